Background: an optimization exercise with open tools, aiming at small area. Do not read the settings as production practice. RTL that was checked went through simulation tests only; none was proved equivalent to the original. Runs are listed by start time; runs that overlapped did not see each other's results, and the first one shown may already differ from the original design. Some runs may be left out. An edit can pass the tests and still lose a function that they never use. For runs 4 and 5, only the layout was checked, not whether the RTL still works.

### flow/config.mk
export PLATFORM = sky130hd
export DESIGN_NAME = keysynth
export DESIGN_NICKNAME = keysynth
export VERILOG_FILES = /design/flow/design.v
export SDC_FILE = /design/flow/constraint.sdc
export NUM_CORES = 4
export LEC_CHECK = 0
export CAP_MARGIN = 20
export CORE_MARGIN = 2
export CORE_UTILIZATION = 25
export SLEW_MARGIN = 20
export SYNTH_MEMORY_MAX_BITS = 65536
### flow/constraint.sdc
create_clock -name core_clock -period 22.0 [get_ports {clk}]
set_input_delay 4.4000 -clock core_clock [delete_from_list [all_inputs] [get_ports {clk}]]
set_output_delay 4.4000 -clock core_clock [all_outputs]
set_load 0.01 [all_outputs]
### flow/design.v
module ks_wavetable (
    input  wire        [9:0]  idx,
    output reg  signed [15:0] sample
);
    always @(*) begin
        case (idx)
            10'd0: sample = 16'sd0;
            10'd1: sample = 16'sd206;
            10'd2: sample = 16'sd412;
            10'd3: sample = 16'sd618;
            10'd4: sample = 16'sd823;
            10'd5: sample = 16'sd1029;
            10'd6: sample = 16'sd1235;
            10'd7: sample = 16'sd1441;
            10'd8: sample = 16'sd1646;
            10'd9: sample = 16'sd1852;
            10'd10: sample = 16'sd2057;
            10'd11: sample = 16'sd2263;
            10'd12: sample = 16'sd2468;
            10'd13: sample = 16'sd2673;
            10'd14: sample = 16'sd2879;
            10'd15: sample = 16'sd3084;
            10'd16: sample = 16'sd3289;
            10'd17: sample = 16'sd3493;
            10'd18: sample = 16'sd3698;
            10'd19: sample = 16'sd3902;
            10'd20: sample = 16'sd4107;
            10'd21: sample = 16'sd4311;
            10'd22: sample = 16'sd4515;
            10'd23: sample = 16'sd4719;
            10'd24: sample = 16'sd4922;
            10'd25: sample = 16'sd5126;
            10'd26: sample = 16'sd5329;
            10'd27: sample = 16'sd5532;
            10'd28: sample = 16'sd5735;
            10'd29: sample = 16'sd5938;
            10'd30: sample = 16'sd6140;
            10'd31: sample = 16'sd6342;
            10'd32: sample = 16'sd6544;
            10'd33: sample = 16'sd6746;
            10'd34: sample = 16'sd6947;
            10'd35: sample = 16'sd7148;
            10'd36: sample = 16'sd7349;
            10'd37: sample = 16'sd7549;
            10'd38: sample = 16'sd7749;
            10'd39: sample = 16'sd7949;
            10'd40: sample = 16'sd8149;
            10'd41: sample = 16'sd8348;
            10'd42: sample = 16'sd8547;
            10'd43: sample = 16'sd8746;
            10'd44: sample = 16'sd8944;
            10'd45: sample = 16'sd9142;
            10'd46: sample = 16'sd9339;
            10'd47: sample = 16'sd9536;
            10'd48: sample = 16'sd9733;
            10'd49: sample = 16'sd9930;
            10'd50: sample = 16'sd10126;
            10'd51: sample = 16'sd10321;
            10'd52: sample = 16'sd10516;
            10'd53: sample = 16'sd10711;
            10'd54: sample = 16'sd10905;
            10'd55: sample = 16'sd11099;
            10'd56: sample = 16'sd11293;
            10'd57: sample = 16'sd11486;
            10'd58: sample = 16'sd11679;
            10'd59: sample = 16'sd11871;
            10'd60: sample = 16'sd12062;
            10'd61: sample = 16'sd12254;
            10'd62: sample = 16'sd12444;
            10'd63: sample = 16'sd12634;
            10'd64: sample = 16'sd12824;
            10'd65: sample = 16'sd13013;
            10'd66: sample = 16'sd13202;
            10'd67: sample = 16'sd13390;
            10'd68: sample = 16'sd13578;
            10'd69: sample = 16'sd13765;
            10'd70: sample = 16'sd13952;
            10'd71: sample = 16'sd14138;
            10'd72: sample = 16'sd14323;
            10'd73: sample = 16'sd14508;
            10'd74: sample = 16'sd14692;
            10'd75: sample = 16'sd14876;
            10'd76: sample = 16'sd15059;
            10'd77: sample = 16'sd15242;
            10'd78: sample = 16'sd15424;
            10'd79: sample = 16'sd15605;
            10'd80: sample = 16'sd15786;
            10'd81: sample = 16'sd15966;
            10'd82: sample = 16'sd16145;
            10'd83: sample = 16'sd16324;
            10'd84: sample = 16'sd16502;
            10'd85: sample = 16'sd16680;
            10'd86: sample = 16'sd16857;
            10'd87: sample = 16'sd17033;
            10'd88: sample = 16'sd17208;
            10'd89: sample = 16'sd17383;
            10'd90: sample = 16'sd17557;
            10'd91: sample = 16'sd17731;
            10'd92: sample = 16'sd17904;
            10'd93: sample = 16'sd18076;
            10'd94: sample = 16'sd18247;
            10'd95: sample = 16'sd18418;
            10'd96: sample = 16'sd18588;
            10'd97: sample = 16'sd18757;
            10'd98: sample = 16'sd18925;
            10'd99: sample = 16'sd19093;
            10'd100: sample = 16'sd19260;
            10'd101: sample = 16'sd19426;
            10'd102: sample = 16'sd19592;
            10'd103: sample = 16'sd19756;
            10'd104: sample = 16'sd19920;
            10'd105: sample = 16'sd20083;
            10'd106: sample = 16'sd20245;
            10'd107: sample = 16'sd20407;
            10'd108: sample = 16'sd20568;
            10'd109: sample = 16'sd20727;
            10'd110: sample = 16'sd20886;
            10'd111: sample = 16'sd21045;
            10'd112: sample = 16'sd21202;
            10'd113: sample = 16'sd21359;
            10'd114: sample = 16'sd21514;
            10'd115: sample = 16'sd21669;
            10'd116: sample = 16'sd21823;
            10'd117: sample = 16'sd21976;
            10'd118: sample = 16'sd22129;
            10'd119: sample = 16'sd22280;
            10'd120: sample = 16'sd22431;
            10'd121: sample = 16'sd22580;
            10'd122: sample = 16'sd22729;
            10'd123: sample = 16'sd22877;
            10'd124: sample = 16'sd23024;
            10'd125: sample = 16'sd23170;
            10'd126: sample = 16'sd23315;
            10'd127: sample = 16'sd23459;
            10'd128: sample = 16'sd23602;
            10'd129: sample = 16'sd23745;
            10'd130: sample = 16'sd23886;
            10'd131: sample = 16'sd24027;
            10'd132: sample = 16'sd24166;
            10'd133: sample = 16'sd24305;
            10'd134: sample = 16'sd24442;
            10'd135: sample = 16'sd24579;
            10'd136: sample = 16'sd24715;
            10'd137: sample = 16'sd24849;
            10'd138: sample = 16'sd24983;
            10'd139: sample = 16'sd25116;
            10'd140: sample = 16'sd25247;
            10'd141: sample = 16'sd25378;
            10'd142: sample = 16'sd25508;
            10'd143: sample = 16'sd25637;
            10'd144: sample = 16'sd25764;
            10'd145: sample = 16'sd25891;
            10'd146: sample = 16'sd26017;
            10'd147: sample = 16'sd26141;
            10'd148: sample = 16'sd26265;
            10'd149: sample = 16'sd26388;
            10'd150: sample = 16'sd26509;
            10'd151: sample = 16'sd26630;
            10'd152: sample = 16'sd26749;
            10'd153: sample = 16'sd26867;
            10'd154: sample = 16'sd26985;
            10'd155: sample = 16'sd27101;
            10'd156: sample = 16'sd27216;
            10'd157: sample = 16'sd27330;
            10'd158: sample = 16'sd27443;
            10'd159: sample = 16'sd27555;
            10'd160: sample = 16'sd27666;
            10'd161: sample = 16'sd27776;
            10'd162: sample = 16'sd27885;
            10'd163: sample = 16'sd27992;
            10'd164: sample = 16'sd28099;
            10'd165: sample = 16'sd28204;
            10'd166: sample = 16'sd28308;
            10'd167: sample = 16'sd28411;
            10'd168: sample = 16'sd28513;
            10'd169: sample = 16'sd28614;
            10'd170: sample = 16'sd28714;
            10'd171: sample = 16'sd28813;
            10'd172: sample = 16'sd28910;
            10'd173: sample = 16'sd29006;
            10'd174: sample = 16'sd29102;
            10'd175: sample = 16'sd29196;
            10'd176: sample = 16'sd29289;
            10'd177: sample = 16'sd29380;
            10'd178: sample = 16'sd29471;
            10'd179: sample = 16'sd29560;
            10'd180: sample = 16'sd29648;
            10'd181: sample = 16'sd29736;
            10'd182: sample = 16'sd29821;
            10'd183: sample = 16'sd29906;
            10'd184: sample = 16'sd29990;
            10'd185: sample = 16'sd30072;
            10'd186: sample = 16'sd30153;
            10'd187: sample = 16'sd30233;
            10'd188: sample = 16'sd30312;
            10'd189: sample = 16'sd30390;
            10'd190: sample = 16'sd30466;
            10'd191: sample = 16'sd30541;
            10'd192: sample = 16'sd30615;
            10'd193: sample = 16'sd30688;
            10'd194: sample = 16'sd30759;
            10'd195: sample = 16'sd30830;
            10'd196: sample = 16'sd30899;
            10'd197: sample = 16'sd30967;
            10'd198: sample = 16'sd31034;
            10'd199: sample = 16'sd31099;
            10'd200: sample = 16'sd31163;
            10'd201: sample = 16'sd31226;
            10'd202: sample = 16'sd31288;
            10'd203: sample = 16'sd31349;
            10'd204: sample = 16'sd31408;
            10'd205: sample = 16'sd31466;
            10'd206: sample = 16'sd31523;
            10'd207: sample = 16'sd31578;
            10'd208: sample = 16'sd31633;
            10'd209: sample = 16'sd31686;
            10'd210: sample = 16'sd31738;
            10'd211: sample = 16'sd31788;
            10'd212: sample = 16'sd31837;
            10'd213: sample = 16'sd31886;
            10'd214: sample = 16'sd31932;
            10'd215: sample = 16'sd31978;
            10'd216: sample = 16'sd32022;
            10'd217: sample = 16'sd32065;
            10'd218: sample = 16'sd32107;
            10'd219: sample = 16'sd32147;
            10'd220: sample = 16'sd32187;
            10'd221: sample = 16'sd32225;
            10'd222: sample = 16'sd32261;
            10'd223: sample = 16'sd32297;
            10'd224: sample = 16'sd32331;
            10'd225: sample = 16'sd32364;
            10'd226: sample = 16'sd32395;
            10'd227: sample = 16'sd32425;
            10'd228: sample = 16'sd32454;
            10'd229: sample = 16'sd32482;
            10'd230: sample = 16'sd32509;
            10'd231: sample = 16'sd32534;
            10'd232: sample = 16'sd32558;
            10'd233: sample = 16'sd32580;
            10'd234: sample = 16'sd32602;
            10'd235: sample = 16'sd32622;
            10'd236: sample = 16'sd32640;
            10'd237: sample = 16'sd32658;
            10'd238: sample = 16'sd32674;
            10'd239: sample = 16'sd32689;
            10'd240: sample = 16'sd32702;
            10'd241: sample = 16'sd32715;
            10'd242: sample = 16'sd32726;
            10'd243: sample = 16'sd32735;
            10'd244: sample = 16'sd32744;
            10'd245: sample = 16'sd32751;
            10'd246: sample = 16'sd32757;
            10'd247: sample = 16'sd32761;
            10'd248: sample = 16'sd32764;
            10'd249: sample = 16'sd32766;
            10'd250: sample = 16'sd32767;
            10'd251: sample = 16'sd32766;
            10'd252: sample = 16'sd32764;
            10'd253: sample = 16'sd32761;
            10'd254: sample = 16'sd32757;
            10'd255: sample = 16'sd32751;
            10'd256: sample = 16'sd32744;
            10'd257: sample = 16'sd32735;
            10'd258: sample = 16'sd32726;
            10'd259: sample = 16'sd32715;
            10'd260: sample = 16'sd32702;
            10'd261: sample = 16'sd32689;
            10'd262: sample = 16'sd32674;
            10'd263: sample = 16'sd32658;
            10'd264: sample = 16'sd32640;
            10'd265: sample = 16'sd32622;
            10'd266: sample = 16'sd32602;
            10'd267: sample = 16'sd32580;
            10'd268: sample = 16'sd32558;
            10'd269: sample = 16'sd32534;
            10'd270: sample = 16'sd32509;
            10'd271: sample = 16'sd32482;
            10'd272: sample = 16'sd32454;
            10'd273: sample = 16'sd32425;
            10'd274: sample = 16'sd32395;
            10'd275: sample = 16'sd32364;
            10'd276: sample = 16'sd32331;
            10'd277: sample = 16'sd32297;
            10'd278: sample = 16'sd32261;
            10'd279: sample = 16'sd32225;
            10'd280: sample = 16'sd32187;
            10'd281: sample = 16'sd32147;
            10'd282: sample = 16'sd32107;
            10'd283: sample = 16'sd32065;
            10'd284: sample = 16'sd32022;
            10'd285: sample = 16'sd31978;
            10'd286: sample = 16'sd31932;
            10'd287: sample = 16'sd31886;
            10'd288: sample = 16'sd31837;
            10'd289: sample = 16'sd31788;
            10'd290: sample = 16'sd31738;
            10'd291: sample = 16'sd31686;
            10'd292: sample = 16'sd31633;
            10'd293: sample = 16'sd31578;
            10'd294: sample = 16'sd31523;
            10'd295: sample = 16'sd31466;
            10'd296: sample = 16'sd31408;
            10'd297: sample = 16'sd31349;
            10'd298: sample = 16'sd31288;
            10'd299: sample = 16'sd31226;
            10'd300: sample = 16'sd31163;
            10'd301: sample = 16'sd31099;
            10'd302: sample = 16'sd31034;
            10'd303: sample = 16'sd30967;
            10'd304: sample = 16'sd30899;
            10'd305: sample = 16'sd30830;
            10'd306: sample = 16'sd30759;
            10'd307: sample = 16'sd30688;
            10'd308: sample = 16'sd30615;
            10'd309: sample = 16'sd30541;
            10'd310: sample = 16'sd30466;
            10'd311: sample = 16'sd30390;
            10'd312: sample = 16'sd30312;
            10'd313: sample = 16'sd30233;
            10'd314: sample = 16'sd30153;
            10'd315: sample = 16'sd30072;
            10'd316: sample = 16'sd29990;
            10'd317: sample = 16'sd29906;
            10'd318: sample = 16'sd29821;
            10'd319: sample = 16'sd29736;
            10'd320: sample = 16'sd29648;
            10'd321: sample = 16'sd29560;
            10'd322: sample = 16'sd29471;
            10'd323: sample = 16'sd29380;
            10'd324: sample = 16'sd29289;
            10'd325: sample = 16'sd29196;
            10'd326: sample = 16'sd29102;
            10'd327: sample = 16'sd29006;
            10'd328: sample = 16'sd28910;
            10'd329: sample = 16'sd28813;
            10'd330: sample = 16'sd28714;
            10'd331: sample = 16'sd28614;
            10'd332: sample = 16'sd28513;
            10'd333: sample = 16'sd28411;
            10'd334: sample = 16'sd28308;
            10'd335: sample = 16'sd28204;
            10'd336: sample = 16'sd28099;
            10'd337: sample = 16'sd27992;
            10'd338: sample = 16'sd27885;
            10'd339: sample = 16'sd27776;
            10'd340: sample = 16'sd27666;
            10'd341: sample = 16'sd27555;
            10'd342: sample = 16'sd27443;
            10'd343: sample = 16'sd27330;
            10'd344: sample = 16'sd27216;
            10'd345: sample = 16'sd27101;
            10'd346: sample = 16'sd26985;
            10'd347: sample = 16'sd26867;
            10'd348: sample = 16'sd26749;
            10'd349: sample = 16'sd26630;
            10'd350: sample = 16'sd26509;
            10'd351: sample = 16'sd26388;
            10'd352: sample = 16'sd26265;
            10'd353: sample = 16'sd26141;
            10'd354: sample = 16'sd26017;
            10'd355: sample = 16'sd25891;
            10'd356: sample = 16'sd25764;
            10'd357: sample = 16'sd25637;
            10'd358: sample = 16'sd25508;
            10'd359: sample = 16'sd25378;
            10'd360: sample = 16'sd25247;
            10'd361: sample = 16'sd25116;
            10'd362: sample = 16'sd24983;
            10'd363: sample = 16'sd24849;
            10'd364: sample = 16'sd24715;
            10'd365: sample = 16'sd24579;
            10'd366: sample = 16'sd24442;
            10'd367: sample = 16'sd24305;
            10'd368: sample = 16'sd24166;
            10'd369: sample = 16'sd24027;
            10'd370: sample = 16'sd23886;
            10'd371: sample = 16'sd23745;
            10'd372: sample = 16'sd23602;
            10'd373: sample = 16'sd23459;
            10'd374: sample = 16'sd23315;
            10'd375: sample = 16'sd23170;
            10'd376: sample = 16'sd23024;
            10'd377: sample = 16'sd22877;
            10'd378: sample = 16'sd22729;
            10'd379: sample = 16'sd22580;
            10'd380: sample = 16'sd22431;
            10'd381: sample = 16'sd22280;
            10'd382: sample = 16'sd22129;
            10'd383: sample = 16'sd21976;
            10'd384: sample = 16'sd21823;
            10'd385: sample = 16'sd21669;
            10'd386: sample = 16'sd21514;
            10'd387: sample = 16'sd21359;
            10'd388: sample = 16'sd21202;
            10'd389: sample = 16'sd21045;
            10'd390: sample = 16'sd20886;
            10'd391: sample = 16'sd20727;
            10'd392: sample = 16'sd20568;
            10'd393: sample = 16'sd20407;
            10'd394: sample = 16'sd20245;
            10'd395: sample = 16'sd20083;
            10'd396: sample = 16'sd19920;
            10'd397: sample = 16'sd19756;
            10'd398: sample = 16'sd19592;
            10'd399: sample = 16'sd19426;
            10'd400: sample = 16'sd19260;
            10'd401: sample = 16'sd19093;
            10'd402: sample = 16'sd18925;
            10'd403: sample = 16'sd18757;
            10'd404: sample = 16'sd18588;
            10'd405: sample = 16'sd18418;
            10'd406: sample = 16'sd18247;
            10'd407: sample = 16'sd18076;
            10'd408: sample = 16'sd17904;
            10'd409: sample = 16'sd17731;
            10'd410: sample = 16'sd17557;
            10'd411: sample = 16'sd17383;
            10'd412: sample = 16'sd17208;
            10'd413: sample = 16'sd17033;
            10'd414: sample = 16'sd16857;
            10'd415: sample = 16'sd16680;
            10'd416: sample = 16'sd16502;
            10'd417: sample = 16'sd16324;
            10'd418: sample = 16'sd16145;
            10'd419: sample = 16'sd15966;
            10'd420: sample = 16'sd15786;
            10'd421: sample = 16'sd15605;
            10'd422: sample = 16'sd15424;
            10'd423: sample = 16'sd15242;
            10'd424: sample = 16'sd15059;
            10'd425: sample = 16'sd14876;
            10'd426: sample = 16'sd14692;
            10'd427: sample = 16'sd14508;
            10'd428: sample = 16'sd14323;
            10'd429: sample = 16'sd14138;
            10'd430: sample = 16'sd13952;
            10'd431: sample = 16'sd13765;
            10'd432: sample = 16'sd13578;
            10'd433: sample = 16'sd13390;
            10'd434: sample = 16'sd13202;
            10'd435: sample = 16'sd13013;
            10'd436: sample = 16'sd12824;
            10'd437: sample = 16'sd12634;
            10'd438: sample = 16'sd12444;
            10'd439: sample = 16'sd12254;
            10'd440: sample = 16'sd12062;
            10'd441: sample = 16'sd11871;
            10'd442: sample = 16'sd11679;
            10'd443: sample = 16'sd11486;
            10'd444: sample = 16'sd11293;
            10'd445: sample = 16'sd11099;
            10'd446: sample = 16'sd10905;
            10'd447: sample = 16'sd10711;
            10'd448: sample = 16'sd10516;
            10'd449: sample = 16'sd10321;
            10'd450: sample = 16'sd10126;
            10'd451: sample = 16'sd9930;
            10'd452: sample = 16'sd9733;
            10'd453: sample = 16'sd9536;
            10'd454: sample = 16'sd9339;
            10'd455: sample = 16'sd9142;
            10'd456: sample = 16'sd8944;
            10'd457: sample = 16'sd8746;
            10'd458: sample = 16'sd8547;
            10'd459: sample = 16'sd8348;
            10'd460: sample = 16'sd8149;
            10'd461: sample = 16'sd7949;
            10'd462: sample = 16'sd7749;
            10'd463: sample = 16'sd7549;
            10'd464: sample = 16'sd7349;
            10'd465: sample = 16'sd7148;
            10'd466: sample = 16'sd6947;
            10'd467: sample = 16'sd6746;
            10'd468: sample = 16'sd6544;
            10'd469: sample = 16'sd6342;
            10'd470: sample = 16'sd6140;
            10'd471: sample = 16'sd5938;
            10'd472: sample = 16'sd5735;
            10'd473: sample = 16'sd5532;
            10'd474: sample = 16'sd5329;
            10'd475: sample = 16'sd5126;
            10'd476: sample = 16'sd4922;
            10'd477: sample = 16'sd4719;
            10'd478: sample = 16'sd4515;
            10'd479: sample = 16'sd4311;
            10'd480: sample = 16'sd4107;
            10'd481: sample = 16'sd3902;
            10'd482: sample = 16'sd3698;
            10'd483: sample = 16'sd3493;
            10'd484: sample = 16'sd3289;
            10'd485: sample = 16'sd3084;
            10'd486: sample = 16'sd2879;
            10'd487: sample = 16'sd2673;
            10'd488: sample = 16'sd2468;
            10'd489: sample = 16'sd2263;
            10'd490: sample = 16'sd2057;
            10'd491: sample = 16'sd1852;
            10'd492: sample = 16'sd1646;
            10'd493: sample = 16'sd1441;
            10'd494: sample = 16'sd1235;
            10'd495: sample = 16'sd1029;
            10'd496: sample = 16'sd823;
            10'd497: sample = 16'sd618;
            10'd498: sample = 16'sd412;
            10'd499: sample = 16'sd206;
            10'd500: sample = 16'sd0;
            10'd501: sample = -16'sd206;
            10'd502: sample = -16'sd412;
            10'd503: sample = -16'sd618;
            10'd504: sample = -16'sd823;
            10'd505: sample = -16'sd1029;
            10'd506: sample = -16'sd1235;
            10'd507: sample = -16'sd1441;
            10'd508: sample = -16'sd1646;
            10'd509: sample = -16'sd1852;
            10'd510: sample = -16'sd2057;
            10'd511: sample = -16'sd2263;
            10'd512: sample = -16'sd2468;
            10'd513: sample = -16'sd2673;
            10'd514: sample = -16'sd2879;
            10'd515: sample = -16'sd3084;
            10'd516: sample = -16'sd3289;
            10'd517: sample = -16'sd3493;
            10'd518: sample = -16'sd3698;
            10'd519: sample = -16'sd3902;
            10'd520: sample = -16'sd4107;
            10'd521: sample = -16'sd4311;
            10'd522: sample = -16'sd4515;
            10'd523: sample = -16'sd4719;
            10'd524: sample = -16'sd4922;
            10'd525: sample = -16'sd5126;
            10'd526: sample = -16'sd5329;
            10'd527: sample = -16'sd5532;
            10'd528: sample = -16'sd5735;
            10'd529: sample = -16'sd5938;
            10'd530: sample = -16'sd6140;
            10'd531: sample = -16'sd6342;
            10'd532: sample = -16'sd6544;
            10'd533: sample = -16'sd6746;
            10'd534: sample = -16'sd6947;
            10'd535: sample = -16'sd7148;
            10'd536: sample = -16'sd7349;
            10'd537: sample = -16'sd7549;
            10'd538: sample = -16'sd7749;
            10'd539: sample = -16'sd7949;
            10'd540: sample = -16'sd8149;
            10'd541: sample = -16'sd8348;
            10'd542: sample = -16'sd8547;
            10'd543: sample = -16'sd8746;
            10'd544: sample = -16'sd8944;
            10'd545: sample = -16'sd9142;
            10'd546: sample = -16'sd9339;
            10'd547: sample = -16'sd9536;
            10'd548: sample = -16'sd9733;
            10'd549: sample = -16'sd9930;
            10'd550: sample = -16'sd10126;
            10'd551: sample = -16'sd10321;
            10'd552: sample = -16'sd10516;
            10'd553: sample = -16'sd10711;
            10'd554: sample = -16'sd10905;
            10'd555: sample = -16'sd11099;
            10'd556: sample = -16'sd11293;
            10'd557: sample = -16'sd11486;
            10'd558: sample = -16'sd11679;
            10'd559: sample = -16'sd11871;
            10'd560: sample = -16'sd12062;
            10'd561: sample = -16'sd12254;
            10'd562: sample = -16'sd12444;
            10'd563: sample = -16'sd12634;
            10'd564: sample = -16'sd12824;
            10'd565: sample = -16'sd13013;
            10'd566: sample = -16'sd13202;
            10'd567: sample = -16'sd13390;
            10'd568: sample = -16'sd13578;
            10'd569: sample = -16'sd13765;
            10'd570: sample = -16'sd13952;
            10'd571: sample = -16'sd14138;
            10'd572: sample = -16'sd14323;
            10'd573: sample = -16'sd14508;
            10'd574: sample = -16'sd14692;
            10'd575: sample = -16'sd14876;
            10'd576: sample = -16'sd15059;
            10'd577: sample = -16'sd15242;
            10'd578: sample = -16'sd15424;
            10'd579: sample = -16'sd15605;
            10'd580: sample = -16'sd15786;
            10'd581: sample = -16'sd15966;
            10'd582: sample = -16'sd16145;
            10'd583: sample = -16'sd16324;
            10'd584: sample = -16'sd16502;
            10'd585: sample = -16'sd16680;
            10'd586: sample = -16'sd16857;
            10'd587: sample = -16'sd17033;
            10'd588: sample = -16'sd17208;
            10'd589: sample = -16'sd17383;
            10'd590: sample = -16'sd17557;
            10'd591: sample = -16'sd17731;
            10'd592: sample = -16'sd17904;
            10'd593: sample = -16'sd18076;
            10'd594: sample = -16'sd18247;
            10'd595: sample = -16'sd18418;
            10'd596: sample = -16'sd18588;
            10'd597: sample = -16'sd18757;
            10'd598: sample = -16'sd18925;
            10'd599: sample = -16'sd19093;
            10'd600: sample = -16'sd19260;
            10'd601: sample = -16'sd19426;
            10'd602: sample = -16'sd19592;
            10'd603: sample = -16'sd19756;
            10'd604: sample = -16'sd19920;
            10'd605: sample = -16'sd20083;
            10'd606: sample = -16'sd20245;
            10'd607: sample = -16'sd20407;
            10'd608: sample = -16'sd20568;
            10'd609: sample = -16'sd20727;
            10'd610: sample = -16'sd20886;
            10'd611: sample = -16'sd21045;
            10'd612: sample = -16'sd21202;
            10'd613: sample = -16'sd21359;
            10'd614: sample = -16'sd21514;
            10'd615: sample = -16'sd21669;
            10'd616: sample = -16'sd21823;
            10'd617: sample = -16'sd21976;
            10'd618: sample = -16'sd22129;
            10'd619: sample = -16'sd22280;
            10'd620: sample = -16'sd22431;
            10'd621: sample = -16'sd22580;
            10'd622: sample = -16'sd22729;
            10'd623: sample = -16'sd22877;
            10'd624: sample = -16'sd23024;
            10'd625: sample = -16'sd23170;
            10'd626: sample = -16'sd23315;
            10'd627: sample = -16'sd23459;
            10'd628: sample = -16'sd23602;
            10'd629: sample = -16'sd23745;
            10'd630: sample = -16'sd23886;
            10'd631: sample = -16'sd24027;
            10'd632: sample = -16'sd24166;
            10'd633: sample = -16'sd24305;
            10'd634: sample = -16'sd24442;
            10'd635: sample = -16'sd24579;
            10'd636: sample = -16'sd24715;
            10'd637: sample = -16'sd24849;
            10'd638: sample = -16'sd24983;
            10'd639: sample = -16'sd25116;
            10'd640: sample = -16'sd25247;
            10'd641: sample = -16'sd25378;
            10'd642: sample = -16'sd25508;
            10'd643: sample = -16'sd25637;
            10'd644: sample = -16'sd25764;
            10'd645: sample = -16'sd25891;
            10'd646: sample = -16'sd26017;
            10'd647: sample = -16'sd26141;
            10'd648: sample = -16'sd26265;
            10'd649: sample = -16'sd26388;
            10'd650: sample = -16'sd26509;
            10'd651: sample = -16'sd26630;
            10'd652: sample = -16'sd26749;
            10'd653: sample = -16'sd26867;
            10'd654: sample = -16'sd26985;
            10'd655: sample = -16'sd27101;
            10'd656: sample = -16'sd27216;
            10'd657: sample = -16'sd27330;
            10'd658: sample = -16'sd27443;
            10'd659: sample = -16'sd27555;
            10'd660: sample = -16'sd27666;
            10'd661: sample = -16'sd27776;
            10'd662: sample = -16'sd27885;
            10'd663: sample = -16'sd27992;
            10'd664: sample = -16'sd28099;
            10'd665: sample = -16'sd28204;
            10'd666: sample = -16'sd28308;
            10'd667: sample = -16'sd28411;
            10'd668: sample = -16'sd28513;
            10'd669: sample = -16'sd28614;
            10'd670: sample = -16'sd28714;
            10'd671: sample = -16'sd28813;
            10'd672: sample = -16'sd28910;
            10'd673: sample = -16'sd29006;
            10'd674: sample = -16'sd29102;
            10'd675: sample = -16'sd29196;
            10'd676: sample = -16'sd29289;
            10'd677: sample = -16'sd29380;
            10'd678: sample = -16'sd29471;
            10'd679: sample = -16'sd29560;
            10'd680: sample = -16'sd29648;
            10'd681: sample = -16'sd29736;
            10'd682: sample = -16'sd29821;
            10'd683: sample = -16'sd29906;
            10'd684: sample = -16'sd29990;
            10'd685: sample = -16'sd30072;
            10'd686: sample = -16'sd30153;
            10'd687: sample = -16'sd30233;
            10'd688: sample = -16'sd30312;
            10'd689: sample = -16'sd30390;
            10'd690: sample = -16'sd30466;
            10'd691: sample = -16'sd30541;
            10'd692: sample = -16'sd30615;
            10'd693: sample = -16'sd30688;
            10'd694: sample = -16'sd30759;
            10'd695: sample = -16'sd30830;
            10'd696: sample = -16'sd30899;
            10'd697: sample = -16'sd30967;
            10'd698: sample = -16'sd31034;
            10'd699: sample = -16'sd31099;
            10'd700: sample = -16'sd31163;
            10'd701: sample = -16'sd31226;
            10'd702: sample = -16'sd31288;
            10'd703: sample = -16'sd31349;
            10'd704: sample = -16'sd31408;
            10'd705: sample = -16'sd31466;
            10'd706: sample = -16'sd31523;
            10'd707: sample = -16'sd31578;
            10'd708: sample = -16'sd31633;
            10'd709: sample = -16'sd31686;
            10'd710: sample = -16'sd31738;
            10'd711: sample = -16'sd31788;
            10'd712: sample = -16'sd31837;
            10'd713: sample = -16'sd31886;
            10'd714: sample = -16'sd31932;
            10'd715: sample = -16'sd31978;
            10'd716: sample = -16'sd32022;
            10'd717: sample = -16'sd32065;
            10'd718: sample = -16'sd32107;
            10'd719: sample = -16'sd32147;
            10'd720: sample = -16'sd32187;
            10'd721: sample = -16'sd32225;
            10'd722: sample = -16'sd32261;
            10'd723: sample = -16'sd32297;
            10'd724: sample = -16'sd32331;
            10'd725: sample = -16'sd32364;
            10'd726: sample = -16'sd32395;
            10'd727: sample = -16'sd32425;
            10'd728: sample = -16'sd32454;
            10'd729: sample = -16'sd32482;
            10'd730: sample = -16'sd32509;
            10'd731: sample = -16'sd32534;
            10'd732: sample = -16'sd32558;
            10'd733: sample = -16'sd32580;
            10'd734: sample = -16'sd32602;
            10'd735: sample = -16'sd32622;
            10'd736: sample = -16'sd32640;
            10'd737: sample = -16'sd32658;
            10'd738: sample = -16'sd32674;
            10'd739: sample = -16'sd32689;
            10'd740: sample = -16'sd32702;
            10'd741: sample = -16'sd32715;
            10'd742: sample = -16'sd32726;
            10'd743: sample = -16'sd32735;
            10'd744: sample = -16'sd32744;
            10'd745: sample = -16'sd32751;
            10'd746: sample = -16'sd32757;
            10'd747: sample = -16'sd32761;
            10'd748: sample = -16'sd32764;
            10'd749: sample = -16'sd32766;
            10'd750: sample = -16'sd32767;
            10'd751: sample = -16'sd32766;
            10'd752: sample = -16'sd32764;
            10'd753: sample = -16'sd32761;
            10'd754: sample = -16'sd32757;
            10'd755: sample = -16'sd32751;
            10'd756: sample = -16'sd32744;
            10'd757: sample = -16'sd32735;
            10'd758: sample = -16'sd32726;
            10'd759: sample = -16'sd32715;
            10'd760: sample = -16'sd32702;
            10'd761: sample = -16'sd32689;
            10'd762: sample = -16'sd32674;
            10'd763: sample = -16'sd32658;
            10'd764: sample = -16'sd32640;
            10'd765: sample = -16'sd32622;
            10'd766: sample = -16'sd32602;
            10'd767: sample = -16'sd32580;
            10'd768: sample = -16'sd32558;
            10'd769: sample = -16'sd32534;
            10'd770: sample = -16'sd32509;
            10'd771: sample = -16'sd32482;
            10'd772: sample = -16'sd32454;
            10'd773: sample = -16'sd32425;
            10'd774: sample = -16'sd32395;
            10'd775: sample = -16'sd32364;
            10'd776: sample = -16'sd32331;
            10'd777: sample = -16'sd32297;
            10'd778: sample = -16'sd32261;
            10'd779: sample = -16'sd32225;
            10'd780: sample = -16'sd32187;
            10'd781: sample = -16'sd32147;
            10'd782: sample = -16'sd32107;
            10'd783: sample = -16'sd32065;
            10'd784: sample = -16'sd32022;
            10'd785: sample = -16'sd31978;
            10'd786: sample = -16'sd31932;
            10'd787: sample = -16'sd31886;
            10'd788: sample = -16'sd31837;
            10'd789: sample = -16'sd31788;
            10'd790: sample = -16'sd31738;
            10'd791: sample = -16'sd31686;
            10'd792: sample = -16'sd31633;
            10'd793: sample = -16'sd31578;
            10'd794: sample = -16'sd31523;
            10'd795: sample = -16'sd31466;
            10'd796: sample = -16'sd31408;
            10'd797: sample = -16'sd31349;
            10'd798: sample = -16'sd31288;
            10'd799: sample = -16'sd31226;
            10'd800: sample = -16'sd31163;
            10'd801: sample = -16'sd31099;
            10'd802: sample = -16'sd31034;
            10'd803: sample = -16'sd30967;
            10'd804: sample = -16'sd30899;
            10'd805: sample = -16'sd30830;
            10'd806: sample = -16'sd30759;
            10'd807: sample = -16'sd30688;
            10'd808: sample = -16'sd30615;
            10'd809: sample = -16'sd30541;
            10'd810: sample = -16'sd30466;
            10'd811: sample = -16'sd30390;
            10'd812: sample = -16'sd30312;
            10'd813: sample = -16'sd30233;
            10'd814: sample = -16'sd30153;
            10'd815: sample = -16'sd30072;
            10'd816: sample = -16'sd29990;
            10'd817: sample = -16'sd29906;
            10'd818: sample = -16'sd29821;
            10'd819: sample = -16'sd29736;
            10'd820: sample = -16'sd29648;
            10'd821: sample = -16'sd29560;
            10'd822: sample = -16'sd29471;
            10'd823: sample = -16'sd29380;
            10'd824: sample = -16'sd29289;
            10'd825: sample = -16'sd29196;
            10'd826: sample = -16'sd29102;
            10'd827: sample = -16'sd29006;
            10'd828: sample = -16'sd28910;
            10'd829: sample = -16'sd28813;
            10'd830: sample = -16'sd28714;
            10'd831: sample = -16'sd28614;
            10'd832: sample = -16'sd28513;
            10'd833: sample = -16'sd28411;
            10'd834: sample = -16'sd28308;
            10'd835: sample = -16'sd28204;
            10'd836: sample = -16'sd28099;
            10'd837: sample = -16'sd27992;
            10'd838: sample = -16'sd27885;
            10'd839: sample = -16'sd27776;
            10'd840: sample = -16'sd27666;
            10'd841: sample = -16'sd27555;
            10'd842: sample = -16'sd27443;
            10'd843: sample = -16'sd27330;
            10'd844: sample = -16'sd27216;
            10'd845: sample = -16'sd27101;
            10'd846: sample = -16'sd26985;
            10'd847: sample = -16'sd26867;
            10'd848: sample = -16'sd26749;
            10'd849: sample = -16'sd26630;
            10'd850: sample = -16'sd26509;
            10'd851: sample = -16'sd26388;
            10'd852: sample = -16'sd26265;
            10'd853: sample = -16'sd26141;
            10'd854: sample = -16'sd26017;
            10'd855: sample = -16'sd25891;
            10'd856: sample = -16'sd25764;
            10'd857: sample = -16'sd25637;
            10'd858: sample = -16'sd25508;
            10'd859: sample = -16'sd25378;
            10'd860: sample = -16'sd25247;
            10'd861: sample = -16'sd25116;
            10'd862: sample = -16'sd24983;
            10'd863: sample = -16'sd24849;
            10'd864: sample = -16'sd24715;
            10'd865: sample = -16'sd24579;
            10'd866: sample = -16'sd24442;
            10'd867: sample = -16'sd24305;
            10'd868: sample = -16'sd24166;
            10'd869: sample = -16'sd24027;
            10'd870: sample = -16'sd23886;
            10'd871: sample = -16'sd23745;
            10'd872: sample = -16'sd23602;
            10'd873: sample = -16'sd23459;
            10'd874: sample = -16'sd23315;
            10'd875: sample = -16'sd23170;
            10'd876: sample = -16'sd23024;
            10'd877: sample = -16'sd22877;
            10'd878: sample = -16'sd22729;
            10'd879: sample = -16'sd22580;
            10'd880: sample = -16'sd22431;
            10'd881: sample = -16'sd22280;
            10'd882: sample = -16'sd22129;
            10'd883: sample = -16'sd21976;
            10'd884: sample = -16'sd21823;
            10'd885: sample = -16'sd21669;
            10'd886: sample = -16'sd21514;
            10'd887: sample = -16'sd21359;
            10'd888: sample = -16'sd21202;
            10'd889: sample = -16'sd21045;
            10'd890: sample = -16'sd20886;
            10'd891: sample = -16'sd20727;
            10'd892: sample = -16'sd20568;
            10'd893: sample = -16'sd20407;
            10'd894: sample = -16'sd20245;
            10'd895: sample = -16'sd20083;
            10'd896: sample = -16'sd19920;
            10'd897: sample = -16'sd19756;
            10'd898: sample = -16'sd19592;
            10'd899: sample = -16'sd19426;
            10'd900: sample = -16'sd19260;
            10'd901: sample = -16'sd19093;
            10'd902: sample = -16'sd18925;
            10'd903: sample = -16'sd18757;
            10'd904: sample = -16'sd18588;
            10'd905: sample = -16'sd18418;
            10'd906: sample = -16'sd18247;
            10'd907: sample = -16'sd18076;
            10'd908: sample = -16'sd17904;
            10'd909: sample = -16'sd17731;
            10'd910: sample = -16'sd17557;
            10'd911: sample = -16'sd17383;
            10'd912: sample = -16'sd17208;
            10'd913: sample = -16'sd17033;
            10'd914: sample = -16'sd16857;
            10'd915: sample = -16'sd16680;
            10'd916: sample = -16'sd16502;
            10'd917: sample = -16'sd16324;
            10'd918: sample = -16'sd16145;
            10'd919: sample = -16'sd15966;
            10'd920: sample = -16'sd15786;
            10'd921: sample = -16'sd15605;
            10'd922: sample = -16'sd15424;
            10'd923: sample = -16'sd15242;
            10'd924: sample = -16'sd15059;
            10'd925: sample = -16'sd14876;
            10'd926: sample = -16'sd14692;
            10'd927: sample = -16'sd14508;
            10'd928: sample = -16'sd14323;
            10'd929: sample = -16'sd14138;
            10'd930: sample = -16'sd13952;
            10'd931: sample = -16'sd13765;
            10'd932: sample = -16'sd13578;
            10'd933: sample = -16'sd13390;
            10'd934: sample = -16'sd13202;
            10'd935: sample = -16'sd13013;
            10'd936: sample = -16'sd12824;
            10'd937: sample = -16'sd12634;
            10'd938: sample = -16'sd12444;
            10'd939: sample = -16'sd12254;
            10'd940: sample = -16'sd12062;
            10'd941: sample = -16'sd11871;
            10'd942: sample = -16'sd11679;
            10'd943: sample = -16'sd11486;
            10'd944: sample = -16'sd11293;
            10'd945: sample = -16'sd11099;
            10'd946: sample = -16'sd10905;
            10'd947: sample = -16'sd10711;
            10'd948: sample = -16'sd10516;
            10'd949: sample = -16'sd10321;
            10'd950: sample = -16'sd10126;
            10'd951: sample = -16'sd9930;
            10'd952: sample = -16'sd9733;
            10'd953: sample = -16'sd9536;
            10'd954: sample = -16'sd9339;
            10'd955: sample = -16'sd9142;
            10'd956: sample = -16'sd8944;
            10'd957: sample = -16'sd8746;
            10'd958: sample = -16'sd8547;
            10'd959: sample = -16'sd8348;
            10'd960: sample = -16'sd8149;
            10'd961: sample = -16'sd7949;
            10'd962: sample = -16'sd7749;
            10'd963: sample = -16'sd7549;
            10'd964: sample = -16'sd7349;
            10'd965: sample = -16'sd7148;
            10'd966: sample = -16'sd6947;
            10'd967: sample = -16'sd6746;
            10'd968: sample = -16'sd6544;
            10'd969: sample = -16'sd6342;
            10'd970: sample = -16'sd6140;
            10'd971: sample = -16'sd5938;
            10'd972: sample = -16'sd5735;
            10'd973: sample = -16'sd5532;
            10'd974: sample = -16'sd5329;
            10'd975: sample = -16'sd5126;
            10'd976: sample = -16'sd4922;
            10'd977: sample = -16'sd4719;
            10'd978: sample = -16'sd4515;
            10'd979: sample = -16'sd4311;
            10'd980: sample = -16'sd4107;
            10'd981: sample = -16'sd3902;
            10'd982: sample = -16'sd3698;
            10'd983: sample = -16'sd3493;
            10'd984: sample = -16'sd3289;
            10'd985: sample = -16'sd3084;
            10'd986: sample = -16'sd2879;
            10'd987: sample = -16'sd2673;
            10'd988: sample = -16'sd2468;
            10'd989: sample = -16'sd2263;
            10'd990: sample = -16'sd2057;
            10'd991: sample = -16'sd1852;
            10'd992: sample = -16'sd1646;
            10'd993: sample = -16'sd1441;
            10'd994: sample = -16'sd1235;
            10'd995: sample = -16'sd1029;
            10'd996: sample = -16'sd823;
            10'd997: sample = -16'sd618;
            10'd998: sample = -16'sd412;
            10'd999: sample = -16'sd206;
            default: sample = 16'sd0;
        endcase
    end
endmodule
module keysynth (
    input  wire        clk,
    input  wire        rst,         
    input  wire        req_valid,
    input  wire [31:0] req,
    output reg         resp_valid,
    output reg  [15:0] resp,
    output wire [3:0]  coldrv,
    output wire [11:0] dacout
);
    localparam [3:0] OP_SCAN = 4'h1;
    localparam [3:0] OP_POLL = 4'h2;
    localparam [3:0] OP_TICK = 4'h3;
    localparam [3:0] OP_FREQ = 4'h4;
    localparam [3:0] OP_VOL  = 4'h5;
    localparam integer K = 8;                    
    localparam [31:0]  M = 32'd65536000;         
    function [6:0] keymap(input [3:0] k);
        case (k)
            4'd0:  keymap = 7'h31;   
            4'd1:  keymap = 7'h34;   
            4'd2:  keymap = 7'h37;   
            4'd3:  keymap = 7'h2A;   
            4'd4:  keymap = 7'h32;   
            4'd5:  keymap = 7'h35;   
            4'd6:  keymap = 7'h38;   
            4'd7:  keymap = 7'h30;   
            4'd8:  keymap = 7'h33;   
            4'd9:  keymap = 7'h36;   
            4'd10: keymap = 7'h39;   
            4'd11: keymap = 7'h23;   
            4'd12: keymap = 7'h41;   
            4'd13: keymap = 7'h42;   
            4'd14: keymap = 7'h43;   
            default: keymap = 7'h44;  
        endcase
    endfunction
    reg [K-1:0]  hist [0:15];
    reg [15:0]   stable;
    reg [1:0]    col;
    reg [31:0]   phase_acc [0:1];
    reg [31:0]   step      [0:1];
    reg [3:0]    volshift;
    reg [11:0]   dac;
    assign coldrv = 4'b0001 << col;
    assign dacout = dac;
    wire [3:0] op = req[31:28];
    reg legal;
    always @(*) begin
        case (op)
            OP_SCAN: legal = (req[27:4] == 24'd0);
            OP_POLL: legal = (req[27:0] == 28'd0);
            OP_TICK: legal = (req[27:0] == 28'd0);
            OP_FREQ: legal = (req[27:17] == 11'd0);
            OP_VOL:  legal = (req[27:4] == 24'd0) && (req[3:0] >= 4'd5);
            default: legal = 1'b0;
        endcase
    end
    wire do_scan = req_valid && legal && (op == OP_SCAN);
    wire do_poll = req_valid && legal && (op == OP_POLL);
    wire do_tick = req_valid && legal && (op == OP_TICK);
    wire do_freq = req_valid && legal && (op == OP_FREQ);
    wire do_vol  = req_valid && legal && (op == OP_VOL);
    wire [1:0] col_next = col + 2'd1;
    reg        ev_found;
    reg [3:0]  ev_key;
    reg        ev_release;
    integer    k;
    always @(*) begin
        ev_found   = 1'b0;
        ev_key     = 4'd0;
        ev_release = 1'b0;
        for (k = 15; k >= 0; k = k - 1) begin
            if (hist[k][4:0] == 5'b11111 && !stable[k]) begin
                ev_found   = 1'b1;
                ev_key     = k[3:0];
                ev_release = 1'b0;
            end else if (hist[k][4:0] == 5'b00000 && stable[k]) begin
                ev_found   = 1'b1;
                ev_key     = k[3:0];
                ev_release = 1'b1;
            end
        end
    end
    wire [7:0] ev_code = {ev_release, keymap(ev_key)};
    wire        freq_ch  = req[16];
    wire [15:0] freq_hz  = req[15:0];
    wire [19:0] frac_num = {freq_hz, 3'b000} + 20'd5;
    wire [19:0] frac_quo = frac_num / 20'd10;
    wire [31:0] step_new = (freq_hz == 16'd0) ? 32'd0
                         : freq_hz * 32'd3276 + {12'd0, frac_quo};
    function [31:0] wrap_m(input [31:0] sum);
        if (sum >= 4 * M)
            wrap_m = sum - 4 * M;
        else if (sum >= 3 * M)
            wrap_m = sum - 3 * M;
        else if (sum >= 2 * M)
            wrap_m = sum - 2 * M;
        else if (sum >= M)
            wrap_m = sum - M;
        else
            wrap_m = sum;
    endfunction
    wire [31:0] ph0_next = wrap_m(phase_acc[0] + step[0]);
    wire [31:0] ph1_next = wrap_m(phase_acc[1] + step[1]);
    wire signed [15:0] s0, s1;
    ks_wavetable u_wt0 (.idx(ph0_next[25:16]), .sample(s0));
    ks_wavetable u_wt1 (.idx(ph1_next[25:16]), .sample(s1));
    wire signed [17:0] mix    = {{2{s0[15]}}, s0} + {{2{s1[15]}}, s1};
    wire signed [17:0] scaled = mix >>> volshift;
    wire        [11:0] dac_next = scaled[11:0] + 12'd2048;
    integer i;
    always @(posedge clk) begin
        if (rst) begin
            for (i = 0; i < 16; i = i + 1)
                hist[i] <= {K{1'b0}};
            stable       <= 16'd0;
            col          <= 2'd0;
            phase_acc[0] <= 32'd0;
            phase_acc[1] <= 32'd0;
            step[0]      <= 32'd0;
            step[1]      <= 32'd0;
            volshift     <= 4'd5;
            dac          <= 12'd2048;
            resp_valid   <= 1'b0;
            resp         <= 16'd0;
        end else begin
            resp_valid <= req_valid;
            if (req_valid && !legal)
                resp <= 16'h8000;
            if (do_scan) begin
                for (i = 0; i < 4; i = i + 1)
                    hist[{col, i[1:0]}] <= {hist[{col, i[1:0]}][K-2:0], req[i]};
                col  <= col_next;
                resp <= {4'b0000, 6'd0, col_next, 4'b0001 << col_next};
            end
            if (do_poll) begin
                if (ev_found) begin
                    stable[ev_key] <= !ev_release;
                    resp <= {2'b01, 6'd0, ev_code};
                end else begin
                    resp <= 16'h0000;
                end
            end
            if (do_tick) begin
                phase_acc[0] <= ph0_next;
                phase_acc[1] <= ph1_next;
                dac          <= dac_next;
                resp         <= {4'b0000, dac_next};
            end
            if (do_freq) begin
                step[freq_ch] <= step_new;
                if (step_new == 32'd0)
                    phase_acc[freq_ch] <= 32'd0;
                resp <= 16'h0000;
            end
            if (do_vol) begin
                volshift <= req[3:0];
                resp     <= 16'h0000;
            end
        end
    end
endmodule
### flow/run.sh
#!/bin/bash
# synth_recipe.tcl (not shown) runs the flow's synth.tcl, then flattens the netlist and writes it again
# the make line also repeats each setting of config.mk as NAME=value (left out here)
make -C /OpenROAD-flow-scripts/flow DESIGN_CONFIG=/design/flow/config.mk WORK_HOME=/design/flow/orfs CLKGATE_MAP_FILE= SYNTH_SCRIPT=/design/flow/synth_recipe.tcl finish
==> results of run 1 <==
cell usage in the layout (no fill, tap or decap), types with 93 or more instances in the layout:
cell type and n:
sky130_fd_sc_hd__nor3_1 236, sky130_fd_sc_hd__ha_1 271, sky130_fd_sc_hd__edfxtp_1 138, sky130_fd_sc_hd__a31oi_1 151, sky130_fd_sc_hd__o211ai_1 227, sky130_fd_sc_hd__buf_4 945
sky130_fd_sc_hd__a311oi_1 112, sky130_fd_sc_hd__nand2_1 947, sky130_fd_sc_hd__and3_1 124, sky130_fd_sc_hd__nor2_1 844, sky130_fd_sc_hd__a221oi_1 98, sky130_fd_sc_hd__a211oi_1 204
sky130_fd_sc_hd__xnor2_1 162, sky130_fd_sc_hd__o21ai_0 629, sky130_fd_sc_hd__o311ai_0 93, sky130_fd_sc_hd__a21oi_1 783, sky130_fd_sc_hd__nand3_1 256, sky130_fd_sc_hd__inv_1 236
sky130_fd_sc_hd__o22ai_1 107, sky130_fd_sc_hd__dfxtp_1 114
worst max-delay path: cells and delay by family:
| family | cells | cell delay, ns |
|---|---|---|
| compound gates | 37 | 7.55 |
| fa+ha+maj | 3 | 0.86 |
| simple gates | 25 | 5.60 |
| xor+xnor | 2 | 0.19 |
| buf+inv | 16 | 2.93 |
routing by layer:
layer  part of all wire (%)  vias to the layer above
met2                     41                     5592
met3                     12                     1668
met5                  0.054                        -
met4                    9.2                       18
li1                       -                    30650
met1                     38                    35250
kinds of logic after synthesis:
| group | Yosys count | synth area share [%] |
|---|---|---|
| AOI/OAI and AO/OA | 3098 | 39.32 |
| xor gates and xnor gates | 230 | 3.889 |
| adders and majority gates | 331 | 8.608 |
| buffers and inverters | 996 | 7.348 |
| DFF | 253 | 12.22 |
| muxes | 126 | 3.397 |
| other | 1 | 0.007111 |
| and+or+nand+nor | 2895 | 25.21 |
per-stage QoR:
stage,TNS (ns),hold slack [ns],instances,setup WS [ns]
6_report,0,0.4544,11110,0.8872
5_1_grt,-0.6382,0.4824,11080,-0.06051
4_1_cts,0,0.4585,11060,0.1725
3_5_place_dp,-17.68,0.4496,11010,-0.3478
3_3_place_gp,-30.99,0.4429,11010,-0.5681
2_1_floorplan,0,0.4575,7931,0.8817
path summary, 6_finish.rpt:
path / to / slack [ns] / cells past startpoint
setup / recovery: phase_acc[0][17]$_SDFFE_PP0P_ / 0.89 / 83
hold / removal: dac[7]$_SDFFE_PP0P_ / 0.45 / 2
setup reg to reg: resp[7]$_SDFFE_PP0P_ / 2.30 / 72
hold reg to reg: dac[7]$_SDFFE_PP0P_ / 0.45 / 2
layout make-up:
| type | instances | area [um2] |
|---|---|---|
| sequential | 253 | 6447 |
| antenna | 34 | 85.08 |
| clock buffer | 34 | 673.1 |
| tap | 2805 | 3510 |
| clock inverter | 12 | 125.1 |
| timing repair buffer | 1030 | 8160 |
| fill | 23070 | 146400 |
| multi-input combinational | 6682 | 43190 |
| inverter | 255 | 962.2 |
sequential cells by signal, summed over array words and instances (netlist names), named ones only:
register and flops:
hist 80, phase_acc 64, step 58, stable 16, resp 14, dac 12
volshift 4, col 2, resp_valid 1
what timing repair did:
item / 4_1_cts / 5_1_grt
gates resized for setup: 0 / 72
setup buffers: 0 / 11
endpoints found under the setup margin: 0 / 80
==> run notes, run 1 <==
Run status
The flow ran to the end and the layout has no timing, DRC or antenna violations.

STA
The share of the clock period used by the worst path is 95.97%. Setup violations remaining at the end of the flow were counted as 0. The final-report hold violation count is 0. After layout, the minimum clock period comes to 21.11 ns. Based on the critical path, the design can be clocked at up to 47.36 MHz. Headroom to the max-slew limit came out at 12.47%. The count of final max-slew check failures was 0.

The slew of the pin with the lowest slew margin is between 1 and 1.5 ns. The clock skew after layout is 0.03137 ns.

Synthesis
After synthesis, the netlist uses 136 different library cells. Among all cell types in the netlist, the one instantiated most often is sky130_fd_sc_hd__nand2_1. The synthesized area per cell is 6.650 um2. sky130_fd_sc_hd__edfxtp_1 takes more of the synthesized area than any other cell. For this run, the leading register cell type out of synthesis is sky130_fd_sc_hd__edfxtp_1. After synthesis the netlist holds a flip-flop and latch count of 253. The cell area after technology mapping is 0.05274 mm2.

The synthesized design contains between 100 and 150 enable-type register cells. The sequential element share of the synthesized area is 12.22%. In the post-synthesis netlist, the biggest area contributors are sky130_fd_sc_hd__edfxtp_1, sky130_fd_sc_hd__a21oi_1, sky130_fd_sc_hd__nand2_1, sky130_fd_sc_hd__ha_1, sky130_fd_sc_hd__nor2_1. In this run the biggest area consumer among cell types represents under 10% of the synthesized area. The synthesized instance count is 7930.

The commonest cells after synthesis are sky130_fd_sc_hd__nand2_1, sky130_fd_sc_hd__nor2_1, sky130_fd_sc_hd__a21oi_1. The share of synthesized flip-flops with an asynchronous set or reset is 0%. The Yosys step of the flow raised 2 warnings.

Global routing
The first-pass GRT wire length is 524100 um. The global routing usage on met3 is 10.10%. Entering global routing, the biggest net connects 143 pins. The number of antenna violations at the first check in global routing came to 27. The all-layer global routing usage is 33.03%. The met1 capacity usage during global routing is 40.87%. The met2 usage in global routing is 48.22%. The via count of the first global-routing pass is 68040. After global routing the overflow that remains totals 0. The global routing stage identified its most utilized layer as met2.

Route
The DRC marker count from the first detailed-route iteration is 11370. The average vias per placed instance is 6.589. In the routed design, unresolved DRC markers number 0. The final route contains 73170 vias. After detailed routing, the average wire length per cell comes to 33.91 um. Wires add up to 376600 um. Once detail routing completed, the nets flagged for antenna violations numbered 0. The pre-antenna-repair detailed-routing pass consisted of 9 iterations.

Floorplanning
The standard-cell row count is about 170. The y dimension of the die is 463.3 um. The total core area is 0.2096 mm2. The horizontal extent of the die is 463.3 um. During I/O placement, the number of pins put on the boundary was 68. The starting density of the core is 25.16%.

The die covers 0.2146 mm2.

Clock network
The maximum level of the CTS H-tree is 1. The CTS tree is done. The source-to-sink clock delay at the later pin of the worst-skew pair is roughly 0.59 ns.

Clock tree synthesis found a total of 253 sinks. Clock-pin slew was measured on the worst setup and hold paths at 0.06 ns. The total of hold buffers inserted after clock tree synthesis is 0.

The clock tree root buffer cell is sky130_fd_sc_hd__clkbuf_16. The maximum root-to-sink buffer count is 3. Counting the buffers created by CTS gives 25.

Place
The count of buffers added on input and output ports is 65. The final RePlAce weighted congestion is 1.092. The post-DP HPWL is 272000 um.

The placed cell area is ~0.06 mm2.

Setup path
The critical path in this run is classified as primary input to register. The maximum single-stage delay on the critical path is 0.58 ns. The maximum fanout along the worst path is 21. The arrival time reported for the critical path endpoint is 21.50 ns. The worst setup path is launched from a primary input. The largest individual stage delay along the critical path comes from the cell sky130_fd_sc_hd__clkdlybuf4s50_1.

The data required time at the worst endpoint is 22.39 ns. In this run the critical register-to-register path is launched from phase_acc[0][0]$_SDFFE_PP0P_. Tracing the worst setup path back leads to its startpoint at req[7]. The worst setup path is captured at a register. In this design, the critical path's most frequently occurring cell is sky130_fd_sc_hd__buf_4.

Finish
Summing all non-filler instances in the final layout gives an area of 0.06315 mm2. The fraction of final layout cells sized beyond drive strength 1 is between 15 and 20%. Relative to the synthesized area, the layout overhead comes to 19.75%. In the final design database the tool counted 8613 nets. The core occupancy in the finished layout is 30.14%.

Flow run
Across the run, the number of max-cap violations was 0.

Min path
The path class of the lowest-slack min-delay path is register to register. In this run the most critical hold path is launched from dac[7]$_SDFFE_PP0P_.
Power of run 1 is not shown: the default activity estimate is doubtful for this run.
==> run 2: changes to the inputs <==
==> flow/design.v (replaced) <==
module ks_wavetable (
    input  wire [7:0]  j,
    output reg  [14:0] q
);
    always @(*) begin
        case (j)
            8'd0: q = 15'd0;
            8'd1: q = 15'd206;
            8'd2: q = 15'd412;
            8'd3: q = 15'd618;
            8'd4: q = 15'd823;
            8'd5: q = 15'd1029;
            8'd6: q = 15'd1235;
            8'd7: q = 15'd1441;
            8'd8: q = 15'd1646;
            8'd9: q = 15'd1852;
            8'd10: q = 15'd2057;
            8'd11: q = 15'd2263;
            8'd12: q = 15'd2468;
            8'd13: q = 15'd2673;
            8'd14: q = 15'd2879;
            8'd15: q = 15'd3084;
            8'd16: q = 15'd3289;
            8'd17: q = 15'd3493;
            8'd18: q = 15'd3698;
            8'd19: q = 15'd3902;
            8'd20: q = 15'd4107;
            8'd21: q = 15'd4311;
            8'd22: q = 15'd4515;
            8'd23: q = 15'd4719;
            8'd24: q = 15'd4922;
            8'd25: q = 15'd5126;
            8'd26: q = 15'd5329;
            8'd27: q = 15'd5532;
            8'd28: q = 15'd5735;
            8'd29: q = 15'd5938;
            8'd30: q = 15'd6140;
            8'd31: q = 15'd6342;
            8'd32: q = 15'd6544;
            8'd33: q = 15'd6746;
            8'd34: q = 15'd6947;
            8'd35: q = 15'd7148;
            8'd36: q = 15'd7349;
            8'd37: q = 15'd7549;
            8'd38: q = 15'd7749;
            8'd39: q = 15'd7949;
            8'd40: q = 15'd8149;
            8'd41: q = 15'd8348;
            8'd42: q = 15'd8547;
            8'd43: q = 15'd8746;
            8'd44: q = 15'd8944;
            8'd45: q = 15'd9142;
            8'd46: q = 15'd9339;
            8'd47: q = 15'd9536;
            8'd48: q = 15'd9733;
            8'd49: q = 15'd9930;
            8'd50: q = 15'd10126;
            8'd51: q = 15'd10321;
            8'd52: q = 15'd10516;
            8'd53: q = 15'd10711;
            8'd54: q = 15'd10905;
            8'd55: q = 15'd11099;
            8'd56: q = 15'd11293;
            8'd57: q = 15'd11486;
            8'd58: q = 15'd11679;
            8'd59: q = 15'd11871;
            8'd60: q = 15'd12062;
            8'd61: q = 15'd12254;
            8'd62: q = 15'd12444;
            8'd63: q = 15'd12634;
            8'd64: q = 15'd12824;
            8'd65: q = 15'd13013;
            8'd66: q = 15'd13202;
            8'd67: q = 15'd13390;
            8'd68: q = 15'd13578;
            8'd69: q = 15'd13765;
            8'd70: q = 15'd13952;
            8'd71: q = 15'd14138;
            8'd72: q = 15'd14323;
            8'd73: q = 15'd14508;
            8'd74: q = 15'd14692;
            8'd75: q = 15'd14876;
            8'd76: q = 15'd15059;
            8'd77: q = 15'd15242;
            8'd78: q = 15'd15424;
            8'd79: q = 15'd15605;
            8'd80: q = 15'd15786;
            8'd81: q = 15'd15966;
            8'd82: q = 15'd16145;
            8'd83: q = 15'd16324;
            8'd84: q = 15'd16502;
            8'd85: q = 15'd16680;
            8'd86: q = 15'd16857;
            8'd87: q = 15'd17033;
            8'd88: q = 15'd17208;
            8'd89: q = 15'd17383;
            8'd90: q = 15'd17557;
            8'd91: q = 15'd17731;
            8'd92: q = 15'd17904;
            8'd93: q = 15'd18076;
            8'd94: q = 15'd18247;
            8'd95: q = 15'd18418;
            8'd96: q = 15'd18588;
            8'd97: q = 15'd18757;
            8'd98: q = 15'd18925;
            8'd99: q = 15'd19093;
            8'd100: q = 15'd19260;
            8'd101: q = 15'd19426;
            8'd102: q = 15'd19592;
            8'd103: q = 15'd19756;
            8'd104: q = 15'd19920;
            8'd105: q = 15'd20083;
            8'd106: q = 15'd20245;
            8'd107: q = 15'd20407;
            8'd108: q = 15'd20568;
            8'd109: q = 15'd20727;
            8'd110: q = 15'd20886;
            8'd111: q = 15'd21045;
            8'd112: q = 15'd21202;
            8'd113: q = 15'd21359;
            8'd114: q = 15'd21514;
            8'd115: q = 15'd21669;
            8'd116: q = 15'd21823;
            8'd117: q = 15'd21976;
            8'd118: q = 15'd22129;
            8'd119: q = 15'd22280;
            8'd120: q = 15'd22431;
            8'd121: q = 15'd22580;
            8'd122: q = 15'd22729;
            8'd123: q = 15'd22877;
            8'd124: q = 15'd23024;
            8'd125: q = 15'd23170;
            8'd126: q = 15'd23315;
            8'd127: q = 15'd23459;
            8'd128: q = 15'd23602;
            8'd129: q = 15'd23745;
            8'd130: q = 15'd23886;
            8'd131: q = 15'd24027;
            8'd132: q = 15'd24166;
            8'd133: q = 15'd24305;
            8'd134: q = 15'd24442;
            8'd135: q = 15'd24579;
            8'd136: q = 15'd24715;
            8'd137: q = 15'd24849;
            8'd138: q = 15'd24983;
            8'd139: q = 15'd25116;
            8'd140: q = 15'd25247;
            8'd141: q = 15'd25378;
            8'd142: q = 15'd25508;
            8'd143: q = 15'd25637;
            8'd144: q = 15'd25764;
            8'd145: q = 15'd25891;
            8'd146: q = 15'd26017;
            8'd147: q = 15'd26141;
            8'd148: q = 15'd26265;
            8'd149: q = 15'd26388;
            8'd150: q = 15'd26509;
            8'd151: q = 15'd26630;
            8'd152: q = 15'd26749;
            8'd153: q = 15'd26867;
            8'd154: q = 15'd26985;
            8'd155: q = 15'd27101;
            8'd156: q = 15'd27216;
            8'd157: q = 15'd27330;
            8'd158: q = 15'd27443;
            8'd159: q = 15'd27555;
            8'd160: q = 15'd27666;
            8'd161: q = 15'd27776;
            8'd162: q = 15'd27885;
            8'd163: q = 15'd27992;
            8'd164: q = 15'd28099;
            8'd165: q = 15'd28204;
            8'd166: q = 15'd28308;
            8'd167: q = 15'd28411;
            8'd168: q = 15'd28513;
            8'd169: q = 15'd28614;
            8'd170: q = 15'd28714;
            8'd171: q = 15'd28813;
            8'd172: q = 15'd28910;
            8'd173: q = 15'd29006;
            8'd174: q = 15'd29102;
            8'd175: q = 15'd29196;
            8'd176: q = 15'd29289;
            8'd177: q = 15'd29380;
            8'd178: q = 15'd29471;
            8'd179: q = 15'd29560;
            8'd180: q = 15'd29648;
            8'd181: q = 15'd29736;
            8'd182: q = 15'd29821;
            8'd183: q = 15'd29906;
            8'd184: q = 15'd29990;
            8'd185: q = 15'd30072;
            8'd186: q = 15'd30153;
            8'd187: q = 15'd30233;
            8'd188: q = 15'd30312;
            8'd189: q = 15'd30390;
            8'd190: q = 15'd30466;
            8'd191: q = 15'd30541;
            8'd192: q = 15'd30615;
            8'd193: q = 15'd30688;
            8'd194: q = 15'd30759;
            8'd195: q = 15'd30830;
            8'd196: q = 15'd30899;
            8'd197: q = 15'd30967;
            8'd198: q = 15'd31034;
            8'd199: q = 15'd31099;
            8'd200: q = 15'd31163;
            8'd201: q = 15'd31226;
            8'd202: q = 15'd31288;
            8'd203: q = 15'd31349;
            8'd204: q = 15'd31408;
            8'd205: q = 15'd31466;
            8'd206: q = 15'd31523;
            8'd207: q = 15'd31578;
            8'd208: q = 15'd31633;
            8'd209: q = 15'd31686;
            8'd210: q = 15'd31738;
            8'd211: q = 15'd31788;
            8'd212: q = 15'd31837;
            8'd213: q = 15'd31886;
            8'd214: q = 15'd31932;
            8'd215: q = 15'd31978;
            8'd216: q = 15'd32022;
            8'd217: q = 15'd32065;
            8'd218: q = 15'd32107;
            8'd219: q = 15'd32147;
            8'd220: q = 15'd32187;
            8'd221: q = 15'd32225;
            8'd222: q = 15'd32261;
            8'd223: q = 15'd32297;
            8'd224: q = 15'd32331;
            8'd225: q = 15'd32364;
            8'd226: q = 15'd32395;
            8'd227: q = 15'd32425;
            8'd228: q = 15'd32454;
            8'd229: q = 15'd32482;
            8'd230: q = 15'd32509;
            8'd231: q = 15'd32534;
            8'd232: q = 15'd32558;
            8'd233: q = 15'd32580;
            8'd234: q = 15'd32602;
            8'd235: q = 15'd32622;
            8'd236: q = 15'd32640;
            8'd237: q = 15'd32658;
            8'd238: q = 15'd32674;
            8'd239: q = 15'd32689;
            8'd240: q = 15'd32702;
            8'd241: q = 15'd32715;
            8'd242: q = 15'd32726;
            8'd243: q = 15'd32735;
            8'd244: q = 15'd32744;
            8'd245: q = 15'd32751;
            8'd246: q = 15'd32757;
            8'd247: q = 15'd32761;
            8'd248: q = 15'd32764;
            8'd249: q = 15'd32766;
            8'd250: q = 15'd32767;
            default: q = 15'd0;
        endcase
    end
endmodule
module keysynth (
    input  wire        clk,
    input  wire        rst,         
    input  wire        req_valid,
    input  wire [31:0] req,
    output reg         resp_valid,
    output wire [15:0] resp,
    output wire [3:0]  coldrv,
    output wire [11:0] dacout
);
    wire [3:0] op = req[31:28];
    reg legal;
    always @(*) begin
        case (op)
            4'h1: legal = (req[27:4] == 24'd0);
            4'h2: legal = (req[27:0] == 28'd0);
            4'h3: legal = (req[27:0] == 28'd0);
            4'h4: legal = (req[27:17] == 11'd0);
            4'h5: legal = (req[27:4] == 24'd0) && (req[3:0] >= 4'd5);
            default: legal = 1'b0;
        endcase
    end
    wire n_scan = req_valid && legal && (op == 4'h1);
    wire n_poll = req_valid && legal && (op == 4'h2);
    wire n_tick = req_valid && legal && (op == 4'h3);
    wire n_freq = req_valid && legal && (op == 4'h4);
    wire n_vol  = req_valid && legal && (op == 4'h5);
    wire n_ill  = req_valid && !legal;
    reg [3:0] c13;           
    reg       dirty_p;       
    reg [2:0] kb;            
    reg [1:0] ks;            
    reg       dirty_k;       
    wire c13_last = (c13 == 4'd12);
    wire kp_last  = (kb == 3'd5) && (ks == 2'd3);
    always @(posedge clk) begin
        if (rst) begin
            c13 <= 4'd0; dirty_p <= 1'b1;
            kb <= 3'd0; ks <= 2'd0; dirty_k <= 1'b1;
        end else begin
            c13 <= c13_last ? 4'd0 : c13 + 4'd1;
            if (c13_last) dirty_p <= 1'b0;
            kb <= (kb == 3'd5) ? 3'd0 : kb + 3'd1;
            if (kb == 3'd5) ks <= ks + 2'd1;
            if (kp_last) dirty_k <= 1'b0;
        end
    end
    localparam [3:0] S_IDLE  = 4'd0,
                     S_SCANW = 4'd1, S_SCANR = 4'd2,
                     S_POLLW = 4'd3, S_POLLR = 4'd4,
                     S_TICKW = 4'd5, S_TLOW  = 4'd6, S_THIGH = 4'd7,
                     S_TPOST = 4'd8, S_TSHIFT = 4'd9,
                     S_FDIV  = 4'd10, S_FWAIT = 4'd11, S_FWR = 4'd12;
    reg [3:0] st;
    reg [3:0] sq;            
    reg       is_tick, is_scan, is_poll, is_ill;    
    reg [1:0] col;
    reg [3:0] volshift;
    reg [3:0] rows;
    reg       fch;           
    reg [2:0] hzlo;          
    reg       hz0;           
    reg [2:0] r5;            
    reg [7:0] r250;          
    reg [1:0] uq;            
    reg       found, prel;
    reg [3:0] pkey;
    reg [23:0] kr0, kr1, kr2, kr3;
    wire [23:0] kr [0:3];
    assign kr[0] = kr0; assign kr[1] = kr1; assign kr[2] = kr2; assign kr[3] = kr3;
    wire scan_run  = (st == S_SCANR);
    wire poll_run  = (st == S_POLLR);
    wire scan_skip = scan_run && (kb != 3'd4);
    wire scan_ins  = scan_run && (kb == 3'd4);
    wire poll_chk  = poll_run && (kb == 3'd5);
    reg  [3:0] ev;
    integer r;
    always @(*) begin
        for (r = 0; r < 4; r = r + 1)
            ev[r] = kr[r][23] ? (kr[r][4:0] == 5'b00000) : (kr[r][4:0] == 5'b11111);
    end
    wire [3:0] evm = found ? 4'b0000 : ev;
    wire [3:0] evsel = evm & ~{evm[2:0] | {evm[1:0], 1'b0} | {evm[0], 2'b00}, 1'b0};
    wire [1:0] evrow = evm[0] ? 2'd0 : evm[1] ? 2'd1 : evm[2] ? 2'd2 : 2'd3;
    function kw(input [23:0] x, input rowbit, input sel);
        if (dirty_k)        kw = 1'b0;
        else if (scan_skip) kw = x[22];
        else if (scan_ins)  kw = rowbit;
        else if (poll_chk && sel) kw = ~x[23];
        else                kw = x[23];
    endfunction
    always @(posedge clk) begin
        kr0 <= {kr0[22:0], kw(kr0, rows[0], evsel[0])};
        kr1 <= {kr1[22:0], kw(kr1, rows[1], evsel[1])};
        kr2 <= {kr2[22:0], kw(kr2, rows[2], evsel[2])};
        kr3 <= {kr3[22:0], kw(kr3, rows[3], evsel[3])};
    end
    reg [12:0] pl0, ph0, sl0, sh0, pl1, ph1, sl1, sh1;
    wire t_low  = (st == S_TLOW);
    wire t_high = (st == S_THIGH);
    wire f_wr   = (st == S_FWR);
    reg  cy0, cy1, fl0, fl1, cc0, cc1;
    wire a0 = t_low ? pl0[12] : ph0[12];
    wire b0 = t_low ? sl0[12] : sh0[12];
    wire a1 = t_low ? pl1[12] : ph1[12];
    wire b1 = t_low ? sl1[12] : sh1[12];
    wire ci0 = (t_low && c13 == 4'd0) ? 1'b0 : (t_high && c13 == 4'd11) ? fl0 : cy0;
    wire ci1 = (t_low && c13 == 4'd0) ? 1'b0 : (t_high && c13 == 4'd11) ? fl1 : cy1;
    wire s0 = a0 ^ b0 ^ ci0;
    wire s1 = a1 ^ b1 ^ ci1;
    wire co0 = (a0 & b0) | (a0 & ci0) | (b0 & ci0);
    wire co1 = (a1 & b1) | (a1 & ci1) | (b1 & ci1);
    always @(posedge clk) begin
        if (t_low || t_high) begin
            cy0 <= co0;
            cy1 <= co1;
        end
        if (t_high) begin
            case (c13)
                4'd4: begin fl0 <= s0; fl1 <= s1; end
                4'd5: begin fl0 <= fl0 | s0; fl1 <= fl1 | s1; end
                4'd6, 4'd7, 4'd8, 4'd9: begin fl0 <= fl0 & s0; fl1 <= fl1 & s1; end
                4'd10: begin fl0 <= (fl0 & s0) | co0; fl1 <= (fl1 & s1) | co1; end
                default: ;
            endcase
        end
    end
    wire w_on = (t_high && (c13 == 4'd11 || c13 == 4'd12)) || (st == S_TPOST && c13 <= 4'd5);
    wire [2:0] wk = t_high ? (c13 == 4'd11 ? 3'd0 : 3'd1) : c13[2:0] + 3'd2;
    wire wkc = (wk == 3'd1) || (wk == 3'd2);      
    wire wci0 = (wk == 3'd0) ? 1'b0 : cc0;
    wire wci1 = (wk == 3'd0) ? 1'b0 : cc1;
    wire wb0  = wkc & fl0;
    wire wb1  = wkc & fl1;
    wire wo0  = ph0[7] ^ wb0 ^ wci0;
    wire wo1  = ph1[7] ^ wb1 ^ wci1;
    always @(posedge clk) begin
        if (w_on) begin
            cc0 <= (ph0[7] & wb0) | (ph0[7] & wci0) | (wb0 & wci0);
            cc1 <= (ph1[7] & wb1) | (ph1[7] & wci1) | (wb1 & wci1);
        end
    end
    wire [13:0] lr1 = 14'd3277, lr2 = 14'd6554, lr3 = 14'd9830, lr4 = 14'd13107;
    wire [13:0] lrv = (r5 == 3'd1) ? lr1 : (r5 == 3'd2) ? lr2 : (r5 == 3'd3) ? lr3 :
                      (r5 == 3'd4) ? lr4 : 14'd0;
    wire fl_bit = lrv[c13];
    reg  fh_bit;
    always @(*) begin
        case (c13)
            4'd0: fh_bit = lrv[13];
            4'd1: fh_bit = hzlo[0];
            4'd2: fh_bit = hzlo[1];
            4'd11: fh_bit = uq[0];
            4'd12: fh_bit = uq[1];
            default: fh_bit = r250[c13 - 4'd3];
        endcase
    end
    wire load0 = n_freq && !req[16];
    wire load1 = n_freq &&  req[16];
    wire fw0 = f_wr && !fch;
    wire fw1 = f_wr &&  fch;
    wire clean = dirty_p;
    always @(posedge clk) begin
        pl0 <= {pl0[11:0], clean ? 1'b0 : t_low ? s0 : (fw0 && hz0) ? 1'b0 : pl0[12]};
        pl1 <= {pl1[11:0], clean ? 1'b0 : t_low ? s1 : (fw1 && hz0) ? 1'b0 : pl1[12]};
        ph0 <= {ph0[11:8], w_on ? wo0 : ph0[7], ph0[6:0],
                clean ? 1'b0 : t_high ? s0 : (fw0 && hz0) ? 1'b0 : ph0[12]};
        ph1 <= {ph1[11:8], w_on ? wo1 : ph1[7], ph1[6:0],
                clean ? 1'b0 : t_high ? s1 : (fw1 && hz0) ? 1'b0 : ph1[12]};
        if (load0) sl0 <= {req[15:3]};
        else       sl0 <= {sl0[11:0], clean ? 1'b0 : fw0 ? fl_bit : sl0[12]};
        if (load1) sl1 <= {req[15:3]};
        else       sl1 <= {sl1[11:0], clean ? 1'b0 : fw1 ? fl_bit : sl1[12]};
        sh0 <= {sh0[11:0], clean ? 1'b0 : fw0 ? fh_bit : sh0[12]};
        sh1 <= {sh1[11:0], clean ? 1'b0 : fw1 ? fh_bit : sh1[12]};
    end
    wire       dbit = (sq >= 4'd13) ? hzlo[2] : (fch ? sl1[12] : sl0[12]);
    wire [3:0] t5   = {r5, dbit};
    wire       qb   = (t5 >= 4'd5);
    wire [3:0] t5n  = qb ? t5 - 4'd5 : t5;
    wire [8:0] t250 = {r250, qb};
    wire       ub   = (t250 >= 9'd250);
    wire [8:0] t250n = ub ? t250 - 9'd250 : t250;
    wire rom_a = (st == S_TPOST) && (c13 == 4'd6);
    wire rom_b = (st == S_TPOST) && (c13 == 4'd7);
    wire [7:0] o_a = {ph0[8], ph0[9], ph0[10], ph0[11], ph0[12], ph0[0], ph0[1], ph0[2]};
    wire [1:0] q_a = {ph0[6], ph0[7]};
    wire [7:0] o_b = {ph1[9], ph1[10], ph1[11], ph1[12], ph1[0], ph1[1], ph1[2], ph1[3]};
    wire [1:0] q_b = {ph1[7], ph1[8]};
    wire [7:0] o_s = rom_b ? o_b : o_a;
    wire [1:0] q_s = rom_b ? q_b : q_a;
    wire [7:0] jx  = q_s[0] ? (8'd250 - o_s) : o_s;
    wire [14:0] qv;
    ks_wavetable u_wt (.j(jx), .q(qv));
    wire [16:0] sx  = {2'b00, qv} ^ {17{q_s[1]}};
    reg  [11:0] dac;         
    reg  [4:0]  lo;          
    wire [16:0] acc = rom_b ? {dac, lo} : 17'd0;
    wire [17:0] sum1 = {acc, 1'b1} + {sx, q_s[1]};
    wire [16:0] sum = sum1[17:1];
    wire        sh_go = (st == S_TSHIFT) && (sq < volshift);
    always @(posedge clk) begin
        lo <= sum[4:0];
        if (rst)
            dac <= 12'd0;
        else if (rom_a || rom_b)
            dac <= sum[16:5];
        else if (sh_go)
            dac <= {dac[11], dac[11:1]};
    end
    assign dacout = {~dac[11], dac[10:0]};
    assign coldrv = 4'b0001 << col;
    wire scan_go = (kb == 3'd5) && (ks + 2'd1 == col) && (!dirty_k || kp_last);
    reg  done;
    always @(*) begin
        done = 1'b0;
        case (st)
            S_SCANR:  done = (kb == 3'd4);
            S_POLLR:  done = kp_last;
            S_TSHIFT: done = !sh_go;
            S_FWR:    done = c13_last;
            default:  done = 1'b0;
        endcase
    end
    always @(posedge clk) begin
        if (rst) begin
            st <= S_IDLE;
            sq <= 4'd0;
            resp_valid <= 1'b0;
            is_tick <= 1'b0; is_scan <= 1'b0; is_poll <= 1'b0; is_ill <= 1'b0;
            col <= 2'd0;
            volshift <= 4'd5;
            found <= 1'b0;
        end else begin
            resp_valid <= done || n_vol || n_ill;
            if (req_valid) begin
                is_tick <= n_tick; is_scan <= n_scan; is_poll <= n_poll; is_ill <= n_ill;
            end
            if (n_vol) volshift <= req[3:0];
            if (n_scan) begin
                rows <= req[3:0];
                st <= scan_go ? S_SCANR : S_SCANW;
            end
            if (n_poll) begin
                found <= 1'b0;
                st <= kp_last ? S_POLLR : S_POLLW;
            end
            if (n_tick) st <= c13_last ? S_TLOW : S_TICKW;
            if (n_freq) begin
                fch  <= req[16];
                hzlo <= req[2:0];
                hz0  <= (req[15:0] == 16'd0);
                r5   <= 3'd0;
                r250 <= 8'd0;
                sq   <= 4'd0;
                st   <= S_FDIV;
            end
            case (st)
                S_SCANW: if (scan_go) st <= S_SCANR;
                S_SCANR: if (kb == 3'd4) begin col <= col + 2'd1; st <= S_IDLE; end
                S_POLLW: if (kp_last) st <= S_POLLR;
                S_POLLR: begin
                    if (poll_chk && !found && ev != 4'd0) begin
                        found <= 1'b1;
                        pkey  <= {ks, evrow};
                        prel  <= kr[evrow][23];
                    end
                    if (kp_last) st <= S_IDLE;
                end
                S_TICKW: if (c13_last) st <= S_TLOW;
                S_TLOW:  if (c13_last) st <= S_THIGH;
                S_THIGH: if (c13_last) st <= S_TPOST;
                S_TPOST: if (c13 == 4'd7) begin st <= S_TSHIFT; sq <= 4'd5; end
                S_TSHIFT: begin
                    if (sh_go) sq <= sq + 4'd1;
                    else st <= S_IDLE;
                end
                S_FDIV: begin
                    r5   <= t5n[2:0];
                    if (sq <= 4'd13) begin
                        r250 <= t250n[7:0];
                        uq   <= {uq[0], ub};
                    end
                    if (sq >= 4'd13) hzlo <= {hzlo[1:0], qb};
                    sq   <= sq + 4'd1;
                    if (sq == 4'd15) st <= c13_last ? S_FWR : S_FWAIT;
                end
                S_FWAIT: if (c13_last) st <= S_FWR;
                S_FWR:   if (c13_last) st <= S_IDLE;
                default: ;
            endcase
        end
    end
    wire [1:0] kc = pkey[3:2];
    wire [1:0] kr_ = pkey[1:0];
    wire [6:0] kchar = (kc == 2'd3) ? 7'h41 + {5'b00000, kr_} :
                       (kr_ == 2'd3) ? ((kc == 2'd0) ? 7'h2A : (kc == 2'd1) ? 7'h30 : 7'h23) :
                       7'h31 + {3'b000, kr_, 2'b00} - {5'b00000, kr_} + {5'b00000, kc};
    wire pev = is_poll && found;
    assign resp[15]    = is_ill;
    assign resp[14]    = pev;
    assign resp[13:12] = 2'b00;
    assign resp[11:8]  = is_tick ? dacout[11:8] : 4'd0;
    assign resp[7:0]   = is_tick ? dacout[7:0]
                       : is_scan ? {2'b00, col, coldrv}
                       : pev ? {prel, kchar} : 8'd0;
endmodule
--- a/flow/config.mk
+++ b/flow/config.mk
@@ -7,5 +7,7 @@
 export LEC_CHECK = 0
+export ABC_AREA = 1
 export CAP_MARGIN = 20
 export CORE_MARGIN = 2
-export CORE_UTILIZATION = 25
+export CORE_UTILIZATION = 50
+export CTS_BUF_LIST = sky130_fd_sc_hd__clkbuf_4
 export SLEW_MARGIN = 20
==> run notes, run 2 <==
STA
The clock skew after layout is 0.05153 ns (+0.02016 ns). Setup repair after global routing left no endpoint under its margin. The fmax came to 127.7 MHz (+170%). The setup-violating endpoint count in the final report is 0 (unchanged).

The count of final max-slew check failures is 0 (unchanged). The final-report hold violation count is 0 (unchanged). The slew of the pin with the lowest slew margin came to 1.063 ns (-0.2357 ns). The share of the clock period used by the worst path came to 35.60% (-60 points).

The final critical delay including setup and external delays is 7.833 ns (-13.28 ns). The headroom to the max-slew limit came to 29.02% (+17 points). The setup TNS after final layout came to 0 ns (unchanged).

Synthesis
The simple-gate share of the synthesized area is 23.11% (-2.1 points). The proportion of netlist area held by the largest area contributor is 33.17% (+25 points). The cell area after technology mapping was 0.01497 mm2 (-72%).

The flip-flop and latch count after synthesis is 281 (+11%). The mux contribution to synthesized area is 0.1337% (-3.3 points). The synthesized area per cell is 7.381 um2 (+11%). The most common cell in the synthesized netlist is sky130_fd_sc_hd__nand2_1. By area, the combinational part of the netlist is dominated by simple AND/OR/NAND/NOR gates.

Sorting the synthesized cells by how often they occur yields sky130_fd_sc_hd__nand2_1, sky130_fd_sc_hd__dfxtp_1, sky130_fd_sc_hd__inv_1. The share of synthesized flip-flops with an asynchronous set or reset is 0% (unchanged). The area fraction in compound gates after synthesis is 19.66% (-20 points). The synthesized instance count came to 2028 (-74%).

The fraction of the mapped netlist area in adder cells is 6.018% (-2.6 points). The count of different cell masters after synthesis is 68 (-50%). The number of flops mapped to enable cells by yosys is 33 (-76%). The xor and xnor area share after synthesis was 2.156% (-1.7 points). The number of warnings printed during yosys synthesis is 2 (unchanged). The sequential element share of the synthesized area is 39.79% (+28 points).

The most area-hungry cell type in the Yosys netlist is sky130_fd_sc_hd__dfxtp_1. In the synthesized netlist the dominant register cell turns out to be sky130_fd_sc_hd__dfxtp_1. By area the synthesized netlist is led by sky130_fd_sc_hd__dfxtp_1, sky130_fd_sc_hd__nand2_1, sky130_fd_sc_hd__edfxtp_1, sky130_fd_sc_hd__o21ai_0, sky130_fd_sc_hd__inv_1.

Finish
The core occupancy in the finished layout is 56.48% (+26 points). The fraction of final layout cells sized beyond drive strength 1 is 7.853% (-8.1 points). The post-route non-filler standard cell count came to 2544 (-77%). The count of fill cells added during filler insertion is 2871 (-88%). Relative to the synthesized area, the layout overhead comes to 11.53%. The final cell area excluding filler cells is 0.01669 mm2 (-74%). The most common cell after layout, fill and taps aside is sky130_fd_sc_hd__nand2_1. In the layout the commonest cells are sky130_fd_sc_hd__nand2_1, sky130_fd_sc_hd__dfxtp_1, sky130_fd_sc_hd__inv_1. The number of nets in the layout is 2203 (-74%).

Clock network
The source-to-sink clock delay at the later pin of the worst-skew pair is 0.68 ns (+0.09 ns). The CTS buffer count is 71 (+180%). TritonCTS built the clock tree. The number of gates resized after cts is 0 (unchanged). The post-CTS setup repair buffer count is 0 (unchanged). The number of sinks handled by clock tree synthesis was 281 (+11%).

The maximum root-to-sink buffer count was 3 (unchanged). The tree is rooted in a sky130_fd_sc_hd__clkbuf_4. The maximum level of the CTS H-tree is 3 (+2). The total of hold buffers inserted after clock tree synthesis is 0 (unchanged).

The register clock-pin slew on the reported worst setup and hold paths came to 0.08 ns (+0.02 ns).

Setup path
The worst-case reg-to-reg path depth was 33 (-54%). In this run the worst setup path begins at c13[0]$_SDFF_PP0_. The capturing element type of the critical path is a register. The critical path is of the register to register type. The data required time at the worst endpoint is 22.60 ns (+0.21 ns).

The cell type of the slowest stage on the worst timing path is sky130_fd_sc_hd__ha_1. The maximum fanout along the worst path is 28 (+33%). The maximum single-stage delay on the critical path is 0.62 ns (+0.04 ns). The flop-to-flop setup slack came to 14.17 ns (+11.87 ns). The number of buffer and inverter instances along the worst setup path was 1 (-15). The most frequent cell on the critical path is sky130_fd_sc_hd__nand2_1. The worst setup path is launched from a register. The arrival time reported for the critical path endpoint is 8.44 ns (-13.06 ns).

In this run the critical register-to-register path is captured at dac[11]$_SDFFE_PP0N_. The cell type group with the largest total delay on the critical path is compound AO/OA/AOI/OAI gates. In this run the critical register-to-register path is launched from c13[0]$_SDFF_PP0_.

Global routing
The all-layer global routing usage is 30.46% (-2.6 points). The first-pass GRT wire length is 74460 um (-86%). The via count of the first global-routing pass is 13900 (-80%). The aggregate global routing overflow was 0 (unchanged).

The maximum number of pins on one net before global-route repair is 61 (-57%). The number of antenna violations at the first check in global routing came to 1 (-96%).

Floorplanning
The number of ports placed on the die boundary was 68 (unchanged). The standard-cell row count is 63 (-63%). The y dimension of the die was 177.0 um (-62%). The area enclosed by the die boundary was 0.03134 mm2 (-85%).

The starting density of the core is 50.64% (+25 points). The total core area came to 0.02956 mm2 (-86%). The horizontal extent of the die is 177.0 um (-62%).

Place
The placed cell area is 0.01579 mm2 (-74%). The post-DP HPWL came to 34760 um (-87%). The cell count after placement is 2416 (-78%). The final RePlAce weighted congestion is 1.042 (-4.6%).

The total of buffers placed on input and output ports was 65 (unchanged).

Min path
The number of cells traversed by the worst hold path is 0 (-2). The tightest min-delay check is of the register to register type. For hold timing, the worst endpoint is pl1[4]$_DFF_P_. The startpoint identified for the worst hold timing path is pl1[3]$_DFF_P_.

Route
The wire length the detailed router placed on met1 is 19630 um (-86%). The detailed-routed wire length on met3 came to 4720 um (-89%). The average wire per cell in the routed design is 18.82 um (-44%). The via count of the routed design is 14740 (-80%). The number of remaining DRC errors is 0 (unchanged).

The average vias per placed instance is 5.794 (-12%). The highest signal layer in the routed design is met4. The number of antenna-violating nets in the routed design was 0 (unchanged). The number of detailed-routing iterations run before antenna repair is 6 (-3). The overall routed net length is 47890 um (-87%).

The DRC marker count from the first detailed-route iteration was 1886 (-83%). The met2 wirelength from detailed routing is 20890 um (-86%).

Flow run
The number of maximum-capacitance constraint violations was 0 (unchanged).

Run status
The run finished with no timing, DRC or antenna violations.
run 2: cell types whose count changed in the layout (fill, tap and decap cells not counted), sizes merged, moves of 198 or more:
cell,previous run,this run
buf,966,12
nor2,866,197
a21oi,798,136
nand2,950,440
o21ai,651,190
nor3,243,23
ha,278,64
a211oi,215,17
run 2: layer usage:
metal  up-vias  global-route usage (%)
met4         0                   16.32
met5         -                       0
met2       890                   47.05
li1       7001                       -
met1      6632                   39.58
met3       216                   6.894
run 2: metrics by stage:
step | hold WS (ns) | setup slack (ns)
2_1_floorplan | 0.3096 | 15.33
3_3_place_gp | 0.3102 | 14.40
3_5_place_dp | 0.3121 | 14.33
4_1_cts | 0.3027 | 14.31
5_1_grt | 0.2862 | 13.49
6_report | 0.3039 | 14.17
run 2: cell type report:
class / count / area [um2] / area share, %
inverter: 254 / 953.4 / 5.711
multi-input combinational: 1414 / 7654 / 45.84
clock buffer: 95 / 713.2 / 4.272
timing repair buffer: 77 / 740.7 / 4.437
sequential: 281 / 5956 / 35.67
tap: 390 / 488.0 / 2.923
antenna: 2 / 5.005 / 0.02998
clock inverter: 31 / 185.2 / 1.109
run 2: cell families after synthesis:
group                    Yosys count
AO/OA/AOI/OAI                    492
XOR/XNOR                          36
adder cells (fa/ha/maj)           69
buffers and inverters            334
flip-flops                       281
multiplexers                       2
other                              1
AND/OR/NAND/NOR                  813
run 2: worst max-delay path by stage:
stage | endpoint | depth (start not counted)
3_5_place_dp | r5[0]$_SDFFCE_PN0P_ | 10
4_1_cts | dac[11]$_SDFFE_PP0N_ | 33
2_1_floorplan | r5[0]$_SDFFCE_PN0P_ | 11
3_3_place_gp | r5[0]$_SDFFCE_PN0P_ | 10
6_report | dac[11]$_SDFFE_PP0N_ | 33
5_1_grt | dac[11]$_SDFFE_PP0N_ | 33
Power of run 2 is not shown: the default activity estimate is doubtful for this run.
==> run 3: changes to the inputs <==
--- a/flow/design.v
+++ b/flow/design.v
@@ -319,5 +319,4 @@
     reg [3:0] volshift;
-    reg [3:0] rows;
     reg       fch;           
-    reg [2:0] hzlo;          
+    reg [3:0] rq;            
     reg       hz0;           
@@ -353,6 +352,6 @@
     always @(posedge clk) begin
-        kr0 <= {kr0[22:0], kw(kr0, rows[0], evsel[0])};
-        kr1 <= {kr1[22:0], kw(kr1, rows[1], evsel[1])};
-        kr2 <= {kr2[22:0], kw(kr2, rows[2], evsel[2])};
-        kr3 <= {kr3[22:0], kw(kr3, rows[3], evsel[3])};
+        kr0 <= {kr0[22:0], kw(kr0, rq[0], evsel[0])};
+        kr1 <= {kr1[22:0], kw(kr1, rq[1], evsel[1])};
+        kr2 <= {kr2[22:0], kw(kr2, rq[2], evsel[2])};
+        kr3 <= {kr3[22:0], kw(kr3, rq[3], evsel[3])};
     end
@@ -362,3 +361,3 @@
     wire f_wr   = (st == S_FWR);
-    reg  cy0, cy1, fl0, fl1, cc0, cc1;
+    reg  cy0, cy1, fl0, fl1;
     wire a0 = t_low ? pl0[12] : ph0[12];
@@ -373,6 +372,17 @@
     wire co1 = (a1 & b1) | (a1 & ci1) | (b1 & ci1);
+    wire w_on = (t_high && c13_last) || (st == S_TPOST && c13 <= 4'd5);
+    wire wkc  = t_high || (c13 == 4'd0);         
+    wire wci0 = t_high ? 1'b0 : cy0;
+    wire wci1 = t_high ? 1'b0 : cy1;
+    wire wb0  = wkc & fl0;
+    wire wb1  = wkc & fl1;
+    wire wo0  = ph0[7] ^ wb0 ^ wci0;
+    wire wo1  = ph1[7] ^ wb1 ^ wci1;
     always @(posedge clk) begin
-        if (t_low || t_high) begin
+        if (t_low || (t_high && !c13_last)) begin
             cy0 <= co0;
             cy1 <= co1;
+        end else if (w_on) begin
+            cy0 <= (ph0[7] & wb0) | (ph0[7] & wci0) | (wb0 & wci0);
+            cy1 <= (ph1[7] & wb1) | (ph1[7] & wci1) | (wb1 & wci1);
         end
@@ -388,17 +398,2 @@
     end
-    wire w_on = (t_high && (c13 == 4'd11 || c13 == 4'd12)) || (st == S_TPOST && c13 <= 4'd5);
-    wire [2:0] wk = t_high ? (c13 == 4'd11 ? 3'd0 : 3'd1) : c13[2:0] + 3'd2;
-    wire wkc = (wk == 3'd1) || (wk == 3'd2);      
-    wire wci0 = (wk == 3'd0) ? 1'b0 : cc0;
-    wire wci1 = (wk == 3'd0) ? 1'b0 : cc1;
-    wire wb0  = wkc & fl0;
-    wire wb1  = wkc & fl1;
-    wire wo0  = ph0[7] ^ wb0 ^ wci0;
-    wire wo1  = ph1[7] ^ wb1 ^ wci1;
-    always @(posedge clk) begin
-        if (w_on) begin
-            cc0 <= (ph0[7] & wb0) | (ph0[7] & wci0) | (wb0 & wci0);
-            cc1 <= (ph1[7] & wb1) | (ph1[7] & wci1) | (wb1 & wci1);
-        end
-    end
     wire [13:0] lr1 = 14'd3277, lr2 = 14'd6554, lr3 = 14'd9830, lr4 = 14'd13107;
@@ -411,4 +406,4 @@
             4'd0: fh_bit = lrv[13];
-            4'd1: fh_bit = hzlo[0];
-            4'd2: fh_bit = hzlo[1];
+            4'd1: fh_bit = rq[0];
+            4'd2: fh_bit = rq[1];
             4'd11: fh_bit = uq[0];
@@ -437,3 +432,3 @@
     end
-    wire       dbit = (sq >= 4'd13) ? hzlo[2] : (fch ? sl1[12] : sl0[12]);
+    wire       dbit = (sq >= 4'd13) ? rq[2] : (fch ? sl1[12] : sl0[12]);
     wire [3:0] t5   = {r5, dbit};
@@ -500,4 +495,4 @@
             if (n_vol) volshift <= req[3:0];
+            if (n_scan || n_freq) rq <= req[3:0];
             if (n_scan) begin
-                rows <= req[3:0];
                 st <= scan_go ? S_SCANR : S_SCANW;
@@ -511,3 +506,2 @@
                 fch  <= req[16];
-                hzlo <= req[2:0];
                 hz0  <= (req[15:0] == 16'd0);
@@ -544,3 +538,3 @@
                     end
-                    if (sq >= 4'd13) hzlo <= {hzlo[1:0], qb};
+                    if (sq >= 4'd13) rq[2:0] <= {rq[1:0], qb};
                     sq   <= sq + 4'd1;
@@ -554,7 +548,10 @@
     end
-    wire [1:0] kc = pkey[3:2];
-    wire [1:0] kr_ = pkey[1:0];
-    wire [6:0] kchar = (kc == 2'd3) ? 7'h41 + {5'b00000, kr_} :
-                       (kr_ == 2'd3) ? ((kc == 2'd0) ? 7'h2A : (kc == 2'd1) ? 7'h30 : 7'h23) :
-                       7'h31 + {3'b000, kr_, 2'b00} - {5'b00000, kr_} + {5'b00000, kc};
+    wire [15:0] km0 = 16'h5D25;
+    wire [15:0] km1 = 16'h6B1C;
+    wire [15:0] km2 = 16'h8226;
+    wire [15:0] km3 = 16'h0448;
+    wire [15:0] km4 = 16'h07F7;
+    wire [15:0] km5 = 16'h0FFF;
+    wire [15:0] km6 = 16'hF000;
+    wire [6:0] kchar = {km6[pkey], km5[pkey], km4[pkey], km3[pkey], km2[pkey], km1[pkey], km0[pkey]};
     wire pev = is_poll && found;
==> flow/flow/run.sh (new file) <==
#!/bin/bash
# Layout flow: the standard flow (standard.sh) with two changes:
#  - synthesis maps the combinational logic with an area-oriented abc
#    script (flow/area.abc) instead of ORFS's abc_area.script; everything
#    else in synthesis (registers, flattening, renaming) is the standard flow's;
#  - port buffers use sky130_fd_sc_hd__buf_1.
set -euo pipefail
here=$(pwd)
{
  head -n 1 synth_recipe.tcl
  cat <<EOF
proc abc {args} {
  set out {}
  set i 0
  while {\$i < [llength \$args]} {
    set a [lindex \$args \$i]
    if {\$a eq "-script"} {
      lappend out -script $here/flow/area.abc
      incr i 2
      continue
    }
    lappend out \$a
    incr i
  }
  yosys abc {*}\$out
}
EOF
  tail -n +2 synth_recipe.tcl
} > my_synth.tcl
sed "s#SYNTH_SCRIPT=[^ ]*#SYNTH_SCRIPT=$here/my_synth.tcl#" standard.sh > my_standard.sh
bash my_standard.sh "BUFFER_PORTS_ARGS=-buffer_cell sky130_fd_sc_hd__buf_1" finish > flow_make.log 2>&1
==> flow/flow/area.abc (new file) <==
strash
&get -n
&deepsyn -T 60
&put
dch -f
map -a
topo
==> flow/standard.sh (new file) <==
#!/bin/bash
# synth_recipe.tcl (not shown) runs the flow's synth.tcl, then flattens the netlist and writes it again
# the make line also repeats each setting of config.mk as NAME=value (left out here)
make -C /OpenROAD-flow-scripts/flow DESIGN_CONFIG=/design/flow/config.mk WORK_HOME=/design/flow/orfs CLKGATE_MAP_FILE= SYNTH_SCRIPT=/design/flow/synth_recipe.tcl "${@:-finish}"
removed: flow/run.sh
==> run notes, run 3 <==
Synthesis
The most area-hungry cell type in the Yosys netlist is sky130_fd_sc_hd__dfxtp_1. The fraction of the mapped netlist area in adder cells was 6.282% (+0.26 points). The flip-flop and latch count after synthesis was 276 (-1.8%). The area fraction in compound gates after synthesis is 20.34% (+0.68 points).

The number of flops mapped to enable cells by yosys came to 28 (-15%). The share of synthesized flip-flops with an asynchronous set or reset is 0% (unchanged). The synthesized instance count is 1791 (-12%).

The sequential element share of the synthesized area is 42.62% (+2.8 points). Among all cell types in the netlist, the one instantiated most often is sky130_fd_sc_hd__nor2_1. Yosys attributes the largest share of cell area to sky130_fd_sc_hd__dfxtp_1, sky130_fd_sc_hd__nor2_1, sky130_fd_sc_hd__clkinv_1, sky130_fd_sc_hd__edfxtp_1, sky130_fd_sc_hd__ha_1. The cell area after technology mapping is 0.01362 mm2 (-9.0%).

The dominant register cell in the synthesized netlist is sky130_fd_sc_hd__dfxtp_1. The number of warnings printed during yosys synthesis is 2 (unchanged). The count of different cell masters after synthesis is 49 (-28%). Sorting the synthesized cells by how often they occur yields sky130_fd_sc_hd__nor2_1, sky130_fd_sc_hd__clkinv_1, sky130_fd_sc_hd__dfxtp_1. The mux contribution to synthesized area came to 0.1470% (+0.013 points).

The synthesized area per cell is 7.606 um2 (+3.0%). The combinational family with the most area after synthesis is simple AND/OR/NAND/NOR gates. The xor and xnor area share after synthesis is 1.414% (-0.74 points). The proportion of netlist area held by the largest area contributor is 36.44% (+3.3 points).

The simple-gate share of the synthesized area was 20.44% (-2.7 points).

STA
The setup TNS after final layout was 0 ns (unchanged). Setup repair after global routing left no endpoint under its margin. The setup-violating endpoint count in the final report came to 0 (unchanged).

The headroom to the max-slew limit was 32.10% (+3.1 points). The count of final max-slew check failures was 0 (unchanged). The slew of the pin with the lowest slew margin is 1.008 ns (-0.05567 ns). The clock skew after layout was 0.08102 ns (+0.02949 ns). The fmax is 95.31 MHz (-25%). The share of the clock period used by the worst path came to 47.69% (+12 points). The final critical delay including setup and external delays is 10.49 ns (+2.660 ns). The final-report hold violation count was 0 (unchanged).

Global routing
The first-pass GRT wire length is 81520 um (+9.5%). The all-layer global routing usage is 37.91% (+7.4 points). The via count of the first global-routing pass is 13780 (-0.86%). The aggregate global routing overflow is 0 (unchanged). The maximum number of pins on one net before global-route repair is 38 (-38%).

The number of antenna violations at the first check in global routing is 4 (+3).

Route
The number of remaining DRC errors was 0 (unchanged). The via count of the routed design is 14330 (-2.8%). The DRC marker count from the first detailed-route iteration is 1964 (+4.1%).

The number of antenna-violating nets in the routed design is 0 (unchanged). The overall routed net length came to 54670 um (+14%). The number of detailed-routing iterations run before antenna repair is 12 (+6).

The average wire per cell in the routed design is 23.48 um (+25%). The average vias per placed instance is 6.153 (+6.2%).

Setup path
The class of the most critical setup path is register to register. STA classifies the critical path startpoint as a register. The arrival time reported for the critical path endpoint is 11.03 ns (+2.59 ns). The worst setup path is captured at a register. The cell type of the slowest stage on the worst timing path is sky130_fd_sc_hd__nor2_1. Among the stages of the critical path, the cell type that occurs most often is sky130_fd_sc_hd__nor2_1. The maximum fanout along the worst path was 22 (-21%). The data required time at the worst endpoint is 22.54 ns (-0.06 ns). The maximum single-stage delay on the critical path is 0.80 ns (+0.18 ns).

Min path
The path class of the lowest-slack min-delay path is register to register.

Finish
The number of nets in the layout is 2038 (-7.5%). The fraction of final layout cells sized beyond drive strength 1 was 7.553% (-0.30 points). In the layout the commonest cells are sky130_fd_sc_hd__nor2_1, sky130_fd_sc_hd__clkinv_1, sky130_fd_sc_hd__dfxtp_1.

The most common cell after layout, fill and taps aside is sky130_fd_sc_hd__nor2_1. The multi-input logic area came to 0.006654 mm2 (-13%). The layout overhead on the synthesized area is 12.34%. The post-route non-filler standard cell count was 2329 (-8.5%). The final cell area excluding filler cells is 0.01530 mm2 (-8.3%).

The area used by sequential logic in the layout came to 0.005806 mm2 (-2.5%). The count of fill cells added during filler insertion is 2495 (-13%).

Clock network
The register clock-pin slew on the reported worst setup and hold paths is 0.07 ns (about the same). The CTS buffer count is 69 (-2.8%). The source-to-sink clock delay at the later pin of the worst-skew pair came to 0.70 ns (+0.02 ns). The post-CTS setup repair buffer count is 0 (unchanged). The clock tree root buffer cell is sky130_fd_sc_hd__clkbuf_4. The number of sinks handled by clock tree synthesis is 276 (-1.8%). The number of gates resized after cts is 0 (unchanged). The total of hold buffers inserted after clock tree synthesis was 0 (unchanged). The maximum root-to-sink buffer count is 3 (unchanged). The CTS tree is done. The maximum level of the CTS H-tree is 3 (unchanged).

Floorplanning
The standard-cell row count is 60 (-4.8%). The y dimension of the die came to 169.1 um (-4.5%). The starting density of the core is 50.69% (about the same). The area enclosed by the die boundary was 0.02858 mm2 (-8.8%). The total core area is 0.02688 mm2 (-9.1%).

The horizontal extent of the die is 169.1 um (-4.5%). The number of ports placed on the die boundary is 68 (unchanged).

Place
The final RePlAce weighted congestion is 1.089 (+4.5%). The cell count after placement was 2205 (-8.7%). The total of buffers placed on input and output ports is 65 (unchanged). The post-DP HPWL is 41570 um (+20%). The placed cell area is 0.01437 mm2 (-9.0%).

Flow run
The number of maximum-capacitance constraint violations came to 0 (unchanged).

Run status
The flow ran to the end and the layout has no timing, DRC or antenna violations.
==> run 3: final cells by class <==
| cell class | count | share of cell area, % |
|---|---|---|
| flip-flops and latches | 276 | 37.93 |
| clock inverters | 21 | 1.071 |
| inverters | 286 | 7.014 |
| repair buffers | 90 | 2.829 |
| multi-input cells | 1214 | 43.48 |
| diodes | 2 | 0.03270 |
| well taps | 341 | 2.788 |
| clock buffers | 99 | 4.856 |
==> run 3: critical path, delay by kind of cell, from the launching register on <==
kind / cells / cell delay (ns)
compound gates: 13 / 2.74
buf+inv: 16 / 3.16
xor+xnor: 1 / 0.14
simple gates: 30 / 3.53
fa+ha+maj: 1 / 0.35
flops: 1 / 0.44
==> run 3: metal layers <==
metal | GRT usage (%) | wire length (um) | vias to the layer above
li1 | - | - | 6490
met1 | 49.40 | 21820 | 6544
met2 | 56.02 | 22420 | 1027
met3 | 10.31 | 6602 | 266
met4 | 23.26 | 3800 | 4
met5 | 0 | 30 | -
==> run 3: path summary, 6_finish.rpt <==
kind                     from  depth (start not counted)              endpoint  slack (ns)
max          st[3]$_SDFF_PP0_                         61  dac[11]$_SDFFE_PP0N_       11.51
min reg2reg    ph0[3]$_DFF_P_                          0        ph0[4]$_DFF_P_        0.29
min            ph0[3]$_DFF_P_                          0        ph0[4]$_DFF_P_        0.29
max reg2reg  st[3]$_SDFF_PP0_                         61  dac[11]$_SDFFE_PP0N_       11.51
==> run 3: kinds of logic (layout without fill, tap and decap cells) <==
logic type      count (synthesis)  count (layout)
simple gates                  675             675
flops                         276             276
buf+inv                       302             496
xor+xnor                       22              22
other cells                     1               4
compound gates                447             447
mux                             2               2
fa+ha+maj                      66              66
==> run 3: metrics by stage <==
| stage | worst slack [ns] | hold WS, ns | utilization, % |
|---|---|---|---|
| 2_1_floorplan | 11.42 | 0.3096 | - |
| 3_3_place_gp | 12.14 | 0.3096 | 53.47 |
| 3_5_place_dp | 11.98 | 0.3121 | 53.47 |
| 4_1_cts | 11.77 | 0.2718 | 56.85 |
| 5_1_grt | 10.31 | 0.2846 | 56.94 |
| 6_report | 11.51 | 0.2859 | 56.95 |
Power of run 3 is not shown: the default activity estimate is doubtful for this run.
==> run 4: changes to the inputs <==
--- a/flow/design.v
+++ b/flow/design.v
@@ -257,3 +257,3 @@
             8'd250: q = 15'd32767;
-            default: q = 15'd0;
+            default: q = 15'd32767;    
         endcase
@@ -295,3 +295,3 @@
     wire c13_last = (c13 == 4'd12);
-    wire kp_last  = (kb == 3'd5) && (ks == 2'd3);
+    wire kp_last  = (kb == 3'd4) && (ks == 2'd3);
     always @(posedge clk) begin
@@ -303,4 +303,4 @@
             if (c13_last) dirty_p <= 1'b0;
-            kb <= (kb == 3'd5) ? 3'd0 : kb + 3'd1;
-            if (kb == 3'd5) ks <= ks + 2'd1;
+            kb <= (kb == 3'd4) ? 3'd0 : kb + 3'd1;
+            if (kb == 3'd4) ks <= ks + 2'd1;
             if (kp_last) dirty_k <= 1'b0;
@@ -327,4 +327,4 @@
     reg [3:0] pkey;
-    reg [23:0] kr0, kr1, kr2, kr3;
-    wire [23:0] kr [0:3];
+    reg [19:0] kr0, kr1, kr2, kr3;
+    wire [19:0] kr [0:3];
     assign kr[0] = kr0; assign kr[1] = kr1; assign kr[2] = kr2; assign kr[3] = kr3;
@@ -332,5 +332,3 @@
     wire poll_run  = (st == S_POLLR);
-    wire scan_skip = scan_run && (kb != 3'd4);
-    wire scan_ins  = scan_run && (kb == 3'd4);
-    wire poll_chk  = poll_run && (kb == 3'd5);
+    wire poll_chk  = poll_run && (kb == 3'd4);
     reg  [3:0] ev;
@@ -339,3 +337,3 @@
         for (r = 0; r < 4; r = r + 1)
-            ev[r] = kr[r][23] ? (kr[r][4:0] == 5'b00000) : (kr[r][4:0] == 5'b11111);
+            ev[r] = (kr[r][3:1] == 3'b000) && (kr[r][0] != kr[r][19]);
     end
@@ -344,14 +342,24 @@
     wire [1:0] evrow = evm[0] ? 2'd0 : evm[1] ? 2'd1 : evm[2] ? 2'd2 : 2'd3;
-    function kw(input [23:0] x, input rowbit, input sel);
-        if (dirty_k)        kw = 1'b0;
-        else if (scan_skip) kw = x[22];
-        else if (scan_ins)  kw = rowbit;
-        else if (poll_chk && sel) kw = ~x[23];
-        else                kw = x[23];
+    wire k0 = scan_run && (kb == 3'd0);
+    wire k1 = scan_run && (kb == 3'd1);
+    wire k2 = scan_run && (kb == 3'd2);
+    wire k3 = scan_run && (kb == 3'd3);
+    function kw(input [19:0] x, input b, input sel);
+        reg h0;
+        begin
+            h0 = k0 ? x[16] : k1 ? x[17] : x[18];
+            if (dirty_k)  kw = 1'b0;
+            else if (k0)  kw = ~(b ^ h0) & (x[19] ^ x[17]);                  
+            else if (k1)  kw = ~(b ^ h0) & (x[19] ^ (x[18] & ~x[0]));        
+            else if (k2)  kw = ~(~(b ^ h0) & ~(x[19] & (x[0] | x[1])));      
+            else if (k3)  kw = b;                                            
+            else if (poll_chk && sel) kw = ~x[19];
+            else kw = x[19];
+        end
     endfunction
     always @(posedge clk) begin
-        kr0 <= {kr0[22:0], kw(kr0, rq[0], evsel[0])};
-        kr1 <= {kr1[22:0], kw(kr1, rq[1], evsel[1])};
-        kr2 <= {kr2[22:0], kw(kr2, rq[2], evsel[2])};
-        kr3 <= {kr3[22:0], kw(kr3, rq[3], evsel[3])};
+        kr0 <= {kr0[18:0], kw(kr0, rq[0], evsel[0])};
+        kr1 <= {kr1[18:0], kw(kr1, rq[1], evsel[1])};
+        kr2 <= {kr2[18:0], kw(kr2, rq[2], evsel[2])};
+        kr3 <= {kr3[18:0], kw(kr3, rq[3], evsel[3])};
     end
@@ -468,3 +476,3 @@
     assign coldrv = 4'b0001 << col;
-    wire scan_go = (kb == 3'd5) && (ks + 2'd1 == col) && (!dirty_k || kp_last);
+    wire scan_go = (kb == 3'd4) && (ks + 2'd1 == col);
     reg  done;
@@ -473,3 +481,3 @@
         case (st)
-            S_SCANR:  done = (kb == 3'd4);
+            S_SCANR:  done = (kb == 3'd3);
             S_POLLR:  done = kp_last;
@@ -514,3 +522,3 @@
                 S_SCANW: if (scan_go) st <= S_SCANR;
-                S_SCANR: if (kb == 3'd4) begin col <= col + 2'd1; st <= S_IDLE; end
+                S_SCANR: if (kb == 3'd3) begin col <= col + 2'd1; st <= S_IDLE; end
                 S_POLLW: if (kp_last) st <= S_POLLR;
@@ -520,3 +528,3 @@
                         pkey  <= {ks, evrow};
-                        prel  <= kr[evrow][23];
+                        prel  <= kr[evrow][19];
                     end
--- a/flow/flow/run.sh
+++ b/flow/flow/run.sh
@@ -30,2 +30,2 @@
 sed "s#SYNTH_SCRIPT=[^ ]*#SYNTH_SCRIPT=$here/my_synth.tcl#" standard.sh > my_standard.sh
-bash my_standard.sh "BUFFER_PORTS_ARGS=-buffer_cell sky130_fd_sc_hd__buf_1" finish > flow_make.log 2>&1
+bash my_standard.sh "BUFFER_PORTS_ARGS=-buffer_cell sky130_fd_sc_hd__buf_1" ADDER_MAP_FILE= "CTS_ARGS=-sink_clustering_enable -repair_clock_nets -buf_list sky130_fd_sc_hd__clkbuf_8 -sink_clustering_size 12 -sink_clustering_max_diameter 60" finish > flow_make.log 2>&1
==> flow/flow/area.abc (replaced) <==
strash
dc2
dc2
&get -n
&deepsyn -T 120
&put
dch -f
amap
topo
==> run notes, run 4 <==
Run status
The flow ran to the end and the layout has no timing, DRC or antenna violations.

Setup path
The maximum fanout along the worst path was 27 (+23%). The arrival time reported for the critical path endpoint was 12.44 ns (+1.41 ns). The data required time at the worst endpoint was 22.50 ns (-0.04 ns). The most frequent cell on the critical path is sky130_fd_sc_hd__nor2_1. By startpoint and endpoint, the worst setup path is classified as register to register. The worst setup path is captured at a register. The worst setup path is launched from a register. The maximum single-stage delay on the critical path was 0.97 ns (+0.17 ns). The cell type of the slowest stage on the worst timing path is sky130_fd_sc_hd__o22ai_1.

Place
The post-DP HPWL is 34180 um (-18%). The final RePlAce weighted congestion is 1.065 (-2.2%). The total of buffers placed on input and output ports came to 65 (unchanged).

Clock network
The number of sinks handled by clock tree synthesis came to 260 (-5.8%). The source-to-sink clock delay at the later pin of the worst-skew pair is 0.57 ns (-0.13 ns). The post-CTS setup repair buffer count is 0 (unchanged).

The total of hold buffers inserted after clock tree synthesis is 0 (unchanged). The maximum level of the CTS H-tree is 1 (-2). The register clock-pin slew on the reported worst setup and hold paths is 0.09 ns (+0.02 ns). The number of gates resized after cts is 0 (unchanged). The tree is rooted in a sky130_fd_sc_hd__clkbuf_8.

The maximum root-to-sink buffer count is 3 (unchanged). TritonCTS built the clock tree. The CTS buffer count is 26 (-62%).

Synthesis
The simple-gate share of the synthesized area came to 23.58% (+3.1 points). The sequential element share of the synthesized area came to 44.28% (+1.7 points). The biggest area contributor in the post-synthesis netlist is sky130_fd_sc_hd__dfxtp_1. The area fraction in compound gates after synthesis is 25.72% (+5.4 points).

After synthesis, the largest family of logic cells by area is compound AO/OA/AOI/OAI gates. The fraction of the mapped netlist area in adder cells is 0% (-6.3 points). The xor and xnor area share after synthesis is 0% (-1.4 points). The synthesized area per cell is 7.530 um2 (-1.0%). For this run, the leading register cell type out of synthesis is sky130_fd_sc_hd__dfxtp_1. The proportion of netlist area held by the largest area contributor was 37.49% (+1.1 points). The mux contribution to synthesized area came to 0% (-0.15 points).

The share of synthesized flip-flops with an asynchronous set or reset is 0% (unchanged). The number of warnings printed during yosys synthesis was 2 (unchanged). The cell area after technology mapping is 0.01239 mm2 (-9.1%). The synthesized instance count is 1645 (-8.2%). The flip-flop and latch count after synthesis is 260 (-5.8%). Ranked by total cell area, the synthesized netlist is headed by sky130_fd_sc_hd__dfxtp_1, sky130_fd_sc_hd__nor2_1, sky130_fd_sc_hd__edfxtp_1, sky130_fd_sc_hd__clkinv_1, sky130_fd_sc_hd__a21oi_1.

The most common cell in the synthesized netlist is sky130_fd_sc_hd__nor2_1. The count of different cell masters after synthesis is 51 (+4.1%). Counting instances in the post-synthesis netlist gives the leading cell types as sky130_fd_sc_hd__nor2_1, sky130_fd_sc_hd__dfxtp_1, sky130_fd_sc_hd__clkinv_1. The number of flops mapped to enable cells by yosys is 28 (unchanged).

STA
The fmax is 83.76 MHz (-12%). Setup repair after global routing left no endpoint under its margin. The setup TNS after final layout is 0 ns (unchanged). The clock skew after layout is 0.04444 ns (-0.03659 ns). The headroom to the max-slew limit is 27.89% (-4.2 points). The slew of the pin with the lowest slew margin was 1.054 ns (+0.04653 ns). The final critical delay including setup and external delays is 11.94 ns (+1.446 ns).

The setup-violating endpoint count in the final report came to 0 (unchanged). The final-report hold violation count came to 0 (unchanged). The count of final max-slew check failures came to 0 (unchanged). The share of the clock period used by the worst path is 54.27% (+6.6 points).

Route
The number of detailed-routing iterations run before antenna repair is 6 (-6). The number of antenna-violating nets in the routed design came to 0 (unchanged). The number of remaining DRC errors is 0 (unchanged).

The average wire per cell in the routed design was 21.76 um (-7.3%). The via count of the routed design is 12840 (-10%). The average vias per placed instance came to 6.175 (+0.35%). The overall routed net length is 45250 um (-17%).

The DRC marker count from the first detailed-route iteration was 1539 (-22%).

Floorplanning
The horizontal extent of the die is 161.4 um (-4.5%). The y dimension of the die is 161.4 um (-4.5%). The total core area is 0.02432 mm2 (-9.5%). The area enclosed by the die boundary is 0.02605 mm2 (-8.9%).

The standard-cell row count came to 57 (-5.0%). The starting density of the core is 50.93% (+0.24 points). The number of ports placed on the die boundary is 68 (unchanged).

Global routing
The number of antenna violations at the first check in global routing was 0 (-4). The maximum number of pins on one net before global-route repair is 51 (+34%). The via count of the first global-routing pass is 12380 (-10%). The aggregate global routing overflow came to 0 (unchanged).

The all-layer global routing usage is 34.44% (-3.5 points). The first-pass GRT wire length is 70120 um (-14%).

Finish
Compared with the post-synthesis result, the final layout area differs by 9.192%. The number of inserted diodes is 0 (-2). The fraction of final layout cells sized beyond drive strength 1 is 3.018% (-4.5 points). The number of nets in the layout came to 1778 (-13%). The count of fill cells added during filler insertion was 2289 (-8.3%). The most common cell after layout, fill and taps aside is sky130_fd_sc_hd__nor2_1. In the layout the commonest cells are sky130_fd_sc_hd__nor2_1, sky130_fd_sc_hd__dfxtp_1, sky130_fd_sc_hd__clkinv_1.

Flow run
The number of maximum-capacitance constraint violations is 0 (unchanged).

Min path
The path class of the lowest-slack min-delay path is register to register.
run 4: cell types whose count changed in the layout (fill, tap and decap cells not counted), moves of 17 or more:
| cell | before | now |
|---|---|---|
| sky130_fd_sc_hd__clkbuf_8 | 0 | 27 |
| sky130_fd_sc_hd__nand2_1 | 193 | 114 |
| sky130_fd_sc_hd__clkbuf_4 | 99 | 0 |
| sky130_fd_sc_hd__o22ai_1 | 14 | 53 |
| sky130_fd_sc_hd__nor2_1 | 329 | 428 |
| sky130_fd_sc_hd__nand4_1 | 21 | 2 |
| sky130_fd_sc_hd__xor2_1 | 21 | 0 |
| sky130_fd_sc_hd__clkinv_1 | 296 | 181 |
| sky130_fd_sc_hd__o22a_1 | 0 | 35 |
| sky130_fd_sc_hd__ha_1 | 62 | 0 |
| sky130_fd_sc_hd__o21ai_0 | 128 | 111 |
| sky130_fd_sc_hd__nand3_1 | 73 | 17 |
| sky130_fd_sc_hd__nor3_1 | 32 | 76 |
run 4: layout make-up:
class | count | area, um2 | area share [%]
Clock buffer | 27 | 371.6 | 2.747
Clock inverter | 14 | 63.81 | 0.4718
Inverter | 181 | 679.4 | 5.023
Multi-Input combinational cell | 1190 | 6132 | 45.34
Sequential cell | 260 | 5485 | 40.55
Tap cell | 324 | 405.4 | 2.997
Timing Repair Buffer | 84 | 387.9 | 2.868
run 4: cells by family (layout without fill, tap and decap cells):
kind of cell    count (synthesis)  in the layout
simple gates                  700            700
compound gates                488            488
flops                         260            260
buf+inv                       196            306
other cells                     1              2
run 4: worst paths after layout:
check | from | to | slack (ns) | cells past startpoint
setup / recovery | c13[0]$_SDFF_PP0_ | dac[11]$_SDFFE_PP0N_ | 10.06 | 59
hold / removal | pl1[7]$_DFF_P_ | pl1[8]$_DFF_P_ | 0.32 | 0
setup reg to reg | c13[0]$_SDFF_PP0_ | dac[11]$_SDFFE_PP0N_ | 10.06 | 59
hold reg to reg | pl1[7]$_DFF_P_ | pl1[8]$_DFF_P_ | 0.32 | 0
run 4: critical path: cells and delay by family (launching register included):
| family | cells | cell delay, ns |
|---|---|---|
| AND/OR/NAND/NOR | 32 | 4.44 |
| AO/OA/AOI/OAI | 20 | 4.40 |
| buffers and inverters | 7 | 2.61 |
| flip-flops | 1 | 0.38 |
run 4: layer usage:
metal,vias up,wire length [um],GRT usage (%)
li1,6054,-,-
met1,5961,17790,42.64
met2,654,20930,57.69
met3,175,3754,6.061
met4,0,2782,17.69
met5,-,0,0
run 4: through the flow:
step	setup WS (ns)	cell area [um2]	util [%]	hold slack (ns)	instances
after detailed placement	10.37	13090	53.83	0.3121	2039
after CTS	10.37	13530	55.62	0.3275	2080
after floorplan	8.879	12390	-	0.3096	1646
after global routing	8.773	13530	55.62	0.3320	2080
final	10.06	13530	55.62	0.3240	2080
after global placement	10.93	13090	53.83	0.3099	2039
Power of run 4 is not shown: the default activity estimate is doubtful for this run.
==> run 5: changes to the inputs <==
--- a/flow/flow/run.sh
+++ b/flow/flow/run.sh
@@ -30,2 +30,2 @@
 sed "s#SYNTH_SCRIPT=[^ ]*#SYNTH_SCRIPT=$here/my_synth.tcl#" standard.sh > my_standard.sh
-bash my_standard.sh "BUFFER_PORTS_ARGS=-buffer_cell sky130_fd_sc_hd__buf_1" ADDER_MAP_FILE= "CTS_ARGS=-sink_clustering_enable -repair_clock_nets -buf_list sky130_fd_sc_hd__clkbuf_8 -sink_clustering_size 12 -sink_clustering_max_diameter 60" finish > flow_make.log 2>&1
+bash my_standard.sh "BUFFER_PORTS_ARGS=-buffer_cell sky130_fd_sc_hd__buf_1" ADDER_MAP_FILE= "CTS_ARGS=-sink_clustering_enable -repair_clock_nets -buf_list sky130_fd_sc_hd__clkbuf_8 -sink_clustering_size 16 -sink_clustering_max_diameter 50 -dont_use_dummy_load" finish > flow_make.log 2>&1
==> run notes, run 5 <==
Run status
The flow ran to the end and the layout has no timing, DRC or antenna violations.

Finish
The number of nets in the layout is 1778 (unchanged). The top cell types in the final layout, fill and taps aside, are sky130_fd_sc_hd__nor2_1, sky130_fd_sc_hd__dfxtp_1, sky130_fd_sc_hd__clkinv_1. The fraction of final layout cells sized beyond drive strength 1 was 2.814% (-0.20 points). The number of inserted diodes is 0 (unchanged).

The layout overhead on the synthesized area is 8.566%. The count of fill cells added during filler insertion is 2290 (+0.044%). The final cell area excluding filler cells is 0.01345 mm2 (-0.57%). The most common cell after layout, fill and taps aside is sky130_fd_sc_hd__nor2_1.

Setup path
The most frequent cell on the critical path is sky130_fd_sc_hd__nor2_1. The critical path is of the register to register type. The flop-to-flop setup slack is 10.07 ns (about the same). The number of buffer and inverter instances along the worst setup path is 7 (unchanged). The data required time at the worst endpoint is 22.43 ns (-0.07 ns). The maximum single-stage delay on the critical path was 0.95 ns (-0.02 ns). The maximum fanout along the worst path is 27 (unchanged).

The worst setup path is launched from a register. STA classifies the critical path endpoint as a register. The cell type group with the largest total delay on the critical path is simple AND/OR/NAND/NOR gates.

The arrival time reported for the critical path endpoint is 12.36 ns (-0.08 ns). The cell type of the slowest stage on the worst timing path is sky130_fd_sc_hd__o22ai_1.

Synthesis
In the synthesized netlist, the cells that appear most often are sky130_fd_sc_hd__nor2_1, sky130_fd_sc_hd__dfxtp_1, sky130_fd_sc_hd__clkinv_1. The cell area after technology mapping is 0.01239 mm2 (unchanged). The count of different cell masters after synthesis is 51 (unchanged). The flip-flop and latch count after synthesis is 260 (unchanged). The proportion of netlist area held by the largest area contributor is 37.49% (unchanged). After synthesis, the cell types taking the most area are sky130_fd_sc_hd__dfxtp_1, sky130_fd_sc_hd__nor2_1, sky130_fd_sc_hd__edfxtp_1, sky130_fd_sc_hd__clkinv_1, sky130_fd_sc_hd__a21oi_1. The synthesized instance count came to 1645 (unchanged).

sky130_fd_sc_hd__dfxtp_1 takes more of the synthesized area than any other cell. The number of flops mapped to enable cells by yosys was 28 (unchanged). The sequential element share of the synthesized area came to 44.28% (unchanged). The most common cell in the synthesized netlist is sky130_fd_sc_hd__nor2_1. The share of synthesized flip-flops with an asynchronous set or reset is 0% (unchanged). For this run, the leading register cell type out of synthesis is sky130_fd_sc_hd__dfxtp_1. The synthesized area per cell is 7.530 um2 (unchanged). The number of warnings printed during yosys synthesis is 2 (unchanged).

STA
The setup-violating endpoint count in the final report was 0 (unchanged). The share of the clock period used by the worst path was 54.22% (about the same). The clock skew after layout came to 0.1014 ns (+0.05698 ns).

The count of final max-slew check failures came to 0 (unchanged). The fmax is 83.84 MHz (about the same). Setup repair after global routing left no endpoint under its margin.

The setup TNS after final layout was 0 ns (unchanged). The final critical delay including setup and external delays was 11.93 ns (-0.01040 ns). The headroom to the max-slew limit is 28.06% (+0.17 points). The final-report hold violation count is 0 (unchanged). The slew of the pin with the lowest slew margin is 1.052 ns (-0.002454 ns).

Route
The number of antenna-violating nets in the routed design came to 0 (unchanged). The average wire per cell in the routed design is 21.75 um (about the same). The DRC marker count from the first detailed-route iteration is 1467 (-4.7%). The via count of the routed design is 12850 (+0.070%).

The overall routed net length is 44910 um (-0.75%). The number of remaining DRC errors is 0 (unchanged). The number of detailed-routing iterations run before antenna repair is 6 (unchanged). The average vias per placed instance is 6.224 (+0.80%).

Global routing
The first-pass GRT wire length is 69480 um (-0.90%). The via count of the first global-routing pass is 12350 (-0.27%). The number of antenna violations at the first check in global routing is 0 (unchanged). The maximum number of pins on one net before global-route repair is 51 (unchanged). The aggregate global routing overflow was 0 (unchanged). The all-layer global routing usage is 34.09% (-0.35 points).

Place
The total of buffers placed on input and output ports is 65 (unchanged). The post-DP HPWL is 34180 um (unchanged). The final RePlAce weighted congestion came to 1.065 (unchanged). The placed cell area is 0.01309 mm2 (unchanged).

Clock network
The post-CTS setup repair buffer count came to 0 (unchanged). The source-to-sink clock delay at the later pin of the worst-skew pair was 0.58 ns (about the same). The register clock-pin slew on the reported worst setup and hold paths was 0.09 ns (about the same). The CTS tree is done. The total of hold buffers inserted after clock tree synthesis was 0 (unchanged). The number of sinks handled by clock tree synthesis is 260 (unchanged). The CTS buffer count came to 26 (unchanged). The clock tree root buffer cell is sky130_fd_sc_hd__clkbuf_8. The number of gates resized after cts came to 0 (unchanged). The maximum level of the CTS H-tree came to 1 (unchanged). The maximum root-to-sink buffer count came to 3 (unchanged).

Flow run
The number of maximum-capacitance constraint violations is 0 (unchanged).

Floorplanning
The area enclosed by the die boundary is 0.02605 mm2 (unchanged). The standard-cell row count is 57 (unchanged). The total core area is 0.02432 mm2 (unchanged).

The y dimension of the die was 161.4 um (unchanged). The horizontal extent of the die came to 161.4 um (unchanged). The number of ports placed on the die boundary was 68 (unchanged). The starting density of the core came to 50.93% (unchanged).

Min path
In this run the worst hold path is classified as register to register.
==> run 5: changes by cell type in the layout (fill, tap and decap cells not counted) <==
cell | previous run | this run
sky130_fd_sc_hd__clkbuf_8 | 27 | 26
sky130_fd_sc_hd__inv_1 | 11 | 0
sky130_fd_sc_hd__clkinv_2 | 1 | 0
sky130_fd_sc_hd__inv_6 | 2 | 0
==> run 5: worst paths after layout <==
| check | start | cells past startpoint | endpoint |
|---|---|---|---|
| max | c13[0]$_SDFF_PP0_ | 59 | dac[11]$_SDFFE_PP0N_ |
| min | pl0[8]$_DFF_P_ | 0 | pl0[9]$_DFF_P_ |
| max reg2reg | c13[0]$_SDFF_PP0_ | 59 | dac[11]$_SDFFE_PP0N_ |
| min reg2reg | pl0[8]$_DFF_P_ | 0 | pl0[9]$_DFF_P_ |
==> run 5: area by class of cell <==
class	instances	area [um2]	share of cell area, %
multi-input combinational	1190	6132	45.60
timing repair buffer	84	387.9	2.884
tap	324	405.4	3.015
sequential	260	5485	40.79
clock buffer	26	357.8	2.661
inverter	181	679.4	5.052
==> run 5: routing by layer <==
layer  track usage [%]  vias up  wire length, um  part of all wire [%]
li1                  -     6032                -                     -
met1             41.82     5912            17490                    39
met2             56.49      723            20560                    46
met3             6.394      186             3848                   8.6
met4             19.16        0             3013                   6.7
met5                 0        -                0                     0
==> run 5: per-stage QoR <==
stage | std cells | hold WS [ns] | setup WS (ns) | utilization, %
detailed placement | 2039 | 0.3121 | 10.37 | 53.83
floorplan | 1646 | 0.3096 | 8.879 | -
global placement | 2039 | 0.3099 | 10.93 | 53.83
global route | 2065 | 0.2441 | 8.738 | 55.30
finish | 2065 | 0.2443 | 10.07 | 55.30
CTS | 2065 | 0.2495 | 10.32 | 55.30
==> run 5: cell families (layout without fill, tap and decap cells) <==
kind of cell	Yosys count	count (layout)	synth area share, %
and+or+nand+nor	700	700	23.58
AOI/OAI and AO/OA	488	488	25.72
DFF	260	260	44.28
buffers and inverters	196	291	6.394
other	1	2	0.03027
==> run 5: worst reg2reg max path: cells and delay by family, from the launching register on <==
kind	cells	cell delay, ns
buffers and inverters	7	2.62
AO/OA/AOI/OAI	20	4.36
AND/OR/NAND/NOR	32	4.43
flip-flops	1	0.38
Power of run 5 is not shown: the default activity estimate is doubtful for this run.
==> run 6: changes to the inputs <==
--- a/flow/design.v
+++ b/flow/design.v
@@ -325,4 +325,5 @@
     reg [1:0] uq;            
-    reg       found, prel;
-    reg [3:0] pkey;
+    wire       found = r250[5];
+    wire       prel  = r250[4];
+    wire [3:0] pkey  = r250[3:0];
     reg [19:0] kr0, kr1, kr2, kr3;
@@ -496,3 +497,2 @@
             volshift <= 4'd5;
-            found <= 1'b0;
         end else begin
@@ -508,3 +508,3 @@
             if (n_poll) begin
-                found <= 1'b0;
+                r250[5] <= 1'b0;
                 st <= kp_last ? S_POLLR : S_POLLW;
@@ -526,5 +526,3 @@
                     if (poll_chk && !found && ev != 4'd0) begin
-                        found <= 1'b1;
-                        pkey  <= {ks, evrow};
-                        prel  <= kr[evrow][19];
+                        r250[5:0] <= {1'b1, kr[evrow][19], ks, evrow};
                     end
==> flow/flow/run.sh (replaced) <==
#!/bin/bash
# Layout flow: the standard flow (standard.sh) with these changes:
#  - synthesis maps the combinational logic with an area-oriented abc
#    script (flow/area.abc) instead of ORFS's abc_area.script, and without
#    ORFS's adder extraction (ADDER_MAP_FILE empty); everything else in
#    synthesis (registers, flattening, renaming) is the standard flow's;
#  - port buffers and pass-through buffers use sky130_fd_sc_hd__buf_1;
#  - clock tree: clkbuf_8 buffers, sink clusters of up to 16 flip-flops
#    within 50 um, no dummy loads.
set -euo pipefail
here=$(pwd)
{
  head -n 1 synth_recipe.tcl
  cat <<EOF
proc abc {args} {
  set out {}
  set i 0
  while {\$i < [llength \$args]} {
    set a [lindex \$args \$i]
    if {\$a eq "-script"} {
      lappend out -script $here/flow/area.abc
      incr i 2
      continue
    }
    lappend out \$a
    incr i
  }
  yosys abc {*}\$out
}
EOF
  tail -n +2 synth_recipe.tcl
} > my_synth.tcl
sed "s#SYNTH_SCRIPT=[^ ]*#SYNTH_SCRIPT=$here/my_synth.tcl#" standard.sh > my_standard.sh
bash my_standard.sh "BUFFER_PORTS_ARGS=-buffer_cell sky130_fd_sc_hd__buf_1" ADDER_MAP_FILE= "MIN_BUF_CELL_AND_PORTS=sky130_fd_sc_hd__buf_1 A X" "CTS_ARGS=-sink_clustering_enable -repair_clock_nets -buf_list sky130_fd_sc_hd__clkbuf_8 -sink_clustering_size 16 -sink_clustering_max_diameter 50 -dont_use_dummy_load" finish > flow_make.log 2>&1
==> run notes, run 6 <==
Run status
The run finished with no timing, DRC or antenna violations.

Synthesis
The sequential element share of the synthesized area was 44.07% (-0.21 points). The flip-flop and latch count after synthesis is 254 (-2.3%). The number of warnings printed during yosys synthesis is 2 (unchanged). After synthesis, the cell types taking the most area are sky130_fd_sc_hd__dfxtp_1, sky130_fd_sc_hd__nor2_1, sky130_fd_sc_hd__clkinv_1, sky130_fd_sc_hd__edfxtp_1, sky130_fd_sc_hd__o21ai_0. The most common cell in the synthesized netlist is sky130_fd_sc_hd__nor2_1. The synthesized instance count is 1606 (-2.4%). The cell area after technology mapping came to 0.01206 mm2 (-2.6%). The synthesized area per cell is 7.510 um2 (-0.27%).

sky130_fd_sc_hd__dfxtp_1 takes more of the synthesized area than any other cell. The proportion of netlist area held by the largest area contributor is 38.34% (+0.85 points). The dominant register cell in the synthesized netlist is sky130_fd_sc_hd__dfxtp_1. The number of flops mapped to enable cells by yosys is 23 (-18%). The count of different cell masters after synthesis is 51 (unchanged). After synthesis, the most frequently instantiated cells are sky130_fd_sc_hd__nor2_1, sky130_fd_sc_hd__dfxtp_1, sky130_fd_sc_hd__clkinv_1. The share of synthesized flip-flops with an asynchronous set or reset is 0% (unchanged).

Clock network
TritonCTS built the clock tree. The number of sinks handled by clock tree synthesis is 254 (-2.3%). The number of gates resized after cts came to 0 (unchanged). The post-CTS setup repair buffer count is 0 (unchanged).

The maximum level of the CTS H-tree is 1 (unchanged). The maximum root-to-sink buffer count is 3 (unchanged). The CTS buffer count is 23 (-12%). CTS placed an instance of sky130_fd_sc_hd__clkbuf_8 at the clock tree root. The source-to-sink clock delay at the later pin of the worst-skew pair was 0.57 ns (about the same). The register clock-pin slew on the reported worst setup and hold paths is 0.08 ns (about the same). The total of hold buffers inserted after clock tree synthesis came to 0 (unchanged).

Place
The placed cell area is 0.01280 mm2 (-2.2%). The post-DP HPWL is 34100 um (-0.24%). The pre-CTS worst setup slack is 10.02 ns (-0.3479 ns).

The total of buffers placed on input and output ports is 65 (unchanged). The final RePlAce weighted congestion is 1.134 (+6.5%).

Global routing
The number of antenna violations at the first check in global routing is 0 (unchanged). The all-layer global routing usage came to 34.92% (+0.83 points). The maximum number of pins on one net before global-route repair is 46 (-9.8%).

The first-pass GRT wire length is 69660 um (+0.25%). The via count of the first global-routing pass came to 12200 (-1.2%). The aggregate global routing overflow is 0 (unchanged).

Setup path
The startpoint type of the worst setup path is a register. The number of buffer and inverter instances along the worst setup path was 7 (unchanged). The data required time at the worst endpoint is 22.50 ns (+0.07 ns). The maximum single-stage delay on the critical path was 0.84 ns (-0.11 ns). On the critical path the largest part of the delay comes from compound AO/OA/AOI/OAI gates. The arrival time reported for the critical path endpoint came to 13.19 ns (+0.83 ns). Among all stages on the critical path, the largest delay is contributed by sky130_fd_sc_hd__clkinv_1.

The class of the most critical setup path is register to register. The maximum fanout along the worst path is 17 (-37%). The capturing element type of the critical path is a register.

The most frequent cell on the critical path is sky130_fd_sc_hd__nor2_1.

STA
The final critical delay including setup and external delays was 12.69 ns (+0.7636 ns). The fmax came to 78.79 MHz (-6.0%). The final-report hold violation count is 0 (unchanged). The slew of the pin with the lowest slew margin was 0.9692 ns (-0.08273 ns).

The headroom to the max-slew limit was 35.15% (+7.1 points). The share of the clock period used by the worst path was 57.69% (+3.5 points). The setup TNS after final layout was 0 ns (unchanged).

The clock skew after layout is 0.1057 ns (+0.004246 ns). Setup repair after global routing left no endpoint under its margin. The setup-violating endpoint count in the final report is 0 (unchanged). The worst setup margin is 9.308 ns (-0.7636 ns). The count of final max-slew check failures is 0 (unchanged).

Route
The number of antenna-violating nets in the routed design was 0 (unchanged). The average vias per placed instance is 6.445 (+3.5%). The number of remaining DRC errors came to 0 (unchanged). The average wire per cell in the routed design came to 22.47 um (+3.3%).

The overall routed net length is 45390 um (+1.1%). The DRC marker count from the first detailed-route iteration is 1801 (+23%). The via count of the routed design is 13020 (+1.3%). The number of detailed-routing iterations run before antenna repair came to 7 (+1).

Finish
In the layout the commonest cells are sky130_fd_sc_hd__nor2_1, sky130_fd_sc_hd__dfxtp_1, sky130_fd_sc_hd__clkinv_1. The multi-input logic area came to 0.005927 mm2 (-3.3%). The count of fill cells added during filler insertion came to 2298 (+0.35%). The number of nets in the layout is 1737 (-2.3%). The fraction of final layout cells sized beyond drive strength 1 is 2.529% (-0.29 points). Compared with the post-synthesis result, the final layout area differs by 8.787%.

The final cell area excluding filler cells is 0.01312 mm2 (-2.4%). The most common cell after layout, fill and taps aside is sky130_fd_sc_hd__nor2_1. The area used by sequential logic in the layout is 0.005315 mm2 (-3.1%).

Floorplanning
The y dimension of the die is 159.3 um (-1.3%). The standard-cell row count was 56 (-1.8%). The horizontal extent of the die was 159.3 um (-1.3%). The starting density of the core is 51.23% (+0.29 points). The area enclosed by the die boundary was 0.02538 mm2 (-2.6%). The number of ports placed on the die boundary is 68 (unchanged). The total core area is 0.02354 mm2 (-3.2%).

Min path
The path class of the lowest-slack min-delay path is register to register.

Flow run
The number of maximum-capacitance constraint violations is 0 (unchanged).
==> run 6: cell types whose count changed after synthesis, moves of 12 or more <==
cell                       before  now
sky130_fd_sc_hd__nor2_1       428  379
sky130_fd_sc_hd__a21oi_1      122   84
sky130_fd_sc_hd__clkinv_1     181  204
sky130_fd_sc_hd__buf_1          0   15
sky130_fd_sc_hd__buf_4         15    0
sky130_fd_sc_hd__nand2_1      114  129
sky130_fd_sc_hd__o32a_1        14    2
==> run 6: stage by stage <==
step	util [%]	hold slack, ns	cells
final	55.73	0.2999	2020
after global routing	55.72	0.3032	2019
after CTS	55.72	0.2995	2019
after global placement	54.37	0.3099	1996
after floorplan	-	0.3096	1607
after detailed placement	54.37	0.3121	1996
==> run 6: cell families (layout without fill, tap and decap cells) <==
family                 after synthesis  in the layout  synth area share (%)
buffers and inverters              219            312                 6.816
AND/OR/NAND/NOR                    661            661                 22.84
AO/OA/AOI/OAI                      469            469                 26.09
XOR/XNOR                             2              2                0.1453
flip-flops                         254            254                 44.07
other                                1              3               0.03109
==> run 6: path summary, 6_finish.rpt <==
check,startpoint,end,slack (ns),cells after the start
setup / recovery,st[0]$_SDFF_PP0_,dac[11]$_SDFFE_PP0N_,9.31,61
hold reg to reg,pl1[6]$_DFF_P_,pl1[7]$_DFF_P_,0.30,0
hold / removal,pl1[6]$_DFF_P_,pl1[7]$_DFF_P_,0.30,0
setup reg to reg,st[0]$_SDFF_PP0_,dac[11]$_SDFFE_PP0N_,9.31,61
==> run 6: area by class of cell <==
class,count,area share (%)
antenna,1,0.01907
inverter,204,5.836
timing repair buffer,85,3.004
multi-input combinational,1134,45.17
tap,319,3.042
clock buffer,23,2.413
sequential,254,40.51
==> run 6: metal layers <==
| layer | vias to the layer above | GRT usage (%) | wire, um |
|---|---|---|---|
| met1 | 5915 | 45.85 | 18050 |
| met3 | 229 | 7.684 | 5206 |
| met5 | - | 0 | 0 |
| li1 | 5918 | - | - |
| met4 | 0 | 16.98 | 2835 |
| met2 | 956 | 54.68 | 19290 |
Power of run 6 is not shown: the default activity estimate is doubtful for this run.
==> run 7: changes to the inputs <==
--- a/flow/design.v
+++ b/flow/design.v
@@ -366,3 +366,4 @@
     end
-    reg [12:0] pl0, ph0, sl0, sh0, pl1, ph1, sl1, sh1;
+    reg [12:0] pl0, ph0, sh0, pl1, ph1, sh1;
+    reg [2:0]  rr0, rr1;     
     wire t_low  = (st == S_TLOW);
@@ -370,7 +371,18 @@
     wire f_wr   = (st == S_FWR);
+    function lrbit(input [2:0] rr, input [3:0] p);
+        reg [13:0] v;
+        begin
+            v = (rr == 3'd1) ? 14'd3277 : (rr == 3'd2) ? 14'd6554 :
+                (rr == 3'd3) ? 14'd9830 : (rr == 3'd4) ? 14'd13107 : 14'd0;
+            lrbit = v[p];
+        end
+    endfunction
+    wire [3:0] lrp = t_low ? c13 : 4'd13;
+    wire lrb0 = lrbit(rr0, lrp);
+    wire lrb1 = lrbit(rr1, lrp);
     reg  cy0, cy1, fl0, fl1;
     wire a0 = t_low ? pl0[12] : ph0[12];
-    wire b0 = t_low ? sl0[12] : sh0[12];
+    wire b0 = (t_low || c13 == 4'd0) ? lrb0 : sh0[12];
     wire a1 = t_low ? pl1[12] : ph1[12];
-    wire b1 = t_low ? sl1[12] : sh1[12];
+    wire b1 = (t_low || c13 == 4'd0) ? lrb1 : sh1[12];
     wire ci0 = (t_low && c13 == 4'd0) ? 1'b0 : (t_high && c13 == 4'd11) ? fl0 : cy0;
@@ -407,6 +419,2 @@
     end
-    wire [13:0] lr1 = 14'd3277, lr2 = 14'd6554, lr3 = 14'd9830, lr4 = 14'd13107;
-    wire [13:0] lrv = (r5 == 3'd1) ? lr1 : (r5 == 3'd2) ? lr2 : (r5 == 3'd3) ? lr3 :
-                      (r5 == 3'd4) ? lr4 : 14'd0;
-    wire fl_bit = lrv[c13];
     reg  fh_bit;
@@ -414,3 +422,3 @@
         case (c13)
-            4'd0: fh_bit = lrv[13];
+            4'd0: fh_bit = 1'b0;             
             4'd1: fh_bit = rq[0];
@@ -434,10 +442,15 @@
                 clean ? 1'b0 : t_high ? s1 : (fw1 && hz0) ? 1'b0 : ph1[12]};
-        if (load0) sl0 <= {req[15:3]};
-        else       sl0 <= {sl0[11:0], clean ? 1'b0 : fw0 ? fl_bit : sl0[12]};
-        if (load1) sl1 <= {req[15:3]};
-        else       sl1 <= {sl1[11:0], clean ? 1'b0 : fw1 ? fl_bit : sl1[12]};
-        sh0 <= {sh0[11:0], clean ? 1'b0 : fw0 ? fh_bit : sh0[12]};
-        sh1 <= {sh1[11:0], clean ? 1'b0 : fw1 ? fh_bit : sh1[12]};
+        if (load0) sh0 <= {req[15:3]};
+        else       sh0 <= {sh0[11:0], clean ? 1'b0 : fw0 ? fh_bit : sh0[12]};
+        if (load1) sh1 <= {req[15:3]};
+        else       sh1 <= {sh1[11:0], clean ? 1'b0 : fw1 ? fh_bit : sh1[12]};
+        if (rst) begin
+            rr0 <= 3'd0;
+            rr1 <= 3'd0;
+        end else begin
+            if (fw0) rr0 <= r5;
+            if (fw1) rr1 <= r5;
+        end
     end
-    wire       dbit = (sq >= 4'd13) ? rq[2] : (fch ? sl1[12] : sl0[12]);
+    wire       dbit = (sq >= 4'd13) ? rq[2] : (fch ? sh1[12] : sh0[12]);
     wire [3:0] t5   = {r5, dbit};
==> run notes, run 7 <==
Global routing
The met2 usage in global routing was 57.27% (+2.6 points). The global routing usage on met3 is 7.458% (-0.23 points). The aggregate global routing overflow is 0 (unchanged). The all-layer global routing usage is 36.69% (+1.8 points). The number of antenna violations at the first check in global routing was 0 (unchanged). The global-route layer with the greatest usage is met2.

The first-pass GRT wire length is 69960 um (+0.44%). The via count of the first global-routing pass is 12070 (-1.1%). The maximum number of pins on one net before global-route repair is 59 (+28%). The met1 capacity usage during global routing was 46.64% (+0.78 points).

Route
The DRC marker count from the first detailed-route iteration is 1742 (-3.3%). The number of antenna-violating nets in the routed design came to 0 (unchanged). The average wire per cell in the routed design is 22.37 um (-0.42%).

The average vias per placed instance is 6.360 (-1.3%). The overall routed net length was 45980 um (+1.3%). The via count of the routed design is 13070 (+0.39%).

The number of detailed-routing iterations run before antenna repair is 6 (-1). The number of remaining DRC errors is 0 (unchanged).

Setup path
The arrival time reported for the critical path endpoint is 11.97 ns (-1.22 ns). The capturing element type of the critical path is a register. The critical path launch point is c13[2]$_SDFF_PP0_. The data required time at the worst endpoint was 22.43 ns (-0.07 ns). The maximum fanout along the worst path is 17 (unchanged). The cell type of the slowest stage on the worst timing path is sky130_fd_sc_hd__a21oi_1.

The startpoint identified for the worst register-to-register timing path is c13[2]$_SDFF_PP0_. The maximum single-stage delay on the critical path is 0.72 ns (-0.12 ns). The cell that appears most often on the critical path is sky130_fd_sc_hd__nor2_1.

The class of the most critical setup path is register to register. The worst setup path is launched from a register.

Synthesis
The fraction of the mapped netlist area in adder cells is 0% (unchanged). The synthesized area per cell came to 7.274 um2 (-3.1%). The synthesized design spends more area on one cell type than any other, namely sky130_fd_sc_hd__dfxtp_1. The simple-gate share of the synthesized area is 25.69% (+2.8 points). The count of different cell masters after synthesis came to 53 (+3.9%). The number of flops mapped to enable cells by yosys is 23 (unchanged). The xor and xnor area share after synthesis came to 0% (-0.15 points).

The area fraction in compound gates after synthesis is 27.19% (+1.1 points). The mux contribution to synthesized area was 0% (unchanged). The dominant register cell in the synthesized netlist is sky130_fd_sc_hd__dfxtp_1. After synthesis, the cell types taking the most area are sky130_fd_sc_hd__dfxtp_1, sky130_fd_sc_hd__nor2_1, sky130_fd_sc_hd__edfxtp_1, sky130_fd_sc_hd__clkinv_1, sky130_fd_sc_hd__o21ai_0. The cell area after technology mapping is 0.01195 mm2 (-0.90%). The share of synthesized flip-flops with an asynchronous set or reset is 0% (unchanged). The number of warnings printed during yosys synthesis came to 2 (unchanged). The combinational family with the most area after synthesis is compound AO/OA/AOI/OAI gates. The proportion of netlist area held by the largest area contributor is 35.34% (-3.0 points). The synthesized instance count came to 1643 (+2.3%). The sequential element share of the synthesized area came to 41.12% (-2.9 points).

sky130_fd_sc_hd__nor2_1 is the most common cell in the netlist. Sorting the synthesized cells by how often they occur yields sky130_fd_sc_hd__nor2_1, sky130_fd_sc_hd__dfxtp_1, sky130_fd_sc_hd__clkinv_1. The flip-flop and latch count after synthesis is 234 (-7.9%).

STA
The setup-violating endpoint count in the final report was 0 (unchanged). The final-report hold violation count is 0 (unchanged). The slew of the pin with the lowest slew margin is 1.021 ns (+0.05230 ns). The clock skew after layout is 0.08008 ns (-0.02559 ns).

The count of final max-slew check failures came to 0 (unchanged). The headroom to the max-slew limit is 31.65% (-3.5 points). The share of the clock period used by the worst path was 52.44% (-5.3 points). The fmax is 86.69 MHz (+10%). Setup repair after global routing left no endpoint under its margin. The post-route worst hold slack is 0.2979 ns (-0.002055 ns). The final critical delay including setup and external delays is 11.54 ns (-1.156 ns). The setup TNS after final layout was 0 ns (unchanged).

Finish
Relative to the synthesized area, the layout overhead comes to 8.920%. The number of nets in the layout was 1773 (+2.1%). Leaving out fill and tap cells, the most frequent cell in the layout is sky130_fd_sc_hd__nor2_1. The core occupancy in the finished layout is 55.46% (-0.27 points). The fraction of final layout cells sized beyond drive strength 1 came to 2.592% (+0.063 points). The top cell types in the final layout, fill and taps aside, are sky130_fd_sc_hd__nor2_1, sky130_fd_sc_hd__dfxtp_1, sky130_fd_sc_hd__clkinv_1. The number of inserted diodes is 0 (-1).

The post-route non-filler standard cell count came to 2055 (+1.7%).

Floorplanning
The area enclosed by the die boundary came to 0.02516 mm2 (-0.88%). The number of ports placed on the die boundary was 68 (unchanged). The y dimension of the die is 158.6 um (-0.44%). The horizontal extent of the die is 158.6 um (-0.44%).

The starting density of the core is 50.92% (-0.31 points). The total core area is 0.02347 mm2 (-0.30%). The standard-cell row count is 56 (unchanged).

Clock network
The maximum level of the CTS H-tree was 1 (unchanged). The register clock-pin slew on the reported worst setup and hold paths was 0.09 ns (about the same). The post-CTS setup repair buffer count is 0 (unchanged). The tree is rooted in a sky130_fd_sc_hd__clkbuf_8. TritonCTS built the clock tree. The CTS buffer count was 23 (unchanged). The number of gates resized after cts is 0 (unchanged).

The maximum root-to-sink buffer count came to 3 (unchanged). The total of hold buffers inserted after clock tree synthesis is 0 (unchanged). The number of sinks handled by clock tree synthesis is 234 (-7.9%). The source-to-sink clock delay at the later pin of the worst-skew pair is 0.56 ns (about the same).

Min path
The beginning of the worst hold path is pl0[4]$_DFF_P_. The path class of the lowest-slack min-delay path is register to register.

Run status
The run finished with no timing, DRC or antenna violations.

Place
The total of buffers placed on input and output ports came to 65 (unchanged). The final RePlAce weighted congestion was 1.054 (-7.1%). The post-DP HPWL came to 34590 um (+1.4%). The cell count after placement came to 2032 (+1.8%).

Flow run
The number of maximum-capacitance constraint violations was 0 (unchanged).
[run 7: changes by cell type after synthesis, sizes merged, moves of 11 or more]
cell / delta
clkinv: -29
nand2: -12
nor2: +83
nor3: +11
dfxtp: -20
a2111oi: -14
[run 7: cell families after synthesis]
family / count (synthesis)
other: 1
AOI/OAI and AO/OA: 478
and+or+nand+nor: 740
DFF: 234
buffers and inverters: 190
[run 7: routing by layer]
metal  wire (um)  vias to the layer above
li1            -                     6026
met4        3230                        0
met5           0                        -
met3        4715                      219
met2       19950                      857
met1       18080                     5967
[run 7: final cells by class]
| class | instances | area [um2] |
|---|---|---|
| well taps | 319 | 399.1 |
| flip-flops and latches | 234 | 4915 |
| multi-input cells | 1220 | 6342 |
| inverters | 175 | 656.9 |
| clock buffers | 23 | 316.6 |
| repair buffers | 84 | 387.9 |
| fillers | 2228 | 10460 |
[run 7: stage by stage]
step / setup slack, ns / area (um2)
finish: 10.46 / 13020
global route: 9.475 / 13020
CTS: 10.99 / 13020
detailed placement: 11.08 / 12700
global placement: 11.46 / 12700
floorplan: 9.742 / 11960
[run 7: path summary, 6_finish.rpt]
check                               to  cells past startpoint  slack (ns)
setup / recovery  dac[10]$_SDFFE_PP0P_                     54       10.46
hold / removal          pl0[5]$_DFF_P_                      0        0.30
setup reg to reg  dac[10]$_SDFFE_PP0P_                     54       10.46
hold reg to reg         pl0[5]$_DFF_P_                      0        0.30
[run 7: critical path, delay by kind of cell, from the launching register on]
kind                   cells  cell delay, ns
AO/OA/AOI/OAI             16            3.57
flip-flops                 1            0.36
AND/OR/NAND/NOR           31            5.05
buffers and inverters      7            2.41
Power of run 7 is not shown: the default activity estimate is doubtful for this run.
==> run 8: changes to the inputs <==
==> flow/flow/area.abc (replaced) <==
strash
dc2
dc2
&get -n
&deepsyn -T 600
&put
dch -f
amap
topo
==> run notes, run 8 <==
Global routing
The via count of the first global-routing pass is 12260 (+1.5%). The first-pass GRT wire length is 73040 um (+4.4%). The all-layer global routing usage came to 39.48% (+2.8 points).

The aggregate global routing overflow is 0 (unchanged). The maximum number of pins on one net before global-route repair is 28 (-53%). The number of antenna violations at the first check in global routing is 1 (+1).

Route
The number of remaining DRC errors is 0 (unchanged). The average wire per cell in the routed design came to 24.99 um (+12%). The via count of the routed design was 13190 (+0.96%).

The number of antenna-violating nets in the routed design was 0 (unchanged). The DRC marker count from the first detailed-route iteration is 1995 (+15%). The average vias per placed instance came to 6.735 (+5.9%). The overall routed net length is 48950 um (+6.5%). The number of detailed-routing iterations run before antenna repair is 11 (+5).

Finish
The post-route non-filler standard cell count is 1959 (-4.7%). Leaving out fill and tap cells, the most frequent cells in the layout are sky130_fd_sc_hd__nor2_1, sky130_fd_sc_hd__clkinv_1, sky130_fd_sc_hd__dfxtp_1. The number of nets in the layout came to 1711 (-3.5%). The count of fill cells added during filler insertion is 2117 (-5.0%). The number of inserted diodes is 0 (unchanged). The multi-input logic area was 0.005863 mm2 (-7.6%). The area used by sequential logic in the layout came to 0.004915 mm2 (unchanged).

The library cell used most frequently in the layout, excluding fill and tap cells, is sky130_fd_sc_hd__nor2_1. The area growth from synthesis to layout is 9.432%. The fraction of final layout cells sized beyond drive strength 1 is 3.226% (+0.63 points).

STA
The setup TNS after final layout is 0 ns (unchanged). The fmax came to 68.19 MHz (-21%). The count of final max-slew check failures is 0 (unchanged). Setup repair after global routing left no endpoint under its margin. The share of the clock period used by the worst path is 66.66% (+14 points).

The clock skew after layout came to 0.1298 ns (+0.04976 ns). The headroom to the max-slew limit came to 24.61% (-7.0 points). The final critical delay including setup and external delays came to 14.67 ns (+3.130 ns). The final-report hold violation count was 0 (unchanged). The slew of the pin with the lowest slew margin is 1.121 ns (+0.09907 ns).

The setup-violating endpoint count in the final report was 0 (unchanged).

Setup path
The most frequent cell on the critical path is sky130_fd_sc_hd__nor2_1. The arrival time reported for the critical path endpoint is 15.12 ns (+3.15 ns). The number of buffer and inverter instances along the worst setup path is 13 (+6). The maximum fanout along the worst path is 22 (+5).

The flop-to-flop setup slack is 7.33 ns (-3.13 ns). The startpoint type of the worst setup path is a register. The class of the most critical setup path is register to register.

The maximum single-stage delay on the critical path is 0.66 ns (-0.06 ns). The data required time at the worst endpoint came to 22.46 ns (+0.03 ns). The cell type of the slowest stage on the worst timing path is sky130_fd_sc_hd__nor2_1. The worst setup path is captured at a register. The cell type group with the largest total delay on the critical path is compound AO/OA/AOI/OAI gates.

Place
The post-DP HPWL is 37780 um (+9.2%). The final RePlAce weighted congestion is 1.172 (+11%). The total of buffers placed on input and output ports is 65 (unchanged). The cell count after placement is 1936 (-4.7%).

Clock network
The number of gates resized after cts is 0 (unchanged). The number of sinks handled by clock tree synthesis is 234 (unchanged). The source-to-sink clock delay at the later pin of the worst-skew pair was 0.58 ns (+0.02 ns).

The maximum level of the CTS H-tree is 1 (unchanged). The maximum root-to-sink buffer count is 3 (unchanged). The clock tree root buffer cell is sky130_fd_sc_hd__clkbuf_8. The register clock-pin slew on the reported worst setup and hold paths is 0.10 ns (about the same). The post-CTS setup repair buffer count is 0 (unchanged). The CTS buffer count is 23 (unchanged). TritonCTS built the clock tree. The total of hold buffers inserted after clock tree synthesis is 0 (unchanged).

Synthesis
The fraction of the mapped netlist area in adder cells is 0% (unchanged). For this run, the leading register cell type out of synthesis is sky130_fd_sc_hd__dfxtp_1. The number of flops mapped to enable cells by yosys is 23 (unchanged). The proportion of netlist area held by the largest area contributor is 36.35% (+1.0 points). The simple-gate share of the synthesized area came to 21.35% (-4.3 points). The mux contribution to synthesized area came to 0% (unchanged). The flip-flop and latch count after synthesis is 234 (unchanged). Ranked by instance count, the synthesized netlist is headed by sky130_fd_sc_hd__nor2_1, sky130_fd_sc_hd__clkinv_1, sky130_fd_sc_hd__dfxtp_1. The cell area after technology mapping is 0.01162 mm2 (-2.8%). The xor and xnor area share after synthesis was 0% (unchanged).

The synthesized area per cell is 7.401 um2 (+1.7%). After synthesis, the cell types taking the most area are sky130_fd_sc_hd__dfxtp_1, sky130_fd_sc_hd__nor2_1, sky130_fd_sc_hd__clkinv_1, sky130_fd_sc_hd__edfxtp_1, sky130_fd_sc_hd__o21ai_0. The share of synthesized flip-flops with an asynchronous set or reset was 0% (unchanged).

By instance count, the leading cell after synthesis is sky130_fd_sc_hd__nor2_1. The synthesized design spends more area on one cell type than any other, namely sky130_fd_sc_hd__dfxtp_1. The count of different cell masters after synthesis was 50 (-5.7%). By area, the combinational part of the netlist is dominated by compound AO/OA/AOI/OAI gates. The synthesized instance count is 1570 (-4.4%). The sequential element share of the synthesized area came to 42.30% (+1.2 points). The area fraction in compound gates after synthesis is 28.99% (+1.8 points). The number of warnings printed during yosys synthesis is 2 (unchanged).

Floorplanning
The y dimension of the die was 156.4 um (-1.4%). The total core area is 0.02271 mm2 (-3.3%). The area enclosed by the die boundary is 0.02448 mm2 (-2.7%). The standard-cell row count was 55 (-1.8%). The horizontal extent of the die is 156.4 um (-1.4%). The starting density of the core was 51.17% (+0.25 points).

The number of ports placed on the die boundary was 68 (unchanged).

Flow run
The number of maximum-capacitance constraint violations came to 0 (unchanged).

Min path
In this run the worst hold path is classified as register to register.

Run status
The run finished with no timing, DRC or antenna violations.
run 8: cell count changes in the layout (fill, tap and decap cells not counted), sizes merged, moves of 6 or more:
cell and change:
a2111oi +13, a211oi -6, a21oi -6, a311oi -7, a31oi +12, buf +12, clkinv +37, nor2 -116
nor3 -18, o21ai +14, o221ai +9, o22ai +32, o32a -9
run 8: layout make-up:
cell class                      instances  area share [%]
Clock buffer                           23           2.489
Sequential cell                       234           38.65
Inverter                              212           6.258
Tap cell                              285           2.804
Multi-Input combinational cell       1110           46.11
Timing Repair Buffer                   95           3.690
run 8: metrics by stage:
step / hold slack (ns) / instance area [um2] / setup slack (ns) / util, %
floorplan: 0.3096 / 11620 / 8.595 / -
global placement: 0.3106 / 12400 / 8.533 / 54.60
detailed placement: 0.3121 / 12400 / 7.996 / 54.60
CTS: 0.2703 / 12720 / 7.966 / 55.99
global route: 0.2768 / 12720 / 6.010 / 55.99
finish: 0.2569 / 12720 / 7.334 / 55.99
run 8: path summary, 6_finish.rpt:
| kind | from | endpoint | depth (start not counted) |
|---|---|---|---|
| worst max register to register | c13[0]$_SDFF_PP0_ | dac[10]$_SDFFE_PP0P_ | 69 |
| worst max-delay path | c13[0]$_SDFF_PP0_ | dac[10]$_SDFFE_PP0P_ | 69 |
| worst min-delay path | kr3[6]$_DFF_P_ | kr3[7]$_DFF_P_ | 0 |
| worst min register to register | kr3[6]$_DFF_P_ | kr3[7]$_DFF_P_ | 0 |
run 8: kinds of logic after synthesis:
group	after synthesis
buf+inv	227
other cells	1
flops	234
simple gates	597
compound gates	511
run 8: routing by layer:
metal / GRT usage, % / part of all wire, % / up-vias
met4: 14.20 / 4.5 / 2
li1: - / - / 5832
met2: 61.17 / 42 / 1015
met1: 53.00 / 40 / 6140
met5: 0.8282 / 0.027 / -
met3: 10.63 / 14 / 205
Power of run 8 is not shown: the default activity estimate is doubtful for this run.
==> run 9: changes to the inputs <==
--- a/flow/design.v
+++ b/flow/design.v
@@ -539,3 +539,3 @@
                     if (poll_chk && !found && ev != 4'd0) begin
-                        r250[5:0] <= {1'b1, kr[evrow][19], ks, evrow};
+                        r250[5:0] <= {1'b1, |(evsel & {kr3[19], kr2[19], kr1[19], kr0[19]}), ks, evrow};
                     end
==> run notes, run 9 <==
Run status
The flow ran to the end and the layout has no timing, DRC or antenna violations.

Synthesis
The cell area after technology mapping is 0.01158 mm2 (-0.32%). The share of synthesized flip-flops with an asynchronous set or reset is 0% (unchanged). Ranked by instance count, the synthesized netlist is headed by sky130_fd_sc_hd__nor2_1, sky130_fd_sc_hd__dfxtp_1, sky130_fd_sc_hd__clkinv_1. The proportion of netlist area held by the largest area contributor was 36.47% (+0.12 points). The most common cell in the synthesized netlist is sky130_fd_sc_hd__nor2_1. By area the synthesized netlist is led by sky130_fd_sc_hd__dfxtp_1, sky130_fd_sc_hd__nor2_1, sky130_fd_sc_hd__clkinv_1, sky130_fd_sc_hd__edfxtp_1, sky130_fd_sc_hd__o21ai_0. The count of different cell masters after synthesis is 54 (+8.0%).

The synthesized area per cell is 7.373 um2 (-0.39%). The flip-flop and latch count after synthesis is 234 (unchanged). The number of flops mapped to enable cells by yosys is 23 (unchanged). The number of warnings printed during yosys synthesis is 2 (unchanged). The synthesized instance count was 1571 (+0.064%). The sequential element share of the synthesized area came to 42.43% (+0.14 points). In the synthesized netlist the dominant register cell turns out to be sky130_fd_sc_hd__dfxtp_1. The most area-hungry cell type in the Yosys netlist is sky130_fd_sc_hd__dfxtp_1.

Setup path
The data required time at the worst endpoint is 22.38 ns (-0.08 ns). The class of the most critical setup path is register to register. The arrival time reported for the critical path endpoint was 13.93 ns (-1.19 ns).

The cell type of the slowest stage on the worst timing path is sky130_fd_sc_hd__nor2_1. The flop-to-flop setup slack came to 8.45 ns (+1.12 ns). In this design, the critical path's most frequently occurring cell is sky130_fd_sc_hd__nor2_1. The maximum single-stage delay on the critical path was 0.70 ns (+0.04 ns). The launching point of the worst reg2reg path is st[0]$_SDFF_PP0_. The capturing element type of the critical path is a register. The startpoint type of the worst setup path is a register. The worst-case reg-to-reg path depth was 61 (-12%). The worst register-to-register path ends at dac[10]$_SDFFE_PP0P_. The maximum fanout along the worst path is 18 (-18%).

Global routing
The all-layer global routing usage was 40.92% (+1.4 points). The aggregate global routing overflow is 0 (unchanged). The first-pass GRT wire length is 74860 um (+2.5%). The number of antenna violations at the first check in global routing is 2 (+1). The maximum number of pins on one net before global-route repair is 33 (+18%). The via count of the first global-routing pass is 12330 (+0.57%).

Floorplanning
The area enclosed by the die boundary is 0.02440 mm2 (-0.31%). The number of ports placed on the die boundary is 68 (unchanged). The starting density of the core is 51.00% (-0.17 points). The horizontal extent of the die is 156.2 um (-0.16%).

The total core area came to 0.02271 mm2 (unchanged). The standard-cell row count is 55 (unchanged). The y dimension of the die is 156.2 um (-0.16%).

Finish
Leaving out fill and tap cells, the most frequent cell in the layout is sky130_fd_sc_hd__nor2_1. The number of nets in the layout is 1712 (+0.058%). The layout overhead on the synthesized area came to 9.463% (about the same).

The count of fill cells added during filler insertion is 2073 (-2.1%). The library cells used most frequently in the layout, excluding fill and tap cells, are sky130_fd_sc_hd__nor2_1, sky130_fd_sc_hd__dfxtp_1, sky130_fd_sc_hd__clkinv_1. The number of inserted diodes came to 0 (unchanged).

The post-route non-filler standard cell count was 1960 (+0.051%). The fraction of final layout cells sized beyond drive strength 1 is 3.224% (about the same).

Route
The number of remaining DRC errors came to 0 (unchanged). The overall routed net length is 50210 um (+2.6%). The DRC marker count from the first detailed-route iteration is 2030 (+1.8%). The average wire per cell in the routed design is 25.62 um (+2.5%). The average vias per placed instance is 6.757 (+0.32%). The number of antenna-violating nets in the routed design was 0 (unchanged). The via count of the routed design is 13240 (+0.37%). The number of detailed-routing iterations run before antenna repair is 10 (-1).

Place
The final RePlAce weighted congestion was 1.057 (-9.8%). The post-DP HPWL is 39020 um (+3.3%). The cell count after placement came to 1937 (+0.052%). The total of buffers placed on input and output ports is 65 (unchanged).

Min path
The path with the worst hold slack has its endpoint at ph1[5]$_DFF_P_. The beginning of the worst hold path is ph1[4]$_DFF_P_. The number of cells traversed by the worst hold path is 0 (unchanged). The path class of the lowest-slack min-delay path is register to register.

STA
The clock skew after layout was 0.09261 ns (-0.03722 ns). The setup-violating endpoint count in the final report is 0 (unchanged). The setup TNS after final layout is 0 ns (unchanged). The headroom to the max-slew limit is 28.90% (+4.3 points).

Setup repair after global routing left no endpoint under its margin. The slew of the pin with the lowest slew margin is 1.053 ns (-0.06745 ns). The fmax is 73.81 MHz (+8.2%).

The final critical delay including setup and external delays was 13.55 ns (-1.117 ns). The count of final max-slew check failures is 0 (unchanged). The final-report hold violation count is 0 (unchanged). The share of the clock period used by the worst path is 61.58% (-5.1 points).

Clock network
The clock tree root buffer cell is sky130_fd_sc_hd__clkbuf_8. The register clock-pin slew on the reported worst setup and hold paths was 0.10 ns (about the same). The maximum level of the CTS H-tree is 1 (unchanged).

The maximum root-to-sink buffer count is 3 (unchanged). The CTS buffer count was 23 (unchanged). The CTS tree is done. The total of hold buffers inserted after clock tree synthesis is 0 (unchanged). The number of gates resized after cts is 0 (unchanged).

The number of sinks handled by clock tree synthesis is 234 (unchanged). The source-to-sink clock delay at the later pin of the worst-skew pair is 0.58 ns (about the same). The post-CTS setup repair buffer count is 0 (unchanged).

Flow run
The number of maximum-capacitance constraint violations came to 0 (unchanged).
run 9: final cells by class:
type / count / area, um2 / area share, %
clock buffers: 23 / 316.6 / 2.497
flip-flops and latches: 234 / 4915 / 38.76
multi-input cells: 1118 / 5852 / 46.16
inverters: 205 / 769.5 / 6.069
well taps: 285 / 356.6 / 2.813
repair buffers: 95 / 469.2 / 3.701
run 9: worst max-delay path by stage:
stage | start | endpoint | slack (ns) | cells past startpoint
floorplan | c13[2]$_SDFF_PP0_ | dac[10]$_SDFFE_PP0P_ | 10.95 | 57
global placement | c13[0]$_SDFF_PP0_ | dac[10]$_SDFFE_PP0P_ | 9.20 | 59
detailed placement | c13[0]$_SDFF_PP0_ | dac[10]$_SDFFE_PP0P_ | 9.00 | 58
CTS | c13[0]$_SDFF_PP0_ | dac[10]$_SDFFE_PP0P_ | 8.88 | 57
global route | c13[2]$_SDFF_PP0_ | dac[10]$_SDFFE_PP0P_ | 7.31 | 62
finish | st[0]$_SDFF_PP0_ | dac[10]$_SDFFE_PP0P_ | 8.45 | 61
run 9: critical path, delay by kind of cell, from the launching register on:
kind	cells	cell delay, ns
AO/OA/AOI/OAI	23	5.30
buffers and inverters	11	2.96
flip-flops	1	0.40
AND/OR/NAND/NOR	27	4.72
run 9: kinds of logic (layout without fill, tap and decap cells):
group                     count (synthesis)  after routing  synth area share, %
and+or+nand+nor                         624            624                22.42
AOI/OAI and AO/OA                       491            491                27.91
DFF                                     234            234                42.43
buffers and inverters                   220            323                7.130
other                                     1              2              0.03238
xor gates and xnor gates                  1              1              0.07563
run 9: per-stage QoR:
step / hold WS (ns) / setup WS [ns] / utilization, % / cell area (um2)
after floorplan: 0.3096 / 10.95 / - / 11590
after global placement: 0.3109 / 9.196 / 54.41 / 12360
after detailed placement: 0.3121 / 9.001 / 54.41 / 12360
after CTS: 0.2997 / 8.884 / 55.80 / 12670
after global routing: 0.2971 / 7.313 / 55.83 / 12680
final: 0.2957 / 8.452 / 55.83 / 12680
run 9: metal layers:
layer | up-vias | GRT usage (%) | routed length [um]
met5 | - | 0 | 11
met4 | 2 | 18.35 | 2897
met3 | 237 | 13.08 | 6851
met2 | 1073 | 60.30 | 20500
met1 | 6118 | 54.83 | 19940
li1 | 5813 | - | -
Power of run 9 is not shown: the default activity estimate is doubtful for this run.
==> run 10: changes to the inputs <==
--- a/flow/flow/run.sh
+++ b/flow/flow/run.sh
@@ -7,4 +7,4 @@
 #  - port buffers and pass-through buffers use sky130_fd_sc_hd__buf_1;
-#  - clock tree: clkbuf_8 buffers, sink clusters of up to 16 flip-flops
-#    within 50 um, no dummy loads.
+#  - clock tree: clkbuf_8 buffers, sink clusters of up to 20 flip-flops
+#    within 55 um, no dummy loads.
 set -euo pipefail
@@ -33,2 +33,2 @@
 sed "s#SYNTH_SCRIPT=[^ ]*#SYNTH_SCRIPT=$here/my_synth.tcl#" standard.sh > my_standard.sh
-bash my_standard.sh "BUFFER_PORTS_ARGS=-buffer_cell sky130_fd_sc_hd__buf_1" ADDER_MAP_FILE= "MIN_BUF_CELL_AND_PORTS=sky130_fd_sc_hd__buf_1 A X" "CTS_ARGS=-sink_clustering_enable -repair_clock_nets -buf_list sky130_fd_sc_hd__clkbuf_8 -sink_clustering_size 16 -sink_clustering_max_diameter 50 -dont_use_dummy_load" finish > flow_make.log 2>&1
+bash my_standard.sh "BUFFER_PORTS_ARGS=-buffer_cell sky130_fd_sc_hd__buf_1" ADDER_MAP_FILE= "MIN_BUF_CELL_AND_PORTS=sky130_fd_sc_hd__buf_1 A X" "CTS_ARGS=-sink_clustering_enable -repair_clock_nets -buf_list sky130_fd_sc_hd__clkbuf_8 -sink_clustering_size 20 -sink_clustering_max_diameter 55 -dont_use_dummy_load" finish > flow_make.log 2>&1
==> run notes, run 10 <==
Finish
The multi-input logic area came to 0.005826 mm2 (-0.45%). The count of fill cells added during filler insertion was 2099 (+1.3%). The number of inserted diodes came to 0 (unchanged). The number of nets in the layout was 1683 (-1.7%).

The fraction of final layout cells sized beyond drive strength 1 is 2.612% (-0.61 points). Leaving out fill and tap cells, the most frequent cell in the layout is sky130_fd_sc_hd__nor2_1. The top cell types in the final layout, fill and taps aside, are sky130_fd_sc_hd__nor2_1, sky130_fd_sc_hd__dfxtp_1, sky130_fd_sc_hd__clkinv_1. The area used by sequential logic in the layout is 0.004915 mm2 (unchanged).

Compared with the post-synthesis result, the final layout area differs by 8.515%.

Setup path
The endpoint of the lowest-slack register-to-register path is dac[10]$_SDFFE_PP0P_. The maximum single-stage delay on the critical path is 0.58 ns (-0.12 ns). In this design, the largest share of critical-path delay is due to compound AO/OA/AOI/OAI gates. The most frequent cell on the critical path is sky130_fd_sc_hd__nor2_1. The flop-to-flop setup slack is 7.28 ns (-1.18 ns). The worst register-to-register path begins at c13[1]$_SDFF_PP0_. The number of buffer and inverter instances along the worst setup path came to 12 (+1). The startpoint type of the worst setup path is a register.

The data required time at the worst endpoint is 22.46 ns (+0.08 ns). The cell type of the slowest stage on the worst timing path is sky130_fd_sc_hd__o22ai_1. Following the worst setup path forward leads to its endpoint at dac[10]$_SDFFE_PP0P_. The worst-case reg-to-reg path depth is 67 (+9.8%). The maximum fanout along the worst path is 18 (unchanged). The depth of the critical timing path with buffers and inverters included is 67 (+9.8%). The capturing element type of the critical path is a register. The arrival time reported for the critical path endpoint came to 15.18 ns (+1.25 ns).

The class of the most critical setup path is register to register. The critical path launch point is c13[1]$_SDFF_PP0_.

Floorplanning
The horizontal extent of the die is 156.0 um (-0.14%). The area enclosed by the die boundary is 0.02433 mm2 (-0.28%). The y dimension of the die is 156.0 um (-0.14%). The number of ports placed on the die boundary is 68 (unchanged). The standard-cell row count is 55 (unchanged).

The total core area was 0.02264 mm2 (-0.30%). The starting density of the core was 51.01% (about the same).

Clock network
The maximum root-to-sink buffer count is 3 (unchanged). The post-CTS setup repair buffer count is 0 (unchanged). The CTS tree is done.

The number of sinks handled by clock tree synthesis is 234 (unchanged). The maximum level of the CTS H-tree is 1 (unchanged). The register clock-pin slew on the reported worst setup and hold paths came to 0.11 ns (about the same).

The clock tree root buffer cell is sky130_fd_sc_hd__clkbuf_8. The total of hold buffers inserted after clock tree synthesis is 0 (unchanged). The number of gates resized after cts is 0 (unchanged). The source-to-sink clock delay at the later pin of the worst-skew pair is 0.55 ns (-0.03 ns). The CTS buffer count was 19 (-17%).

Synthesis
The number of flops mapped to enable cells by yosys came to 23 (unchanged). The sequential element share of the synthesized area came to 42.55% (+0.12 points). The number of warnings printed during yosys synthesis was 2 (unchanged). The synthesized instance count is 1554 (-1.1%).

The share of synthesized flip-flops with an asynchronous set or reset is 0% (unchanged). The most common cell in the synthesized netlist is sky130_fd_sc_hd__nor2_1. The cell area after technology mapping came to 0.01155 mm2 (-0.28%).

The count of different cell masters after synthesis is 51 (-5.6%). The synthesized area per cell is 7.432 um2 (+0.81%). The flip-flop and latch count after synthesis is 234 (unchanged). In the synthesized netlist, the cells that appear most often are sky130_fd_sc_hd__nor2_1, sky130_fd_sc_hd__dfxtp_1, sky130_fd_sc_hd__clkinv_1.

Summed over all instances, the cell type with the most area after synthesis is sky130_fd_sc_hd__dfxtp_1. The proportion of netlist area held by the largest area contributor was 36.57% (+0.10 points). The dominant register cell in the synthesized netlist is sky130_fd_sc_hd__dfxtp_1. Ranked by total cell area, the synthesized netlist is headed by sky130_fd_sc_hd__dfxtp_1, sky130_fd_sc_hd__nor2_1, sky130_fd_sc_hd__clkinv_1, sky130_fd_sc_hd__edfxtp_1, sky130_fd_sc_hd__o21ai_0.

Run status
The run finished with no timing, DRC or antenna violations.

STA
The final critical delay including setup and external delays is 14.72 ns (+1.177 ns). Setup repair after global routing left no endpoint under its margin. The clock skew after layout was 0.06101 ns (-0.03160 ns). The setup-violating endpoint count in the final report came to 0 (unchanged). The slew of the pin with the lowest slew margin came to 1.226 ns (+0.1734 ns).

The final-report hold violation count is 0 (unchanged). The setup TNS after final layout is 0 ns (unchanged). The count of final max-slew check failures came to 0 (unchanged). The fmax is 67.91 MHz (-8.0%).

The share of the clock period used by the worst path is 66.93% (+5.3 points). The headroom to the max-slew limit is 17.37% (-12 points).

Place
The final RePlAce weighted congestion came to 1.083 (+2.5%). The total of buffers placed on input and output ports was 65 (unchanged). The post-DP HPWL was 35230 um (-9.7%).

Min path
The number of cells traversed by the worst hold path is 0 (unchanged). The path class of the lowest-slack min-delay path is register to register.

Global routing
The aggregate global routing overflow came to 0 (unchanged). The first-pass GRT wire length is 69180 um (-7.6%). The number of antenna violations at the first check in global routing is 1 (-1). The via count of the first global-routing pass is 11610 (-5.8%).

The maximum number of pins on one net before global-route repair is 30 (-9.1%). The all-layer global routing usage is 37.34% (-3.6 points).

Route
The number of remaining DRC errors is 0 (unchanged). The via count of the routed design was 12780 (-3.5%). The number of antenna-violating nets in the routed design is 0 (unchanged). The DRC marker count from the first detailed-route iteration is 1753 (-14%). The average wire per cell in the routed design is 23.79 um (-7.1%).

The number of detailed-routing iterations run before antenna repair came to 8 (-2). The overall routed net length is 45950 um (-8.5%). The average vias per placed instance is 6.620 (-2.0%).

Flow run
The number of maximum-capacitance constraint violations is 0 (unchanged).
-- run 10: cell types whose count changed after synthesis, moves of 4 or more --
cell and change:
sky130_fd_sc_hd__o22ai_1 -4, sky130_fd_sc_hd__a31o_1 +4, sky130_fd_sc_hd__or3_1 -4, sky130_fd_sc_hd__a22oi_1 -8, sky130_fd_sc_hd__a211oi_1 -8, sky130_fd_sc_hd__nor2_1 -52, sky130_fd_sc_hd__o21ai_0 +16, sky130_fd_sc_hd__or2_0 +4
sky130_fd_sc_hd__nor3_1 +9, sky130_fd_sc_hd__nand2_1 +19
-- run 10: per-layer routing --
layer	wire length, um	track usage (%)
met5	0	0
met2	19510	56.60
met1	17700	49.18
met3	5895	9.583
met4	2841	19.31
-- run 10: metrics by stage --
step	instance area (um2)	instances	worst slack, ns	utilization, %	hold WS (ns)
2_1_floorplan	11550	1555	9.979	-	0.3096
3_3_place_gp	12270	1912	8.207	54.18	0.3097
3_5_place_dp	12270	1912	7.974	54.18	0.3128
4_1_cts	12530	1931	7.877	55.33	0.3230
5_1_grt	12530	1931	5.955	55.36	0.3216
6_report	12530	1931	7.275	55.36	0.3145
-- run 10: cell type report --
class,count,share of cell area (%)
Sequential cell,234,39.21
Inverter,204,6.110
Tap cell,285,2.845
Multi-Input combinational cell,1102,46.48
Timing Repair Buffer,87,3.264
Clock buffer,19,2.086
-- run 10: how the worst min path moves through the flow --
stage	start	endpoint	slack, ns
after floorplan	kr0[9]$_DFF_P_	kr0[10]$_DFF_P_	0.31
after global placement	ph0[3]$_DFF_P_	ph0[4]$_DFF_P_	0.31
after detailed placement	kr3[8]$_DFF_P_	kr3[9]$_DFF_P_	0.31
after CTS	kr1[2]$_DFF_P_	kr1[3]$_DFF_P_	0.32
after global routing	ph1[4]$_DFF_P_	ph1[5]$_DFF_P_	0.32
final	kr1[2]$_DFF_P_	kr1[3]$_DFF_P_	0.31
-- run 10: logic make-up (layout without fill, tap and decap cells) --
| group | count (synthesis) | in the layout | share of synthesized area, % |
|---|---|---|---|
| buffers and inverters | 219 | 310 | 7.117 |
| flip-flops | 234 | 234 | 42.55 |
| AO/OA/AOI/OAI | 496 | 496 | 28.33 |
| XOR/XNOR | 1 | 1 | 0.07585 |
| other | 1 | 2 | 0.03247 |
| AND/OR/NAND/NOR | 603 | 603 | 21.89 |
Power of run 10 is not shown: the default activity estimate is doubtful for this run.

-- port drivers added, routing unchanged --
Ports are ideal in the flow. The routed layouts listed here were re-timed in OpenROAD.
Step 1: set_driving_cell puts a clkbuf_16 on clk and a buf_2 on each other input, an assumption about the parent block.
Step 2, shift: input delay + t, output delay - t, t = (earliest + latest rising clock arrival at the registers) / 2. This alone moves slack from input paths to output paths.
Slacks: no drivers / after step 1 / after step 2; pairs: no drivers / after step 1.
| run | t, ns | setup WS [ns] | worst setup path after step 2 | latest minus earliest clock arrival (ns) | cell pins on the clock port's net |
|---|---|---|---|---|---|
| run 1 | 0.635 | 0.887 / 0.912 / 0.277 | input to register | 0.032 / 0.032 | 1 |
| run 2 | 0.699 | 14.167 / 14.167 / 14.167 | register to register | 0.062 / 0.062 | 1 |
| run 3 | 0.708 | 11.508 / 11.508 / 11.508 | register to register | 0.083 / 0.083 | 1 |
| run 4 | 0.594 | 10.062 / 10.062 / 10.062 | register to register | 0.046 / 0.046 | 1 |
| run 5 | 0.581 | 10.072 / 10.072 / 10.072 | register to register | 0.109 / 0.109 | 1 |
| run 6 | 0.566 | 9.308 / 9.308 / 9.308 | register to register | 0.106 / 0.106 | 1 |
| run 7 | 0.570 | 10.464 / 10.464 / 10.464 | register to register | 0.080 / 0.080 | 1 |
| run 8 | 0.555 | 7.334 / 7.334 / 7.334 | register to register | 0.143 / 0.144 | 1 |
| run 9 | 0.577 | 8.452 / 8.452 / 8.452 | register to register | 0.106 / 0.106 | 1 |
| run 10 | 0.560 | 7.275 / 7.275 / 7.275 | register to register | 0.061 / 0.062 | 1 |
After both steps setup and hold are still met in every run listed. The setup slack of run 1, which loses most, moves by +0.025 ns with the drivers and by -0.610 ns with both steps.
